What follows belongs to an exercise in optimizing a design on an open flow for small area, a short achievable clock period and few clock cycles per item; a production flow would make more cautious choices. Where RTL was checked, it was by simulation tests only, not by an equivalence proof against the original. Runs are listed by start time; runs that overlapped did not see each other's results, and the first one shown may already differ from the original design. Some runs may be left out. An edit can pass the tests and still lose a function that they never use. Function not checked in runs 3 to 6 and 8 to 10: the RTL went through the layout flow alone. Power is estimated from default activity; no workload was simulated.

$ cat config.mk
export PLATFORM = sky130hd
export DESIGN_NAME = picycle
export DESIGN_NICKNAME = picycle
export VERILOG_FILES = /design/flow/design.v
export SDC_FILE = /design/flow/constraint.sdc
export NUM_CORES = 4
export LEC_CHECK = 0
export CAP_MARGIN = 20
export CORE_MARGIN = 2
export CORE_UTILIZATION = 40
export SLEW_MARGIN = 20
$ cat constraint.sdc
create_clock -name core_clock -period 12.0 [get_ports {clk}]
set_input_delay 2.4000 -clock core_clock [delete_from_list [all_inputs] [get_ports {clk}]]
set_output_delay 2.4000 -clock core_clock [all_outputs]
set_load 0.01 [all_outputs]
$ cat design.v
module picycle (
    input  wire         clk,
    input  wire         rst,           
    input  wire [63:0]  cmd,
    input  wire         cmd_valid,
    output wire         cmd_ready,
    output wire [31:0]  pwm_pulse,
    output reg          pwm_write,
    output wire [191:0] led,
    output wire [31:0]  seq_pos,
    output wire         seq_valid,
    output wire         seq_done,
    output wire         seq_dir,
    output wire [31:0]  seq_cycles,
    output wire         status_ill
);
    localparam signed [31:0] PULSE_LOWER    = 32'sd500000;
    localparam signed [31:0] PULSE_INTERVAL = 32'sd2000000;
    localparam signed [31:0] MAX_ANGLE      = 32'sd180;
    localparam        [31:0] MIN_STEP       = 32'd2000;
    localparam signed [31:0] PULSE_RESET    = PULSE_LOWER;
    localparam        [31:0] BLINK_DIV      = 32'd1000000;
    reg               ill;
    reg signed [31:0] act_cmd, act_cur;
    reg signed [31:0] cfg_lower, cfg_upper;
    reg        [31:0] cfg_ticks, cfg_target;
    reg signed [31:0] seq_l, seq_u;
    reg        [31:0] seq_t, seq_n;
    reg signed [95:0] seq_acc;
    reg               f_dir, f_done, f_valid;
    reg        [31:0] seq_cyc;
    reg signed [31:0] seq_out;
    reg        [23:0] dsp_color;
    reg        [7:0]  dsp_value;
    reg               blk_en, blk_phase;
    reg        [31:0] dsp_freq;
    reg        [19:0] dsp_acc;
    assign pwm_pulse  = act_cur;
    assign seq_pos    = seq_out;
    assign seq_valid  = f_valid;
    assign seq_done   = f_done;
    assign seq_dir    = f_dir;
    assign seq_cycles = seq_cyc;
    assign status_ill = ill;
    wire shown = !blk_en || blk_phase;
    genvar gi;
    generate
        for (gi = 0; gi < 8; gi = gi + 1) begin : g_led
            assign led[24*gi +: 24] = (shown && dsp_value[gi]) ? dsp_color : 24'h000000;
        end
    endgenerate
    wire [7:0]  opc = cmd[63:56];
    wire [7:0]  fn  = cmd[55:48];
    wire [15:0] rsv = cmd[47:32];
    wire [31:0] imm = cmd[31:0];
    wire rsv_ok = (rsv == 16'd0);
    wire is_nop     = rsv_ok && opc == 8'h00 && fn == 8'd0 && imm == 32'd0;
    wire is_act_tgt = rsv_ok && opc == 8'h10 && fn == 8'd0;
    wire is_act_adv = rsv_ok && opc == 8'h11 && fn == 8'd0 && imm == 32'd0;
    wire is_seq_cfg = rsv_ok && opc == 8'h20 && fn[7:3] == 5'd0;
    wire is_seq_rst = rsv_ok && opc == 8'h21 && fn[7:1] == 7'd0 && imm == 32'd0;
    wire is_seq_adv = rsv_ok && opc == 8'h22 && fn[7:1] == 7'd0 && imm == 32'd0;
    wire is_dsp_col = rsv_ok && opc == 8'h30 && fn == 8'd0;
    wire is_dsp_blk = rsv_ok && opc == 8'h31 && fn[7:1] == 7'd0;
    wire is_dsp_rnd = rsv_ok && opc == 8'h32 && fn == 8'd0;
    wire is_dsp_adv = rsv_ok && opc == 8'h33 && fn == 8'd0;
    wire is_legal   = is_nop | is_act_tgt | is_act_adv | is_seq_cfg | is_seq_rst |
                      is_seq_adv | is_dsp_col | is_dsp_blk | is_dsp_rnd | is_dsp_adv;
    reg         mul_start;
    reg  [31:0] mul_a_in, mul_b_in;
    wire [63:0] mul_p;
    wire        mul_done;
    picycle_mul u_mul (
        .clk(clk), .rst(rst), .start(mul_start),
        .a(mul_a_in), .b(mul_b_in), .p(mul_p), .done(mul_done)
    );
    reg         div_start;
    reg  [95:0] div_n_in;
    reg  [6:0]  div_bits_in;
    reg  [31:0] div_d_in;
    wire [95:0] div_q;
    wire [31:0] div_r;
    wire        div_done;
    picycle_div u_div (
        .clk(clk), .rst(rst), .start(div_start),
        .n(div_n_in), .nbits(div_bits_in), .d(div_d_in),
        .q(div_q), .r(div_r), .done(div_done)
    );
    localparam [3:0] S_IDLE    = 4'd0,
                     S_A2P     = 4'd1,    
                     S_A2P_DIV = 4'd2,
                     S_ADV_DIV = 4'd3,
                     S_RST_MUL = 4'd4,
                     S_SEQ_DIV = 4'd5,
                     S_DSP_MUL = 4'd6,
                     S_DSP_DIV = 4'd7,
                     S_SEQ_START = 4'd8;
    reg [3:0]  state;
    reg        coupled;             
    reg signed [31:0] a2p_angle;    
    reg        adv_neg;             
    reg        l_neg;               
    reg        acc_neg;             
    assign cmd_ready = (state == S_IDLE);
    wire take = cmd_valid && cmd_ready;
    wire signed [32:0] act_d   = {act_cmd[31], act_cmd} - {act_cur[31], act_cur};
    wire        [32:0] act_d_abs = act_d[32] ? -act_d : act_d;
    wire        [34:0] act_3d  = {2'b00, act_d_abs} + {1'b0, act_d_abs, 1'b0};
    wire [34:0] pd_q = div_q[34:0];
    wire [32:0] pd_2r = {div_r, 1'b0};
    wire        pd_up = (pd_2r > 33'd100) || (pd_2r == 33'd100 && pd_q[0]);
    wire [34:0] pd_mag = pd_q + {34'd0, pd_up};
    wire [31:0] pd_step = (pd_mag < {3'd0, MIN_STEP}) ? MIN_STEP : pd_mag[31:0];
    wire signed [31:0] act_next = adv_neg ? act_cur - pd_step : act_cur + pd_step;
    wire signed [95:0] seq_step = {{63{seq_u[31]}}, seq_u, 1'b0} - {{63{seq_l[31]}}, seq_l, 1'b0};
    wire signed [95:0] acc_next = f_dir ? seq_acc - seq_step : seq_acc + seq_step;
    wire        rq_rz   = (div_r == 32'd0);
    wire [95:0] rq_floor = acc_neg ? (rq_rz ? -div_q : ~div_q) : div_q;      
    wire [31:0] rq_rem   = (acc_neg && !rq_rz) ? seq_t - div_r : div_r;
    wire [32:0] rq_2r    = {rq_rem, 1'b0};
    wire        rq_up    = (rq_2r > {1'b0, seq_t}) || (rq_2r == {1'b0, seq_t} && rq_floor[0]);
    wire signed [95:0] rq_round = rq_floor + {95'd0, rq_up};
    wire rq_at_u = (rq_round == {{64{seq_u[31]}}, seq_u});
    wire rq_at_l = (rq_round == {{64{seq_l[31]}}, seq_l});
    wire [31:0] cyc_inc = seq_cyc + 32'd1;
    wire [64:0] dsp_t = {1'b0, mul_p} + {45'd0, dsp_acc};
    always @(posedge clk) begin
        mul_start <= 1'b0;
        div_start <= 1'b0;
        pwm_write <= 1'b0;
        if (rst) begin
            state      <= S_IDLE;
            ill        <= 1'b0;
            act_cmd    <= PULSE_RESET;
            act_cur    <= PULSE_RESET;
            cfg_lower  <= 32'sd0;
            cfg_upper  <= 32'sd0;
            cfg_ticks  <= 32'd1;
            cfg_target <= 32'd0;
            seq_l      <= 32'sd0;
            seq_u      <= 32'sd0;
            seq_t      <= 32'd1;
            seq_n      <= 32'd0;
            seq_acc    <= 96'sd0;
            f_dir      <= 1'b0;
            f_done     <= 1'b1;
            f_valid    <= 1'b0;
            seq_cyc    <= 32'd0;
            seq_out    <= 32'sd0;
            dsp_color  <= 24'd0;
            dsp_value  <= 8'd0;
            blk_en     <= 1'b0;
            blk_phase  <= 1'b1;
            dsp_freq   <= 32'd1000;
            dsp_acc    <= 20'd0;
            coupled    <= 1'b0;
        end else begin
            case (state)
            S_IDLE: if (take) begin
                if (!is_legal) begin
                    ill <= 1'b1;
                end else if (is_act_tgt) begin
                    a2p_angle <= imm;
                    state     <= S_A2P;
                end else if (is_act_adv) begin
                    if (act_d != 33'sd0) begin
                        adv_neg     <= act_d[32];
                        div_n_in    <= {61'd0, act_3d};
                        div_bits_in <= 7'd35;
                        div_d_in    <= 32'd100;
                        div_start   <= 1'b1;
                        state       <= S_ADV_DIV;
                    end
                end else if (is_seq_cfg) begin
                    case (fn[2:0])
                        3'd0: cfg_lower  <= imm;
                        3'd1: cfg_upper  <= imm;
                        3'd2: if (imm != 32'd0) cfg_ticks <= imm;
                        3'd3: cfg_target <= imm;
                        default: ;
                    endcase
                end else if (is_seq_rst) begin
                    seq_l   <= cfg_lower;
                    seq_u   <= cfg_upper;
                    seq_t   <= cfg_ticks;
                    seq_n   <= cfg_target;
                    f_dir   <= 1'b0;
                    seq_cyc <= 32'd0;
                    f_done  <= 1'b0;
                    seq_out <= cfg_lower;
                    f_valid <= 1'b1;
                    coupled <= fn[0];
                    l_neg   <= cfg_lower[31];
                    mul_a_in  <= cfg_lower[31] ? -cfg_lower : cfg_lower;
                    mul_b_in  <= cfg_ticks;
                    mul_start <= 1'b1;
                    state     <= S_RST_MUL;
                end else if (is_seq_adv) begin
                    if (f_done) begin
                        f_valid <= 1'b0;
                    end else begin
                        seq_acc <= acc_next;
                        coupled <= fn[0];
                        state   <= S_SEQ_START;
                    end
                end else if (is_dsp_col) begin
                    if (imm[31:24] == 8'd0) dsp_color <= imm[23:0];
                end else if (is_dsp_blk) begin
                    if (!fn[0]) begin
                        blk_en    <= 1'b0;
                        blk_phase <= 1'b1;
                        dsp_acc   <= 20'd0;
                    end else if (imm != 32'd0) begin
                        if (!blk_en) begin
                            blk_phase <= 1'b1;
                            dsp_acc   <= 20'd0;
                        end
                        blk_en   <= 1'b1;
                        dsp_freq <= imm;
                    end
                end else if (is_dsp_rnd) begin
                    if (!imm[31] && imm[30:8] == 23'd0) dsp_value <= imm[7:0];
                end else if (is_dsp_adv) begin
                    if (blk_en) begin
                        mul_a_in  <= imm;
                        mul_b_in  <= dsp_freq;
                        mul_start <= 1'b1;
                        state     <= S_DSP_MUL;
                    end
                end
            end
            S_A2P: begin
                if (a2p_angle <= 32'sd0) begin
                    act_cmd <= PULSE_LOWER;
                    state   <= S_IDLE;
                end else if (a2p_angle >= MAX_ANGLE) begin
                    act_cmd <= PULSE_LOWER + PULSE_INTERVAL;
                    state   <= S_IDLE;
                end else begin
                    div_n_in    <= {64'd0, PULSE_INTERVAL * a2p_angle};
                    div_bits_in <= 7'd32;
                    div_d_in    <= MAX_ANGLE;
                    div_start   <= 1'b1;
                    state       <= S_A2P_DIV;
                end
            end
            S_A2P_DIV: if (div_done) begin
                act_cmd <= PULSE_LOWER + div_q[31:0];
                state   <= S_IDLE;
            end
            S_ADV_DIV: if (div_done) begin
                if (pd_mag != 35'd0) begin
                    act_cur   <= act_next;
                    pwm_write <= 1'b1;
                end
                state <= S_IDLE;
            end
            S_RST_MUL: if (mul_done) begin
                seq_acc <= l_neg ? -{32'd0, mul_p} : {32'd0, mul_p};
                if (coupled) begin
                    a2p_angle <= seq_l;
                    state     <= S_A2P;
                end else begin
                    state <= S_IDLE;
                end
            end
            S_SEQ_START: begin
                acc_neg     <= seq_acc[95];
                div_n_in    <= seq_acc[95] ? -seq_acc : seq_acc;
                div_bits_in <= 7'd96;
                div_d_in    <= seq_t;
                div_start   <= 1'b1;
                state       <= S_SEQ_DIV;
            end
            S_SEQ_DIV: if (div_done) begin
                if (rq_at_u || rq_at_l) f_dir <= ~f_dir;
                if (rq_at_l) begin
                    seq_cyc <= cyc_inc;
                    if (cyc_inc == seq_n) f_done <= 1'b1;
                end
                seq_out <= rq_round[31:0];
                f_valid <= 1'b1;
                if (coupled) begin
                    a2p_angle <= rq_round[31:0];
                    state     <= S_A2P;
                end else begin
                    state <= S_IDLE;
                end
            end
            S_DSP_MUL: if (mul_done) begin
                div_n_in    <= {31'd0, dsp_t};
                div_bits_in <= 7'd65;
                div_d_in    <= BLINK_DIV;
                div_start   <= 1'b1;
                state       <= S_DSP_DIV;
            end
            S_DSP_DIV: if (div_done) begin
                dsp_acc <= div_r[19:0];
                if (div_q[0]) blk_phase <= ~blk_phase;
                state <= S_IDLE;
            end
            default: state <= S_IDLE;
            endcase
        end
    end
endmodule
module picycle_mul (
    input  wire        clk,
    input  wire        rst,
    input  wire        start,
    input  wire [31:0] a,
    input  wire [31:0] b,
    output reg  [63:0] p,
    output reg         done
);
    reg [63:0] mcand;
    reg [31:0] mplier;
    reg [5:0]  count;
    reg        busy;
    always @(posedge clk) begin
        done <= 1'b0;
        if (rst) begin
            busy <= 1'b0;
        end else if (start) begin
            mcand  <= {32'd0, a};
            mplier <= b;
            p      <= 64'd0;
            count  <= 6'd32;
            busy   <= 1'b1;
        end else if (busy) begin
            if (mplier[0]) p <= p + mcand;
            mcand  <= {mcand[62:0], 1'b0};
            mplier <= {1'b0, mplier[31:1]};
            count  <= count - 6'd1;
            if (count == 6'd1) begin
                busy <= 1'b0;
                done <= 1'b1;
            end
        end
    end
endmodule
module picycle_div (
    input  wire        clk,
    input  wire        rst,
    input  wire        start,
    input  wire [95:0] n,
    input  wire [6:0]  nbits,
    input  wire [31:0] d,
    output reg  [95:0] q,
    output wire [31:0] r,
    output reg         done
);
    reg [31:0] rem;
    reg [31:0] dvs;
    reg [6:0]  count;
    reg        busy;
    wire [32:0] rem_sh  = {rem, q[95]};
    wire        fits    = rem_sh >= {1'b0, dvs};
    assign r = rem;
    always @(posedge clk) begin
        done <= 1'b0;
        if (rst) begin
            busy <= 1'b0;
        end else if (start) begin
            q     <= n << (7'd96 - nbits);    
            rem   <= 32'd0;
            dvs   <= d;
            count <= nbits;
            busy  <= 1'b1;
        end else if (busy) begin
            rem   <= fits ? rem_sh[31:0] - dvs : rem_sh[31:0];
            q     <= {q[94:0], fits};
            count <= count - 7'd1;
            if (count == 7'd1) begin
                busy <= 1'b0;
                done <= 1'b1;
            end
        end
    end
endmodule
$ cat run.sh
#!/bin/bash
# synth_recipe.tcl (not shown) runs the flow's synth.tcl, then flattens the netlist and writes it again
# the make line also repeats each setting of config.mk as NAME=value (left out here)
make -C /OpenROAD-flow-scripts/flow DESIGN_CONFIG=/design/flow/config.mk WORK_HOME=/design/flow/orfs CLKGATE_MAP_FILE= SYNTH_SCRIPT=/design/flow/synth_recipe.tcl finish
==> summary.md, run 1 <==
| Metric | Value |
|---|---|
| Vias/cell | `~6.1` |
| Hold WC Path Type | `flop to flop` |
| Crit path time final | `around 11 ns` |
| Hold EP | `u_div.dvs[31]$_DFFE_PP_` |
| Final Cycle Share | `a little over nine tenths` |
| Remaining DRCs | `0` |
| Clock skew | `0.07915 ns` |
| Status | `timing/DRC/antenna clean` |
| Post-CTS Setup Bufs | `0` |
| CP Data Required Time | `between 10 and 15 ns` |
| Synthesized area | `around 90000 um^2` |
| Seq/Total Area, Yosys | `between 30 and 40%` |
| Worst slack, placed | `0.5900 ns` |
| Synth Area per Inst | `8.179 um^2` |
| R2R Path End | `seq_cyc[13]$_SDFFE_PP0P_` |
| Clock sinks | `1146` |
| PortBufs | `360` |
| Initial DRT Pass Iterations | `6` |
| RSZ-0062 raised after global routing | `no` |
| Least-Margin Pin Slew | `~1.3 ns` |
| I/O pin count | `~360` |
| Setup TNS | `0 ns` |
| Layout area overhead | `13.01%` |
| Hold_buf cts | `0` |
| Latest clock arrival within the worst-skew pair | `approximately 0.88 ns` |
| Post-synthesis adder-cell area fraction | `under 10%` |
| Vias | `around 85000` |
| Post-CTS sizing | `0` |
| Worst setup EP type | `flop` |
| Finish-stage setup viols | `0` |
| Root Driver | `clkbuf_16` |
| Top cells by area, synth | `edfxtp_1 19%, dfxtp_1 13%, ha_1 7.5%, nand2_1 6.4%, xnor2_1 6.1%` |
| Initial antenna violation count | `16` |
| Synth async-reset ratio | `0%` |
| Max Cap Viol | `0` |
| Core area | `between 200000 and 250000 um^2` |
| Hold slack | `roughly 0.39 ns` |
| Synth top area share | `roughly a fifth` |
| Yosys reg bits | `between 1000 and 1500` |
| CTS Buf Count | `140` |
| Fin nets | `~12000` |
| Die area | `roughly 230000 um^2` |
| Slew margin rel. | `14.67%` |
| Post-synth EDFFs | `~560` |
| Fillcell total | `between 20000 and 25000` |
| Main synth FF type | `dfxtp_1` |
| CTS HTree Levels | `4` |
| Final core occ | `between 40 and 50%` |
| Vias in the first global route | `79350` |
| First-pass GRT wire length | `roughly 530000 um` |
| Crit Path Class | `flop to flop` |
| DIE WIDTH | `between 400 and 500 um` |
| Synth area leader | `edfxtp_1` |
| GRT Overall Usage | `between 30% and 40%` |
| Pin count of the biggest net entering global routing | `about 160` |
| Final hold vios | `0` |
| Max clock buf depth | `3` |
| Std cell rows | `around 170` |
| TritonCTS clock tree | `done` |
| Hold Startpoint | `div_d_in[31]$_DFFE_PP_` |
| Worst setup SP type | `flop` |
| Detailed router's first-iteration violation count | `~9600` |
| Most frequent cells in the layout | `1510 x nand2_1, 831 x a21oi_1, 830 x nor2_1, 618 x xnor2_1, 579 x dfxtp_1` |
| Max Slew Vio Count | `0` |
| Hold depth | `0` |
| R2R setup slack | `between 0.7 and 0.8 ns` |
| DRT antenna net count | `0` |
| Share of cells above drive strength 1 | `around 6.0%` |
| Setup ws final | `0.7419 ns` |
| FMAX | `between 80 and 90 MHz` |
| Combinational family with the most area after synthesis | `simple AND/OR/NAND/NOR gates` |
| Depth of the worst register-to-register path | `38` |
| XOR/XNOR Fraction of Synth Area | `under 10%` |
| Dpl hpwl | `around 280000 um` |
| Multi-input logic area | `around 56000 um^2` |
| Post-synthesis compound-gate area fraction | `18.35%` |
| Highest-delay cell along the critical path | `or4_1` |
| Mapped Cells | `about 11000` |
| Routed wire per std cell | `26.15 um` |
| Worst Path Max Fanout | `14` |
| Final RePlAce weighted congestion | `1.038` |
| Global route total overflow | `0` |
| Worst Path Arrival | `approximately 12 ns` |
| Total routed wirelength | `roughly 370000 um` |
| Initial core utilization | `between 40% and 50%` |
| Synth Warn # | `3` |
| CTS clk-pin slew, worst paths | `0.06 ns` |
| Most common cell after layout, fill and taps aside | `nand2_1` |
| Reg area | `28600 um^2` |
| Launching point of the worst reg2reg path | `u_div.rem[1]$_SDFFCE_PP0P_` |
| Die height | `between 400 and 500 um` |
| Multiplexer share of the synthesized area | `under 10%` |
| Critical path's largest stage delay | `roughly 0.59 ns` |
| Post-synthesis simple-gate area fraction | `22.69%` |
| Post-synth cell types | `90` |
## metrics by stage
| stage | area (um^2) | instances |
|---|---|---|
| after floorplan | 88990 | 10880 |
| after global routing | 100600 | 14020 |
| after CTS | 100500 | 14020 |
| after detailed placement | 95540 | 13760 |
| after global placement | 95530 | 13760 |
| final | 100600 | 14020 |
## cell families (layout without fill, tap and decap cells)
logic type / Yosys count / after routing
adder cells (fa/ha/maj): 604 / 604
flip-flops: 1146 / 1146
buffers and inverters: 1124 / 1288
XOR/XNOR: 987 / 987
AND/OR/NAND/NOR: 4204 / 4204
multiplexers: 248 / 248
other: 0 / 4
AO/OA/AOI/OAI: 2567 / 2567
## registers in the layout, indices dropped and copies added (netlist names), 64 cells and up
signal,cells
div_n_in,96
seq_acc,96
u_div.q,96
u_mul.mcand,64
u_mul.p,64
## cells in the mapped netlist (24+ instances only)
| master | n |
|---|---|
| a211oi_1 | 90 |
| a21boi_0 | 31 |
| a21o_1 | 167 |
| a21oi_1 | 832 |
| a221o_1 | 27 |
| a221oi_1 | 35 |
| a22oi_1 | 63 |
| a31oi_1 | 108 |
| a32o_1 | 24 |
| and2_1 | 82 |
| and3_1 | 305 |
| buf_1 | 51 |
| clkbuf_1 | 562 |
| dfxtp_1 | 582 |
| edfxtp_1 | 564 |
| fa_1 | 70 |
| ha_1 | 534 |
| inv_1 | 485 |
| mux2_2 | 71 |
| mux2i_1 | 150 |
| mux4_2 | 27 |
| nand2_1 | 1513 |
| nand2b_1 | 92 |
| nand3_1 | 282 |
| nand3b_1 | 27 |
| nand4_1 | 135 |
| nor2_1 | 840 |
| nor2b_1 | 132 |
| nor3_1 | 278 |
| nor3b_1 | 25 |
| nor4_1 | 131 |
| o211ai_1 | 71 |
| o21a_1 | 114 |
| o21ai_0 | 468 |
| o21bai_1 | 58 |
| o22ai_1 | 102 |
| o31ai_1 | 106 |
| o41ai_1 | 52 |
| or2_2 | 65 |
| or3_1 | 135 |
| or4_1 | 68 |
| xnor2_1 | 618 |
| xor2_1 | 369 |
## layout make-up
cell class                      count  share of cell area (%)
Antenna cell                        4                0.009953
Clock buffer                      186                   3.851
Clock inverter                     74                   1.110
Inverter                          492                   1.836
Multi-Input combinational cell   8610                   56.11
Sequential cell                  1146                   28.44
Tap cell                         2975                   3.701
Timing Repair Buffer              536                   4.947
## per-layer routing
metal | wire length [um] | vias up | track usage [%]
met5 | 106 | - | 0
met4 | 17430 | 14 | 13.30
met3 | 32490 | 739 | 5.897
met2 | 159800 | 3978 | 48.27
met1 | 156900 | 41160 | 43.00
li1 | - | 39110 | -
## worst max path at each step
stage,start,endpoint,slack (ns),cells after the start
2_1_floorplan,cmd[41],div_bits_in[0]$_DFFE_PP_,1.86,9
3_3_place_gp,u_div.rem[1]$_SDFFCE_PP0P_,seq_cyc[31]$_SDFFE_PP0P_,0.68,38
3_5_place_dp,u_div.rem[1]$_SDFFCE_PP0P_,seq_cyc[13]$_SDFFE_PP0P_,0.59,38
4_1_cts,u_div.rem[1]$_SDFFCE_PP0P_,seq_cyc[13]$_SDFFE_PP0P_,0.60,38
5_1_grt,u_div.rem[1]$_SDFFCE_PP0P_,seq_cyc[13]$_SDFFE_PP0P_,0.004,38
6_report,u_div.rem[1]$_SDFFCE_PP0P_,seq_cyc[13]$_SDFFE_PP0P_,0.74,38
## worst max-delay path, delay by kind of cell, from the launching register on
family,cells,cell delay [ns]
buf+inv,2,0.38
flops,1,0.50
fa+ha+maj,3,0.84
mux,1,0.39
compound gates,20,4.95
simple gates,11,3.95
xor+xnor,1,0.20
Testbench counts, summed over its fixed seeds: cycles 1,276,011, commands 24,000.
Power of run 1 is not shown: the default activity estimate is doubtful for this run.
==> run 2, diff against run 1 <==
==> design.v (replaced) <==
module picycle (
    input  wire         clk,
    input  wire         rst,           
    input  wire [63:0]  cmd,
    input  wire         cmd_valid,
    output wire         cmd_ready,
    output wire [31:0]  pwm_pulse,
    output reg          pwm_write,
    output wire [191:0] led,
    output wire [31:0]  seq_pos,
    output wire         seq_valid,
    output wire         seq_done,
    output wire         seq_dir,
    output wire [31:0]  seq_cycles,
    output wire         status_ill
);
    localparam [21:0] PULSE_LOWER = 22'd500000;
    localparam [20:0] BLINK_U     = 21'd1000000;    
    localparam [21:0] BLINK_2U    = 22'd2000000;
    wire [7:0]  opc = cmd[63:56];
    wire [7:0]  fn  = cmd[55:48];
    wire [15:0] rsv = cmd[47:32];
    wire [31:0] imm = cmd[31:0];
    wire rsv_ok   = (rsv == 16'd0);
    wire fn_zero  = (fn == 8'd0);
    wire fn_hi0   = (fn[7:1] == 7'd0);
    wire imm_zero = (imm == 32'd0);
    wire is_nop     = rsv_ok && opc == 8'h00 && fn_zero && imm_zero;
    wire is_act_tgt = rsv_ok && opc == 8'h10 && fn_zero;
    wire is_act_adv = rsv_ok && opc == 8'h11 && fn_zero && imm_zero;
    wire is_seq_cfg = rsv_ok && opc == 8'h20 && fn[7:3] == 5'd0;
    wire is_seq_rst = rsv_ok && opc == 8'h21 && fn_hi0 && imm_zero;
    wire is_seq_adv = rsv_ok && opc == 8'h22 && fn_hi0 && imm_zero;
    wire is_dsp_col = rsv_ok && opc == 8'h30 && fn_zero;
    wire is_dsp_blk = rsv_ok && opc == 8'h31 && fn_hi0;
    wire is_dsp_rnd = rsv_ok && opc == 8'h32 && fn_zero;
    wire is_dsp_adv = rsv_ok && opc == 8'h33 && fn_zero;
    wire is_legal   = is_nop | is_act_tgt | is_act_adv | is_seq_cfg | is_seq_rst |
                      is_seq_adv | is_dsp_col | is_dsp_blk | is_dsp_rnd | is_dsp_adv;
    reg  busy;
    assign cmd_ready = ~busy;
    wire take = cmd_valid & ~busy;
    reg pend_act;           
    reg pend_seq;           
    reg pend_c;             
    reg [2:0] eng;          
    localparam [2:0] E_IDLE = 3'd0, E_MUL = 3'd1, E_AP1 = 3'd2, E_AP2 = 3'd3, E_FRQ = 3'd4;
    reg ill;
    assign status_ill = ill;
    reg  [7:0]  ang;           
    reg         a2p_pend;
    reg  [21:0] act_cmd, act_cur;
    reg  [20:0] act_a;         
    reg         act_sgn;       
    reg         a_stale;       
    reg  [15:0] q_r;           
    reg         q_up, q_big, q_none, q_ok;
    assign pwm_pulse = {10'd0, act_cur};
    wire [21:0] a2p_val = PULSE_LOWER + 22'd11111 * {14'd0, ang} + (({14'd0, ang} * 22'd57) >> 9);
    function [7:0] clamp_ang;
        input [31:0] x;
        begin
            if (x[31] || x == 32'd0) clamp_ang = 8'd0;
            else if (x[30:8] != 23'd0 || x[7:0] >= 8'd180) clamp_ang = 8'd180;
            else clamp_ang = x[7:0];
        end
    endfunction
    wire        adv_ready = q_ok & ~a_stale & ~a2p_pend;
    wire [15:0] delta     = q_big ? q_r + {15'd0, q_up} : 16'd2000;
    wire [21:0] cur_adv   = act_sgn ? act_cur - {6'd0, delta} : act_cur + {6'd0, delta};
    wire [21:0] a_m_d     = {1'b0, act_a} - {6'd0, delta};
    wire        a_lt_d    = a_m_d[21];
    wire [20:0] a_adv     = a_lt_d ? ({5'd0, delta} - act_a) : a_m_d[20:0];
    wire        do_adv    = adv_ready & ((take & is_act_adv) | pend_act);
    wire [22:0] dcmd  = {1'b0, act_cmd} - {1'b0, act_cur};
    wire [22:0] ndcmd = {1'b0, act_cur} - {1'b0, act_cmd};
    wire [20:0] a_new = dcmd[22] ? ndcmd[20:0] : dcmd[20:0];
    wire [47:0] q_prod = {27'd0, act_a} * 48'd128849019;
    wire        q_half = q_prod[31];
    wire        q_tie  = q_half && q_prod[30:24] == 7'd0;
    reg  [31:0] cfg_l, cfg_u, cfg_t, cfg_n;
    reg  [31:0] sl, su, st, sn;
    reg  [34:0] qa;            
    reg  [31:0] ra;            
    reg  [32:0] qm;            
    reg  [31:0] rm;            
    reg         ssign;         
    reg  [5:0]  dcnt;
    reg  [1:0]  sst;
    localparam [1:0] S_DIV = 2'd0, S_STEP = 2'd1, S_READY = 2'd2;
    reg  [31:0] seq_out, cyc;
    reg         dir, done, valid, esc;
    assign seq_pos    = seq_out;
    assign seq_valid  = valid;
    assign seq_done   = done;
    assign seq_dir    = dir;
    assign seq_cycles = cyc;
    wire [32:0] cdiff  = {cfg_u[31], cfg_u} - {cfg_l[31], cfg_l};
    wire [32:0] ncdiff = {cfg_l[31], cfg_l} - {cfg_u[31], cfg_u};
    wire [31:0] cdabs  = cdiff[32] ? ncdiff[31:0] : cdiff[31:0];
    wire [32:0] dv_r2  = {rm, qm[32]};
    wire [33:0] dv_sub = {1'b0, dv_r2} - {2'b0, st};
    wire        dv_fit = ~dv_sub[33];
    wire        dv_skip = (rm == 32'd0) && (qm[32:25] == 8'd0) && (dcnt >= 6'd8);
    wire        st_neg = dir ^ ssign;
    wire [32:0] sa1 = {1'b0, ra} + {1'b0, rm};
    wire [33:0] sa2 = {1'b0, sa1} - {2'b0, st};
    wire        sa_c = ~sa2[33];
    wire [32:0] sb1 = {1'b0, ra} - {1'b0, rm};
    wire        sb_b = sb1[32];
    wire [31:0] sb2 = sb1[31:0] + st;
    wire [31:0] ra_step = st_neg ? (sb_b ? sb2 : sb1[31:0]) : (sa_c ? sa2[31:0] : sa1[31:0]);
    wire [34:0] qa_step = st_neg ? qa - {2'b0, qm} - {34'd0, sb_b}
                                 : qa + {2'b0, qm} + {34'd0, sa_c};
    wire [32:0] ra2   = {ra, 1'b0};
    wire        r_up  = (ra2 > {1'b0, st}) || (ra2 == {1'b0, st} && qa[0]);
    wire [34:0] r_new = qa + {34'd0, r_up};
    wire        r_in  = (r_new[34:31] == 4'b0000) || (r_new[34:31] == 4'b1111);
    wire        hit_u = ~esc && r_new == {{3{su[31]}}, su};
    wire        hit_l = ~esc && r_new == {{3{sl[31]}}, sl};
    wire [31:0] cyc_inc = cyc + 32'd1;
    wire        seq_ready = (sst == S_READY);
    wire        do_seq = seq_ready & ((take & is_seq_adv & ~done) | pend_seq);
    wire        seq_c  = pend_seq ? pend_c : fn[0];
    reg  [23:0] dsp_color;
    reg  [7:0]  dsp_value;
    reg         blk_en, blk_phase;
    reg  [19:0] dv;            
    reg  [20:0] dfreq;         
    reg         vpend;         
    reg  [3:0]  vd;
    reg  [20:0] ex;            
    reg  [31:0] eimm;          
    reg  [5:0]  ecnt;
    wire shown = !blk_en || blk_phase;
    genvar gi;
    generate
        for (gi = 0; gi < 8; gi = gi + 1) begin : g_led
            assign led[24*gi +: 24] = (shown && dsp_value[gi]) ? dsp_color : 24'h000000;
        end
    endgenerate
    wire f_small  = (dfreq <= 21'd66666);      
    wire imm_small = (imm[31:4] == 28'd0);
    wire [19:0] dprod = imm[3:0] * dfreq[16:0];
    wire dflip = (dprod > dv);
    wire dsp_fast = blk_en & imm_small & f_small & ~vpend;
    wire [20:0] vx    = vpend ? (vd * dfreq[16:0]) : ((eng == E_AP1 && e_gtu) ? BLINK_U : ex);
    wire [21:0] vdiff = {2'b0, dv} - {1'b0, vx};
    wire        vneg  = vdiff[21];
    wire [19:0] v_upd = vneg ? (vdiff[19:0] + BLINK_U[19:0]) : vdiff[19:0];
    wire [22:0] et  = {1'b0, ex, 1'b0} + ((eng == E_FRQ) ? {22'd0, eimm[31]} : (eimm[31] ? {2'b0, dfreq} : 23'd0));
    wire [22:0] et4 = et - {BLINK_2U, 1'b0};
    wire [22:0] et2 = et - {1'b0, BLINK_2U};
    wire [20:0] e_red = ~et4[22] ? et4[20:0] : (~et2[22] ? et2[20:0] : et[20:0]);
    wire        e_gtu = (ex > BLINK_U);
    wire imm_f_fast = (imm[31:21] == 11'd0) && (imm[20:0] < BLINK_2U[20:0]);
    always @(posedge clk) begin
        pwm_write <= 1'b0;
        if (rst) begin
            busy      <= 1'b0;
            pend_act  <= 1'b0;
            pend_seq  <= 1'b0;
            pend_c    <= 1'b0;
            eng       <= E_IDLE;
            ill       <= 1'b0;
            ang       <= 8'd0;
            a2p_pend  <= 1'b0;
            act_cmd   <= PULSE_LOWER;
            act_cur   <= PULSE_LOWER;
            act_a     <= 21'd0;
            act_sgn   <= 1'b0;
            a_stale   <= 1'b0;
            q_ok      <= 1'b0;
            cfg_l     <= 32'd0;
            cfg_u     <= 32'd0;
            cfg_t     <= 32'd1;
            cfg_n     <= 32'd0;
            sl        <= 32'd0;
            su        <= 32'd0;
            st        <= 32'd1;
            sn        <= 32'd0;
            qa        <= 35'd0;
            ra        <= 32'd0;
            qm        <= 33'd0;
            rm        <= 32'd0;
            ssign     <= 1'b0;
            dcnt      <= 6'd0;
            sst       <= S_STEP;
            seq_out   <= 32'd0;
            cyc       <= 32'd0;
            dir       <= 1'b0;
            done      <= 1'b1;
            valid     <= 1'b0;
            esc       <= 1'b0;
            dsp_color <= 24'd0;
            dsp_value <= 8'd0;
            blk_en    <= 1'b0;
            blk_phase <= 1'b1;
            dv        <= BLINK_U[19:0] - 20'd1;
            dfreq     <= 21'd1000;
            vpend     <= 1'b0;
        end else begin
            a2p_pend <= 1'b0;
            if (a2p_pend) act_cmd <= a2p_val;
            a_stale <= a2p_pend;
            q_r    <= q_prod[47:32];
            q_up   <= q_half & ~(q_tie & ~q_prod[32]);
            q_big  <= (act_a >= 21'd66650);
            q_none <= (act_a <= 21'd16);
            q_ok   <= ~(a_stale | do_adv);
            if (a_stale) begin
                act_a   <= a_new;
                act_sgn <= dcmd[22];
            end else if (do_adv && !q_none) begin
                act_a   <= a_adv;
                act_sgn <= act_sgn ^ a_lt_d;
            end
            if (do_adv) begin
                pend_act <= 1'b0;
                if (!q_none) begin
                    act_cur   <= cur_adv;
                    pwm_write <= 1'b1;
                end
            end
            case (sst)
            S_DIV: begin
                if (dv_skip) begin
                    qm   <= {qm[24:0], 8'd0};
                    dcnt <= dcnt - 6'd8;
                    if (dcnt == 6'd8) sst <= S_STEP;
                end else begin
                    rm   <= dv_fit ? dv_sub[31:0] : dv_r2[31:0];
                    qm   <= {qm[31:0], dv_fit};
                    dcnt <= dcnt - 6'd1;
                    if (dcnt == 6'd1) sst <= S_STEP;
                end
            end
            S_STEP: begin
                qa  <= qa_step;
                ra  <= ra_step;
                sst <= S_READY;
            end
            default: ;
            endcase
            if (do_seq) begin
                pend_seq <= 1'b0;
                seq_out  <= r_new[31:0];
                valid    <= 1'b1;
                if (!r_in) esc <= 1'b1;
                if (hit_u || hit_l) dir <= ~dir;
                if (hit_l) begin
                    cyc <= cyc_inc;
                    if (cyc_inc == sn) done <= 1'b1;
                end
                if (seq_c) begin
                    ang      <= clamp_ang(r_new[31:0]);
                    a2p_pend <= 1'b1;
                end
                sst <= S_STEP;
            end
            vpend <= 1'b0;
            if (vpend) dv <= v_upd;
            case (eng)
            E_MUL, E_FRQ: begin
                ex   <= e_red;
                eimm <= {eimm[30:0], 1'b0};
                ecnt <= ecnt - 6'd1;
                if (ecnt == 6'd1) begin
                    if (eng == E_FRQ) begin
                        dfreq <= e_red;
                        eng   <= E_IDLE;
                    end else begin
                        eng <= E_AP1;
                    end
                end
            end
            E_AP1: begin
                dv <= v_upd;
                if (vneg) blk_phase <= ~blk_phase;
                ex  <= e_gtu ? ex - BLINK_U : 21'd0;
                eng <= E_AP2;
            end
            E_AP2: begin
                dv <= v_upd;
                if (vneg) blk_phase <= ~blk_phase;
                eng <= E_IDLE;
            end
            default: ;
            endcase
            if (take) begin
                if (!is_legal) begin
                    ill <= 1'b1;
                end else if (is_act_tgt) begin
                    ang      <= clamp_ang(imm);
                    a2p_pend <= 1'b1;
                end else if (is_act_adv) begin
                    if (!adv_ready) pend_act <= 1'b1;
                end else if (is_seq_cfg) begin
                    case (fn[2:0])
                        3'd0: cfg_l <= imm;
                        3'd1: cfg_u <= imm;
                        3'd2: if (!imm_zero) cfg_t <= imm;
                        3'd3: cfg_n <= imm;
                        default: ;
                    endcase
                end else if (is_seq_rst) begin
                    sl      <= cfg_l;
                    su      <= cfg_u;
                    st      <= cfg_t;
                    sn      <= cfg_n;
                    qa      <= {{3{cfg_l[31]}}, cfg_l};
                    ra      <= 32'd0;
                    qm      <= {cdabs, 1'b0};
                    rm      <= 32'd0;
                    ssign   <= cdiff[32];
                    dcnt    <= 6'd33;
                    sst     <= S_DIV;
                    seq_out <= cfg_l;
                    dir     <= 1'b0;
                    cyc     <= 32'd0;
                    done    <= 1'b0;
                    valid   <= 1'b1;
                    esc     <= 1'b0;
                    if (fn[0]) begin
                        ang      <= clamp_ang(cfg_l);
                        a2p_pend <= 1'b1;
                    end
                end else if (is_seq_adv) begin
                    if (done) valid <= 1'b0;
                    else if (!seq_ready) begin
                        pend_seq <= 1'b1;
                        pend_c   <= fn[0];
                    end
                end else if (is_dsp_col) begin
                    if (imm[31:24] == 8'd0) dsp_color <= imm[23:0];
                end else if (is_dsp_blk) begin
                    if (!fn[0]) begin
                        blk_en    <= 1'b0;
                        blk_phase <= 1'b1;
                        dv        <= BLINK_U[19:0] - 20'd1;
                    end else if (!imm_zero) begin
                        if (!blk_en) begin
                            blk_phase <= 1'b1;
                            dv        <= BLINK_U[19:0] - 20'd1;
                        end
                        blk_en <= 1'b1;
                        if (imm_f_fast) begin
                            dfreq <= imm[20:0];
                        end else begin
                            eimm <= imm;
                            ex   <= 21'd0;
                            ecnt <= 6'd32;
                            eng  <= E_FRQ;
                        end
                    end
                end else if (is_dsp_rnd) begin
                    if (!imm[31] && imm[30:8] == 23'd0) dsp_value <= imm[7:0];
                end else if (is_dsp_adv) begin
                    if (blk_en) begin
                        if (dsp_fast) begin
                            if (dflip) blk_phase <= ~blk_phase;
                            vd    <= imm[3:0];
                            vpend <= 1'b1;
                        end else begin
                            eimm <= imm;
                            ex   <= 21'd0;
                            ecnt <= 6'd32;
                            eng  <= E_MUL;
                        end
                    end
                end
            end
            busy <= 1'b0;
            if (take && is_legal) begin
                if (is_act_adv && !adv_ready) busy <= 1'b1;
                if (is_seq_adv && !done && !seq_ready) busy <= 1'b1;
                if (is_dsp_blk && fn[0] && !imm_zero && !imm_f_fast) busy <= 1'b1;
                if (is_dsp_adv && blk_en && !dsp_fast) busy <= 1'b1;
            end
            if (pend_act && !do_adv) busy <= 1'b1;
            if (pend_seq && !do_seq) busy <= 1'b1;
            if ((eng == E_MUL) || (eng == E_AP1) || (eng == E_FRQ && ecnt != 6'd1)) busy <= 1'b1;
        end
    end
endmodule
==> run 2 against run 1 <==
  * Register-to-register slack gained 2.2 ns
  * Critical path type unchanged
  * Clock-buffer cell count shrank 68
  * Worst setup slack gained 2.2 ns
  * Final area shrank 17%
  * Die area shrank 16%
  * Sequential cell count shrank 437
  * Non-clock buffer count shrank 80
  * Sequential share of layout area shrank 10 points
  * Fmax grew 24%
  * Core utilization shrank 0.23 points
==> summary.md, run 2 <==
| Metric | Value |
|---|---|
| Std cell rows | `158 (-8.7%)` |
| CP Launch Point | `rm[4]$_SDFF_PP0_` |
| Final RePlAce weighted congestion | `0.9647 (-7.1%)` |
| Max Cap Viol | `0 (unchanged)` |
| Sw Share | `40.97%` |
| Post-synth cell types | `105 (+17%)` |
| Seq pwr share | `a little over a quarter` |
| Most frequent cells in the layout | `1085 x nand2_1, 975 x inv_1, 908 x a21oi_1, 905 x ha_1, 626 x dfxtp_1` |
| Routed wire per std cell | `22.79 um (-13%)` |
| DIE WIDTH | `436.1 um (-8.3%)` |
| Cell count after placement | `11990 (-13%)` |
| Post-CTS sizing | `0 (unchanged)` |
| Finish-stage setup viols | `0 (unchanged)` |
| Clock skew | `0.03781 ns (-0.04134 ns)` |
| Worst setup EP type | `flop` |
| Initial DRT Pass Iterations | `6 (unchanged)` |
| Initial core utilization | `40.28% (+0.14 points)` |
| Synth Area per Inst | `7.847 um^2 (-4.1%)` |
| Mapped Cells | `9520 (-13%)` |
| Combinational share of power | `a little over two fifths` |
| Latest clock arrival within the worst-skew pair | `0.75 ns (-0.13 ns)` |
| Least-Margin Pin Slew | `1.161 ns (-0.1188 ns)` |
| Remaining DRCs | `0 (unchanged)` |
| Highest-delay cell along the critical path | `or4b_2` |
| Slew margin rel. | `22.48% (+7.8 points)` |
| Launching point of the worst reg2reg path | `rm[4]$_SDFF_PP0_` |
| Pint | `5.895 mW` |
| Critical path's largest stage delay | `0.60 ns (about the same)` |
| Synth Warn # | `1 (-2)` |
| Max FFs per register | `35` |
| Hold_buf cts | `0 (unchanged)` |
| DRT antenna net count | `0 (unchanged)` |
| Worst path most repeated cell | `a21oi_1` |
| Most common cell after layout, fill and taps aside | `nand2_1` |
| Seq/Total Area, Yosys | `20.10% (-12 points)` |
| Crit path time final | `9.099 ns (-2.159 ns)` |
| Dpl hpwl | `215600 um (-24%)` |
| Final Cycle Share | `75.83% (-18 points)` |
| PortBufs | `350 (-2.8%)` |
| First-pass GRT wire length | `418500 um (-22%)` |
| Synth async-reset ratio | `0% (unchanged)` |
| Root Driver | `clkbuf_16` |
| Global route total overflow | `0 (unchanged)` |
| Post-CTS Setup Bufs | `0 (unchanged)` |
| Top-count cell post-synth | `nand2_1` |
| Multi-input logic area | `54340 um^2 (-3.7%)` |
| CTS HTree Levels | `3 (-1)` |
| Vias in the first global route | `67350 (-15%)` |
| Synth area leader | `dfxtp_1` |
| Die height | `436.1 um (-8.3%)` |
| Top cells by count, synth | `1086 x nand2_1, 975 x inv_1, 909 x a21oi_1` |
| GRT Overall Usage | `28.21% (-3.2 points)` |
| Fin nets | `10910 (-5.9%)` |
| Layout area overhead | `12.06%` |
| Reg with most FFs | `qa` |
| FMAX | `109.9 MHz (+24%)` |
| Yosys reg bits | `709 (-38%)` |
| Vias/cell | `5.770 (-4.8%)` |
| PD cells | `roughly 120 nW/um^2` |
| Die area | `190200 um^2 (-16%)` |
| Crit Path Class | `flop to flop` |
| Non-filler cells, final | `12180 (-13%)` |
| Status | `timing/DRC/antenna clean` |
| Main synth FF type | `dfxtp_1` |
| CTS clk-pin slew, worst paths | `0.07 ns (about the same)` |
| Pin count of the biggest net entering global routing | `181 (+12%)` |
| Biggest regs | `qa: 35 flops, qm: 33 flops` |
| Worst VDD drop | `around 160 uV` |
| Max Slew Vio Count | `0 (unchanged)` |
| Vias | `70260 (-17%)` |
| Worst Path Arrival | `9.66 ns (-2.40 ns)` |
| Synth top area share | `16.80% (-2.2 points)` |
| Worst setup SP type | `flop` |
| Final hold vios | `0 (unchanged)` |
| Worst Path Max Fanout | `9 (-5)` |
| Share of cells above drive strength 1 | `4.151% (-1.9 points)` |
| CP Data Required Time | `12.56 ns (-0.24 ns)` |
| Setup TNS | `0 ns (unchanged)` |
| Reg area | `15020 um^2 (-47%)` |
| Max clock buf depth | `3 (unchanged)` |
| Pleak | `about 37 nW` |
| Psw | `approximately 4 mW` |
| Initial antenna violation count | `32 (+16)` |
| Top cells by area, synth | `dfxtp_1 17%, ha_1 15%, fa_1 8.8%, a21oi_1 6.1%, nand2_1 5.5%` |
| Clock sinks | `709 (-38%)` |
| Core area | `185400 um^2 (-16%)` |
| Detailed router's first-iteration violation count | `6408 (-33%)` |
| Hold WC Path Type | `flop to flop` |
| Synthesized area | `74700 um^2 (-16%)` |
| Fillcell total | `18650 (-14%)` |
| Total routed wirelength | `277600 um (-24%)` |
| Hold Startpoint | `cfg_n[24]$_SDFFE_PP0P_` |
| TritonCTS clock tree | `done` |
| Post-synth EDFFs | `82 (-85%)` |
| CTS Buf Count | `92 (-34%)` |
| I/O pin count | `361 (unchanged)` |
| Clk network pwr share | `~30%` |
| RSZ-0062 raised after global routing | `no` |
run 2: cell types whose count changed after synthesis, sizes merged, moves of 200 or more:
cell | before | now
nor2 | 840 | 622
nand2 | 1513 | 1087
fa | 70 | 330
inv | 488 | 978
xnor2 | 618 | 405
ha | 534 | 905
edfxtp | 564 | 82
xor2 | 369 | 169
run 2: worst max-delay path: cells and delay by family, from the launching register on:
| kind | cells | cell delay [ns] |
|---|---|---|
| buf+inv | 1 | 0.07 |
| simple gates | 4 | 1.18 |
| xor+xnor | 2 | 0.43 |
| fa+ha+maj | 4 | 1.66 |
| compound gates | 22 | 5.13 |
| flops | 1 | 0.44 |
run 2: kinds of logic after synthesis:
group | Yosys count | synth area share (%)
DFF | 709 | 20.10
adders and majority gates | 1235 | 24.00
and+or+nand+nor | 2990 | 19.22
xor gates and xnor gates | 574 | 6.750
other | 1 | 0.005020
AOI/OAI and AO/OA | 2377 | 20.03
muxes | 182 | 2.469
buffers and inverters | 1452 | 7.420
run 2: layout make-up:
class	count	share of cell area [%]
Antenna cell	13	0.03886
Tap cell	2480	3.707
Clock inverter	54	0.7682
Sequential cell	709	17.94
Clock buffer	118	3.073
Multi-Input combinational cell	7368	64.91
Inverter	980	4.400
Timing Repair Buffer	456	5.165
run 2: final timing paths:
| kind | end | slack, ns | depth (start not counted) |
|---|---|---|---|
| setup reg to reg | qa[30]$_SDFF_PP0_ | 2.90 | 33 |
| hold / removal | sn[24]$_SDFFE_PP0P_ | 0.45 | 2 |
| setup / recovery | qa[30]$_SDFF_PP0_ | 2.90 | 33 |
| hold reg to reg | sn[24]$_SDFFE_PP0P_ | 0.45 | 2 |
run 2: power groups by stage:
stage	sequential [mW]	combinational (mW)	clock, mW
after floorplan	2.60	3.21	0
after global placement	2.65	4.22	0
after detailed placement	2.65	4.28	0
after CTS	2.60	4.30	3.05
after global routing	2.61	4.78	3.13
final	2.60	4.39	3.00
run 2: stage by stage:
step	hold WS (ns)	setup WS (ns)	area, um^2	power (mW)	util [%]
after floorplan	0.4321	4.339	74730	5.811	-
after global placement	0.4375	3.245	80450	6.869	43.39
after detailed placement	0.4449	3.199	80460	6.926	43.39
after CTS	0.4324	3.099	83680	9.946	45.13
after global routing	0.4602	2.326	83700	10.52	45.14
final	0.4513	2.901	83710	9.986	45.14
run 2: metal layers:
metal | global-route usage (%) | vias to the layer above | wire length, um
met1 | 37.88 | 33860 | 121600
li1 | - | 33150 | -
met3 | 3.961 | 577 | 18930
met4 | 11.93 | 12 | 12630
met5 | 0 | - | 76
met2 | 45.15 | 2659 | 124400
Testbench counts for the RTL of run 2, summed over its fixed seeds: cycles 24,995, commands 24,000.
==> run 3, diff against run 2 <==
==> design.v (replaced) <==
module picycle (
    input  wire         clk,
    input  wire         rst,           
    input  wire [63:0]  cmd,
    input  wire         cmd_valid,
    output wire         cmd_ready,
    output wire [31:0]  pwm_pulse,
    output reg          pwm_write,
    output wire [191:0] led,
    output wire [31:0]  seq_pos,
    output wire         seq_valid,
    output wire         seq_done,
    output wire         seq_dir,
    output wire [31:0]  seq_cycles,
    output wire         status_ill
);
    localparam [21:0] PULSE_LOWER = 22'd500000;
    localparam [20:0] BLINK_U     = 21'd1000000;    
    localparam [21:0] BLINK_2U    = 22'd2000000;
    wire [7:0]  opc = cmd[63:56];
    wire [7:0]  fn  = cmd[55:48];
    wire [15:0] rsv = cmd[47:32];
    wire [31:0] imm = cmd[31:0];
    wire rsv_ok   = (rsv == 16'd0);
    wire fn_zero  = (fn == 8'd0);
    wire fn_hi0   = (fn[7:1] == 7'd0);
    wire imm_zero = (imm == 32'd0);
    wire is_nop     = rsv_ok && opc == 8'h00 && fn_zero && imm_zero;
    wire is_act_tgt = rsv_ok && opc == 8'h10 && fn_zero;
    wire is_act_adv = rsv_ok && opc == 8'h11 && fn_zero && imm_zero;
    wire is_seq_cfg = rsv_ok && opc == 8'h20 && fn[7:3] == 5'd0;
    wire is_seq_rst = rsv_ok && opc == 8'h21 && fn_hi0 && imm_zero;
    wire is_seq_adv = rsv_ok && opc == 8'h22 && fn_hi0 && imm_zero;
    wire is_dsp_col = rsv_ok && opc == 8'h30 && fn_zero;
    wire is_dsp_blk = rsv_ok && opc == 8'h31 && fn_hi0;
    wire is_dsp_rnd = rsv_ok && opc == 8'h32 && fn_zero;
    wire is_dsp_adv = rsv_ok && opc == 8'h33 && fn_zero;
    wire is_legal   = is_nop | is_act_tgt | is_act_adv | is_seq_cfg | is_seq_rst |
                      is_seq_adv | is_dsp_col | is_dsp_blk | is_dsp_rnd | is_dsp_adv;
    reg  busy;
    assign cmd_ready = ~busy;
    wire take = cmd_valid & ~busy;
    reg pend_act;           
    reg pend_seq;           
    reg pend_c;             
    reg ill;
    assign status_ill = ill;
    reg  [7:0]  ang;           
    reg         a2p_pend;      
    reg  [21:0] act_cur;
    reg  [21:0] act_a;         
    reg         act_sgn;       
    reg         a_raw;
    reg  [15:0] q_r;           
    reg         q_up, q_big, q_lt2k, q_none, q_ok;
    assign pwm_pulse = {10'd0, act_cur};
    function [7:0] clamp_ang;
        input [31:0] x;
        begin
            if (x[31] || x == 32'd0) clamp_ang = 8'd0;
            else if (x[30:8] != 23'd0 || x[7:0] >= 8'd180) clamp_ang = 8'd180;
            else clamp_ang = x[7:0];
        end
    endfunction
    wire [21:0] ang9   = ({14'd0, ang} * 22'd57) >> 9;
    wire [21:0] a_diff = PULSE_LOWER + {14'd0, ang} * 22'd11111 + ang9 - act_cur;
    wire [20:0] a_abs  = act_a[21] ? (21'd0 - act_a[20:0]) : act_a[20:0];
    wire [20:0] qa_in  = act_a[20:0];
    wire [26:0] q_prod = ({1'b0, qa_in, 5'd0}) - {6'd0, qa_in} - {8'd0, qa_in[20:2]}
                       - {11'd0, qa_in[20:5]} + {16'd0, qa_in[20:10]} + {18'd0, qa_in[20:12]}
                       + {21'd0, qa_in[20:15]} + 27'd2;
    wire        q_half = q_prod[9];
    wire        q_tie  = q_half && q_prod[8:3] == 6'd0;
    wire        adv_ready = q_ok & ~a2p_pend & ~a_raw;
    wire        do_adv    = adv_ready & ((take & is_act_adv) | pend_act);
    wire [21:0] adv_x     = q_big ? {6'd0, q_r} : 22'd2000;
    wire [21:0] cur_adv   = act_cur + (act_sgn ? ~adv_x : adv_x) + {21'd0, q_big ? (q_up ^ act_sgn) : act_sgn};
    wire [21:0] a_sub     = act_a + ~adv_x + {21'd0, q_big ? ~q_up : 1'b1};
    wire [10:0] a_flip    = 11'd2000 - act_a[10:0];
    wire        a_cross   = ~q_big & q_lt2k;
    reg  [31:0] cfg_l, cfg_u, cfg_t, cfg_n;
    reg  [31:0] sl, su, st, sn;
    reg  [34:0] rn;            
    reg  [34:0] gn;            
    reg  [32:0] qm;            
    reg  [31:0] rm;            
    reg         ssign;         
    reg  [5:0]  dcnt;
    reg  [2:0]  sph;
    reg         rcu, rcd;      
    localparam [2:0] P_DIFF = 3'd0, P_NEG = 3'd1, P_DIV = 3'd2, P_S1 = 3'd3,
                     P_S2 = 3'd4, P_S3 = 3'd5, P_READY = 3'd6;
    reg  [31:0] seq_out, cyc;
    reg         dir, done, valid, esc, cyc_last;
    assign seq_pos    = seq_out;
    assign seq_valid  = valid;
    assign seq_done   = done;
    assign seq_dir    = dir;
    assign seq_cycles = cyc;
    wire        s_neg  = dir ^ ssign;           
    wire        r_odd  = rn[0] ^ qm[0];         
    wire        rm_z   = (rm == 32'd0);
    wire [34:0] st2    = {2'b00, st, 1'b0};
    wire [32:0] qm_e   = (rcd & ~s_neg) | (rcu & s_neg) ? {qm[32:1], 1'b0} : qm;
    reg  [34:0] sx, sy;
    reg         sc;
    always @(*) begin
        sx = 35'd0; sy = 35'd0; sc = 1'b0;
        case (sph)
        P_DIFF: begin sx = {{3{su[31]}}, su}; sy = ~{{3{sl[31]}}, sl}; sc = 1'b1; end
        P_NEG:  begin sx = {{3{sl[31]}}, sl}; sy = ~{{3{su[31]}}, su}; sc = 1'b1; end
        P_DIV:  begin sx = {2'b00, rm, qm[32]}; sy = ~{3'b000, st}; sc = 1'b1; end
        P_S1:   begin sx = gn; sy = s_neg ? ~{2'b00, rm, 1'b0} : {2'b00, rm, 1'b0}; sc = s_neg; end
        P_S2:   begin sx = gn; sy = s_neg ? st2 : ~st2; sc = ~s_neg; end
        default: begin
            sx = rn;
            sy = s_neg ? ~{2'b00, qm_e} : {2'b00, qm_e};
            sc = s_neg ? (rcu | ~rcd) : rcu;
        end
        endcase
    end
    wire [34:0] ss = sx + sy + {34'd0, sc};
    wire        dv_skip = rm_z && (qm[32:25] == 8'd0) && (dcnt >= 6'd8);
    wire        ss_m1   = (ss == {35{1'b1}});
    wire        gn_m1   = (gn == {35{1'b1}});
    wire        gn_lo   = (gn == ~st2);
    wire        s2_up   = ~s_neg & (~gn[34] | (gn_m1 & r_odd));
    wire        s2_lo   = ~s_neg & rm_z & gn_lo & r_odd;
    wire        s2_dn   = s_neg & ss[34] & ~(ss_m1 & ~r_odd);
    wire        s2_hi   = s_neg & rm_z & gn_m1 & r_odd;
    wire        hit_u   = ~esc && rn == {{3{su[31]}}, su};
    wire        hit_l   = ~esc && rn == {{3{sl[31]}}, sl};
    wire        r_in    = (rn[34:31] == 4'b0000) || (rn[34:31] == 4'b1111);
    wire [31:0] cyc_inc = cyc + 32'd1;
    wire        seq_ready = (sph == P_READY);
    wire        do_seq  = seq_ready & ((take & is_seq_adv & ~done) | pend_seq);
    wire        seq_c   = pend_seq ? pend_c : fn[0];
    reg  [23:0] dsp_color;
    reg  [7:0]  dsp_value;
    reg         blk_en, blk_phase;
    reg  [20:0] dv;            
    reg         vfix;
    reg  [20:0] dfreq;         
    reg  [20:0] eg;            
    reg  [31:0] eimm;
    reg  [5:0]  ecnt;
    reg  [2:0]  eng;
    localparam [2:0] E_IDLE = 3'd0, E_BIT = 3'd1, E_A1 = 3'd2, E_A2 = 3'd3,
                     E_DBL = 3'd4, E_FRQ = 3'd5;
    wire shown = !blk_en || blk_phase;
    genvar gi;
    generate
        for (gi = 0; gi < 8; gi = gi + 1) begin : g_led
            assign led[24*gi +: 24] = (shown && dsp_value[gi]) ? dsp_color : 24'h000000;
        end
    endgenerate
    wire        f_small   = (dfreq <= 21'd66666);      
    wire        imm_small = (imm[31:4] == 28'd0);
    wire        dsp_fast  = f_small & imm_small & ~vfix & (eng == E_IDLE);
    wire [20:0] f1 = dfreq;
    wire [20:0] f2 = {dfreq[19:0], 1'b0};
    wire [20:0] f3 = f1 + f2;
    wire        e_big = (eg > BLINK_U);
    wire [20:0] e_x   = (eng == E_A1) ? (e_big ? BLINK_U : eg) : (eg - BLINK_U);
    reg  [20:0] pp0, pp1;
    always @(*) begin
        if (eng != E_IDLE) begin
            pp0 = e_x;
            pp1 = 21'd0;
        end else begin
            case (imm[1:0])
                2'd0: pp0 = 21'd0;
                2'd1: pp0 = f1;
                2'd2: pp0 = f2;
                default: pp0 = f3;
            endcase
            case (imm[3:2])
                2'd0: pp1 = 21'd0;
                2'd1: pp1 = {f1[18:0], 2'b00};
                2'd2: pp1 = {f2[18:0], 2'b00};
                default: pp1 = {f3[18:0], 2'b00};
            endcase
        end
    end
    wire [20:0] vdiff = dv - pp0 - pp1;
    wire        vneg  = vdiff[20];
    wire [20:0] v_fixed = dv + BLINK_U;
    wire [21:0] eg2   = {eg, 1'b0} + {21'd0, (eng == E_FRQ) ? eimm[0] : 1'b0};
    wire [21:0] eg2m  = eg2 - BLINK_2U;
    wire [20:0] eg_dbl = eg2m[21] ? eg2[20:0] : eg2m[20:0];
    wire imm_f_fast = (imm[31:21] == 11'd0) && (imm[20:0] < BLINK_2U[20:0]);
    function [31:0] rev32;
        input [31:0] x;
        integer i;
        begin
            for (i = 0; i < 32; i = i + 1) rev32[i] = x[31 - i];
        end
    endfunction
    always @(posedge clk) begin
        pwm_write <= 1'b0;
        if (rst) begin
            busy      <= 1'b0;
            pend_act  <= 1'b0;
            pend_seq  <= 1'b0;
            pend_c    <= 1'b0;
            ill       <= 1'b0;
            ang       <= 8'd0;
            a2p_pend  <= 1'b0;
            act_cur   <= PULSE_LOWER;
            act_a     <= 22'd0;
            act_sgn   <= 1'b0;
            a_raw     <= 1'b0;
            q_ok      <= 1'b0;
            cfg_l     <= 32'd0;
            cfg_u     <= 32'd0;
            cfg_t     <= 32'd1;
            cfg_n     <= 32'd0;
            sl        <= 32'd0;
            su        <= 32'd0;
            st        <= 32'd1;
            sn        <= 32'd0;
            rn        <= 35'd0;
            gn        <= ~35'd1;
            qm        <= 33'd0;
            rm        <= 32'd0;
            ssign     <= 1'b0;
            dcnt      <= 6'd0;
            sph       <= P_S1;
            seq_out   <= 32'd0;
            cyc       <= 32'd0;
            dir       <= 1'b0;
            done      <= 1'b1;
            valid     <= 1'b0;
            esc       <= 1'b0;
            dsp_color <= 24'd0;
            dsp_value <= 8'd0;
            blk_en    <= 1'b0;
            blk_phase <= 1'b1;
            dv        <= BLINK_U - 21'd1;
            vfix      <= 1'b0;
            dfreq     <= 21'd1000;
            eng       <= E_IDLE;
        end else begin
            a2p_pend <= 1'b0;
            a_raw    <= a2p_pend;
            if (a2p_pend) begin
                act_a <= a_diff;
            end else if (a_raw) begin
                act_a   <= {1'b0, a_abs};
                act_sgn <= act_a[21];
            end else if (do_adv && !q_none) begin
                act_a   <= a_cross ? {11'd0, a_flip} : a_sub;
                act_sgn <= act_sgn ^ a_cross;
            end
            q_r    <= q_prod[25:10];
            q_up   <= q_half & ~(q_tie & ~q_prod[10]);
            q_big  <= (qa_in >= 21'd66650);
            q_lt2k <= (qa_in < 21'd2000);
            q_none <= (qa_in <= 21'd16);
            q_ok   <= ~(a2p_pend | a_raw | do_adv);
            if (do_adv) begin
                pend_act <= 1'b0;
                if (!q_none) begin
                    act_cur   <= cur_adv;
                    pwm_write <= 1'b1;
                end
            end
            cyc_last <= (cyc_inc == sn);
            case (sph)
            P_DIFF: begin
                ssign <= ss[32];
                qm    <= {ss[31:0], 1'b0};
                sph   <= ss[32] ? P_NEG : P_DIV;
            end
            P_NEG: begin
                qm  <= {ss[31:0], 1'b0};
                sph <= P_DIV;
            end
            P_DIV: begin
                if (dv_skip) begin
                    qm   <= {qm[24:0], 8'd0};
                    dcnt <= dcnt - 6'd8;
                    if (dcnt == 6'd8) sph <= P_S1;
                end else begin
                    rm   <= ~ss[34] ? ss[31:0] : sx[31:0];
                    qm   <= {qm[31:0], ~ss[34]};
                    dcnt <= dcnt - 6'd1;
                    if (dcnt == 6'd1) sph <= P_S1;
                end
            end
            P_S1: begin
                gn  <= ss;
                sph <= P_S2;
            end
            P_S2: begin
                rcu <= s2_up | s2_hi;
                rcd <= s2_dn | s2_lo;
                if (s2_up || s2_dn) gn <= ss;
                else if (s2_lo) gn <= {35{1'b1}};
                else if (s2_hi) gn <= ~st2;
                sph <= P_S3;
            end
            P_S3: begin
                rn  <= ss;
                sph <= P_READY;
            end
            default: ;
            endcase
            if (do_seq) begin
                pend_seq <= 1'b0;
                seq_out  <= rn[31:0];
                valid    <= 1'b1;
                if (!r_in) esc <= 1'b1;
                if (hit_u || hit_l) dir <= ~dir;
                if (hit_l) begin
                    cyc <= cyc_inc;
                    if (cyc_last) done <= 1'b1;
                end
                if (seq_c) begin
                    ang      <= clamp_ang(rn[31:0]);
                    a2p_pend <= 1'b1;
                end
                sph <= P_S1;
            end
            vfix <= 1'b0;
            if (vfix) dv <= v_fixed;
            case (eng)
            E_BIT: begin
                if (!vfix) begin
                    if (eimm == 32'd0) eng <= E_IDLE;
                    else if (eimm[0]) eng <= E_A1;
                    else eng <= E_DBL;
                end
            end
            E_A1: begin
                if (!vfix) begin
                    dv   <= vdiff;
                    vfix <= vneg;
                    if (vneg) blk_phase <= ~blk_phase;
                    eng  <= e_big ? E_A2 : E_DBL;
                end
            end
            E_A2: begin
                if (!vfix) begin
                    dv   <= vdiff;
                    vfix <= vneg;
                    if (vneg) blk_phase <= ~blk_phase;
                    eng  <= E_DBL;
                end
            end
            E_DBL: begin
                eg   <= eg_dbl;
                eimm <= {1'b0, eimm[31:1]};
                eng  <= E_BIT;
            end
            E_FRQ: begin
                eg   <= eg_dbl;
                eimm <= {1'b0, eimm[31:1]};
                ecnt <= ecnt - 6'd1;
                if (ecnt == 6'd0) begin
                    dfreq <= eg;
                    eng   <= E_IDLE;
                end
            end
            default: ;
            endcase
            if (take) begin
                if (!is_legal) begin
                    ill <= 1'b1;
                end else if (is_act_tgt) begin
                    ang      <= clamp_ang(imm);
                    a2p_pend <= 1'b1;
                end else if (is_act_adv) begin
                    if (!adv_ready) pend_act <= 1'b1;
                end else if (is_seq_cfg) begin
                    case (fn[2:0])
                        3'd0: cfg_l <= imm;
                        3'd1: cfg_u <= imm;
                        3'd2: if (!imm_zero) cfg_t <= imm;
                        3'd3: cfg_n <= imm;
                        default: ;
                    endcase
                end else if (is_seq_rst) begin
                    sl      <= cfg_l;
                    su      <= cfg_u;
                    st      <= cfg_t;
                    sn      <= cfg_n;
                    rn      <= {{3{cfg_l[31]}}, cfg_l};
                    gn      <= ~{3'b000, cfg_t};
                    rm      <= 32'd0;
                    dcnt    <= 6'd33;
                    sph     <= P_DIFF;
                    seq_out <= cfg_l;
                    dir     <= 1'b0;
                    cyc     <= 32'd0;
                    done    <= 1'b0;
                    valid   <= 1'b1;
                    esc     <= 1'b0;
                    if (fn[0]) begin
                        ang      <= clamp_ang(cfg_l);
                        a2p_pend <= 1'b1;
                    end
                end else if (is_seq_adv) begin
                    if (done) valid <= 1'b0;
                    else if (!seq_ready) begin
                        pend_seq <= 1'b1;
                        pend_c   <= fn[0];
                    end
                end else if (is_dsp_col) begin
                    if (imm[31:24] == 8'd0) dsp_color <= imm[23:0];
                end else if (is_dsp_blk) begin
                    if (!fn[0]) begin
                        blk_en    <= 1'b0;
                        blk_phase <= 1'b1;
                        dv        <= BLINK_U - 21'd1;
                        vfix      <= 1'b0;
                    end else if (!imm_zero) begin
                        if (!blk_en) begin
                            blk_phase <= 1'b1;
                            dv        <= BLINK_U - 21'd1;
                            vfix      <= 1'b0;
                        end
                        blk_en <= 1'b1;
                        if (imm_f_fast) begin
                            dfreq <= imm[20:0];
                        end else begin
                            eimm <= rev32(imm);
                            eg   <= 21'd0;
                            ecnt <= 6'd32;
                            eng  <= E_FRQ;
                        end
                    end
                end else if (is_dsp_rnd) begin
                    if (!imm[31] && imm[30:8] == 23'd0) dsp_value <= imm[7:0];
                end else if (is_dsp_adv) begin
                    if (blk_en) begin
                        if (dsp_fast) begin
                            dv   <= vdiff;
                            vfix <= vneg;
                            if (vneg) blk_phase <= ~blk_phase;
                        end else begin
                            eimm <= imm;
                            eg   <= dfreq;
                            eng  <= E_BIT;
                        end
                    end
                end
            end
            busy <= 1'b0;
            if (take && is_legal) begin
                if (is_act_adv && !adv_ready) busy <= 1'b1;
                if (is_seq_adv && !done && !seq_ready) busy <= 1'b1;
                if (is_dsp_blk && fn[0] && !imm_zero && !imm_f_fast) busy <= 1'b1;
                if (is_dsp_adv && blk_en && !dsp_fast) busy <= 1'b1;
            end
            if (pend_act && !do_adv) busy <= 1'b1;
            if (pend_seq && !do_seq) busy <= 1'b1;
            if (eng == E_FRQ && ecnt != 6'd0) busy <= 1'b1;
            if (eng == E_A1 || eng == E_A2 || eng == E_DBL) busy <= 1'b1;
            if (eng == E_BIT && (vfix || eimm != 32'd0)) busy <= 1'b1;
        end
    end
endmodule
--- a/config.mk
+++ b/config.mk
@@ -8,4 +8,5 @@
 export CAP_MARGIN = 20
 export CORE_MARGIN = 2
 export CORE_UTILIZATION = 40
+export SETUP_SLACK_MARGIN = 5
 export SLEW_MARGIN = 20
==> run 3 against run 2 <==
  * Power rose by 44%
  * Sequential share of layout area rose by 6.2 points
  * Hold slack got worse by 0.0035 ns
  * Clock-buffer cell count fell by 1
  * Clock skew rose by 0.011 ns
  * Non-clock buffer count rose by 44
  * Fmax rose by 33%
  * Critical path type unchanged
  * Critical endpoint is now gn[27]$_SDFF_PP1_
==> summary.md, run 3 <==
| Metric | Value |
|---|---|
| Status | `timing/DRC/antenna clean` |
| Least-Margin Pin Slew | `1.163 ns (+0.002145 ns)` |
| Highest-delay cell along the critical path | `dfxtp_4` |
| Core area | `129800 um^2 (-30%)` |
| Final RePlAce weighted congestion | `1.019 (+5.6%)` |
| Total routed wirelength | `219500 um (-21%)` |
| Final core occ | `47.03% (+1.9 points)` |
| CTS Buf Count | `85 (-7.6%)` |
| Worst setup SP type | `flop` |
| Mapped Cells | `6842 (-28%)` |
| Worst setup EP type | `flop` |
| Remaining DRCs | `0 (unchanged)` |
| Vias/cell | `6.046 (+4.8%)` |
| Latest clock arrival within the worst-skew pair | `0.74 ns (about the same)` |
| PD cells | `235.9 nW/um^2 (+98%)` |
| Post-synthesis compound-gate area fraction | `22.76% (+2.7 points)` |
| Biggest regs | `gn: 35 flops, rn: 35 flops, qm: 33 flops` |
| Final hold vios | `0 (unchanged)` |
| Final Cycle Share | `57.13% (-19 points)` |
| Setup TNS | `0 ns (unchanged)` |
| Crit path time final | `6.856 ns (-2.243 ns)` |
| Hold slack | `0.4478 ns (-0.003550 ns)` |
| Top-count cell post-synth | `nand2_1` |
| First-pass GRT wire length | `325700 um (-22%)` |
| Fin nets | `7444 (-32%)` |
| TritonCTS clock tree | `done` |
| Synth Warn # | `1 (unchanged)` |
| Top cells by count, synth | `1102 x nand2_1, 818 x a21oi_1, 611 x dfxtp_1` |
| Global route total overflow | `0 (unchanged)` |
| Std cell rows | `132 (-16%)` |
| Initial DRT Pass Iterations | `10 (+4)` |
| Hold WC Path Type | `flop to flop` |
| Synth async-reset ratio | `0% (unchanged)` |
| Max clock buf depth | `3 (unchanged)` |
| Initial antenna violation count | `8 (-75%)` |
| Main synth FF type | `dfxtp_1` |
| Post-synth EDFFs | `82 (unchanged)` |
| Worst Path Max Fanout | `32 (+23)` |
| Most frequent cells in the layout | `1092 x nand2_1, 810 x a21oi_1, 601 x dfxtp_1, 545 x nor2_1, 345 x clkdlybuf4s50_1` |
| Slew margin rel. | `22.45% (-0.037 points)` |
| Vias in the first global route | `49690 (-26%)` |
| Multi-input logic area | `35070 um^2 (-35%)` |
| Power, Total | `14.41 mW (+44%)` |
| FMAX | `145.9 MHz (+33%)` |
| Reg area | `14710 um^2 (-2.0%)` |
| Pleak | `23.82 nW (-36%)` |
| Synthesized area | `52440 um^2 (-30%)` |
| CTS clk-pin slew, worst paths | `0.06 ns (about the same)` |
| Layout area overhead | `16.42%` |
| Dpl cell area | `57270 um^2 (-29%)` |
| Worst slack, placed | `3.573 ns (+0.3744 ns)` |
| Dpl hpwl | `158800 um (-26%)` |
| Synth top area share | `23.32% (+6.5 points)` |
| Share of cells above drive strength 1 | `6.337% (+2.2 points)` |
| Max Cap Viol | `0 (unchanged)` |
| Crit-path leading delay family | `compound AO/OA/AOI/OAI gates` |
| Finish-stage setup viols | `0 (unchanged)` |
| Max Slew Vio Count | `0 (unchanged)` |
| Seq/Total Area, Yosys | `28.02% (+7.9 points)` |
| I/O pin count | `361 (unchanged)` |
| Hold_buf cts | `0 (unchanged)` |
| Initial core utilization | `40.40% (+0.11 points)` |
| Crit Path Class | `flop to flop` |
| Root Driver | `clkbuf_16` |
| Design area | `61050 um^2 (-27%)` |
| Critical path's largest stage delay | `0.58 ns (-0.02 ns)` |
| Non-filler cells, final | `8738 (-28%)` |
| Synth area leader | `dfxtp_1` |
| Cell count after placement | `8547 (-29%)` |
| Worst VDD drop | `345.0 uV (+110%)` |
| Worst path most repeated cell | `buf_4` |
| Multiplexer share of the synthesized area | `2.319% (-0.15 points)` |
| DRT antenna net count | `0 (unchanged)` |
| Detailed router's first-iteration violation count | `5958 (-7.0%)` |
| XOR/XNOR Fraction of Synth Area | `7.265% (+0.51 points)` |
| GRT Overall Usage | `31.49% (+3.3 points)` |
| Post-synthesis simple-gate area fraction | `20.44% (+1.2 points)` |
| Clock skew | `0.04925 ns (+0.01144 ns)` |
| Die area | `134000 um^2 (-30%)` |
| Synth Area per Inst | `7.665 um^2 (-2.3%)` |
| DIE WIDTH | `366.1 um (-16%)` |
| Post-synth cell types | `95 (-9.5%)` |
| CP Data Required Time | `12.54 ns (-0.02 ns)` |
| Fillcell total | `12890 (-31%)` |
| Clock sinks | `693 (-2.3%)` |
| Combinational family with the most area after synthesis | `compound AO/OA/AOI/OAI gates` |
| Post-synthesis adder-cell area fraction | `12.99% (-11 points)` |
| PortBufs | `350 (unchanged)` |
| Crit path buf inv count | `5 (+4)` |
| RSZ-0062 raised after global routing | `yes` |
| Routed wire per std cell | `25.12 um (+10%)` |
| Vias | `52830 (-25%)` |
| Most common cell after layout, fill and taps aside | `nand2_1` |
| Setup ws final | `5.144 ns (+2.243 ns)` |
| Pin count of the biggest net entering global routing | `212 (+17%)` |
| Worst Path Arrival | `7.40 ns (-2.26 ns)` |
| Yosys reg bits | `693 (-2.3%)` |
| Die height | `366.1 um (-16%)` |
| CTS HTree Levels | `3 (unchanged)` |
| Crit path cell chain | `clkinvlp_4 -> buf_4 -> o21ai_4 -> buf_4 -> a21oi_1 -> o2bb2ai_1 -> ha_1 -> o21a_1 -> o31a_1 -> o41ai_4 -> buf_4 -> a31oi_1 -> a21oi_1 -> o21ai_0 -> xor2_2 -> nand3_1 -> nor4_4 -> a31oi_4 -> or3_4 -> buf_6 -> a221oi_1 -> o221ai_1` |
| Top cells by area, synth | `dfxtp_1 23%, nand2_1 7.9%, a21oi_1 7.8%, ha_1 7.4%, fa_1 5.6%` |
## run 3: cells by family after synthesis
| kind of cell | Yosys count |
|---|---|
| compound gates | 1898 |
| buf+inv | 849 |
| other cells | 1 |
| xor+xnor | 435 |
| mux | 119 |
| simple gates | 2390 |
| flops | 693 |
| fa+ha+maj | 457 |
## run 3: path summary, 6_finish.rpt
path                                from                   to  slack [ns]  depth (start not counted)
setup / recovery       sph[0]$_SDFF_PP1_    gn[27]$_SDFF_PP1_        5.14                         22
hold / removal    cfg_u[10]$_SDFFE_PP0P_  su[10]$_SDFFE_PP0P_        0.45                          2
setup reg to reg       sph[0]$_SDFF_PP1_    gn[27]$_SDFF_PP1_        5.14                         22
hold reg to reg   cfg_u[10]$_SDFFE_PP0P_  su[10]$_SDFFE_PP0P_        0.45                          2
## run 3: cell type report
| class | count | area share [%] |
|---|---|---|
| Inverter | 329 | 2.064 |
| Clock inverter | 41 | 0.7582 |
| Clock buffer | 117 | 4.051 |
| Tap cell | 1742 | 3.570 |
| Sequential cell | 693 | 24.10 |
| Multi-Input combinational cell | 5311 | 57.44 |
| Antenna cell | 5 | 0.02049 |
| Timing Repair Buffer | 500 | 7.992 |
## run 3: worst register-to-register path: stages (launching register included)
cell	delay (ns)
dfxtp_4	0.58
clkinvlp_4	0.26
buf_4	0.29
o21ai_4	0.30
buf_4	0.28
a21oi_1	0.10
o2bb2ai_1	0.39
ha_1	0.39
o21a_1	0.21
o31a_1	0.15
o41ai_4	0.53
buf_4	0.26
a31oi_1	0.12
a21oi_1	0.35
o21ai_0	0.26
xor2_2	0.39
nand3_1	0.18
nor4_4	0.36
a31oi_4	0.20
or3_4	0.43
buf_6	0.22
a221oi_1	0.28
o221ai_1	0.17
## run 3: timing repair
| action | CTS | global route |
|---|---|---|
| endpoints found under the setup margin | 71 | 47 |
| setup buffers | 11 | 12 |
| gates cloned | 3 | 2 |
| pin swaps | 5 | 10 |
| resized for setup | 68 | 75 |
## run 3: report_power, final
part	internal, mW	leakage, nW	switching, mW
sequential	2.53	5.73	0.333
clock	1.54	1.44	1.20
combinational	2.99	16.6	5.82
## run 3: layer usage
metal / track usage (%) / routed length, um / part of all wire (%)
met4: 16.98 / 14560 / 6.6
met2: 49.45 / 97100 / 44
met1: 40.48 / 89560 / 41
met5: 0 / 0 / 0
met3: 6.471 / 18240 / 8.3
==> run 4, diff against run 3 <==
--- a/design.v
+++ b/design.v
@@ -43,16 +43,16 @@
     reg pend_act;           
     reg pend_seq;           
     reg pend_c;             
+    reg pend_dsp;           
     reg ill;
     assign status_ill = ill;
     reg  [7:0]  ang;           
     reg         a2p_pend;      
     reg  [21:0] act_cur;
-    reg  [21:0] act_a;         
-    reg         act_sgn;       
-    reg         a_raw;
+    reg  [20:0] act_x;         
+    reg         act_s;         
     reg  [15:0] q_r;           
-    reg         q_up, q_big, q_lt2k, q_none, q_ok;
+    reg         q_up, q_big, q_none, q_ok;
     assign pwm_pulse = {10'd0, act_cur};
     function [7:0] clamp_ang;
         input [31:0] x;
@@ -62,26 +62,114 @@
             else clamp_ang = x[7:0];
         end
     endfunction
-    wire [21:0] ang9   = ({14'd0, ang} * 22'd57) >> 9;
-    wire [21:0] a_diff = PULSE_LOWER + {14'd0, ang} * 22'd11111 + ang9 - act_cur;
-    wire [20:0] a_abs  = act_a[21] ? (21'd0 - act_a[20:0]) : act_a[20:0];
-    wire [20:0] qa_in  = act_a[20:0];
-    wire [26:0] q_prod = ({1'b0, qa_in, 5'd0}) - {6'd0, qa_in} - {8'd0, qa_in[20:2]}
-                       - {11'd0, qa_in[20:5]} + {16'd0, qa_in[20:10]} + {18'd0, qa_in[20:12]}
-                       + {21'd0, qa_in[20:15]} + 27'd2;
-    wire        q_half = q_prod[9];
-    wire        q_tie  = q_half && q_prod[8:3] == 6'd0;
-    wire        adv_ready = q_ok & ~a2p_pend & ~a_raw;
+    function [21:0] a2p_th;
+        input [3:0] h;
+        begin
+            a2p_th =
+                ({22{h == 4'd0}} & 22'd500000) |
+                ({22{h == 4'd1}} & 22'd677777) |
+                ({22{h == 4'd2}} & 22'd855555) |
+                ({22{h == 4'd3}} & 22'd1033333) |
+                ({22{h == 4'd4}} & 22'd1211111) |
+                ({22{h == 4'd5}} & 22'd1388888) |
+                ({22{h == 4'd6}} & 22'd1566666) |
+                ({22{h == 4'd7}} & 22'd1744444) |
+                ({22{h == 4'd8}} & 22'd1922222) |
+                ({22{h == 4'd9}} & 22'd2100000) |
+                ({22{h == 4'd10}} & 22'd2277777) |
+                ({22{h == 4'd11}} & 22'd2455555);
+        end
+    endfunction
+    function [21:0] a2p_tl;
+        input [3:0] l;
+        begin
+            a2p_tl =
+                ({22{l == 4'd0}} & 22'd0) |
+                ({22{l == 4'd1}} & 22'd11111) |
+                ({22{l == 4'd2}} & 22'd22222) |
+                ({22{l == 4'd3}} & 22'd33333) |
+                ({22{l == 4'd4}} & 22'd44444) |
+                ({22{l == 4'd5}} & 22'd55555) |
+                ({22{l == 4'd6}} & 22'd66666) |
+                ({22{l == 4'd7}} & 22'd77777) |
+                ({22{l == 4'd8}} & 22'd88888) |
+                ({22{l == 4'd9}} & 22'd100000) |
+                ({22{l == 4'd10}} & 22'd111111) |
+                ({22{l == 4'd11}} & 22'd122222) |
+                ({22{l == 4'd12}} & 22'd133333) |
+                ({22{l == 4'd13}} & 22'd144444) |
+                ({22{l == 4'd14}} & 22'd155555) |
+                ({22{l == 4'd15}} & 22'd166666);
+        end
+    endfunction
+    function a2p_c;
+        input [3:0] h;
+        input [3:0] l;
+        reg [3:0] rh, rl;
+        begin
+            case (h)
+            4'd0: rh = 4'd0;  4'd1: rh = 4'd7;  4'd2: rh = 4'd5;  4'd3: rh = 4'd3;
+            4'd4: rh = 4'd1;  4'd5: rh = 4'd8;  4'd6: rh = 4'd6;  4'd7: rh = 4'd4;
+            4'd8: rh = 4'd2;  4'd9: rh = 4'd0;  4'd10: rh = 4'd7; default: rh = 4'd5;
+            endcase
+            rl = (l >= 4'd9) ? l - 4'd9 : l;
+            a2p_c = ({1'b0, rh} + {1'b0, rl}) >= 5'd9;
+        end
+    endfunction
+    wire        sgn_d  = act_s;
+    wire [21:0] act_d  = {act_s, act_x ^ {21{act_s}}};
+    wire        adv_ready = q_ok & ~a2p_pend;
     wire        do_adv    = adv_ready & ((take & is_act_adv) | pend_act);
+    wire        adv_go    = do_adv & ~q_none;
     wire [21:0] adv_x     = q_big ? {6'd0, q_r} : 22'd2000;
-    wire [21:0] cur_adv   = act_cur + (act_sgn ? ~adv_x : adv_x) + {21'd0, q_big ? (q_up ^ act_sgn) : act_sgn};
-    wire [21:0] a_sub     = act_a + ~adv_x + {21'd0, q_big ? ~q_up : 1'b1};
-    wire [10:0] a_flip    = 11'd2000 - act_a[10:0];
-    wire        a_cross   = ~q_big & q_lt2k;
+    wire [21:0] cur_adv   = act_cur + (sgn_d ? ~adv_x : adv_x) + {21'd0, q_big ? (q_up ^ sgn_d) : sgn_d};
+    wire [21:0] t_th = a2p_th(ang[7:4]);
+    wire [21:0] t_tl = a2p_tl(ang[3:0]);
+    wire [21:0] t_nc = ~act_cur;
+    wire [21:0] csa_s = t_th ^ t_tl ^ t_nc;
+    wire [21:0] csa_c = {(t_th[20:0] & t_tl[20:0]) | (t_th[20:0] & t_nc[20:0]) | (t_tl[20:0] & t_nc[20:0]),
+                         a2p_c(ang[7:4], ang[3:0])};
+    wire [21:0] dd_a  = a2p_pend ? csa_s : act_d;
+    wire [21:0] dd_b  = a2p_pend ? csa_c : (sgn_d ? adv_x : ~adv_x);
+    wire        dd_ci = a2p_pend ? 1'b1 : (sgn_d ? (q_big & q_up) : (q_big ? ~q_up : 1'b1));
+    wire [21:0] d_new = dd_a + dd_b + {21'd0, dd_ci};
+    wire [20:0] qx     = act_x;
+    wire        qc2    = &qx[1:0];
+    wire        qc5    = &qx[4:0];
+    wire        qc10   = &qx[9:0];
+    wire        qc12   = &qx[11:0];
+    wire        qc15   = &qx[14:0];
+    wire [5:0]  q_k6   = !sgn_d ? 6'd5 : qc15 ? 6'd37 : qc12 ? 6'd36 : qc10 ? 6'd35 :
+                         qc5 ? 6'd34 : qc2 ? 6'd35 : 6'd36;
+    localparam [26:0] Q_C0 = 27'd131530755;    
+    wire [26:0] qt1 = {1'b0, qx, 5'd0};
+    wire [26:0] qt2 = {6'd0, ~qx};
+    wire [26:0] qt3 = {8'd0, ~qx[20:2]};
+    wire [26:0] qt4 = {11'd0, ~qx[20:5]};
+    wire [26:0] qt5 = {16'd0, qx[20:10]};
+    wire [26:0] qt6 = {18'd0, qx[20:12]};
+    wire [26:0] qt7 = {21'd0, qx[20:15]};
+    wire [26:0] qt8 = {Q_C0[26:6], q_k6};
+    wire [26:0] qs1 = qt1 ^ qt2 ^ qt3;
+    wire [26:0] qc1 = {(qt1[25:0] & qt2[25:0]) | (qt1[25:0] & qt3[25:0]) | (qt2[25:0] & qt3[25:0]), 1'b0};
+    wire [26:0] qs2 = qt4 ^ qt5 ^ qt6;
+    wire [26:0] qc2v = {(qt4[25:0] & qt5[25:0]) | (qt4[25:0] & qt6[25:0]) | (qt5[25:0] & qt6[25:0]), 1'b0};
+    wire [26:0] qs3 = qs1 ^ qc1 ^ qs2;
+    wire [26:0] qc3 = {(qs1[25:0] & qc1[25:0]) | (qs1[25:0] & qs2[25:0]) | (qc1[25:0] & qs2[25:0]), 1'b0};
+    wire [26:0] qs4 = qc2v ^ qt7 ^ qt8;
+    wire [26:0] qc4 = {(qc2v[25:0] & qt7[25:0]) | (qc2v[25:0] & qt8[25:0]) | (qt7[25:0] & qt8[25:0]), 1'b0};
+    wire [26:0] qs5 = qs3 ^ qc3 ^ qs4;
+    wire [26:0] qc5v = {(qs3[25:0] & qc3[25:0]) | (qs3[25:0] & qs4[25:0]) | (qc3[25:0] & qs4[25:0]), 1'b0};
+    wire [26:0] qs6 = qs5 ^ qc5v ^ qc4;
+    wire [26:0] qc6 = {(qs5[25:0] & qc5v[25:0]) | (qs5[25:0] & qc4[25:0]) | (qc5v[25:0] & qc4[25:0]), 1'b0};
+    wire [26:0] q_prod = qs6 + qc6;
+    wire        q_half = q_prod[9];
+    wire        q_tie  = q_half && q_prod[8:3] == 6'd0;
     reg  [31:0] cfg_l, cfg_u, cfg_t, cfg_n;
     reg  [31:0] sl, su, st, sn;
     reg  [34:0] rn;            
     reg  [34:0] gn;            
+    reg         tlo;           
     reg  [32:0] qm;            
     reg  [31:0] rm;            
     reg         ssign;         
@@ -91,7 +179,7 @@
     localparam [2:0] P_DIFF = 3'd0, P_NEG = 3'd1, P_DIV = 3'd2, P_S1 = 3'd3,
                      P_S2 = 3'd4, P_S3 = 3'd5, P_READY = 3'd6;
     reg  [31:0] seq_out, cyc;
-    reg         dir, done, valid, esc, cyc_last;
+    reg         dir, done, valid, esc;
     assign seq_pos    = seq_out;
     assign seq_valid  = valid;
     assign seq_done   = done;
@@ -112,26 +200,27 @@
         P_DIV:  begin sx = {2'b00, rm, qm[32]}; sy = ~{3'b000, st}; sc = 1'b1; end
         P_S1:   begin sx = gn; sy = s_neg ? ~{2'b00, rm, 1'b0} : {2'b00, rm, 1'b0}; sc = s_neg; end
         P_S2:   begin sx = gn; sy = s_neg ? st2 : ~st2; sc = ~s_neg; end
-        default: begin
+        P_S3: begin
             sx = rn;
             sy = s_neg ? ~{2'b00, qm_e} : {2'b00, qm_e};
             sc = s_neg ? (rcu | ~rcd) : rcu;
         end
+        default: begin sx = {3'b000, cyc}; sy = 35'd0; sc = 1'b1; end
         endcase
     end
     wire [34:0] ss = sx + sy + {34'd0, sc};
     wire        dv_skip = rm_z && (qm[32:25] == 8'd0) && (dcnt >= 6'd8);
     wire        ss_m1   = (ss == {35{1'b1}});
     wire        gn_m1   = (gn == {35{1'b1}});
-    wire        gn_lo   = (gn == ~st2);
     wire        s2_up   = ~s_neg & (~gn[34] | (gn_m1 & r_odd));
-    wire        s2_lo   = ~s_neg & rm_z & gn_lo & r_odd;
+    wire        s2_lo   = ~s_neg & rm_z & tlo & r_odd;
     wire        s2_dn   = s_neg & ss[34] & ~(ss_m1 & ~r_odd);
     wire        s2_hi   = s_neg & rm_z & gn_m1 & r_odd;
+    wire        s2_tlo  = s_neg ? (s2_hi | (~s2_dn & ss_m1)) : (s2_up ? gn_m1 : (~s2_lo & rm_z & tlo));
     wire        hit_u   = ~esc && rn == {{3{su[31]}}, su};
     wire        hit_l   = ~esc && rn == {{3{sl[31]}}, sl};
     wire        r_in    = (rn[34:31] == 4'b0000) || (rn[34:31] == 4'b1111);
-    wire [31:0] cyc_inc = cyc + 32'd1;
+    wire        cyc_end = (ss[31:0] == sn);       
     wire        seq_ready = (sph == P_READY);
     wire        do_seq  = seq_ready & ((take & is_seq_adv & ~done) | pend_seq);
     wire        seq_c   = pend_seq ? pend_c : fn[0];
@@ -140,6 +229,8 @@
     reg         blk_en, blk_phase;
     reg  [20:0] dv;            
     reg         vfix;
+    reg         vpend;         
+    reg  [3:0]  vd;
     reg  [20:0] dfreq;         
     reg  [20:0] eg;            
     reg  [31:0] eimm;
@@ -154,27 +245,28 @@
             assign led[24*gi +: 24] = (shown && dsp_value[gi]) ? dsp_color : 24'h000000;
         end
     endgenerate
-    wire        f_small   = (dfreq <= 21'd66666);      
+    wire        f_small   = (dfreq <= 21'd66666);           
+    wire        may_flip  = ({4'd0, dv} < {dfreq, 4'd0});    
     wire        imm_small = (imm[31:4] == 28'd0);
-    wire        dsp_fast  = f_small & imm_small & ~vfix & (eng == E_IDLE);
+    wire        dsp_fast  = f_small & imm_small & (eng == E_IDLE);
+    wire        v_run     = vpend & ~vfix;                  
     wire [20:0] f1 = dfreq;
     wire [20:0] f2 = {dfreq[19:0], 1'b0};
     wire [20:0] f3 = f1 + f2;
     wire        e_big = (eg > BLINK_U);
-    wire [20:0] e_x   = (eng == E_A1) ? (e_big ? BLINK_U : eg) : (eg - BLINK_U);
     reg  [20:0] pp0, pp1;
     always @(*) begin
-        if (eng != E_IDLE) begin
-            pp0 = e_x;
-            pp1 = 21'd0;
+        if (!vpend) begin
+            pp0 = (eng == E_A1) ? (e_big ? BLINK_U : eg) : eg;
+            pp1 = (eng == E_A1) ? 21'd0 : (21'd0 - BLINK_U);
         end else begin
-            case (imm[1:0])
+            case (vd[1:0])
                 2'd0: pp0 = 21'd0;
                 2'd1: pp0 = f1;
                 2'd2: pp0 = f2;
                 default: pp0 = f3;
             endcase
-            case (imm[3:2])
+            case (vd[3:2])
                 2'd0: pp1 = 21'd0;
                 2'd1: pp1 = {f1[18:0], 2'b00};
                 2'd2: pp1 = {f2[18:0], 2'b00};
@@ -182,7 +274,11 @@
             endcase
         end
     end
-    wire [20:0] vdiff = dv - pp0 - pp1;
+    wire [20:0] vn0 = ~pp0;
+    wire [20:0] vn1 = ~pp1;
+    wire [20:0] vcs = dv ^ vn0 ^ vn1;
+    wire [20:0] vcc = {(dv[19:0] & vn0[19:0]) | (dv[19:0] & vn1[19:0]) | (vn0[19:0] & vn1[19:0]), 1'b1};
+    wire [20:0] vdiff = vcs + vcc + 21'd1;
     wire        vneg  = vdiff[20];
     wire [20:0] v_fixed = dv + BLINK_U;
     wire [21:0] eg2   = {eg, 1'b0} + {21'd0, (eng == E_FRQ) ? eimm[0] : 1'b0};
@@ -197,19 +293,25 @@
         end
     endfunction
     always @(posedge clk) begin
+        q_r    <= q_prod[25:10];
+        q_up   <= q_half & ~(q_tie & ~q_prod[10]);
+        q_big  <= sgn_d ? (qx >= 21'd66649) : (qx >= 21'd66650);
+        q_none <= sgn_d ? (qx <= 21'd15) : (qx <= 21'd16);
+    end
+    always @(posedge clk) begin
         pwm_write <= 1'b0;
         if (rst) begin
             busy      <= 1'b0;
             pend_act  <= 1'b0;
             pend_seq  <= 1'b0;
             pend_c    <= 1'b0;
+            pend_dsp  <= 1'b0;
             ill       <= 1'b0;
             ang       <= 8'd0;
             a2p_pend  <= 1'b0;
             act_cur   <= PULSE_LOWER;
-            act_a     <= 22'd0;
-            act_sgn   <= 1'b0;
-            a_raw     <= 1'b0;
+            act_x     <= 21'd0;
+            act_s     <= 1'b0;
             q_ok      <= 1'b0;
             cfg_l     <= 32'd0;
             cfg_u     <= 32'd0;
@@ -221,6 +323,7 @@
             sn        <= 32'd0;
             rn        <= 35'd0;
             gn        <= ~35'd1;
+            tlo       <= 1'b0;
             qm        <= 33'd0;
             rm        <= 32'd0;
             ssign     <= 1'b0;
@@ -238,26 +341,16 @@
             blk_phase <= 1'b1;
             dv        <= BLINK_U - 21'd1;
             vfix      <= 1'b0;
+            vpend     <= 1'b0;
             dfreq     <= 21'd1000;
             eng       <= E_IDLE;
         end else begin
             a2p_pend <= 1'b0;
-            a_raw    <= a2p_pend;
-            if (a2p_pend) begin
-                act_a <= a_diff;
-            end else if (a_raw) begin
-                act_a   <= {1'b0, a_abs};
-                act_sgn <= act_a[21];
-            end else if (do_adv && !q_none) begin
-                act_a   <= a_cross ? {11'd0, a_flip} : a_sub;
-                act_sgn <= act_sgn ^ a_cross;
-            end
-            q_r    <= q_prod[25:10];
-            q_up   <= q_half & ~(q_tie & ~q_prod[10]);
-            q_big  <= (qa_in >= 21'd66650);
-            q_lt2k <= (qa_in < 21'd2000);
-            q_none <= (qa_in <= 21'd16);
-            q_ok   <= ~(a2p_pend | a_raw | do_adv);
+            if (a2p_pend || adv_go) begin
+                act_s <= d_new[21];
+                act_x <= d_new[20:0] ^ {21{d_new[21]}};
+            end
+            q_ok   <= ~(a2p_pend | adv_go);
             if (do_adv) begin
                 pend_act <= 1'b0;
                 if (!q_none) begin
@@ -265,7 +358,6 @@
                     pwm_write <= 1'b1;
                 end
             end
-            cyc_last <= (cyc_inc == sn);
             case (sph)
             P_DIFF: begin
                 ssign <= ss[32];
@@ -295,6 +387,7 @@
             P_S2: begin
                 rcu <= s2_up | s2_hi;
                 rcd <= s2_dn | s2_lo;
+                tlo <= s2_tlo;
                 if (s2_up || s2_dn) gn <= ss;
                 else if (s2_lo) gn <= {35{1'b1}};
                 else if (s2_hi) gn <= ~st2;
@@ -313,8 +406,8 @@
                 if (!r_in) esc <= 1'b1;
                 if (hit_u || hit_l) dir <= ~dir;
                 if (hit_l) begin
-                    cyc <= cyc_inc;
-                    if (cyc_last) done <= 1'b1;
+                    cyc <= ss[31:0];
+                    if (cyc_end) done <= 1'b1;
                 end
                 if (seq_c) begin
                     ang      <= clamp_ang(rn[31:0]);
@@ -324,9 +417,16 @@
             end
             vfix <= 1'b0;
             if (vfix) dv <= v_fixed;
+            if (v_run) begin
+                dv       <= vdiff;
+                vfix     <= vneg;
+                vpend    <= 1'b0;
+                pend_dsp <= 1'b0;
+                if (vneg) blk_phase <= ~blk_phase;
+            end
             case (eng)
             E_BIT: begin
-                if (!vfix) begin
+                if (!vfix && !vpend) begin
                     if (eimm == 32'd0) eng <= E_IDLE;
                     else if (eimm[0]) eng <= E_A1;
                     else eng <= E_DBL;
@@ -387,6 +487,7 @@
                     sn      <= cfg_n;
                     rn      <= {{3{cfg_l[31]}}, cfg_l};
                     gn      <= ~{3'b000, cfg_t};
+                    tlo     <= 1'b0;
                     rm      <= 32'd0;
                     dcnt    <= 6'd33;
                     sph     <= P_DIFF;
@@ -414,11 +515,13 @@
                         blk_phase <= 1'b1;
                         dv        <= BLINK_U - 21'd1;
                         vfix      <= 1'b0;
+                        vpend     <= 1'b0;
                     end else if (!imm_zero) begin
                         if (!blk_en) begin
                             blk_phase <= 1'b1;
                             dv        <= BLINK_U - 21'd1;
                             vfix      <= 1'b0;
+                            vpend     <= 1'b0;
                         end
                         blk_en <= 1'b1;
                         if (imm_f_fast) begin
@@ -435,9 +538,9 @@
                 end else if (is_dsp_adv) begin
                     if (blk_en) begin
                         if (dsp_fast) begin
-                            dv   <= vdiff;
-                            vfix <= vneg;
-                            if (vneg) blk_phase <= ~blk_phase;
+                            vd    <= imm[3:0];
+                            vpend <= 1'b1;
+                            if (may_flip || vpend || vfix) pend_dsp <= 1'b1;
                         end else begin
                             eimm <= imm;
                             eg   <= dfreq;
@@ -451,13 +554,14 @@
                 if (is_act_adv && !adv_ready) busy <= 1'b1;
                 if (is_seq_adv && !done && !seq_ready) busy <= 1'b1;
                 if (is_dsp_blk && fn[0] && !imm_zero && !imm_f_fast) busy <= 1'b1;
-                if (is_dsp_adv && blk_en && !dsp_fast) busy <= 1'b1;
+                if (is_dsp_adv && blk_en && (!dsp_fast || may_flip || vpend || vfix)) busy <= 1'b1;
             end
             if (pend_act && !do_adv) busy <= 1'b1;
             if (pend_seq && !do_seq) busy <= 1'b1;
+            if (pend_dsp && !v_run) busy <= 1'b1;
             if (eng == E_FRQ && ecnt != 6'd0) busy <= 1'b1;
             if (eng == E_A1 || eng == E_A2 || eng == E_DBL) busy <= 1'b1;
-            if (eng == E_BIT && (vfix || eimm != 32'd0)) busy <= 1'b1;
+            if (eng == E_BIT && (vfix || vpend || eimm != 32'd0)) busy <= 1'b1;
         end
     end
 endmodule
==> run 4 against run 3 <==
  * Worst setup slack improved by 0.071 ns
  * Final area fell by 5.6%
  * Core utilization fell by 0.48 points
  * Combinational power fell by 35%
  * Register-to-register slack improved by 0.07 ns
  * Power fell by 22%
  * Synthesized cell count fell by 6.3%
  * First-iteration DRC count rose by 8.7%
  * Sequential share of layout area rose by 1.4 points
  * Die area fell by 4.7%
  * Final cell count fell by 6.2%
  * Clock-buffer cell count rose by 6
==> summary.md, run 4 <==
| Metric | Value |
|---|---|
| Synth area leader | `dfxtp_1` |
| Initial core utilization | `40.36% (about the same)` |
| Max clock buf depth | `3 (unchanged)` |
| Main synth FF type | `dfxtp_1` |
| Top-count cell post-synth | `nand2_1` |
| Multi-input logic area | `32420 um^2 (-7.6%)` |
| Hold slack | `0.4442 ns (-0.003512 ns)` |
| Reg area | `14670 um^2 (-0.28%)` |
| Detailed router's first-iteration violation count | `6479 (+8.7%)` |
| Dpl hpwl | `159900 um (+0.68%)` |
| CP Data Required Time | `12.61 ns (+0.07 ns)` |
| PortBufs | `350 (unchanged)` |
| Routed wire per std cell | `26.74 um (+6.5%)` |
| Status | `timing/DRC/antenna clean` |
| Synth Area per Inst | `7.792 um^2 (+1.7%)` |
| FMAX | `147.4 MHz (+1.0%)` |
| Hold Startpoint | `cfg_u[17]$_SDFFE_PP0P_` |
| Biggest regs | `gn: 35 flops, rn: 35 flops, qm: 33 flops` |
| TritonCTS clock tree | `done` |
| Seq/Total Area, Yosys | `29.35% (+1.3 points)` |
| CTS clk-pin slew, worst paths | `0.06 ns (about the same)` |
| Top cells by count, synth | `956 x nand2_1, 635 x dfxtp_1, 580 x nor2_1` |
| Synth top area share | `25.44% (+2.1 points)` |
| Latest clock arrival within the worst-skew pair | `0.71 ns (-0.03 ns)` |
| First-pass GRT wire length | `318400 um (-2.3%)` |
| Crit path time final | `6.785 ns (-0.07094 ns)` |
| Std cell rows | `129 (-2.3%)` |
| Worst Path Max Fanout | `36 (+13%)` |
| Root Driver | `clkbuf_16` |
| Worst setup EP type | `flop` |
| Initial DRT Pass Iterations | `8 (-2)` |
| Synthesized area | `49970 um^2 (-4.7%)` |
| Share of cells above drive strength 1 | `6.362% (+0.025 points)` |
| Worst setup SP type | `flop` |
| DRT antenna net count | `0 (unchanged)` |
| Worst Path Arrival | `7.40 ns (about the same)` |
| GRT Overall Usage | `33.24% (+1.7 points)` |
| Dpl cell area | `54670 um^2 (-4.6%)` |
| Worst VDD drop | `313.4 uV (-9.2%)` |
| Power, Total | `11.23 mW (-22%)` |
| I/O pin count | `361 (unchanged)` |
| Vias in the first global route | `46320 (-6.8%)` |
| Least-Margin Pin Slew | `1.126 ns (-0.03685 ns)` |
| Yosys reg bits | `700 (+1.0%)` |
| Global route total overflow | `0 (unchanged)` |
| Finish-stage setup viols | `0 (unchanged)` |
| Final hold vios | `0 (unchanged)` |
| Final RePlAce weighted congestion | `1.036 (+1.7%)` |
| Highest-delay cell along the critical path | `fa_1` |
| Pleak | `22.84 nW (-4.1%)` |
| Top cells by area, synth | `dfxtp_1 25%, nand2_1 7.2%, ha_1 6.2%, a21oi_1 5.3%, mux2i_1 5.0%` |
| Synth Warn # | `1 (unchanged)` |
| Die height | `357.4 um (-2.4%)` |
| Die area | `127800 um^2 (-4.7%)` |
| PD cells | `194.9 nW/um^2 (-17%)` |
| Pin count of the biggest net entering global routing | `169 (-20%)` |
| Layout area overhead | `15.33%` |
| Launching point of the worst reg2reg path | `sph[0]$_SDFF_PP1_` |
| Hold WC Path Type | `flop to flop` |
| Total routed wirelength | `219200 um (-0.14%)` |
| Synth async-reset ratio | `0% (unchanged)` |
| Remaining DRCs | `0 (unchanged)` |
| Crit Path Class | `flop to flop` |
| Most frequent cells in the layout | `949 x nand2_1, 630 x dfxtp_1, 570 x nor2_1, 529 x a21oi_1, 349 x clkdlybuf4s50_1` |
| Final Cycle Share | `56.54% (-0.59 points)` |
| Vias | `50120 (-5.1%)` |
| CP Launch Point | `sph[0]$_SDFF_PP1_` |
| Fin nets | `6894 (-7.4%)` |
| Critical path's largest stage delay | `0.58 ns (about the same)` |
| Post-synth EDFFs | `65 (-21%)` |
| Core area | `123800 um^2 (-4.6%)` |
| Max Cap Viol | `0 (unchanged)` |
| Max Slew Vio Count | `0 (unchanged)` |
| Clock skew | `0.02311 ns (-0.02614 ns)` |
| Setup TNS | `0 ns (unchanged)` |
| RSZ-0062 raised after global routing | `yes` |
| Fillcell total | `12360 (-4.1%)` |
| Slew margin rel. | `22.96% (+0.51 points)` |
| Initial antenna violation count | `8 (unchanged)` |
| Design area | `57630 um^2 (-5.6%)` |
| Vias/cell | `6.116 (+1.2%)` |
| CTS HTree Levels | `3 (unchanged)` |
| Clock sinks | `700 (+1.0%)` |
| Post-synth cell types | `116 (+22%)` |
| Most common cell after layout, fill and taps aside | `nand2_1` |
| CTS Buf Count | `87 (+2.4%)` |
| Crit path cell chain | `buf_4 -> nand2_1 -> or2_2 -> nand2_2 -> buf_6 -> nand2_1 -> nand4_1 -> o21ai_0 -> fa_1 -> fa_1 -> nor2b_1 -> o31a_2 -> o2111a_1 -> o21ai_1 -> and2b_1 -> xnor2_2 -> buf_4 -> nand4_1 -> nor4_4 -> nand3_1 -> o311ai_4 -> buf_6 -> o311ai_0 -> a32oi_1` |
| DIE WIDTH | `357.4 um (-2.4%)` |
| Mapped Cells | `6413 (-6.3%)` |
run 4: timing repair:
item                                   in CTS  in global routing
hold buffers                                0                  0
endpoints found under the hold margin       0                  0
setup buffers                               0                  4
setup endpoints to repair                  32                 98
cloned                                      1                  2
resized for setup                           2                 24
pin swaps                                   1                  3
run 4: final cells by class:
cell class | instances | area share, %
well taps | 1637 | 3.554
flip-flops and latches | 700 | 25.46
repair buffers | 482 | 7.936
clock inverters | 34 | 0.5233
clock buffers | 123 | 4.368
inverters | 288 | 1.880
diodes | 3 | 0.01303
multi-input cells | 4928 | 56.26
run 4: logic make-up after synthesis:
logic type / count (synthesis) / synth area share, %
AO/OA/AOI/OAI: 1634 / 21.57
XOR/XNOR: 350 / 6.195
adder cells (fa/ha/maj): 341 / 9.946
buffers and inverters: 797 / 6.403
flip-flops: 700 / 29.35
multiplexers: 259 / 5.216
other: 1 / 0.007505
AND/OR/NAND/NOR: 2331 / 21.31
run 4: power by group:
part | switching, mW | internal (mW) | total, mW
registers | 0.319 | 2.54 | 2.86
logic | 3.88 | 1.83 | 5.71
clock network | 1.14 | 1.51 | 2.66
run 4: metrics by stage:
step | utilization [%] | worst slack (ns) | cells
4_1_cts | 46.45 | 5.008 | 8186
6_report | 46.55 | 5.215 | 8195
2_1_floorplan | - | 6.425 | 6422
5_1_grt | 46.54 | 5.001 | 8192
3_5_place_dp | 44.16 | 4.405 | 8028
3_3_place_gp | 44.15 | 4.357 | 8028
run 4: worst max-delay path, delay by kind of cell, from the launching register on:
family / cells / cell delay, ns
and+or+nand+nor: 10 / 2.26
buffers and inverters: 4 / 1.28
adders and majority gates: 2 / 1.09
xor gates and xnor gates: 1 / 0.11
AOI/OAI and AO/OA: 7 / 1.55
DFF: 1 / 0.33
run 4: path summary, 6_finish.rpt:
| path | end | cells past startpoint | slack, ns |
|---|---|---|---|
| worst max register to register | gn[26]$_SDFF_PP1_ | 24 | 5.22 |
| worst max-delay path | gn[26]$_SDFF_PP1_ | 24 | 5.22 |
| worst min register to register | su[17]$_SDFFE_PP0P_ | 2 | 0.44 |
| worst min-delay path | su[17]$_SDFFE_PP0P_ | 2 | 0.44 |
run 4: metal layers:
layer	routed length, um	track usage (%)	vias to the layer above	share of wire [%]
met4	11750	15.60	8	5.4
met1	91050	44.73	24050	42
met3	22660	8.056	495	10
li1	-	-	22880	-
met5	53	0	-	0.024
met2	93650	49.93	2690	43
==> run 5, diff against run 4 <==
--- a/design.v
+++ b/design.v
@@ -172,12 +172,12 @@
     reg         tlo;           
     reg  [32:0] qm;            
     reg  [31:0] rm;            
-    reg         ssign;         
+    reg         sneg;          
     reg  [5:0]  dcnt;
     reg  [2:0]  sph;
     reg         rcu, rcd;      
     localparam [2:0] P_DIFF = 3'd0, P_NEG = 3'd1, P_DIV = 3'd2, P_S1 = 3'd3,
-                     P_S2 = 3'd4, P_S3 = 3'd5, P_READY = 3'd6;
+                     P_S2 = 3'd4, P_S3 = 3'd5, P_READY = 3'd6, P_LOAD = 3'd7;
     reg  [31:0] seq_out, cyc;
     reg         dir, done, valid, esc;
     assign seq_pos    = seq_out;
@@ -185,7 +185,7 @@
     assign seq_done   = done;
     assign seq_dir    = dir;
     assign seq_cycles = cyc;
-    wire        s_neg  = dir ^ ssign;           
+    wire        s_neg  = sneg;
     wire        r_odd  = rn[0] ^ qm[0];         
     wire        rm_z   = (rm == 32'd0);
     wire [34:0] st2    = {2'b00, st, 1'b0};
@@ -224,7 +224,7 @@
     wire        seq_ready = (sph == P_READY);
     wire        do_seq  = seq_ready & ((take & is_seq_adv & ~done) | pend_seq);
     wire        seq_c   = pend_seq ? pend_c : fn[0];
-    reg  [23:0] dsp_color;
+    reg  [23:0] dsp_ncolor;    
     reg  [7:0]  dsp_value;
     reg         blk_en, blk_phase;
     reg  [20:0] dv;            
@@ -242,7 +242,7 @@
     genvar gi;
     generate
         for (gi = 0; gi < 8; gi = gi + 1) begin : g_led
-            assign led[24*gi +: 24] = (shown && dsp_value[gi]) ? dsp_color : 24'h000000;
+            assign led[24*gi +: 24] = ~(dsp_ncolor | {24{~(shown & dsp_value[gi])}});
         end
     endgenerate
     wire        f_small   = (dfreq <= 21'd66666);           
@@ -293,6 +293,44 @@
         end
     endfunction
     always @(posedge clk) begin
+        if (sph == P_LOAD) begin
+            sl   <= cfg_l;
+            su   <= cfg_u;
+            st   <= cfg_t;
+            sn   <= cfg_n;
+            rn   <= {{3{cfg_l[31]}}, cfg_l};
+            gn   <= ~{3'b000, cfg_t};
+            tlo  <= 1'b0;
+            rm   <= 32'd0;
+            dcnt <= 6'd33;
+        end else begin
+            case (sph)
+            P_DIFF, P_NEG: qm <= {ss[31:0], 1'b0};
+            P_DIV: begin
+                if (dv_skip) begin
+                    qm   <= {qm[24:0], 8'd0};
+                    dcnt <= dcnt - 6'd8;
+                end else begin
+                    rm   <= ~ss[34] ? ss[31:0] : sx[31:0];
+                    qm   <= {qm[31:0], ~ss[34]};
+                    dcnt <= dcnt - 6'd1;
+                end
+            end
+            P_S1: gn <= ss;
+            P_S2: begin
+                rcu <= s2_up | s2_hi;
+                rcd <= s2_dn | s2_lo;
+                tlo <= s2_tlo;
+                if (s2_up || s2_dn) gn <= ss;
+                else if (s2_lo) gn <= {35{1'b1}};
+                else if (s2_hi) gn <= ~st2;
+            end
+            P_S3: rn <= ss;
+            default: ;
+            endcase
+        end
+    end
+    always @(posedge clk) begin
         q_r    <= q_prod[25:10];
         q_up   <= q_half & ~(q_tie & ~q_prod[10]);
         q_big  <= sgn_d ? (qx >= 21'd66649) : (qx >= 21'd66650);
@@ -317,17 +355,6 @@
             cfg_u     <= 32'd0;
             cfg_t     <= 32'd1;
             cfg_n     <= 32'd0;
-            sl        <= 32'd0;
-            su        <= 32'd0;
-            st        <= 32'd1;
-            sn        <= 32'd0;
-            rn        <= 35'd0;
-            gn        <= ~35'd1;
-            tlo       <= 1'b0;
-            qm        <= 33'd0;
-            rm        <= 32'd0;
-            ssign     <= 1'b0;
-            dcnt      <= 6'd0;
             sph       <= P_S1;
             seq_out   <= 32'd0;
             cyc       <= 32'd0;
@@ -335,7 +362,7 @@
             done      <= 1'b1;
             valid     <= 1'b0;
             esc       <= 1'b0;
-            dsp_color <= 24'd0;
+            dsp_ncolor <= 24'hffffff;
             dsp_value <= 8'd0;
             blk_en    <= 1'b0;
             blk_phase <= 1'b1;
@@ -360,43 +387,17 @@
             end
             case (sph)
             P_DIFF: begin
-                ssign <= ss[32];
-                qm    <= {ss[31:0], 1'b0};
+                sneg  <= ss[32];
                 sph   <= ss[32] ? P_NEG : P_DIV;
             end
-            P_NEG: begin
-                qm  <= {ss[31:0], 1'b0};
-                sph <= P_DIV;
-            end
+            P_NEG: sph <= P_DIV;
             P_DIV: begin
-                if (dv_skip) begin
-                    qm   <= {qm[24:0], 8'd0};
-                    dcnt <= dcnt - 6'd8;
-                    if (dcnt == 6'd8) sph <= P_S1;
-                end else begin
-                    rm   <= ~ss[34] ? ss[31:0] : sx[31:0];
-                    qm   <= {qm[31:0], ~ss[34]};
-                    dcnt <= dcnt - 6'd1;
-                    if (dcnt == 6'd1) sph <= P_S1;
-                end
-            end
-            P_S1: begin
-                gn  <= ss;
-                sph <= P_S2;
-            end
-            P_S2: begin
-                rcu <= s2_up | s2_hi;
-                rcd <= s2_dn | s2_lo;
-                tlo <= s2_tlo;
-                if (s2_up || s2_dn) gn <= ss;
-                else if (s2_lo) gn <= {35{1'b1}};
-                else if (s2_hi) gn <= ~st2;
-                sph <= P_S3;
-            end
-            P_S3: begin
-                rn  <= ss;
-                sph <= P_READY;
+                if (dv_skip ? (dcnt == 6'd8) : (dcnt == 6'd1)) sph <= P_S1;
             end
+            P_S1: sph <= P_S2;
+            P_S2: sph <= P_S3;
+            P_S3: sph <= P_READY;
+            P_LOAD: sph <= P_DIFF;
             default: ;
             endcase
             if (do_seq) begin
@@ -404,7 +405,10 @@
                 seq_out  <= rn[31:0];
                 valid    <= 1'b1;
                 if (!r_in) esc <= 1'b1;
-                if (hit_u || hit_l) dir <= ~dir;
+                if (hit_u || hit_l) begin
+                    dir  <= ~dir;
+                    sneg <= ~sneg;
+                end
                 if (hit_l) begin
                     cyc <= ss[31:0];
                     if (cyc_end) done <= 1'b1;
@@ -481,16 +485,7 @@
                         default: ;
                     endcase
                 end else if (is_seq_rst) begin
-                    sl      <= cfg_l;
-                    su      <= cfg_u;
-                    st      <= cfg_t;
-                    sn      <= cfg_n;
-                    rn      <= {{3{cfg_l[31]}}, cfg_l};
-                    gn      <= ~{3'b000, cfg_t};
-                    tlo     <= 1'b0;
-                    rm      <= 32'd0;
-                    dcnt    <= 6'd33;
-                    sph     <= P_DIFF;
+                    sph     <= P_LOAD;
                     seq_out <= cfg_l;
                     dir     <= 1'b0;
                     cyc     <= 32'd0;
@@ -508,7 +503,7 @@
                         pend_c   <= fn[0];
                     end
                 end else if (is_dsp_col) begin
-                    if (imm[31:24] == 8'd0) dsp_color <= imm[23:0];
+                    if (imm[31:24] == 8'd0) dsp_ncolor <= ~imm[23:0];
                 end else if (is_dsp_blk) begin
                     if (!fn[0]) begin
                         blk_en    <= 1'b0;
==> run 5 against run 4 <==
  * Wire length decreased by 13%
  * Fmax shrank 0.26%
  * Clock skew grew 0.0092 ns
  * Still clean
  * Die area shrank 4.5%
  * Critical endpoint is now gn[19]$_DFFE_PP_
  * Synthesized cell count down 14%
  * Largest cell class unchanged
  * Area after synthesis is 4.6% lower
  * Largest power group unchanged
==> summary.md, run 5 <==
| Metric | Value |
|---|---|
| PD cells | `254.7 nW/um^2 (+31%)` |
| Share of cells above drive strength 1 | `6.115% (-0.25 points)` |
| Hold slack | `0.4242 ns (-0.02006 ns)` |
| FMAX | `147.0 MHz (-0.26%)` |
| Vias in the first global route | `41630 (-10%)` |
| Yosys reg bits | `700 (unchanged)` |
| Clock sinks | `700 (unchanged)` |
| Std cell rows | `126 (-2.3%)` |
| Crit path time final | `6.802 ns (+0.01756 ns)` |
| Synth Warn # | `1 (unchanged)` |
| Most frequent cells in the layout | `748 x nor2_1, 465 x nand2_1, 398 x dfxtp_1, 349 x clkdlybuf4s50_1, 307 x a21oi_1` |
| Dpl hpwl | `140800 um (-12%)` |
| I/O pin count | `361 (unchanged)` |
| Initial DRT Pass Iterations | `6 (-2)` |
| Total routed wirelength | `190000 um (-13%)` |
| Max Slew Vio Count | `0 (unchanged)` |
| Synthesized area | `47670 um^2 (-4.6%)` |
| Status | `timing/DRC/antenna clean` |
| Biggest regs | `gn: 35 flops, rn: 35 flops, qm: 33 flops` |
| Crit path buf inv count | `4 (unchanged)` |
| Worst setup EP type | `flop` |
| Fillcell total | `11320 (-8.4%)` |
| Crit path cell chain | `inv_2 -> nor2_4 -> buf_6 -> buf_4 -> a22o_1 -> a221oi_1 -> a31oi_1 -> ha_1 -> and3_2 -> and2_4 -> o211ai_2 -> a21boi_2 -> o21a_1 -> nor2_1 -> xor2_1 -> buf_4 -> or4_1 -> or4_4 -> or4_4 -> and2_2 -> a222oi_1` |
| Vias/cell | `6.030 (-1.4%)` |
| Crit Path Class | `flop to flop` |
| Top-count cell post-synth | `nor2_1` |
| Cell count after placement | `7098 (-12%)` |
| Layout area overhead | `16.76%` |
| Diode count | `0 (-3)` |
| R2R setup slack | `5.20 ns (-0.02 ns)` |
| Hold WC Path Type | `flop to flop` |
| Synth area leader | `edfxtp_1` |
| Pin count of the biggest net entering global routing | `107 (-37%)` |
| Top cells by count, synth | `757 x nor2_1, 469 x nand2_1, 403 x dfxtp_1` |
| Synth async-reset ratio | `0% (unchanged)` |
| Hold_buf cts | `0 (unchanged)` |
| Combinational share of power | `53.8% (+2.9 points)` |
| Least-Margin Pin Slew | `1.096 ns (-0.03093 ns)` |
| Clk network pwr share | `19.4% (-4.3 points)` |
| Routed wire per std cell | `26.16 um (-2.2%)` |
| DIE WIDTH | `349.2 um (-2.3%)` |
| Crit-path leading delay family | `simple AND/OR/NAND/NOR gates` |
| CP Data Required Time | `12.47 ns (-0.14 ns)` |
| Mapped Cells | `5498 (-14%)` |
| Pleak | `21.85 nW (-4.3%)` |
| Max clock buf depth | `3 (unchanged)` |
| Post-synthesis simple-gate area fraction | `16.52% (-4.8 points)` |
| Highest-delay cell along the critical path | `or4_4` |
| Seq/Total Area, Yosys | `35.63% (+6.3 points)` |
| Seq pwr share | `26.8% (+1.3 points)` |
| Sw Share | `47.63% (about the same)` |
| Root Driver | `clkbuf_16` |
| Finish-stage setup viols | `0 (unchanged)` |
| Final RePlAce weighted congestion | `1.053 (+1.6%)` |
| CTS HTree Levels | `3 (unchanged)` |
| First-pass GRT wire length | `278900 um (-12%)` |
| Slew margin rel. | `26.79% (+3.8 points)` |
| Power, Total | `14.18 mW (+26%)` |
| Initial antenna violation count | `5 (-3)` |
| XOR/XNOR Fraction of Synth Area | `6.301% (+0.11 points)` |
| Top cells by area, synth | `edfxtp_1 19%, dfxtp_1 17%, ha_1 6.5%, nor2_1 6.0%, mux2i_1 5.7%` |
| Max Cap Viol | `0 (unchanged)` |
| TritonCTS clock tree | `done` |
| Die area | `122000 um^2 (-4.5%)` |
| Final hold vios | `0 (unchanged)` |
| Detailed router's first-iteration violation count | `4905 (-24%)` |
| Psw | `6.752 mW (+26%)` |
| Fin nets | `6062 (-12%)` |
| RSZ-0062 raised after global routing | `no` |
| Worst VDD drop | `246.5 uV (-21%)` |
| Reg area | `17000 um^2 (+16%)` |
| Design area | `55660 um^2 (-3.4%)` |
| Worst Path Arrival | `7.28 ns (-0.12 ns)` |
| CTS Buf Count | `84 (-3.4%)` |
| Synth top area share | `18.71% (-6.7 points)` |
| Initial core utilization | `40.37% (about the same)` |
| Latest clock arrival within the worst-skew pair | `0.69 ns (-0.02 ns)` |
| CTS clk-pin slew, worst paths | `0.06 ns (about the same)` |
| Worst setup SP type | `flop` |
| Final Cycle Share | `56.69% (+0.15 points)` |
| Remaining DRCs | `0 (unchanged)` |
| Critical path's largest stage delay | `0.61 ns (+0.03 ns)` |
| Dpl cell area | `52470 um^2 (-4.0%)` |
| Post-synth cell types | `101 (-13%)` |
| Core area | `118100 um^2 (-4.6%)` |
| Setup TNS | `0 ns (unchanged)` |
| Global route total overflow | `0 (unchanged)` |
| Worst Path Max Fanout | `27 (-25%)` |
| Vias | `43780 (-13%)` |
| DRT antenna net count | `0 (unchanged)` |
| Clock skew | `0.03229 ns (+0.009178 ns)` |
| GRT Overall Usage | `30.34% (-2.9 points)` |
| PortBufs | `350 (unchanged)` |
| Multi-input logic area | `28340 um^2 (-13%)` |
| Die height | `349.2 um (-2.3%)` |
| Non-filler cells, final | `7260 (-11%)` |
| Pint | `7.425 mW (+26%)` |
| Multiplexer share of the synthesized area | `5.947% (+0.73 points)` |
| Main synth FF type | `dfxtp_1` |
| Combinational family with the most area after synthesis | `compound AO/OA/AOI/OAI gates` |
| Synth Area per Inst | `8.671 um^2 (+11%)` |
| Post-synthesis adder-cell area fraction | `10.40% (+0.46 points)` |
| Post-synthesis compound-gate area fraction | `19.60% (-2.0 points)` |
| Most common cell after layout, fill and taps aside | `nor2_1` |
| Post-synth EDFFs | `297 (+360%)` |
run 5: stage by stage:
step                worst slack, ns  util [%]
floorplan                     5.782         -
global placement              3.923     44.42
detailed placement            3.677     44.43
CTS                           5.011     47.05
global route                  4.995     47.14
finish                        5.198     47.14
run 5: kinds of logic (layout without fill, tap and decap cells):
family,count (synthesis),in the layout
AND/OR/NAND/NOR,1768,1768
adder cells (fa/ha/maj),340,340
AO/OA/AOI/OAI,1378,1379
XOR/XNOR,340,340
buffers and inverters,689,905
multiplexers,282,282
flip-flops,700,700
other,1,10
run 5: final cells by class:
class	instances	area share, %
well taps	1536	3.453
repair buffers	452	7.759
inverters	298	2.034
clock buffers	110	4.345
flip-flops and latches	700	30.54
multi-input cells	4119	50.91
clock inverters	45	0.9553
run 5: power groups by stage:
stage	Sequential [mW]	Clock, mW	Combinational [mW]
2_1_floorplan	3.47	0	4.72
3_3_place_gp	3.81	0	7.24
3_5_place_dp	3.80	0	7.25
4_1_cts	3.75	2.79	7.35
5_1_grt	3.79	2.88	8.04
6_report	3.80	2.75	7.62
run 5: routing by layer:
layer,part of all wire (%),vias to the layer above,global-route usage (%)
met5,0.022,-,0
met3,9.1,375,5.823
met2,45,2240,47.87
met4,4.3,8,11.92
met1,42,21110,40.85
li1,-,20040,-
run 5: repair_timing:
action                                  CTS  global route
cloned                                    1             0
gates resized for setup                  21            15
setup buffers                             3             2
pin swaps                                 0             3
endpoints found under the setup margin   76            83
run 5: final timing paths:
kind / start / to / depth (start not counted)
max reg2reg: sph[0]$_SDFF_PP1_ / gn[19]$_DFFE_PP_ / 21
max: sph[0]$_SDFF_PP1_ / gn[19]$_DFFE_PP_ / 21
min reg2reg: cfg_n[26]$_SDFFE_PP0P_ / sn[26]$_DFFE_PP_ / 0
min: cfg_n[26]$_SDFFE_PP0P_ / sn[26]$_DFFE_PP_ / 0
==> run 6, diff against run 5 <==
==> flow/run.sh (new file) <==
#!/bin/bash
# The standard layout, with timing repair aimed at a larger setup margin.
set -euo pipefail
bash standard.sh SETUP_SLACK_MARGIN=7 finish > standard_flow.log 2>&1
==> standard.sh (new file) <==
#!/bin/bash
# synth_recipe.tcl (not shown) runs the flow's synth.tcl, then flattens the netlist and writes it again
# the make line also repeats each setting of config.mk as NAME=value (left out here)
make -C /OpenROAD-flow-scripts/flow DESIGN_CONFIG=/design/flow/config.mk WORK_HOME=/design/flow/orfs CLKGATE_MAP_FILE= SYNTH_SCRIPT=/design/flow/synth_recipe.tcl "${@:-finish}"
removed: run.sh
==> run 6 against run 5 <==
  * Via count up 7.7%
  * Largest power group unchanged
  * Sequential cell count unchanged
  * Fmax up 17%
  * Hold slack worse by 0.012 ns
  * Final cell count up 4.8%
  * Core utilization up 6.2 points
  * Non-clock buffer count up 350
  * Synthesized cell count unchanged
  * Combinational power up 28%
==> summary.md, run 6 <==
| Metric | Value |
|---|---|
| Status | `timing/DRC/antenna clean` |
| Main synth FF type | `dfxtp_1` |
| Layout area overhead | `32.14%` |
| Die height | `349.2 um (unchanged)` |
| Most frequent cells in the layout | `715 x nor2_1, 413 x nand2_1, 371 x dfxtp_1, 297 x edfxtp_1, 296 x clkdlybuf4s50_1` |
| Dpl cell area | `53100 um^2 (+1.2%)` |
| Most common cell after layout, fill and taps aside | `nor2_1` |
| Die area | `122000 um^2 (unchanged)` |
| Max clock buf depth | `3 (unchanged)` |
| I/O pin count | `361 (unchanged)` |
| Slew margin rel. | `18.51% (-8.3 points)` |
| Initial DRT Pass Iterations | `8 (+2)` |
| Max Slew Vio Count | `0 (unchanged)` |
| Crit path time final | `5.815 ns (-0.9871 ns)` |
| Initial antenna violation count | `6 (+1)` |
| Post-synth cell types | `101 (unchanged)` |
| Detailed router's first-iteration violation count | `5885 (+20%)` |
| CP Data Required Time | `12.46 ns (about the same)` |
| Synth Area per Inst | `8.671 um^2 (unchanged)` |
| Fin nets | `6414 (+5.8%)` |
| Seq/Total Area, Yosys | `35.63% (unchanged)` |
| PD cells | `258.3 nW/um^2 (+1.4%)` |
| Crit Path Class | `flop to flop` |
| Final hold vios | `0 (unchanged)` |
| Worst setup EP type | `flop` |
| Hold WC Path Type | `flop to flop` |
| RSZ-0062 raised after global routing | `yes` |
| Hold slack | `0.4119 ns (-0.01227 ns)` |
| Latest clock arrival within the worst-skew pair | `0.68 ns (about the same)` |
| Dpl hpwl | `143900 um (+2.2%)` |
| Final Cycle Share | `48.46% (-8.2 points)` |
| DRT antenna net count | `0 (unchanged)` |
| GRT Overall Usage | `33.40% (+3.1 points)` |
| DIE WIDTH | `349.2 um (unchanged)` |
| Worst setup SP type | `flop` |
| Setup ws final | `6.185 ns (+0.9871 ns)` |
| Global route total overflow | `0 (unchanged)` |
| Final RePlAce weighted congestion | `0.9961 (-5.4%)` |
| Pleak | `25.08 nW (+15%)` |
| PortBufs | `350 (unchanged)` |
| Multiplexer share of the synthesized area | `5.947% (unchanged)` |
| Vias | `47170 (+7.7%)` |
| Power, Total | `16.27 mW (+15%)` |
| Post-synthesis simple-gate area fraction | `16.52% (unchanged)` |
| CP Launch Point | `sph[2]$_SDFF_PP0_` |
| Vias in the first global route | `44550 (+7.0%)` |
| First-pass GRT wire length | `302500 um (+8.5%)` |
| Launching point of the worst reg2reg path | `sph[2]$_SDFF_PP0_` |
| Routed wire per std cell | `28.22 um (+7.9%)` |
| Synthesized area | `47670 um^2 (unchanged)` |
| Setup TNS | `0 ns (unchanged)` |
| Max Cap Viol | `0 (unchanged)` |
| Multi-input logic area | `31350 um^2 (+11%)` |
| Pin count of the biggest net entering global routing | `122 (+14%)` |
| Global Route met1 Usage | `40.64% (-0.20 points)` |
| Synth area leader | `edfxtp_1` |
| CTS clk-pin slew, worst paths | `0.06 ns (about the same)` |
| Mapped Cells | `5498 (unchanged)` |
| Hold Startpoint | `cfg_n[23]$_SDFFE_PP0P_` |
| Worst slack, placed | `4.310 ns (+0.6326 ns)` |
| Fillcell total | `10600 (-6.3%)` |
| Top cells by area, synth | `edfxtp_1 19%, dfxtp_1 17%, ha_1 6.5%, nor2_1 6.0%, mux2i_1 5.7%` |
| Vias/cell | `6.197 (+2.8%)` |
| CTS HTree Levels | `3 (unchanged)` |
| Clock skew | `0.03021 ns (-0.002078 ns)` |
| Root Driver | `clkbuf_16` |
| Top-count cell post-synth | `nor2_1` |
| Clock sinks | `700 (unchanged)` |
| Yosys reg bits | `700 (unchanged)` |
| Remaining DRCs | `0 (unchanged)` |
| Post-synth EDFFs | `297 (unchanged)` |
| Synth top area share | `18.71% (unchanged)` |
| TritonCTS clock tree | `done` |
| Initial core utilization | `40.37% (unchanged)` |
| Post-synthesis compound-gate area fraction | `19.60% (unchanged)` |
| Busiest grt layer | `met2` |
| Worst Path Arrival | `6.27 ns (-1.01 ns)` |
| FMAX | `172.0 MHz (+17%)` |
| Std cell rows | `126 (unchanged)` |
| Worst Path Max Fanout | `15 (-44%)` |
| Non-filler cells, final | `7612 (+4.8%)` |
| Final core occ | `53.35% (+6.2 points)` |
| Finish-stage setup viols | `0 (unchanged)` |
| Post-synthesis adder-cell area fraction | `10.40% (unchanged)` |
| Met3 Usage GRT | `6.494% (+0.67 points)` |
| Reg area | `17070 um^2 (+0.42%)` |
| Share of cells above drive strength 1 | `19.69% (+14 points)` |
| Total routed wirelength | `214800 um (+13%)` |
| Worst VDD drop | `498.3 uV (+100%)` |
| Top cells by count, synth | `757 x nor2_1, 469 x nand2_1, 403 x dfxtp_1` |
| Biggest regs | `gn: 35 flops, rn: 35 flops, qm: 33 flops` |
| CTS Buf Count | `82 (-2.4%)` |
| Core area | `118100 um^2 (unchanged)` |
| Combinational family with the most area after synthesis | `compound AO/OA/AOI/OAI gates` |
| Design area | `63000 um^2 (+13%)` |
| Synth async-reset ratio | `0% (unchanged)` |
| Global Route met2 Usage | `54.90% (+7.0 points)` |
| Cell count after placement | `7098 (unchanged)` |
| Least-Margin Pin Slew | `1.192 ns (+0.09604 ns)` |
| Synth Warn # | `1 (unchanged)` |
| XOR/XNOR Fraction of Synth Area | `6.301% (unchanged)` |
| Hold_buf cts | `0 (unchanged)` |
[run 6: repair_timing]
action                                  in CTS  in global routing
resized for setup                          584                366
setup buffers                              207                109
gates cloned                                34                 11
endpoints found under the setup margin     669                282
pin swaps                                  183                199
[run 6: power breakdown]
group,switching [mW],internal [mW],total [mW],leakage [nW]
sequential,0.603,3.20,3.80,6.19
combinational,5.94,3.83,9.77,17.5
clock,1.10,1.61,2.71,1.38
[run 6: cell type report]
class	instances	area share, %
diodes	2	0.007944
clock buffers	113	3.724
clock inverters	38	0.7746
inverters	298	1.891
multi-input cells	4123	49.76
flip-flops and latches	700	27.10
well taps	1536	3.051
repair buffers	802	13.69
[run 6: cells by family after synthesis]
kind of cell	Yosys count
and+or+nand+nor	1768
xor gates and xnor gates	340
AOI/OAI and AO/OA	1378
muxes	282
DFF	700
adders and majority gates	340
buffers and inverters	689
other	1
[run 6: worst max-delay path, stage by stage (launching register included)]
cell	delay (ns)
dfxtp_4	0.47
nand2b_4	0.09
nor2_4	0.30
buf_6	0.16
buf_16	0.16
a22o_1	0.15
a221oi_1	0.05
a31oi_1	0.21
buf_4	0.16
ha_4	0.22
a21o_1	0.16
a21o_1	0.17
a21o_1	0.22
xnor2_1	0.23
nor3b_2	0.30
nand4_1	0.25
or4_4	0.58
or4_4	0.48
or4_4	0.64
and2_4	0.22
a222oi_1	0.36
[run 6: final timing paths]
check / to / slack (ns) / cells past startpoint
setup / recovery: gn[13]$_DFFE_PP_ / 6.18 / 20
setup reg to reg: gn[13]$_DFFE_PP_ / 6.18 / 20
hold / removal: sn[23]$_DFFE_PP_ / 0.41 / 0
hold reg to reg: sn[23]$_DFFE_PP_ / 0.41 / 0
[run 6: routing by layer]
layer	vias to the layer above	part of all wire (%)
met1	22780	37
met2	2852	46
met5	-	0.017
li1	20790	-
met3	739	9.5
met4	6	7.4
==> run 7, diff against run 6 <==
--- a/design.v
+++ b/design.v
@@ -177,10 +177,10 @@
     reg  [2:0]  sph;
     reg         rcu, rcd;      
     localparam [2:0] P_DIFF = 3'd0, P_NEG = 3'd1, P_DIV = 3'd2, P_S1 = 3'd3,
-                     P_S2 = 3'd4, P_S3 = 3'd5, P_READY = 3'd6, P_LOAD = 3'd7;
-    reg  [31:0] seq_out, cyc;
+                     P_S2 = 3'd4, P_READY = 3'd6;
+    reg  [31:0] cyc;
     reg         dir, done, valid, esc;
-    assign seq_pos    = seq_out;
+    assign seq_pos    = rn[31:0];
     assign seq_valid  = valid;
     assign seq_done   = done;
     assign seq_dir    = dir;
@@ -195,17 +195,16 @@
     always @(*) begin
         sx = 35'd0; sy = 35'd0; sc = 1'b0;
         case (sph)
-        P_DIFF: begin sx = {{3{su[31]}}, su}; sy = ~{{3{sl[31]}}, sl}; sc = 1'b1; end
+        P_DIFF: begin sx = {{3{cfg_u[31]}}, cfg_u}; sy = ~{{3{cfg_l[31]}}, cfg_l}; sc = 1'b1; end
         P_NEG:  begin sx = {{3{sl[31]}}, sl}; sy = ~{{3{su[31]}}, su}; sc = 1'b1; end
         P_DIV:  begin sx = {2'b00, rm, qm[32]}; sy = ~{3'b000, st}; sc = 1'b1; end
         P_S1:   begin sx = gn; sy = s_neg ? ~{2'b00, rm, 1'b0} : {2'b00, rm, 1'b0}; sc = s_neg; end
         P_S2:   begin sx = gn; sy = s_neg ? st2 : ~st2; sc = ~s_neg; end
-        P_S3: begin
+        default: begin
             sx = rn;
             sy = s_neg ? ~{2'b00, qm_e} : {2'b00, qm_e};
             sc = s_neg ? (rcu | ~rcd) : rcu;
         end
-        default: begin sx = {3'b000, cyc}; sy = 35'd0; sc = 1'b1; end
         endcase
     end
     wire [34:0] ss = sx + sy + {34'd0, sc};
@@ -217,10 +216,11 @@
     wire        s2_dn   = s_neg & ss[34] & ~(ss_m1 & ~r_odd);
     wire        s2_hi   = s_neg & rm_z & gn_m1 & r_odd;
     wire        s2_tlo  = s_neg ? (s2_hi | (~s2_dn & ss_m1)) : (s2_up ? gn_m1 : (~s2_lo & rm_z & tlo));
-    wire        hit_u   = ~esc && rn == {{3{su[31]}}, su};
-    wire        hit_l   = ~esc && rn == {{3{sl[31]}}, sl};
-    wire        r_in    = (rn[34:31] == 4'b0000) || (rn[34:31] == 4'b1111);
-    wire        cyc_end = (ss[31:0] == sn);       
+    wire        hit_u   = ~esc && ss == {{3{su[31]}}, su};
+    wire        hit_l   = ~esc && ss == {{3{sl[31]}}, sl};
+    wire        r_in    = (ss[34:31] == 4'b0000) || (ss[34:31] == 4'b1111);
+    wire [31:0] cyc_inc = cyc + 32'd1;
+    wire        cyc_end = (cyc_inc == sn);
     wire        seq_ready = (sph == P_READY);
     wire        do_seq  = seq_ready & ((take & is_seq_adv & ~done) | pend_seq);
     wire        seq_c   = pend_seq ? pend_c : fn[0];
@@ -250,35 +250,20 @@
     wire        imm_small = (imm[31:4] == 28'd0);
     wire        dsp_fast  = f_small & imm_small & (eng == E_IDLE);
     wire        v_run     = vpend & ~vfix;                  
-    wire [20:0] f1 = dfreq;
-    wire [20:0] f2 = {dfreq[19:0], 1'b0};
-    wire [20:0] f3 = f1 + f2;
     wire        e_big = (eg > BLINK_U);
-    reg  [20:0] pp0, pp1;
-    always @(*) begin
-        if (!vpend) begin
-            pp0 = (eng == E_A1) ? (e_big ? BLINK_U : eg) : eg;
-            pp1 = (eng == E_A1) ? 21'd0 : (21'd0 - BLINK_U);
-        end else begin
-            case (vd[1:0])
-                2'd0: pp0 = 21'd0;
-                2'd1: pp0 = f1;
-                2'd2: pp0 = f2;
-                default: pp0 = f3;
-            endcase
-            case (vd[3:2])
-                2'd0: pp1 = 21'd0;
-                2'd1: pp1 = {f1[18:0], 2'b00};
-                2'd2: pp1 = {f2[18:0], 2'b00};
-                default: pp1 = {f3[18:0], 2'b00};
-            endcase
-        end
-    end
-    wire [20:0] vn0 = ~pp0;
-    wire [20:0] vn1 = ~pp1;
-    wire [20:0] vcs = dv ^ vn0 ^ vn1;
-    wire [20:0] vcc = {(dv[19:0] & vn0[19:0]) | (dv[19:0] & vn1[19:0]) | (vn0[19:0] & vn1[19:0]), 1'b1};
-    wire [20:0] vdiff = vcs + vcc + 21'd1;
+    wire        e_a1 = (eng == E_A1);
+    wire [20:0] vr0 = vpend ? (dfreq & {21{vd[0]}}) : (e_a1 ? (e_big ? BLINK_U : eg) : eg);
+    wire [20:0] vr1 = vpend ? ({dfreq[19:0], 1'b0} & {21{vd[1]}}) : (e_a1 ? 21'd0 : (21'd0 - BLINK_U));
+    wire [20:0] vr2 = {dfreq[18:0], 2'b00} & {21{vpend & vd[2]}};
+    wire [20:0] vr3 = {dfreq[17:0], 3'b000} & {21{vpend & vd[3]}};
+    wire [20:0] va = ~vr0, vb = ~vr1, vc = ~vr2, ve = ~vr3;
+    wire [20:0] vs1 = dv ^ va ^ vb;
+    wire [20:0] vc1 = {(dv[19:0] & va[19:0]) | (dv[19:0] & vb[19:0]) | (va[19:0] & vb[19:0]), 1'b1};
+    wire [20:0] vs2 = vs1 ^ vc1 ^ vc;
+    wire [20:0] vc2 = {(vs1[19:0] & vc1[19:0]) | (vs1[19:0] & vc[19:0]) | (vc1[19:0] & vc[19:0]), 1'b1};
+    wire [20:0] vs3 = vs2 ^ vc2 ^ ve;
+    wire [20:0] vc3 = {(vs2[19:0] & vc2[19:0]) | (vs2[19:0] & ve[19:0]) | (vc2[19:0] & ve[19:0]), 1'b1};
+    wire [20:0] vdiff = vs3 + vc3 + 21'd1;
     wire        vneg  = vdiff[20];
     wire [20:0] v_fixed = dv + BLINK_U;
     wire [21:0] eg2   = {eg, 1'b0} + {21'd0, (eng == E_FRQ) ? eimm[0] : 1'b0};
@@ -293,19 +278,25 @@
         end
     endfunction
     always @(posedge clk) begin
-        if (sph == P_LOAD) begin
+        if (do_seq) ang <= clamp_ang(ss[31:0]);
+        else ang <= opc[0] ? clamp_ang(cfg_l) : clamp_ang(imm);
+        if (!pend_seq) pend_c <= fn[0];
+        if (!vpend || v_run) vd <= imm[3:0];
+    end
+    always @(posedge clk) begin
+        if (sph == P_DIFF) begin
+            qm   <= {ss[31:0], 1'b0};
             sl   <= cfg_l;
             su   <= cfg_u;
             st   <= cfg_t;
             sn   <= cfg_n;
-            rn   <= {{3{cfg_l[31]}}, cfg_l};
             gn   <= ~{3'b000, cfg_t};
             tlo  <= 1'b0;
             rm   <= 32'd0;
             dcnt <= 6'd33;
         end else begin
             case (sph)
-            P_DIFF, P_NEG: qm <= {ss[31:0], 1'b0};
+            P_NEG: qm <= {ss[31:0], 1'b0};
             P_DIV: begin
                 if (dv_skip) begin
                     qm   <= {qm[24:0], 8'd0};
@@ -325,7 +316,6 @@
                 else if (s2_lo) gn <= {35{1'b1}};
                 else if (s2_hi) gn <= ~st2;
             end
-            P_S3: rn <= ss;
             default: ;
             endcase
         end
@@ -342,10 +332,8 @@
             busy      <= 1'b0;
             pend_act  <= 1'b0;
             pend_seq  <= 1'b0;
-            pend_c    <= 1'b0;
             pend_dsp  <= 1'b0;
             ill       <= 1'b0;
-            ang       <= 8'd0;
             a2p_pend  <= 1'b0;
             act_cur   <= PULSE_LOWER;
             act_x     <= 21'd0;
@@ -356,7 +344,7 @@
             cfg_t     <= 32'd1;
             cfg_n     <= 32'd0;
             sph       <= P_S1;
-            seq_out   <= 32'd0;
+            rn        <= 35'd0;
             cyc       <= 32'd0;
             dir       <= 1'b0;
             done      <= 1'b1;
@@ -395,14 +383,12 @@
                 if (dv_skip ? (dcnt == 6'd8) : (dcnt == 6'd1)) sph <= P_S1;
             end
             P_S1: sph <= P_S2;
-            P_S2: sph <= P_S3;
-            P_S3: sph <= P_READY;
-            P_LOAD: sph <= P_DIFF;
+            P_S2: sph <= P_READY;
             default: ;
             endcase
             if (do_seq) begin
                 pend_seq <= 1'b0;
-                seq_out  <= rn[31:0];
+                rn       <= ss;
                 valid    <= 1'b1;
                 if (!r_in) esc <= 1'b1;
                 if (hit_u || hit_l) begin
@@ -410,11 +396,10 @@
                     sneg <= ~sneg;
                 end
                 if (hit_l) begin
-                    cyc <= ss[31:0];
+                    cyc <= cyc_inc;
                     if (cyc_end) done <= 1'b1;
                 end
                 if (seq_c) begin
-                    ang      <= clamp_ang(rn[31:0]);
                     a2p_pend <= 1'b1;
                 end
                 sph <= P_S1;
@@ -429,6 +414,11 @@
                 if (vneg) blk_phase <= ~blk_phase;
             end
             case (eng)
+            E_IDLE: begin
+                eimm <= opc[1] ? imm : rev32(imm);
+                eg   <= opc[1] ? dfreq : 21'd0;
+                ecnt <= 6'd32;
+            end
             E_BIT: begin
                 if (!vfix && !vpend) begin
                     if (eimm == 32'd0) eng <= E_IDLE;
@@ -472,7 +462,6 @@
                 if (!is_legal) begin
                     ill <= 1'b1;
                 end else if (is_act_tgt) begin
-                    ang      <= clamp_ang(imm);
                     a2p_pend <= 1'b1;
                 end else if (is_act_adv) begin
                     if (!adv_ready) pend_act <= 1'b1;
@@ -485,22 +474,20 @@
                         default: ;
                     endcase
                 end else if (is_seq_rst) begin
-                    sph     <= P_LOAD;
-                    seq_out <= cfg_l;
+                    sph     <= P_DIFF;
+                    rn      <= {{3{cfg_l[31]}}, cfg_l};
                     dir     <= 1'b0;
                     cyc     <= 32'd0;
                     done    <= 1'b0;
                     valid   <= 1'b1;
                     esc     <= 1'b0;
                     if (fn[0]) begin
-                        ang      <= clamp_ang(cfg_l);
                         a2p_pend <= 1'b1;
                     end
                 end else if (is_seq_adv) begin
                     if (done) valid <= 1'b0;
                     else if (!seq_ready) begin
                         pend_seq <= 1'b1;
-                        pend_c   <= fn[0];
                     end
                 end else if (is_dsp_col) begin
                     if (imm[31:24] == 8'd0) dsp_ncolor <= ~imm[23:0];
@@ -519,26 +506,17 @@
                             vpend     <= 1'b0;
                         end
                         blk_en <= 1'b1;
-                        if (imm_f_fast) begin
-                            dfreq <= imm[20:0];
-                        end else begin
-                            eimm <= rev32(imm);
-                            eg   <= 21'd0;
-                            ecnt <= 6'd32;
-                            eng  <= E_FRQ;
-                        end
+                        if (imm_f_fast) dfreq <= imm[20:0];
+                        else eng <= E_FRQ;
                     end
                 end else if (is_dsp_rnd) begin
                     if (!imm[31] && imm[30:8] == 23'd0) dsp_value <= imm[7:0];
                 end else if (is_dsp_adv) begin
                     if (blk_en) begin
                         if (dsp_fast) begin
-                            vd    <= imm[3:0];
                             vpend <= 1'b1;
                             if (may_flip || vpend || vfix) pend_dsp <= 1'b1;
                         end else begin
-                            eimm <= imm;
-                            eg   <= dfreq;
                             eng  <= E_BIT;
                         end
                     end
==> run.sh (new file) <==
#!/bin/bash
# synth_recipe.tcl (not shown) runs the flow's synth.tcl, then flattens the netlist and writes it again
# the make line also repeats each setting of config.mk as NAME=value (left out here)
make -C /OpenROAD-flow-scripts/flow DESIGN_CONFIG=/design/flow/config.mk WORK_HOME=/design/flow/orfs CLKGATE_MAP_FILE= SYNTH_SCRIPT=/design/flow/synth_recipe.tcl finish
removed: flow/run.sh
removed: standard.sh
==> run 7 against run 6 <==
  * Clock skew up 0.014 ns
  * Core utilization is 6.2 points lower
  * Area after synthesis rose by 0.77%
  * Die area up 0.76%
  * Sequential power down 17%
  * Sequential cell count decreased by 32
  * Largest power group unchanged
==> summary.md, run 7 <==
| Metric | Value |
|---|---|
| Worst Path Max Fanout | `18 (+3)` |
| DIE WIDTH | `350.6 um (+0.38%)` |
| Vias | `45490 (-3.6%)` |
| Synth async-reset ratio | `0% (unchanged)` |
| Hold slack | `0.4265 ns (+0.01455 ns)` |
| CP Data Required Time | `12.60 ns (+0.14 ns)` |
| Fin nets | `6370 (-0.69%)` |
| Main synth FF type | `dfxtp_1` |
| PD cells | `235.3 nW/um^2 (-8.9%)` |
| Least-Margin Pin Slew | `1.231 ns (+0.03938 ns)` |
| Clock skew | `0.04391 ns (+0.01370 ns)` |
| FMAX | `144.2 MHz (-16%)` |
| Global route total overflow | `0 (unchanged)` |
| Status | `timing/DRC/antenna clean` |
| Crit path time final | `6.934 ns (+1.119 ns)` |
| TritonCTS clock tree | `done` |
| Detailed router's first-iteration violation count | `5174 (-12%)` |
| Layout area overhead | `17.36%` |
| Highest-delay cell along the critical path | `or4_1` |
| DRT antenna net count | `0 (unchanged)` |
| Max clock buf depth | `3 (unchanged)` |
| Clock sinks | `668 (-4.6%)` |
| Top-count cell post-synth | `nand2_1` |
| Share of cells above drive strength 1 | `7.601% (-12 points)` |
| Worst setup EP type | `flop` |
| Latest clock arrival within the worst-skew pair | `0.69 ns (about the same)` |
| Worst VDD drop | `266.4 uV (-47%)` |
| Crit Path Class | `primary input to flop` |
| Worst Path Arrival | `7.54 ns (+1.27 ns)` |
| Dpl cell area | `52550 um^2 (-1.0%)` |
| Slew margin rel. | `17.18% (-1.3 points)` |
| Most frequent cells in the layout | `745 x nand2_1, 645 x nor2_1, 453 x a21oi_1, 402 x dfxtp_1, 345 x clkdlybuf4s50_1` |
| Setup TNS | `0 ns (unchanged)` |
| Top cells by count, synth | `746 x nand2_1, 653 x nor2_1, 456 x a21oi_1` |
| Mapped Cells | `5847 (+6.3%)` |
| Final Cycle Share | `57.79% (+9.3 points)` |
| Std cell rows | `127 (+0.79%)` |
| Top cells by area, synth | `dfxtp_1 17%, edfxtp_1 16%, nand2_1 5.8%, fa_1 5.4%, ha_1 5.3%` |
| CTS Buf Count | `83 (+1.2%)` |
| Synth Warn # | `1 (unchanged)` |
| RSZ-0062 raised after global routing | `yes` |
| Finish-stage setup viols | `0 (unchanged)` |
| Core area | `119500 um^2 (+1.2%)` |
| Dpl hpwl | `143800 um (about the same)` |
| Vias/cell | `5.942 (-4.1%)` |
| Power, Total | `13.27 mW (-18%)` |
| CTS clk-pin slew, worst paths | `0.06 ns (about the same)` |
| Post-synth cell types | `101 (unchanged)` |
| Critical path's largest stage delay | `0.70 ns (+0.06 ns)` |
| Die height | `350.6 um (+0.38%)` |
| Initial antenna violation count | `5 (-1)` |
| Max Cap Viol | `0 (unchanged)` |
| CTS HTree Levels | `3 (unchanged)` |
| Max Slew Vio Count | `0 (unchanged)` |
| PortBufs | `350 (unchanged)` |
| Seq/Total Area, Yosys | `33.27% (-2.4 points)` |
| Die area | `122900 um^2 (+0.76%)` |
| Hold_buf cts | `0 (unchanged)` |
| Most common cell after layout, fill and taps aside | `nand2_1` |
| Crit path buf inv count | `2 (-1)` |
| Vias in the first global route | `43160 (-3.1%)` |
| Final core occ | `47.19% (-6.2 points)` |
| Yosys reg bits | `668 (-4.6%)` |
| Hold WC Path Type | `flop to flop` |
| Biggest regs | `gn: 35 flops, rn: 35 flops, qm: 33 flops` |
| Post-synth EDFFs | `261 (-12%)` |
| First-pass GRT wire length | `286900 um (-5.2%)` |
| Final hold vios | `0 (unchanged)` |
| Final RePlAce weighted congestion | `0.9938 (-0.23%)` |
| I/O pin count | `361 (unchanged)` |
| Initial DRT Pass Iterations | `8 (unchanged)` |
| Crit-path leading delay family | `simple AND/OR/NAND/NOR gates` |
| Synth Area per Inst | `8.217 um^2 (-5.2%)` |
| Routed wire per std cell | `25.60 um (-9.3%)` |
| Root Driver | `clkbuf_16` |
| Pleak | `21.12 nW (-16%)` |
| Synth area leader | `dfxtp_1` |
| Pin count of the biggest net entering global routing | `91 (-25%)` |
| Remaining DRCs | `0 (unchanged)` |
| Synthesized area | `48040 um^2 (+0.77%)` |
| Worst setup SP type | `primary input` |
| Design area | `56380 um^2 (-11%)` |
| Total routed wirelength | `195900 um (-8.8%)` |
| Crit path cell chain | `clkdlybuf4s50_1 -> or4_1 -> or3_1 -> nor3_4 -> a41o_2 -> nand3_4 -> a211oi_2 -> nand4_1 -> nor4b_4 -> nand4_1 -> buf_4 -> or3_2 -> or3_1 -> a21oi_1` |
| Synth top area share | `16.96% (-1.7 points)` |
| GRT Overall Usage | `31.10% (-2.3 points)` |
| Initial core utilization | `40.20% (-0.17 points)` |
[run 7: changes by cell type after synthesis, sizes merged, moves of 49 or more]
cell,previous run,this run
a21oi,309,458
a22o,55,6
buf,78,132
mux2i,272,129
nand2,469,746
nand3,73,122
nor2,757,653
nor3,103,192
o21ai,197,315
o22ai,109,40
[run 7: final timing paths]
check                            end  cells past startpoint  slack (ns)                   start
hold / removal      sn[30]$_DFFE_PP_                      0        0.43  cfg_n[30]$_SDFFE_PP0P_
setup / recovery  cyc[28]$_SDFF_PP0_                     14        5.07                 cmd[51]
setup reg to reg      sneg$_DFFE_PN_                     20        5.11       sph[0]$_SDFF_PP1_
hold reg to reg     sn[30]$_DFFE_PP_                      0        0.43  cfg_n[30]$_SDFFE_PP0P_
[run 7: timing repair]
item,CTS,global route
setup endpoints to repair,127,117
gates cloned,2,1
hold endpoints to repair,0,0
pin swaps,10,4
setup buffers,20,17
resized for setup,62,58
[run 7: cell families after synthesis]
| logic type | after synthesis | synth area share (%) |
|---|---|---|
| xor+xnor | 350 | 6.438 |
| flops | 668 | 33.27 |
| other cells | 1 | 0.007806 |
| simple gates | 2212 | 21.09 |
| mux | 179 | 4.610 |
| compound gates | 1341 | 17.45 |
| buf+inv | 762 | 6.412 |
| fa+ha+maj | 334 | 10.71 |
[run 7: report_power, final]
part           leakage [nW]  total, mW  internal [mW]  switching, mW
clock                  1.43       2.70           1.59           1.11
sequential             5.93       3.16           2.79          0.375
combinational          13.8       7.40           2.55           4.85
total                  21.1       13.3           6.93           6.34
[run 7: area by class of cell]
| cell class | instances | area [um^2] |
|---|---|---|
| tap | 1612 | 2017 |
| clock buffer | 113 | 2439 |
| fill | 11760 | 63110 |
| sequential | 668 | 16000 |
| antenna | 4 | 10.01 |
| inverter | 304 | 1151 |
| timing repair buffer | 484 | 4669 |
| clock inverter | 42 | 505.5 |
| multi-input combinational | 4428 | 29590 |
[run 7: layer usage]
layer	share of wire, %	wire [um]	track usage [%]
met5	0	0	0.03925
met4	4.9	9582	13.95
met3	9.7	19000	6.314
met2	44	86510	48.32
met1	41	80840	41.64
[run 7: metrics by stage]
stage / worst slack [ns] / instances
floorplan: 5.288 / 5856
global placement: 3.591 / 7454
detailed placement: 3.505 / 7455
CTS: 5.020 / 7632
global route: 4.947 / 7655
finish: 5.066 / 7655
Testbench counts for the RTL of run 7, summed over its fixed seeds: cycles 25,463, commands 24,000.
==> run 8, diff against run 7 <==
--- a/design.v
+++ b/design.v
@@ -177,7 +177,7 @@
     reg  [2:0]  sph;
     reg         rcu, rcd;      
     localparam [2:0] P_DIFF = 3'd0, P_NEG = 3'd1, P_DIV = 3'd2, P_S1 = 3'd3,
-                     P_S2 = 3'd4, P_READY = 3'd6;
+                     P_S2 = 3'd4, P_S3 = 3'd5, P_READY = 3'd6;
     reg  [31:0] cyc;
     reg         dir, done, valid, esc;
     assign seq_pos    = rn[31:0];
@@ -216,11 +216,22 @@
     wire        s2_dn   = s_neg & ss[34] & ~(ss_m1 & ~r_odd);
     wire        s2_hi   = s_neg & rm_z & gn_m1 & r_odd;
     wire        s2_tlo  = s_neg ? (s2_hi | (~s2_dn & ss_m1)) : (s2_up ? gn_m1 : (~s2_lo & rm_z & tlo));
-    wire        hit_u   = ~esc && ss == {{3{su[31]}}, su};
-    wire        hit_l   = ~esc && ss == {{3{sl[31]}}, sl};
-    wire        r_in    = (ss[34:31] == 4'b0000) || (ss[34:31] == 4'b1111);
+    reg         f_hu, f_hl, f_in, f_ce;
+    reg  [7:0]  f_ang;
+    always @(posedge clk) begin
+        if (sph == P_S3) begin
+            f_hu  <= ss == {{3{su[31]}}, su};
+            f_hl  <= ss == {{3{sl[31]}}, sl};
+            f_in  <= (ss[34:31] == 4'b0000) || (ss[34:31] == 4'b1111);
+            f_ang <= clamp_ang(ss[31:0]);
+        end
+        f_ce <= (cyc_inc == sn);
+    end
+    wire        hit_u   = ~esc & f_hu;
+    wire        hit_l   = ~esc & f_hl;
+    wire        r_in    = f_in;
     wire [31:0] cyc_inc = cyc + 32'd1;
-    wire        cyc_end = (cyc_inc == sn);
+    wire        cyc_end = f_ce;
     wire        seq_ready = (sph == P_READY);
     wire        do_seq  = seq_ready & ((take & is_seq_adv & ~done) | pend_seq);
     wire        seq_c   = pend_seq ? pend_c : fn[0];
@@ -278,7 +289,7 @@
         end
     endfunction
     always @(posedge clk) begin
-        if (do_seq) ang <= clamp_ang(ss[31:0]);
+        if (do_seq) ang <= f_ang;
         else ang <= opc[0] ? clamp_ang(cfg_l) : clamp_ang(imm);
         if (!pend_seq) pend_c <= fn[0];
         if (!vpend || v_run) vd <= imm[3:0];
@@ -383,7 +394,8 @@
                 if (dv_skip ? (dcnt == 6'd8) : (dcnt == 6'd1)) sph <= P_S1;
             end
             P_S1: sph <= P_S2;
-            P_S2: sph <= P_READY;
+            P_S2: sph <= P_S3;
+            P_S3: sph <= P_READY;
             default: ;
             endcase
             if (do_seq) begin
==> flow/run.sh (new file) <==
#!/bin/bash
# The standard layout, with timing repair aimed at a larger setup margin.
set -euo pipefail
bash standard.sh SETUP_SLACK_MARGIN=7 finish > standard_flow.log 2>&1
==> standard.sh (new file) <==
#!/bin/bash
# synth_recipe.tcl (not shown) runs the flow's synth.tcl, then flattens the netlist and writes it again
# the make line also repeats each setting of config.mk as NAME=value (left out here)
make -C /OpenROAD-flow-scripts/flow DESIGN_CONFIG=/design/flow/config.mk WORK_HOME=/design/flow/orfs CLKGATE_MAP_FILE= SYNTH_SCRIPT=/design/flow/synth_recipe.tcl "${@:-finish}"
removed: run.sh
==> run 8 against run 7 <==
  * Critical path depth rose by 12
  * Sequential power barely moved
  * Sequential cell count rose by 12
  * Critical endpoint is now dv[17]$_SDFF_PP1_
  * Largest cell class unchanged
==> summary.md, run 8 <==
| Metric | Value |
|---|---|
| Mapped Cells | `5755 (-1.6%)` |
| Max Slew Vio Count | `0 (unchanged)` |
| Remaining DRCs | `0 (unchanged)` |
| Std cell rows | `126 (-0.79%)` |
| PD cells | `245.1 nW/um^2 (+4.2%)` |
| Pint | `8.504 mW (+23%)` |
| Vias in the first global route | `44540 (+3.2%)` |
| Pleak | `24.21 nW (+15%)` |
| Pin count of the biggest net entering global routing | `92 (+1.1%)` |
| Worst setup EP type | `flop` |
| Psw | `6.931 mW (+9.4%)` |
| Crit-path leading delay family | `adder cells` |
| Fin nets | `6641 (+4.3%)` |
| Finish-stage setup viols | `0 (unchanged)` |
| Most frequent cells in the layout | `707 x nand2_1, 695 x nor2_1, 377 x dfxtp_1, 332 x a21oi_1, 307 x clkdlybuf4s50_1` |
| Status | `timing/DRC/antenna clean` |
| Clock skew | `0.05112 ns (+0.007202 ns)` |
| Top cells by area, synth | `dfxtp_1 17%, edfxtp_1 17%, nand2_1 5.8%, nor2_1 5.7%, fa_1 5.4%` |
| Final Cycle Share | `48.59% (-9.2 points)` |
| I/O pin count | `361 (unchanged)` |
| GRT Overall Usage | `32.21% (+1.1 points)` |
| Die height | `349.9 um (-0.19%)` |
| Power, Total | `15.43 mW (+16%)` |
| Biggest regs | `gn: 35 flops, rn: 35 flops, qm: 33 flops` |
| Setup TNS | `0 ns (unchanged)` |
| Crit Path Class | `flop to flop` |
| Max clock buf depth | `3 (unchanged)` |
| Post-synth cell types | `116 (+15%)` |
| DIE WIDTH | `349.9 um (-0.19%)` |
| Worst Path Max Fanout | `6 (-12)` |
| Initial antenna violation count | `0 (-5)` |
| Synth Area per Inst | `8.315 um^2 (+1.2%)` |
| Clk network pwr share | `17.7% (-2.7 points)` |
| Clock sinks | `680 (+1.8%)` |
| Seq pwr share | `20.6% (-3.2 points)` |
| Total routed wirelength | `205500 um (+4.9%)` |
| Critical path's largest stage delay | `0.54 ns (-0.16 ns)` |
| Max Cap Viol | `0 (unchanged)` |
| DRT antenna net count | `0 (unchanged)` |
| CTS HTree Levels | `3 (unchanged)` |
| Post-synth EDFFs | `272 (+4.2%)` |
| Hold_buf cts | `0 (unchanged)` |
| Worst VDD drop | `247.2 uV (-7.2%)` |
| Die area | `122400 um^2 (-0.38%)` |
| Synth area leader | `dfxtp_1` |
| Yosys reg bits | `680 (+1.8%)` |
| Seq/Total Area, Yosys | `34.14% (+0.86 points)` |
| Final RePlAce weighted congestion | `0.9915 (-0.23%)` |
| RSZ-0062 raised after global routing | `yes` |
| Crit path buf inv count | `4 (+2)` |
| Most common cell after layout, fill and taps aside | `nand2_1` |
| Dpl hpwl | `135800 um (-5.6%)` |
| Vias | `47550 (+4.5%)` |
| Routed wire per std cell | `25.99 um (+1.6%)` |
| Top-count cell post-synth | `nand2_1` |
| Final hold vios | `0 (unchanged)` |
| Hold slack | `0.4190 ns (-0.007428 ns)` |
| Synth Warn # | `1 (unchanged)` |
| Core area | `118400 um^2 (-0.92%)` |
| CTS clk-pin slew, worst paths | `0.06 ns (about the same)` |
| PortBufs | `350 (unchanged)` |
| Least-Margin Pin Slew | `1.265 ns (+0.03373 ns)` |
| Global route total overflow | `0 (unchanged)` |
| Share of cells above drive strength 1 | `18.67% (+11 points)` |
| Slew margin rel. | `14.36% (-2.8 points)` |
| Initial DRT Pass Iterations | `6 (-2)` |
| Top cells by count, synth | `741 x nand2_1, 729 x nor2_1, 408 x dfxtp_1` |
| Root Driver | `clkbuf_16` |
| Detailed router's first-iteration violation count | `5323 (+2.9%)` |
| Main synth FF type | `dfxtp_1` |
| Combinational share of power | `61.7% (+5.9 points)` |
| FMAX | `171.5 MHz (+19%)` |
| Crit path time final | `5.831 ns (-1.103 ns)` |
| Initial core utilization | `40.42% (+0.21 points)` |
| Layout area overhead | `31.57%` |
| Worst path most repeated cell | `fa_1` |
| Hold WC Path Type | `flop to flop` |
| Highest-delay cell along the critical path | `fa_1` |
| Synth async-reset ratio | `0% (unchanged)` |
| Latest clock arrival within the worst-skew pair | `0.70 ns (about the same)` |
| Worst setup SP type | `flop` |
| Synth top area share | `17.07% (+0.11 points)` |
| CP Data Required Time | `12.49 ns (-0.11 ns)` |
| Vias/cell | `6.015 (+1.2%)` |
| CTS Buf Count | `80 (-3.6%)` |
| Worst Path Arrival | `6.32 ns (-1.22 ns)` |
| First-pass GRT wire length | `296400 um (+3.3%)` |
| Sw Share | `44.90% (-2.8 points)` |
| Synthesized area | `47850 um^2 (-0.39%)` |
| TritonCTS clock tree | `done` |
[run 8: changes by cell type in the layout (fill, tap and decap cells not counted), moves of 44 or more]
cell,delta
nor3_1,-100
o21ai_1,+44
nor4_1,-58
nor2_1,+50
buf_12,+55
buf_4,+191
a21oi_1,-121
[run 8: layout make-up]
cell class                      count  area (um^2)
Fill cell                       10680        55430
Multi-Input combinational cell   4365        31780
Sequential cell                   680        16410
Timing Repair Buffer              813         8657
Clock buffer                      102         2237
Tap cell                         1600         2002
Inverter                          297         1174
Clock inverter                     45        686.9
Timing Repair inverter              2        17.52
Antenna cell                        1        2.502
[run 8: power by group through the flow]
| stage | clock network, mW | registers, mW | logic, mW |
|---|---|---|---|
| after floorplan | 0 | 3.01 | 4.07 |
| after global placement | 0 | 3.20 | 5.95 |
| after detailed placement | 0 | 3.20 | 5.95 |
| after CTS | 2.76 | 3.15 | 8.04 |
| after global routing | 2.84 | 3.18 | 9.80 |
| final | 2.73 | 3.18 | 9.52 |
[run 8: what timing repair did]
action	4_1_cts	5_1_grt
setup endpoints to repair	503	345
setup buffers	224	106
gates resized for setup	636	302
cloned	36	8
pin swaps	255	170
[run 8: cell families (layout without fill, tap and decap cells)]
| group | Yosys count | count (layout) | synth area share, % |
|---|---|---|---|
| buf+inv | 734 | 1259 | 6.291 |
| other cells | 1 | 11 | 0.007836 |
| xor+xnor | 363 | 363 | 6.769 |
| simple gates | 2095 | 2109 | 19.44 |
| compound gates | 1359 | 1360 | 18.61 |
| fa+ha+maj | 335 | 335 | 10.78 |
| flops | 680 | 680 | 34.14 |
| mux | 188 | 188 | 3.956 |
[run 8: worst paths after layout]
| check | to | start | cells past startpoint | slack, ns |
|---|---|---|---|---|
| min | sn[0]$_DFFE_PP_ | cfg_n[0]$_SDFFE_PP0P_ | 0 | 0.42 |
| max | dv[17]$_SDFF_PP1_ | eg[11]$_DFFE_PP_ | 26 | 6.17 |
| max reg2reg | dv[17]$_SDFF_PP1_ | eg[11]$_DFFE_PP_ | 26 | 6.17 |
| min reg2reg | sn[0]$_DFFE_PP_ | cfg_n[0]$_SDFFE_PP0P_ | 0 | 0.42 |
[run 8: through the flow]
step | cell area [um^2] | std cells | utilization, % | setup slack (ns)
after global routing | 62960 | 7904 | 53.18 | 5.929
after floorplan | 48420 | 5764 | - | 6.406
final | 62960 | 7905 | 53.18 | 6.169
after detailed placement | 52690 | 7381 | 44.51 | 3.963
after global placement | 52670 | 7380 | 44.48 | 3.922
after CTS | 60820 | 7788 | 51.37 | 6.169
[run 8: worst register-to-register path: cells and delay by family (launching register included)]
| kind | cells | cell delay (ns) |
|---|---|---|
| AO/OA/AOI/OAI | 12 | 1.76 |
| XOR/XNOR | 1 | 0.15 |
| adder cells (fa/ha/maj) | 5 | 2.05 |
| buffers and inverters | 4 | 0.43 |
| flip-flops | 1 | 0.45 |
| AND/OR/NAND/NOR | 4 | 0.85 |
[run 8: metal layers]
metal | vias up | GRT usage [%] | part of all wire [%]
met2 | 2881 | 49.55 | 43
met5 | - | 0 | 0
met4 | 0 | 16.41 | 6.4
met3 | 665 | 7.638 | 11
li1 | 21190 | - | -
met1 | 22820 | 42.13 | 39
==> run 9, diff against run 8 <==
--- a/design.v
+++ b/design.v
@@ -169,7 +169,6 @@
     reg  [31:0] sl, su, st, sn;
     reg  [34:0] rn;            
     reg  [34:0] gn;            
-    reg         tlo;           
     reg  [32:0] qm;            
     reg  [31:0] rm;            
     reg         sneg;          
@@ -209,13 +208,12 @@
     end
     wire [34:0] ss = sx + sy + {34'd0, sc};
     wire        dv_skip = rm_z && (qm[32:25] == 8'd0) && (dcnt >= 6'd8);
-    wire        ss_m1   = (ss == {35{1'b1}});
+    wire        gn_lo   = (gn == ~st2);            
     wire        gn_m1   = (gn == {35{1'b1}});
     wire        s2_up   = ~s_neg & (~gn[34] | (gn_m1 & r_odd));
-    wire        s2_lo   = ~s_neg & rm_z & tlo & r_odd;
-    wire        s2_dn   = s_neg & ss[34] & ~(ss_m1 & ~r_odd);
+    wire        s2_lo   = ~s_neg & rm_z & gn_lo & r_odd;
+    wire        s2_dn   = s_neg & ss[34] & ~(gn_lo & ~r_odd);
     wire        s2_hi   = s_neg & rm_z & gn_m1 & r_odd;
-    wire        s2_tlo  = s_neg ? (s2_hi | (~s2_dn & ss_m1)) : (s2_up ? gn_m1 : (~s2_lo & rm_z & tlo));
     reg         f_hu, f_hl, f_in, f_ce;
     reg  [7:0]  f_ang;
     always @(posedge clk) begin
@@ -302,7 +300,6 @@
             st   <= cfg_t;
             sn   <= cfg_n;
             gn   <= ~{3'b000, cfg_t};
-            tlo  <= 1'b0;
             rm   <= 32'd0;
             dcnt <= 6'd33;
         end else begin
@@ -322,7 +319,6 @@
             P_S2: begin
                 rcu <= s2_up | s2_hi;
                 rcd <= s2_dn | s2_lo;
-                tlo <= s2_tlo;
                 if (s2_up || s2_dn) gn <= ss;
                 else if (s2_lo) gn <= {35{1'b1}};
                 else if (s2_hi) gn <= ~st2;
==> flow/run.sh (replaced) <==
#!/bin/bash
# The standard layout, with timing repair aimed at a larger setup margin.
set -euo pipefail
bash standard.sh SETUP_SLACK_MARGIN=6 finish > standard_flow.log 2>&1
==> run 9 against run 8 <==
  * Final area is 8.1% lower
  * Die area is 2.6% higher
  * Final cell count is 1.3% lower
  * Via count is 1.7% lower
  * Clock skew is 0.013 ns higher
  * Power is 16% lower
  * Wire length is 0.29% lower
  * Sequential share of layout area is 2.2 points higher
  * Synthesized cell count is 3.4% higher
  * Fmax is 2.1% lower
  * Sequential power is 2% higher
  * Critical path type unchanged
  * Critical endpoint is now dv[19]$_SDFF_PP1_
  * Largest cell class unchanged
  * Largest power group unchanged
==> summary.md, run 9 <==
| Metric | Value |
|---|---|
| Remaining DRCs | `0 (unchanged)` |
| First-pass GRT wire length | `297700 um (+0.44%)` |
| CTS Buf Count | `79 (-1.3%)` |
| Slew margin rel. | `22.43% (+8.1 points)` |
| Top-count cell post-synth | `nand2_1` |
| Launching point of the worst reg2reg path | `eg[3]$_DFFE_PP_` |
| Worst Path Arrival | `6.48 ns (+0.16 ns)` |
| Core area | `121900 um^2 (+2.9%)` |
| Most frequent cells in the layout | `744 x nand2_1, 730 x nor2_1, 495 x a21oi_1, 399 x dfxtp_1, 333 x clkdlybuf4s50_1` |
| CP Data Required Time | `12.53 ns (+0.04 ns)` |
| Synth top area share | `16.63% (-0.44 points)` |
| Post-synth cell types | `110 (-5.2%)` |
| FMAX | `167.9 MHz (-2.1%)` |
| Max Cap Viol | `0 (unchanged)` |
| Fillcell total | `11700 (+9.6%)` |
| Final hold vios | `0 (unchanged)` |
| Depth of the worst register-to-register path | `25 (-3.8%)` |
| CTS clk-pin slew, worst paths | `0.06 ns (about the same)` |
| Initial antenna violation count | `5 (+5)` |
| Die height | `354.4 um (+1.3%)` |
| R2R Path End | `dv[19]$_SDFF_PP1_` |
| DIE WIDTH | `354.4 um (+1.3%)` |
| Dpl hpwl | `149100 um (+9.8%)` |
| Die area | `125600 um^2 (+2.6%)` |
| Worst VDD drop | `385.8 uV (+56%)` |
| Hold WC Path Type | `flop to flop` |
| Max clock buf depth | `3 (unchanged)` |
| Fin nets | `6511 (-2.0%)` |
| Status | `timing/DRC/antenna clean` |
| RSZ-0062 raised after global routing | `yes` |
| Clock sinks | `679 (-0.15%)` |
| Least-Margin Pin Slew | `1.155 ns (-0.1095 ns)` |
| TritonCTS clock tree | `done` |
| Total routed wirelength | `204900 um (-0.29%)` |
| Hold_buf cts | `0 (unchanged)` |
| Setup ws final | `6.043 ns (-0.1261 ns)` |
| Clock skew | `0.06427 ns (+0.01315 ns)` |
| Hold Startpoint | `cfg_n[8]$_SDFFE_PP0P_` |
| Vias/cell | `5.991 (-0.40%)` |
| Hold depth | `0 (unchanged)` |
| Pin count of the biggest net entering global routing | `113 (+23%)` |
| PD cells | `225.4 nW/um^2 (-8.0%)` |
| Pleak | `22.15 nW (-8.5%)` |
| Root Driver | `clkbuf_16` |
| Vias in the first global route | `44600 (+0.15%)` |
| Mapped Cells | `5949 (+3.4%)` |
| Synthesized area | `49110 um^2 (+2.6%)` |
| DRT antenna net count | `0 (unchanged)` |
| Vias | `46750 (-1.7%)` |
| Final Cycle Share | `49.65% (+1.1 points)` |
| Worst setup EP type | `flop` |
| Biggest regs | `gn: 35 flops, rn: 35 flops, qm: 33 flops` |
| Routed wire per std cell | `26.26 um (+1.0%)` |
| Hold EP | `sn[8]$_DFFE_PP_` |
| Share of cells above drive strength 1 | `8.209% (-10 points)` |
| Synth Area per Inst | `8.255 um^2 (-0.73%)` |
| Finish-stage setup viols | `0 (unchanged)` |
| Max Slew Vio Count | `0 (unchanged)` |
| Layout area overhead | `17.80%` |
| R2R setup slack | `6.04 ns (-0.13 ns)` |
| Seq/Total Area, Yosys | `33.22% (-0.91 points)` |
| Crit Path Class | `flop to flop` |
| Top cells by count, synth | `748 x nand2_1, 735 x nor2_1, 506 x a21oi_1` |
| Worst slack, placed | `3.879 ns (-0.08343 ns)` |
| Std cell rows | `128 (+1.6%)` |
| Initial DRT Pass Iterations | `8 (+2)` |
| Most common cell after layout, fill and taps aside | `nand2_1` |
| Synth Warn # | `1 (unchanged)` |
| Synth async-reset ratio | `0% (unchanged)` |
| I/O pin count | `361 (unchanged)` |
| Crit path time final | `5.957 ns (+0.1261 ns)` |
| Latest clock arrival within the worst-skew pair | `0.73 ns (+0.03 ns)` |
| GRT Overall Usage | `31.47% (-0.74 points)` |
| Yosys reg bits | `679 (-0.15%)` |
| Worst setup SP type | `flop` |
| Global route total overflow | `0 (unchanged)` |
| CTS HTree Levels | `3 (unchanged)` |
| Top cells by area, synth | `edfxtp_1 17%, dfxtp_1 17%, nand2_1 5.7%, nor2_1 5.6%, fa_1 5.3%` |
| PortBufs | `350 (unchanged)` |
| Worst Path Max Fanout | `4 (-2)` |
| Detailed router's first-iteration violation count | `5355 (+0.60%)` |
| Initial core utilization | `40.29% (-0.13 points)` |
| Post-synth EDFFs | `272 (unchanged)` |
| Setup TNS | `0 ns (unchanged)` |
| Main synth FF type | `dfxtp_1` |
| Final RePlAce weighted congestion | `1.049 (+5.7%)` |
| Synth area leader | `edfxtp_1` |
run 9: cell types whose count changed in the layout (fill, tap and decap cells not counted), sizes merged, moves of 22 or more:
cell | previous run | this run
buf | 453 | 160
a21oi | 377 | 508
o21ai | 344 | 264
nor3 | 106 | 164
a211oi | 132 | 168
a32oi | 34 | 2
nand3 | 107 | 134
clkdlybuf4s50 | 307 | 333
mux2i | 179 | 157
run 9: critical path, stage by stage (launching register included):
cell,delay (ns)
edfxtp_1,0.43
nor4_4,0.32
nand4_1,0.18
nor4b_4,0.29
a211o_1,0.19
a21oi_2,0.06
and2_4,0.17
nor2_4,0.16
a22oi_2,0.08
fa_1,0.53
inv_2,0.05
fa_1,0.50
fa_1,0.55
ha_2,0.20
inv_2,0.04
fa_2,0.34
a21o_1,0.20
a21oi_2,0.16
o21bai_1,0.10
a21oi_2,0.22
o21ai_4,0.09
a211o_1,0.34
nand3_1,0.08
and4b_1,0.21
xor2_1,0.16
o211ai_1,0.09
run 9: timing repair:
| action | CTS | global route |
|---|---|---|
| gates resized for setup | 104 | 81 |
| setup buffers | 26 | 24 |
| pin swaps | 22 | 29 |
| gates cloned | 7 | 2 |
| endpoints found under the setup margin | 319 | 233 |
run 9: worst max path at each step:
stage / from / end / cells after the start
floorplan: eg[11]$_DFFE_PP_ / dv[15]$_SDFF_PP0_ / 27
global placement: sph[1]$_SDFF_PP1_ / gn[31]$_DFFE_PP_ / 22
detailed placement: sph[1]$_SDFF_PP1_ / gn[27]$_DFFE_PP_ / 22
CTS: cmd[29] / act_cur[21]$_SDFFE_PP0P_ / 12
global route: eg[3]$_DFFE_PP_ / dv[19]$_SDFF_PP1_ / 25
finish: eg[3]$_DFFE_PP_ / dv[19]$_SDFF_PP1_ / 25
run 9: cells by family after synthesis:
family | Yosys count | share of synthesized area, %
AO/OA/AOI/OAI | 1407 | 18.55
buffers and inverters | 763 | 6.372
adder cells (fa/ha/maj) | 335 | 10.51
AND/OR/NAND/NOR | 2187 | 19.96
flip-flops | 679 | 33.22
multiplexers | 170 | 3.506
other | 1 | 0.007636
XOR/XNOR | 407 | 7.870
run 9: power by group:
part	internal (mW)	leakage (nW)	switching, mW
Sequential	2.83	6.00	0.398
Combinational	2.49	14.9	4.75
Clock	1.45	1.30	1.13
run 9: area by class of cell:
cell class	count	area (um^2)	share of cell area (%)
timing repair buffer	516	5114	8.840
multi-input combinational	4518	30420	52.58
inverter	315	1199	2.072
sequential	679	16330	28.23
clock inverter	34	486.7	0.8414
clock buffer	114	2261	3.908
antenna	2	5.005	0.008652
tap	1625	2033	3.515
run 9: through the flow:
| step | power, mW | hold WS (ns) | area (um^2) | util [%] | std cells |
|---|---|---|---|---|---|
| 6_report | 13.04 | 0.4222 | 57850 | 47.46 | 7803 |
| 5_1_grt | 13.44 | 0.4301 | 57840 | 47.46 | 7801 |
| 4_1_cts | 12.65 | 0.4172 | 57310 | 47.02 | 7775 |
| 3_5_place_dp | 9.808 | 0.4165 | 53750 | 44.10 | 7594 |
| 3_3_place_gp | 9.847 | 0.4124 | 53750 | 44.10 | 7594 |
| 2_1_floorplan | 7.078 | 0.4081 | 49180 | - | 5958 |
run 9: routing by layer:
layer	routed length, um	part of all wire (%)	vias up	global-route usage (%)
met1	81510	40	22480	39.78
met4	12260	6.0	2	16.64
met5	18	0.0088	-	0
met2	93370	46	2522	50.90
li1	-	-	21160	-
met3	17730	8.7	581	6.041
==> run 10, diff against run 9 <==
==> flow/run.sh (replaced) <==
#!/bin/bash
# The standard layout, with timing repair aimed at a larger setup margin.
set -euo pipefail
bash standard.sh SETUP_SLACK_MARGIN=6.5 finish > standard_flow.log 2>&1
==> run 10 against run 9 <==
  * Register-to-register slack got worse by 0.20 ns
  * Clock power is 2% higher
  * Core utilization is 2.0 points higher
  * Hold slack gained 0.0050 ns
  * Non-clock buffer count rose by 124
  * Sequential cell count is the same
  * Synthesized cell count unchanged
  * Final cell count rose by 1.7%
  * Wire length is 5.5% higher
  * Combinational power up 11%
  * Fmax is 3.3% lower
  * Clock skew increased by 0.0054 ns
  * Largest cell class unchanged
==> summary.md, run 10 <==
| Metric | Value |
|---|---|
| Initial antenna violation count | `3 (-2)` |
| Main synth FF type | `dfxtp_1` |
| Global Route met2 Usage | `51.54% (+0.64 points)` |
| Share of cells above drive strength 1 | `12.56% (+4.4 points)` |
| Layout area overhead | `22.74%` |
| DIE WIDTH | `354.4 um (unchanged)` |
| Fillcell total | `11500 (-1.7%)` |
| XOR/XNOR Fraction of Synth Area | `7.870% (unchanged)` |
| Global Route met1 Usage | `41.06% (+1.3 points)` |
| Global route total overflow | `0 (unchanged)` |
| Worst setup SP type | `flop` |
| Multiplexer share of the synthesized area | `3.506% (unchanged)` |
| PortBufs | `350 (unchanged)` |
| Max Cap Viol | `0 (unchanged)` |
| CTS Buf Count | `81 (+2.5%)` |
| First-pass GRT wire length | `308600 um (+3.7%)` |
| Detailed router's first-iteration violation count | `5373 (+0.34%)` |
| Post-synth EDFFs | `272 (unchanged)` |
| PD cells | `230.8 nW/um^2 (+2.4%)` |
| Die height | `354.4 um (unchanged)` |
| Met3 Usage GRT | `7.296% (+1.3 points)` |
| I/O pin count | `361 (unchanged)` |
| Pleak | `23.23 nW (+4.9%)` |
| Clock sinks | `679 (unchanged)` |
| TritonCTS clock tree | `done` |
| Top cells by area, synth | `edfxtp_1 17%, dfxtp_1 17%, nand2_1 5.7%, nor2_1 5.6%, fa_1 5.3%` |
| GRT Overall Usage | `32.69% (+1.2 points)` |
| Final RePlAce weighted congestion | `1.008 (-3.9%)` |
| Most frequent cells in the layout | `730 x nand2_1, 717 x nor2_1, 483 x a21oi_1, 395 x dfxtp_1, 325 x clkdlybuf4s50_1` |
| DRT antenna net count | `0 (unchanged)` |
| Core area | `121900 um^2 (unchanged)` |
| Crit path time final | `6.159 ns (+0.2012 ns)` |
| Yosys reg bits | `679 (unchanged)` |
| Top-count cell post-synth | `nand2_1` |
| Synth area leader | `edfxtp_1` |
| Least-Margin Pin Slew | `1.165 ns (+0.009746 ns)` |
| CTS clk-pin slew, worst paths | `0.06 ns (about the same)` |
| Worst setup EP type | `flop` |
| Busiest grt layer | `met2` |
| Latest clock arrival within the worst-skew pair | `0.73 ns (about the same)` |
| Most common cell after layout, fill and taps aside | `nand2_1` |
| Pin count of the biggest net entering global routing | `89 (-21%)` |
| Remaining DRCs | `0 (unchanged)` |
| Max clock buf depth | `3 (unchanged)` |
| Post-synthesis simple-gate area fraction | `19.96% (unchanged)` |
| Crit-path leading delay family | `adder cells` |
| Synth async-reset ratio | `0% (unchanged)` |
| Vias in the first global route | `45620 (+2.3%)` |
| Critical path's largest stage delay | `0.61 ns (+0.06 ns)` |
| Final hold vios | `0 (unchanged)` |
| Routed wire per std cell | `27.22 um (+3.7%)` |
| Root Driver | `clkbuf_16` |
| Combinational family with the most area after synthesis | `simple AND/OR/NAND/NOR gates` |
| Final Cycle Share | `51.32% (+1.7 points)` |
| Post-synthesis adder-cell area fraction | `10.51% (unchanged)` |
| Finish-stage setup viols | `0 (unchanged)` |
| Dpl cell area | `53780 um^2 (about the same)` |
| Vias/cell | `6.056 (+1.1%)` |
| Hold_buf cts | `0 (unchanged)` |
| Synth Warn # | `1 (unchanged)` |
| Setup TNS | `0 ns (unchanged)` |
| Post-synth cell types | `110 (unchanged)` |
| Crit Path Class | `flop to flop` |
| Hold WC Path Type | `flop to flop` |
| Synthesized area | `49110 um^2 (unchanged)` |
| Worst VDD drop | `376.5 uV (-2.4%)` |
| CP Data Required Time | `12.53 ns (about the same)` |
| Synth top area share | `16.63% (unchanged)` |
| Fin nets | `6646 (+2.1%)` |
| Seq/Total Area, Yosys | `33.22% (unchanged)` |
| Mapped Cells | `5949 (unchanged)` |
| Die area | `125600 um^2 (unchanged)` |
| Max Slew Vio Count | `0 (unchanged)` |
| Biggest regs | `gn: 35 flops, rn: 35 flops, qm: 33 flops` |
| CTS HTree Levels | `3 (unchanged)` |
| Worst Path Arrival | `6.69 ns (+0.21 ns)` |
| Clock skew | `0.06971 ns (+0.005440 ns)` |
| Design area | `60280 um^2 (+4.2%)` |
| Initial core utilization | `40.29% (unchanged)` |
| Worst Path Max Fanout | `5 (+1)` |
| Vias | `48080 (+2.8%)` |
| Top cells by count, synth | `748 x nand2_1, 735 x nor2_1, 506 x a21oi_1` |
| RSZ-0062 raised after global routing | `yes` |
| Crit path buf inv count | `2 (unchanged)` |
| Post-synthesis compound-gate area fraction | `18.55% (unchanged)` |
| FMAX | `162.4 MHz (-3.3%)` |
| Highest-delay cell along the critical path | `fa_1` |
| Initial DRT Pass Iterations | `6 (-2)` |
| Total routed wirelength | `216100 um (+5.5%)` |
| Dpl hpwl | `151000 um (+1.2%)` |
| Synth Area per Inst | `8.255 um^2 (unchanged)` |
| Status | `timing/DRC/antenna clean` |
| Slew margin rel. | `22.34% (-0.096 points)` |
| Std cell rows | `128 (unchanged)` |
==> run 10: changes by cell type in the layout (fill, tap and decap cells not counted), moves of 13 or more <==
cell / before / now
nor2_1: 730 / 717
ha_1: 194 / 181
buf_4: 136 / 202
nor3_2: 8 / 29
nand2_1: 744 / 730
buf_6: 8 / 43
nor3_1: 155 / 130
o21ai_1: 12 / 26
o21ai_0: 245 / 228
buf_12: 9 / 25
==> run 10: where the power goes <==
part / total (mW) / switching [mW] / internal, mW
registers: 3.23 / 0.404 / 2.83
clock network: 2.64 / 1.16 / 1.48
logic: 8.04 / 5.11 / 2.94
total: 13.9 / 6.67 / 7.25
==> run 10: timing repair <==
| item | 4_1_cts | 5_1_grt |
|---|---|---|
| setup buffers | 114 | 55 |
| endpoints found under the setup margin | 373 | 262 |
| resized for setup | 224 | 237 |
| cloned | 11 | 13 |
| pin swaps | 61 | 96 |
==> run 10: per-layer routing <==
metal  routed length [um]  part of all wire (%)  up-vias
met3                20980                   9.7      705
met5                   32                 0.015        -
met2                96150                    44     2770
li1                     -                     -    21440
met1                83320                    39    23160
met4                15610                   7.2        4
==> run 10: final timing paths <==
check	to	depth (start not counted)	slack, ns	start
worst min-delay path	sn[5]$_DFFE_PP_	0	0.43	cfg_n[5]$_SDFFE_PP0P_
worst min register to register	sn[5]$_DFFE_PP_	0	0.43	cfg_n[5]$_SDFFE_PP0P_
worst max register to register	dv[19]$_SDFF_PP1_	25	5.84	eg[15]$_DFFE_PP_
worst max-delay path	dv[19]$_SDFF_PP1_	25	5.84	eg[15]$_DFFE_PP_
==> run 10: stage by stage <==
step                      hold slack, ns  cells  worst slack, ns  util [%]  power [mW]
after global placement            0.4127   7590            4.342     44.10       9.770
final                             0.4272   7939            5.841     49.46       13.91
after floorplan                   0.4081   5958            6.336         -       7.086
after CTS                         0.4294   7868            6.039     48.10       13.00
after detailed placement          0.4146   7591            4.237     44.12       9.747
after global routing              0.4338   7939            5.595     49.46       14.28
==> run 10: cell type report <==
class	instances	area [um^2]	area share, %
clock buffers	108	2220	3.682
well taps	1625	2033	3.373
inverters	315	1195	1.982
flip-flops and latches	679	16340	27.10
diodes	1	2.502	0.004151
clock inverters	44	571.8	0.9486
repair buffers	640	6477	10.75
multi-input cells	4527	31440	52.16
==> run 10: logic make-up (layout without fill, tap and decap cells) <==
logic type | Yosys count | count (layout)
adders and majority gates | 335 | 335
xor gates and xnor gates | 407 | 407
muxes | 170 | 170
buffers and inverters | 763 | 1107
other | 1 | 11
DFF | 679 | 679
AOI/OAI and AO/OA | 1407 | 1407
and+or+nand+nor | 2187 | 2198
==> run 11, diff against run 10 <==
--- a/design.v
+++ b/design.v
@@ -259,7 +259,8 @@
     wire        imm_small = (imm[31:4] == 28'd0);
     wire        dsp_fast  = f_small & imm_small & (eng == E_IDLE);
     wire        v_run     = vpend & ~vfix;                  
-    wire        e_big = (eg > BLINK_U);
+    reg         e_big;         
+    always @(posedge clk) e_big <= (eg > BLINK_U);
     wire        e_a1 = (eng == E_A1);
     wire [20:0] vr0 = vpend ? (dfreq & {21{vd[0]}}) : (e_a1 ? (e_big ? BLINK_U : eg) : eg);
     wire [20:0] vr1 = vpend ? ({dfreq[19:0], 1'b0} & {21{vd[1]}}) : (e_a1 ? 21'd0 : (21'd0 - BLINK_U));
==> flow/run.sh (replaced) <==
#!/bin/bash
# The standard layout, with timing repair aimed at a larger setup margin.
set -euo pipefail
bash standard.sh SETUP_SLACK_MARGIN=6 finish > standard_flow.log 2>&1
--- a/config.mk
+++ b/config.mk
@@ -7,6 +7,6 @@
 export LEC_CHECK = 0
 export CAP_MARGIN = 20
 export CORE_MARGIN = 2
-export CORE_UTILIZATION = 40
+export CORE_UTILIZATION = 55
 export SETUP_SLACK_MARGIN = 5
 export SLEW_MARGIN = 20
==> run 11 against run 10 <==
  * Non-clock buffer count fell by 156
  * Worst setup slack improved by 0.13 ns
  * Global-route usage rose by 8.5 points
  * Clock-buffer cell count fell by 10
  * Sequential cell count rose by 1
  * Area after synthesis fell by 2.9%
  * Synthesized cell count fell by 2.7%
  * Die area fell by 29%
  * Largest power group unchanged
  * Core utilization rose by 16 points
  * Sequential share of layout area rose by 2.3 points
  * Final area fell by 7.8%
  * First-iteration DRC count rose by 20%
==> summary.md, run 11 <==
| Metric | Value |
|---|---|
| Status | `timing/DRC/antenna clean` |
| Core area | `85550 um^2 (-30%)` |
| GRT Overall Usage | `41.22% (+8.5 points)` |
| Launching point of the worst reg2reg path | `sph[2]$_SDFF_PP0_` |
| Hold WC Path Type | `flop to flop` |
| Finish-stage setup viols | `0 (unchanged)` |
| Worst Path Max Fanout | `36 (+31)` |
| Total routed wirelength | `190200 um (-12%)` |
| Hold depth | `0 (unchanged)` |
| Slew margin rel. | `11.16% (-11 points)` |
| Vias/cell | `6.506 (+7.4%)` |
| Reg area | `16350 um^2 (about the same)` |
| Least-Margin Pin Slew | `1.320 ns (+0.1555 ns)` |
| Setup ws final | `5.973 ns (+0.1318 ns)` |
| Synth area leader | `dfxtp_1` |
| Die area | `89080 um^2 (-29%)` |
| Final RePlAce weighted congestion | `1.054 (+4.6%)` |
| Synth Area per Inst | `8.242 um^2 (-0.16%)` |
| FMAX | `165.9 MHz (+2.2%)` |
| Initial DRT Pass Iterations | `17 (+11)` |
| Routed wire per std cell | `26.73 um (-1.8%)` |
| Top-count cell post-synth | `nand2_1` |
| TritonCTS clock tree | `done` |
| DIE WIDTH | `298.5 um (-16%)` |
| Remaining DRCs | `0 (unchanged)` |
| Multi-input logic area | `28970 um^2 (-7.9%)` |
| Vias | `46310 (-3.7%)` |
| R2R Path End | `f_ang[2]$_SDFFCE_PP0P_` |
| Dpl hpwl | `135200 um (-10%)` |
| Top cells by count, synth | `813 x nand2_1, 604 x nor2_1, 417 x a21oi_1` |
| Worst VDD drop | `362.3 uV (-3.8%)` |
| Global route total overflow | `0 (unchanged)` |
| Top cells by area, synth | `dfxtp_1 17%, edfxtp_1 17%, nand2_1 6.4%, fa_1 5.4%, ha_1 5.4%` |
| Hold Startpoint | `cfg_n[26]$_SDFFE_PP0P_` |
| R2R setup slack | `5.97 ns (+0.13 ns)` |
| Synth top area share | `17.13% (+0.50 points)` |
| Synth async-reset ratio | `0% (unchanged)` |
| Main synth FF type | `dfxtp_1` |
| PD cells | `248.4 nW/um^2 (+7.6%)` |
| Most frequent cells in the layout | `808 x nand2_1, 593 x nor2_1, 410 x a21oi_1, 399 x dfxtp_1, 346 x clkdlybuf4s50_1` |
| Die height | `298.5 um (-16%)` |
| RSZ-0062 raised after global routing | `yes` |
| Worst setup EP type | `flop` |
| Initial core utilization | `55.74% (+15 points)` |
| Vias in the first global route | `43210 (-5.3%)` |
| Depth of the worst register-to-register path | `17 (-32%)` |
| Pin count of the biggest net entering global routing | `81 (-9.0%)` |
| Seq/Total Area, Yosys | `34.26% (+1.0 points)` |
| Post-synth EDFFs | `272 (unchanged)` |
| CTS clk-pin slew, worst paths | `0.07 ns (about the same)` |
| Detailed router's first-iteration violation count | `6435 (+20%)` |
| Biggest regs | `gn: 35 flops, rn: 35 flops, qm: 33 flops` |
| Hold_buf cts | `0 (unchanged)` |
| CTS Buf Count | `78 (-3.7%)` |
| Clock sinks | `680 (+0.15%)` |
| CP Data Required Time | `12.36 ns (-0.17 ns)` |
| CTS HTree Levels | `3 (unchanged)` |
| Max clock buf depth | `3 (unchanged)` |
| DRT antenna net count | `0 (unchanged)` |
| Latest clock arrival within the worst-skew pair | `0.69 ns (-0.04 ns)` |
| Std cell rows | `107 (-16%)` |
| Yosys reg bits | `680 (+0.15%)` |
| Max Slew Vio Count | `0 (unchanged)` |
| Hold EP | `sn[26]$_DFFE_PP_` |
| I/O pin count | `361 (unchanged)` |
| First-pass GRT wire length | `279200 um (-9.5%)` |
| Worst slack, placed | `4.432 ns (+0.1948 ns)` |
| Max Cap Viol | `0 (unchanged)` |
| Clock skew | `0.04555 ns (-0.02416 ns)` |
| Post-synth cell types | `96 (-13%)` |
| Worst Path Arrival | `6.39 ns (-0.30 ns)` |
| Layout area overhead | `16.60%` |
| Pleak | `21.01 nW (-9.6%)` |
| Final Cycle Share | `50.22% (-1.1 points)` |
| Crit Path Class | `flop to flop` |
| Initial antenna violation count | `2 (-1)` |
| Synth Warn # | `1 (unchanged)` |
| Worst setup SP type | `flop` |
| Root Driver | `clkbuf_16` |
| PortBufs | `350 (unchanged)` |
| Fillcell total | `7273 (-37%)` |
| Cell count after placement | `6934 (-8.7%)` |
| Fin nets | `6308 (-5.1%)` |
| Setup TNS | `0 ns (unchanged)` |
| Synthesized area | `47690 um^2 (-2.9%)` |
| Crit path time final | `6.027 ns (-0.1318 ns)` |
| Final hold vios | `0 (unchanged)` |
| Non-filler cells, final | `7118 (-10%)` |
| Mapped Cells | `5786 (-2.7%)` |
| Most common cell after layout, fill and taps aside | `nand2_1` |
| Share of cells above drive strength 1 | `7.201% (-5.4 points)` |
-- run 11: cell types whose count changed after synthesis, moves of 39 or more --
cell / change
buf_2: -39
a211oi_1: -56
nor3_1: -48
o21ai_0: +64
a21oi_1: -89
mux2i_1: -62
o211ai_1: +40
clkbuf_1: +63
nor2_1: -131
nand2_1: +65
-- run 11: where the power goes --
group | internal, mW | switching, mW
Clock | 1.52 | 1.09
Sequential | 2.88 | 0.407
Combinational | 2.74 | 5.16
Total | 7.15 | 6.66
-- run 11: critical path: stages (launching register included) --
cell        delay (ns)
dfxtp_4           0.53
clkinvlp_4        0.19
buf_4             0.18
nand2_1           0.07
buf_6             0.33
nand2_1           0.14
a31oi_1           0.47
ha_1              0.39
o21ai_0           0.41
o21ai_1           0.23
a41o_1            0.32
a21oi_2           0.36
o21ai_0           0.21
a21oi_1           0.27
xor2_1            0.52
nand4_1           0.44
nor2_1            0.45
a31oi_1           0.16
-- run 11: per-layer routing --
| metal | up-vias | share of wire (%) | track usage (%) |
|---|---|---|---|
| li1 | 20620 | - | - |
| met1 | 21900 | 37 | 53.15 |
| met2 | 3001 | 44 | 63.69 |
| met3 | 794 | 11 | 9.858 |
| met4 | 0 | 7.3 | 22.96 |
| met5 | - | 0 | 0 |
-- run 11: cells by family after synthesis --
| kind of cell | after synthesis | share of synthesized area, % |
|---|---|---|
| simple gates | 2048 | 19.09 |
| compound gates | 1456 | 19.81 |
| buf+inv | 771 | 6.423 |
| flops | 680 | 34.26 |
| xor+xnor | 387 | 7.299 |
| fa+ha+maj | 337 | 10.86 |
| mux | 106 | 2.254 |
| other cells | 1 | 0.007864 |
-- run 11: final cells by class --
type | count | area share [%]
timing repair buffer | 484 | 8.718
sequential | 680 | 29.41
clock buffer | 98 | 3.850
tap | 1144 | 2.574
inverter | 316 | 2.165
clock inverter | 47 | 1.161
antenna | 3 | 0.01350
multi-input combinational | 4346 | 52.11
-- run 11: timing repair --
action                                  4_1_cts  5_1_grt
setup buffers                                14       13
hold endpoints to repair                      0        0
endpoints found under the setup margin      254      188
gates cloned                                  4        4
gates resized for setup                      78       88
pin swaps                                     7       10
-- run 11: worst max-delay path by stage --
stage                                  from  depth (start not counted)                     end  slack [ns]
final                     sph[2]$_SDFF_PP0_                         17  f_ang[2]$_SDFFCE_PP0P_        5.97
after global routing         ang[1]$_DFF_P_                         22   act_x[6]$_SDFFE_PP0N_        5.88
after CTS                    ang[1]$_DFF_P_                         22   act_x[6]$_SDFFE_PP0N_        5.98
after detailed placement            cmd[27]                         11      cyc[29]$_SDFF_PP0_        4.43
after global placement    sph[1]$_SDFF_PP1_                         20          f_hu$_DFFE_PP_        4.65
after floorplan              sneg$_DFFE_PN_                         19         gn[0]$_DFFE_PP_        6.02
-- run 11: through the flow --
step           instance area, um^2  util (%)  hold slack (ns)  power (mW)
6_report                     55600     65.00           0.4248       13.81
5_1_grt                      55600     64.99           0.4476       14.17
4_1_cts                      55040     64.34           0.4270       13.15
3_5_place_dp                 51700     60.43           0.4146       10.28
3_3_place_gp                 51690     60.43           0.4120       10.30
2_1_floorplan                47780         -           0.4081       7.579
Testbench counts for the RTL of run 11, summed over its fixed seeds: cycles 25,575, commands 24,000.
==> run 12, diff against run 11 <==
==> flow/run.sh (replaced) <==
#!/bin/bash
# The standard layout, with timing repair aimed at a larger setup margin.
set -euo pipefail
bash standard.sh SETUP_SLACK_MARGIN=7 finish > standard_flow.log 2>&1
==> run 12 against run 11 <==
  * Fmax up 7.8%
  * Die area stayed put
  * Global-route usage grew 2.1 points
  * Clock-buffer cell count is 1 lower
  * Register-to-register slack gained 0.43 ns
  * Hold slack better by 0.0012 ns
  * First-iteration DRC count up 9.7%
  * Power grew 12%
==> summary.md, run 12 <==
| Metric | Value |
|---|---|
| Routed wire per std cell | `27.70 um (+3.6%)` |
| TritonCTS clock tree | `done` |
| Dpl hpwl | `135000 um (-0.15%)` |
| Worst setup SP type | `flop` |
| Remaining DRCs | `0 (unchanged)` |
| Layout area overhead | `25.53%` |
| Design area | `59860 um^2 (+7.7%)` |
| Std cell rows | `107 (unchanged)` |
| Setup TNS | `0 ns (unchanged)` |
| Worst VDD drop | `820.8 uV (+130%)` |
| PD cells | `257.3 nW/um^2 (+3.6%)` |
| CTS Buf Count | `77 (-1.3%)` |
| Max clock buf depth | `3 (unchanged)` |
| Multi-input logic area | `30640 um^2 (+5.8%)` |
| Seq/Total Area, Yosys | `34.26% (unchanged)` |
| RSZ-0062 raised after global routing | `yes` |
| Pin count of the biggest net entering global routing | `83 (+2.5%)` |
| Initial antenna violation count | `5 (+3)` |
| Fillcell total | `6753 (-7.1%)` |
| Max Slew Vio Count | `0 (unchanged)` |
| Clock skew | `0.03752 ns (-0.008029 ns)` |
| Core area | `85550 um^2 (unchanged)` |
| Least-Margin Pin Slew | `1.229 ns (-0.09126 ns)` |
| Busiest grt layer | `met2` |
| Synth async-reset ratio | `0% (unchanged)` |
| Status | `timing/DRC/antenna clean` |
| Power, Total | `15.40 mW (+12%)` |
| Synth Area per Inst | `8.242 um^2 (unchanged)` |
| Fin nets | `6540 (+3.7%)` |
| First-pass GRT wire length | `292600 um (+4.8%)` |
| Setup ws final | `6.407 ns (+0.4337 ns)` |
| Global Route met2 Usage | `65.93% (+2.2 points)` |
| Vias | `48570 (+4.9%)` |
| FMAX | `178.8 MHz (+7.8%)` |
| Max Cap Viol | `0 (unchanged)` |
| Initial DRT Pass Iterations | `10 (-7)` |
| DIE WIDTH | `298.5 um (unchanged)` |
| Pleak | `22.94 nW (+9.2%)` |
| DRT antenna net count | `0 (unchanged)` |
| Synth area leader | `dfxtp_1` |
| Slew margin rel. | `17.30% (+6.1 points)` |
| Finish-stage setup viols | `0 (unchanged)` |
| Main synth FF type | `dfxtp_1` |
| Top cells by area, synth | `dfxtp_1 17%, edfxtp_1 17%, nand2_1 6.4%, fa_1 5.4%, ha_1 5.4%` |
| Dpl cell area | `51850 um^2 (+0.29%)` |
| Crit Path Class | `flop to flop` |
| Post-synth EDFFs | `272 (unchanged)` |
| Worst Path Max Fanout | `35 (-2.8%)` |
| Yosys reg bits | `680 (unchanged)` |
| Final RePlAce weighted congestion | `1.049 (-0.51%)` |
| Die height | `298.5 um (unchanged)` |
| Mapped Cells | `5786 (unchanged)` |
| Vias in the first global route | `44780 (+3.6%)` |
| Synth Warn # | `1 (unchanged)` |
| Root Driver | `clkbuf_16` |
| Detailed router's first-iteration violation count | `7061 (+9.7%)` |
| PortBufs | `350 (unchanged)` |
| Top-count cell post-synth | `nand2_1` |
| Most common cell after layout, fill and taps aside | `nand2_1` |
| Crit path time final | `5.593 ns (-0.4337 ns)` |
| I/O pin count | `361 (unchanged)` |
| Reg area | `16420 um^2 (+0.42%)` |
| Share of cells above drive strength 1 | `14.59% (+7.4 points)` |
| CP Data Required Time | `12.51 ns (+0.15 ns)` |
| Synthesized area | `47690 um^2 (unchanged)` |
| Worst setup EP type | `flop` |
| Final Cycle Share | `46.61% (-3.6 points)` |
| Latest clock arrival within the worst-skew pair | `0.68 ns (about the same)` |
| Biggest regs | `gn: 35 flops, rn: 35 flops, qm: 33 flops` |
| GRT Overall Usage | `43.29% (+2.1 points)` |
| Die area | `89080 um^2 (unchanged)` |
| Met3 Usage GRT | `10.96% (+1.1 points)` |
| Final hold vios | `0 (unchanged)` |
| Worst slack, placed | `4.735 ns (+0.3033 ns)` |
| Vias/cell | `6.609 (+1.6%)` |
| Initial core utilization | `55.74% (unchanged)` |
| Hold_buf cts | `0 (unchanged)` |
| Post-synth cell types | `96 (unchanged)` |
| Total routed wirelength | `203600 um (+7.0%)` |
| Synth top area share | `17.13% (unchanged)` |
| Clock sinks | `680 (unchanged)` |
| Global Route met1 Usage | `55.17% (+2.0 points)` |
| Worst Path Arrival | `6.10 ns (-0.29 ns)` |
| CTS clk-pin slew, worst paths | `0.06 ns (about the same)` |
| Most frequent cells in the layout | `794 x nand2_1, 582 x nor2_1, 393 x a21oi_1, 374 x dfxtp_1, 319 x clkdlybuf4s50_1` |
| CTS HTree Levels | `3 (unchanged)` |
| Top cells by count, synth | `813 x nand2_1, 604 x nor2_1, 417 x a21oi_1` |
| Hold WC Path Type | `flop to flop` |
| Global route total overflow | `0 (unchanged)` |
==> run 12: cell counts after synthesis <==
Identical to the previous run, type by type.
==> run 12: cell families (layout without fill, tap and decap cells) <==
group,Yosys count,after routing,synth area share (%)
mux,106,106,2.254
compound gates,1456,1456,19.81
buf+inv,771,1171,6.423
xor+xnor,387,387,7.299
simple gates,2048,2055,19.09
other cells,1,13,0.007864
flops,680,680,34.26
fa+ha+maj,337,337,10.86
==> run 12: timing repair <==
action / 4_1_cts / 5_1_grt
cloned: 29 / 12
endpoints found under the hold margin: 0 / 0
pin swaps: 91 / 144
setup buffers: 120 / 105
setup endpoints to repair: 599 / 531
resized for setup: 378 / 257
==> run 12: area by class of cell <==
type / instances / area share, %
diodes: 3 / 0.01254
well taps: 1144 / 2.391
repair inverters: 1 / 0.02717
clock buffers: 97 / 3.501
repair buffers: 711 / 12.63
inverters: 316 / 2.075
multi-input cells: 4351 / 51.18
clock inverters: 46 / 0.7462
flip-flops and latches: 680 / 27.43
==> run 12: path summary, 6_finish.rpt <==
path	from	to	slack [ns]	depth (start not counted)
max	sph[2]$_SDFF_PP0_	f_hl$_DFFE_PP_	6.41	18
min	cfg_n[3]$_SDFFE_PP0P_	sn[3]$_DFFE_PP_	0.43	0
max reg2reg	sph[2]$_SDFF_PP0_	f_hl$_DFFE_PP_	6.41	18
min reg2reg	cfg_n[3]$_SDFFE_PP0P_	sn[3]$_DFFE_PP_	0.43	0
==> run 12: metal layers <==
metal | vias to the layer above | share of wire, %
li1 | 21110 | -
met1 | 23100 | 37
met2 | 3425 | 43
met3 | 929 | 12
met4 | 6 | 7.9
met5 | - | 0.019
==> run 12: report_power, final <==
group,internal [mW],switching [mW]
sequential,2.88,0.394
clock,1.36,1.09
combinational,3.72,5.95
==> run 12: metrics by stage <==
step           utilization [%]  hold slack (ns)  cells
3_5_place_dp             60.61           0.4146   6933
5_1_grt                  69.97           0.4373   7346
3_3_place_gp             60.59           0.4111   6932
6_report                 69.98           0.4260   7349
4_1_cts                  67.43           0.4259   7225
2_1_floorplan                -           0.4081   5795
==> run 12: worst max-delay path, cell delays in order (launching register included) <==
cell        delay [ns]
dfxtp_4           0.40
clkinvlp_4        0.12
buf_12            0.18
nand2_1           0.14
buf_6             0.32
nand2_1           0.14
a31oi_2           0.58
ha_4              0.33
and3_4            0.19
a221o_1           0.42
a21oi_4           0.22
buf_6             0.16
a31oi_1           0.08
mux2_2            0.32
nor4bb_2          0.30
nand4_1           0.23
or4_1             0.54
or4_4             0.49
nor4b_2           0.26
==> run 13, diff against run 12 <==
--- a/design.v
+++ b/design.v
@@ -174,6 +174,9 @@
     reg         sneg;          
     reg  [5:0]  dcnt;
     reg  [2:0]  sph;
+    reg  [6:0]  phx;           
+    wire        p_diff = phx[0], p_neg = phx[1], p_div = phx[2], p_s1 = phx[3],
+                p_s2 = phx[4], p_s3 = phx[5], p_rdy = phx[6];
     reg         rcu, rcd;      
     localparam [2:0] P_DIFF = 3'd0, P_NEG = 3'd1, P_DIV = 3'd2, P_S1 = 3'd3,
                      P_S2 = 3'd4, P_S3 = 3'd5, P_READY = 3'd6;
@@ -192,19 +195,19 @@
     reg  [34:0] sx, sy;
     reg         sc;
     always @(*) begin
-        sx = 35'd0; sy = 35'd0; sc = 1'b0;
-        case (sph)
-        P_DIFF: begin sx = {{3{cfg_u[31]}}, cfg_u}; sy = ~{{3{cfg_l[31]}}, cfg_l}; sc = 1'b1; end
-        P_NEG:  begin sx = {{3{sl[31]}}, sl}; sy = ~{{3{su[31]}}, su}; sc = 1'b1; end
-        P_DIV:  begin sx = {2'b00, rm, qm[32]}; sy = ~{3'b000, st}; sc = 1'b1; end
-        P_S1:   begin sx = gn; sy = s_neg ? ~{2'b00, rm, 1'b0} : {2'b00, rm, 1'b0}; sc = s_neg; end
-        P_S2:   begin sx = gn; sy = s_neg ? st2 : ~st2; sc = ~s_neg; end
-        default: begin
-            sx = rn;
-            sy = s_neg ? ~{2'b00, qm_e} : {2'b00, qm_e};
-            sc = s_neg ? (rcu | ~rcd) : rcu;
-        end
-        endcase
+        sx = ({35{p_diff}} & {{3{cfg_u[31]}}, cfg_u})
+           | ({35{p_neg}} & {{3{sl[31]}}, sl})
+           | ({35{p_div}} & {2'b00, rm, qm[32]})
+           | ({35{p_s1 | p_s2}} & gn)
+           | ({35{p_s3 | p_rdy}} & rn);
+        sy = ({35{p_diff}} & ~{{3{cfg_l[31]}}, cfg_l})
+           | ({35{p_neg}} & ~{{3{su[31]}}, su})
+           | ({35{p_div}} & ~{3'b000, st})
+           | ({35{p_s1}} & ({2'b00, rm, 1'b0} ^ {35{s_neg}}))
+           | ({35{p_s2}} & (st2 ^ {35{~s_neg}}))
+           | ({35{p_s3 | p_rdy}} & ({2'b00, qm_e} ^ {35{s_neg}}));
+        sc = p_diff | p_neg | p_div | (p_s1 & s_neg) | (p_s2 & ~s_neg)
+           | ((p_s3 | p_rdy) & (s_neg ? (rcu | ~rcd) : rcu));
     end
     wire [34:0] ss = sx + sy + {34'd0, sc};
     wire        dv_skip = rm_z && (qm[32:25] == 8'd0) && (dcnt >= 6'd8);
@@ -217,7 +220,7 @@
     reg         f_hu, f_hl, f_in, f_ce;
     reg  [7:0]  f_ang;
     always @(posedge clk) begin
-        if (sph == P_S3) begin
+        if (p_s3) begin
             f_hu  <= ss == {{3{su[31]}}, su};
             f_hl  <= ss == {{3{sl[31]}}, sl};
             f_in  <= (ss[34:31] == 4'b0000) || (ss[34:31] == 4'b1111);
@@ -230,7 +233,7 @@
     wire        r_in    = f_in;
     wire [31:0] cyc_inc = cyc + 32'd1;
     wire        cyc_end = f_ce;
-    wire        seq_ready = (sph == P_READY);
+    wire        seq_ready = p_rdy;
     wire        do_seq  = seq_ready & ((take & is_seq_adv & ~done) | pend_seq);
     wire        seq_c   = pend_seq ? pend_c : fn[0];
     reg  [23:0] dsp_ncolor;    
@@ -287,6 +290,26 @@
             for (i = 0; i < 32; i = i + 1) rev32[i] = x[31 - i];
         end
     endfunction
+    reg [2:0] sph_n;
+    always @(*) begin
+        sph_n = sph;
+        case (sph)
+        P_DIFF: sph_n = ss[32] ? P_NEG : P_DIV;
+        P_NEG:  sph_n = P_DIV;
+        P_DIV:  if (dv_skip ? (dcnt == 6'd8) : (dcnt == 6'd1)) sph_n = P_S1;
+        P_S1:   sph_n = P_S2;
+        P_S2:   sph_n = P_S3;
+        P_S3:   sph_n = P_READY;
+        default: ;
+        endcase
+        if (do_seq) sph_n = P_S1;
+        if (take && is_seq_rst) sph_n = P_DIFF;
+        if (rst) sph_n = P_S1;
+    end
+    always @(posedge clk) begin
+        sph <= sph_n;
+        phx <= 7'd1 << sph_n;
+    end
     always @(posedge clk) begin
         if (do_seq) ang <= f_ang;
         else ang <= opc[0] ? clamp_ang(cfg_l) : clamp_ang(imm);
@@ -294,7 +317,7 @@
         if (!vpend || v_run) vd <= imm[3:0];
     end
     always @(posedge clk) begin
-        if (sph == P_DIFF) begin
+        if (p_diff) begin
             qm   <= {ss[31:0], 1'b0};
             sl   <= cfg_l;
             su   <= cfg_u;
@@ -304,9 +327,9 @@
             rm   <= 32'd0;
             dcnt <= 6'd33;
         end else begin
-            case (sph)
-            P_NEG: qm <= {ss[31:0], 1'b0};
-            P_DIV: begin
+            case (1'b1)
+            p_neg: qm <= {ss[31:0], 1'b0};
+            p_div: begin
                 if (dv_skip) begin
                     qm   <= {qm[24:0], 8'd0};
                     dcnt <= dcnt - 6'd8;
@@ -316,8 +339,8 @@
                     dcnt <= dcnt - 6'd1;
                 end
             end
-            P_S1: gn <= ss;
-            P_S2: begin
+            p_s1: gn <= ss;
+            p_s2: begin
                 rcu <= s2_up | s2_hi;
                 rcd <= s2_dn | s2_lo;
                 if (s2_up || s2_dn) gn <= ss;
@@ -351,7 +374,6 @@
             cfg_u     <= 32'd0;
             cfg_t     <= 32'd1;
             cfg_n     <= 32'd0;
-            sph       <= P_S1;
             rn        <= 35'd0;
             cyc       <= 32'd0;
             dir       <= 1'b0;
@@ -381,20 +403,7 @@
                     pwm_write <= 1'b1;
                 end
             end
-            case (sph)
-            P_DIFF: begin
-                sneg  <= ss[32];
-                sph   <= ss[32] ? P_NEG : P_DIV;
-            end
-            P_NEG: sph <= P_DIV;
-            P_DIV: begin
-                if (dv_skip ? (dcnt == 6'd8) : (dcnt == 6'd1)) sph <= P_S1;
-            end
-            P_S1: sph <= P_S2;
-            P_S2: sph <= P_S3;
-            P_S3: sph <= P_READY;
-            default: ;
-            endcase
+            if (p_diff) sneg <= ss[32];
             if (do_seq) begin
                 pend_seq <= 1'b0;
                 rn       <= ss;
@@ -411,7 +420,6 @@
                 if (seq_c) begin
                     a2p_pend <= 1'b1;
                 end
-                sph <= P_S1;
             end
             vfix <= 1'b0;
             if (vfix) dv <= v_fixed;
@@ -483,7 +491,6 @@
                         default: ;
                     endcase
                 end else if (is_seq_rst) begin
-                    sph     <= P_DIFF;
                     rn      <= {{3{cfg_l[31]}}, cfg_l};
                     dir     <= 1'b0;
                     cyc     <= 32'd0;
==> run 13 against run 12 <==
  * Wire length shrank 5.6%
  * Clock-buffer cell count increased by 12
  * Worst setup slack improved by 0.41 ns
  * Register-to-register slack better by 0.41 ns
  * First-iteration DRC count down 9.0%
  * Final area fell by 2.8%
  * Area after synthesis barely moved
  * Clock power is 3% higher
  * Power up 5.3%
  * Global-route usage decreased by 2.1 points
  * Sequential cell count grew 7
  * Core utilization down 1.9 points
==> summary.md, run 13 <==
| Metric | Value |
|---|---|
| Final hold vios | `0 (unchanged)` |
| Multi-input logic area | `30150 um^2 (-1.6%)` |
| FMAX | `192.8 MHz (+7.8%)` |
| Global route total overflow | `0 (unchanged)` |
| Top-count cell post-synth | `nand2_1` |
| Post-synth EDFFs | `272 (unchanged)` |
| Power, Total | `16.22 mW (+5.3%)` |
| Synth top area share | `17.42% (+0.29 points)` |
| Synth async-reset ratio | `0% (unchanged)` |
| Fillcell total | `6938 (+2.7%)` |
| Worst VDD drop | `431.8 uV (-47%)` |
| CTS clk-pin slew, worst paths | `0.06 ns (about the same)` |
| Die height | `298.5 um (about the same)` |
| Status | `timing/DRC/antenna clean` |
| Mapped Cells | `5588 (-3.4%)` |
| Max Cap Viol | `0 (unchanged)` |
| First-pass GRT wire length | `278200 um (-4.9%)` |
| Critical path's largest stage delay | `0.52 ns (-0.06 ns)` |
| Share of cells above drive strength 1 | `12.99% (-1.6 points)` |
| Crit path cell chain | `buf_12 -> clkinvlp_4 -> buf_12 -> o22ai_1 -> a221oi_2 -> nand2_1 -> ha_4 -> a21o_1 -> a21o_1 -> a2111oi_4 -> nand3_4 -> a31oi_4 -> xor2_4 -> nand4_1 -> or4_4 -> nor4_4 -> buf_6 -> nor4b_4` |
| Detailed router's first-iteration violation count | `6422 (-9.0%)` |
| Root Driver | `clkbuf_16` |
| PortBufs | `350 (unchanged)` |
| Final RePlAce weighted congestion | `1.062 (+1.2%)` |
| Vias in the first global route | `43210 (-3.5%)` |
| Std cell rows | `107 (unchanged)` |
| Max Slew Vio Count | `0 (unchanged)` |
| Biggest regs | `gn: 35 flops, rn: 35 flops, qm: 33 flops` |
| Worst Path Arrival | `5.69 ns (-0.41 ns)` |
| Clock skew | `0.04989 ns (+0.01237 ns)` |
| Top cells by count, synth | `739 x nand2_1, 562 x nor2_1, 415 x dfxtp_1` |
| Top cells by area, synth | `dfxtp_1 17%, edfxtp_1 17%, nand2_1 5.8%, fa_1 5.4%, ha_1 5.4%` |
| Highest-delay cell along the critical path | `or4_4` |
| Remaining DRCs | `0 (unchanged)` |
| Layout area overhead | `22.06%` |
| Crit Path Class | `flop to flop` |
| Latest clock arrival within the worst-skew pair | `0.70 ns (+0.02 ns)` |
| Pleak | `22.26 nW (-3.0%)` |
| Crit path time final | `5.188 ns (-0.4055 ns)` |
| Worst setup EP type | `flop` |
| Initial DRT Pass Iterations | `18 (+8)` |
| Seq/Total Area, Yosys | `34.55% (+0.29 points)` |
| PD cells | `278.7 nW/um^2 (+8.3%)` |
| DIE WIDTH | `298.5 um (about the same)` |
| Slew margin rel. | `23.32% (+6.0 points)` |
| Synthesized area | `47690 um^2 (about the same)` |
| Total routed wirelength | `192100 um (-5.6%)` |
| Main synth FF type | `dfxtp_1` |
| Most common cell after layout, fill and taps aside | `nand2_1` |
| Final Cycle Share | `43.23% (-3.4 points)` |
| TritonCTS clock tree | `done` |
| Most frequent cells in the layout | `723 x nand2_1, 533 x nor2_1, 378 x dfxtp_1, 338 x inv_1, 326 x a21oi_1` |
| Initial antenna violation count | `6 (+1)` |
| Core area | `85550 um^2 (unchanged)` |
| CTS Buf Count | `78 (+1.3%)` |
| Clock sinks | `687 (+1.0%)` |
| Worst setup SP type | `flop` |
| CTS HTree Levels | `3 (unchanged)` |
| Finish-stage setup viols | `0 (unchanged)` |
| Setup TNS | `0 ns (unchanged)` |
| Pin count of the biggest net entering global routing | `181 (+120%)` |
| Routed wire per std cell | `27.16 um (-1.9%)` |
| Post-synth cell types | `107 (+11%)` |
| Least-Margin Pin Slew | `1.146 ns (-0.08280 ns)` |
| Vias | `45880 (-5.6%)` |
| Max clock buf depth | `3 (unchanged)` |
| Worst Path Max Fanout | `32 (-8.6%)` |
| Initial core utilization | `55.75% (about the same)` |
| Hold WC Path Type | `flop to flop` |
| Synth area leader | `dfxtp_1` |
| Vias/cell | `6.486 (-1.9%)` |
| DRT antenna net count | `0 (unchanged)` |
| Fin nets | `6262 (-4.3%)` |
| Dpl hpwl | `133000 um (-1.4%)` |
| Reg area | `16570 um^2 (+0.92%)` |
| CP Data Required Time | `12.50 ns (about the same)` |
| Die area | `89090 um^2 (about the same)` |
| Synth Area per Inst | `8.535 um^2 (+3.6%)` |
| I/O pin count | `361 (unchanged)` |
| RSZ-0062 raised after global routing | `yes` |
| GRT Overall Usage | `41.17% (-2.1 points)` |
| Synth Warn # | `1 (unchanged)` |
| Yosys reg bits | `687 (+1.0%)` |
[run 13: cell count changes after synthesis, moves of 29 or more]
cell	delta
a222oi_1	+40
xor2_1	+29
inv_1	+40
o21ai_0	-116
o221ai_1	-40
a22oi_1	+41
clkbuf_1	-57
o22ai_1	+39
nand2_1	-74
o211ai_1	-40
a21oi_1	-73
nor2_1	-42
[run 13: cells by family after synthesis]
logic type	Yosys count	share of synthesized area [%]
buf+inv	776	6.635
simple gates	1945	18.48
fa+ha+maj	337	10.86
xor+xnor	452	8.920
compound gates	1276	18.15
flops	687	34.55
other cells	1	0.007863
mux	114	2.403
[run 13: worst paths after layout]
check                           slack [ns]                  start                     end  depth (start not counted)
worst max-delay path                  6.81      phx[2]$_SDFF_PP0_  f_ang[0]$_SDFFCE_PP0P_                         18
worst min-delay path                  0.42  cfg_n[8]$_SDFFE_PP0P_         sn[8]$_DFFE_PP_                          0
worst max register to register        6.81      phx[2]$_SDFF_PP0_  f_ang[0]$_SDFFCE_PP0P_                         18
worst min register to register        0.42  cfg_n[8]$_SDFFE_PP0P_         sn[8]$_DFFE_PP_                          0
[run 13: critical path: cells and delay by family, from the launching register on]
kind                     cells  cell delay (ns)
AO/OA/AOI/OAI                6             1.58
XOR/XNOR                     1             0.28
adder cells (fa/ha/maj)      1             0.34
buffers and inverters        4             0.75
flip-flops                   1             0.43
AND/OR/NAND/NOR              6             1.56
[run 13: per-layer routing]
metal  global-route usage [%]  part of all wire, %  routed length [um]
met1                    52.20                   37               70990
met2                    63.79                   44               84030
met3                    10.45                   12               22770
met4                    23.86                  7.4               14300
met5                        0                0.022                  42
[run 13: through the flow]
| step | area, um^2 | hold slack [ns] | std cells | util (%) | setup WS, ns |
|---|---|---|---|---|---|
| 3_5_place_dp | 51810 | 0.4146 | 6760 | 60.56 | 4.562 |
| 4_1_cts | 56480 | 0.4291 | 7007 | 66.02 | 6.986 |
| 6_report | 58210 | 0.4241 | 7073 | 68.05 | 6.812 |
| 3_3_place_gp | 51800 | 0.4149 | 6760 | 60.55 | 4.692 |
| 2_1_floorplan | 48100 | 0.4081 | 5597 | - | 6.698 |
| 5_1_grt | 58210 | 0.4335 | 7071 | 68.04 | 6.732 |
[run 13: area by class of cell]
cell class / count / area share (%)
multi-input cells: 4144 / 51.79
flip-flops and latches: 687 / 28.47
repair buffers: 593 / 10.38
clock buffers: 109 / 3.744
well taps: 1144 / 2.459
inverters: 356 / 2.319
clock inverters: 37 / 0.8210
diodes: 3 / 0.01290
[run 13: repair_timing]
action / CTS / global route
resized for setup: 274 / 247
gates cloned: 13 / 11
setup endpoints to repair: 540 / 261
pin swaps: 73 / 111
hold buffers: 0 / 0
setup buffers: 88 / 52
[run 13: power breakdown]
| part | total (mW) | internal (mW) | switching (mW) |
|---|---|---|---|
| sequential | 3.55 | 3.03 | 0.526 |
| clock | 2.52 | 1.42 | 1.10 |
| combinational | 10.1 | 3.54 | 6.61 |
| total | 16.2 | 7.99 | 8.24 |
Testbench counts for the RTL of run 13, summed over its fixed seeds: cycles 25,575, commands 24,000.
==> run 14, diff against run 13 <==
==> flow/run.sh (replaced) <==
#!/bin/bash
# The standard layout, with timing repair aimed at a larger setup margin.
set -euo pipefail
bash standard.sh SETUP_SLACK_MARGIN=6 finish > standard_flow.log 2>&1
==> run 14 against run 13 <==
  * Still clean on timing, DRC and antenna
  * Clock power increased by 2%
  * Die area unchanged
  * Area after synthesis unchanged
  * Final cell count decreased by 2.0%
  * Critical path depth increased by 2
  * Core utilization decreased by 3.9 points
  * Hold slack improved by 0.0029 ns
  * Global-route usage decreased by 2.4 points
  * Register-to-register slack got worse by 0.77 ns
  * Combinational power decreased by 9.7%
  * First-iteration DRC count decreased by 0.89%
  * Synthesized cell count unchanged
  * Critical path type unchanged
  * Critical endpoint is now f_ang[1]$_SDFFCE_PP0P_
  * Largest cell class unchanged
  * Largest power group unchanged
==> summary.md, run 14 <==
| Metric | Value |
|---|---|
| Status | `timing/DRC/antenna clean` |
| Synth area leader | `dfxtp_1` |
| Synth Area per Inst | `8.535 um^2 (unchanged)` |
| PD cells | `277.6 nW/um^2 (-0.37%)` |
| Synthesized area | `47690 um^2 (unchanged)` |
| Vias/cell | `6.393 (-1.4%)` |
| Hold_buf cts | `0 (unchanged)` |
| Layout area overhead | `15.07%` |
| Final RePlAce weighted congestion | `1.063 (about the same)` |
| Post-synth cell types | `107 (unchanged)` |
| CTS Buf Count | `79 (+1.3%)` |
| Worst Path Max Fanout | `40 (+25%)` |
| Hold depth | `0 (unchanged)` |
| Worst VDD drop | `538.5 uV (+25%)` |
| Post-synthesis compound-gate area fraction | `18.15% (unchanged)` |
| Yosys reg bits | `687 (unchanged)` |
| Crit path cell chain | `clkbuf_8 -> or2_4 -> buf_4 -> a22oi_1 -> nand2_1 -> fa_1 -> fa_2 -> a211o_1 -> a2111oi_4 -> buf_4 -> o2111ai_2 -> a31oi_4 -> o21ai_2 -> a21oi_2 -> xnor2_1 -> buf_4 -> or4_4 -> nor4_4 -> buf_4 -> nor4b_1` |
| CTS clk-pin slew, worst paths | `0.06 ns (about the same)` |
| Crit path buf inv count | `5 (+1)` |
| Top cells by count, synth | `739 x nand2_1, 562 x nor2_1, 415 x dfxtp_1` |
| Combinational family with the most area after synthesis | `simple AND/OR/NAND/NOR gates` |
| Fin nets | `6120 (-2.3%)` |
| Remaining DRCs | `0 (unchanged)` |
| Max Cap Viol | `0 (unchanged)` |
| Clock skew | `0.04542 ns (-0.004466 ns)` |
| Crit Path Class | `flop to flop` |
| Crit path time final | `5.956 ns (+0.7680 ns)` |
| Final hold vios | `0 (unchanged)` |
| Most common cell after layout, fill and taps aside | `nand2_1` |
| Top cells by area, synth | `dfxtp_1 17%, edfxtp_1 17%, nand2_1 5.8%, fa_1 5.4%, ha_1 5.4%` |
| XOR/XNOR Fraction of Synth Area | `8.920% (unchanged)` |
| Initial antenna violation count | `0 (-6)` |
| Worst path most repeated cell | `buf_4` |
| Met3 Usage GRT | `8.215% (-2.2 points)` |
| Pin count of the biggest net entering global routing | `108 (-40%)` |
| Seq/Total Area, Yosys | `34.55% (unchanged)` |
| Max Slew Vio Count | `0 (unchanged)` |
| Worst setup SP type | `flop` |
| Crit-path leading delay family | `compound AO/OA/AOI/OAI gates` |
| First-pass GRT wire length | `263800 um (-5.2%)` |
| Root Driver | `clkbuf_16` |
| Global Route met2 Usage | `60.41% (-3.4 points)` |
| CP Data Required Time | `12.47 ns (-0.03 ns)` |
| Psw | `7.700 mW (-6.5%)` |
| Clk network pwr share | `16.9% (+1.4 points)` |
| Highest-delay cell along the critical path | `or4_4` |
| Fillcell total | `7399 (+6.6%)` |
| Final core occ | `64.15% (-3.9 points)` |
| Mapped Cells | `5588 (unchanged)` |
| Die height | `298.5 um (unchanged)` |
| CTS HTree Levels | `3 (unchanged)` |
| Post-synthesis adder-cell area fraction | `10.86% (unchanged)` |
| Synth Warn # | `1 (unchanged)` |
| Sw Share | `50.54% (-0.23 points)` |
| Hold WC Path Type | `flop to flop` |
| Critical path's largest stage delay | `0.50 ns (-0.02 ns)` |
| Final Cycle Share | `49.63% (+6.4 points)` |
| Post-synth EDFFs | `272 (unchanged)` |
| Pleak | `20.87 nW (-6.2%)` |
| Most frequent cells in the layout | `738 x nand2_1, 551 x nor2_1, 403 x dfxtp_1, 352 x inv_1, 345 x clkdlybuf4s50_1` |
| I/O pin count | `361 (unchanged)` |
| Launching point of the worst reg2reg path | `phx[3]$_SDFF_PP0_` |
| Initial core utilization | `55.75% (unchanged)` |
| Worst Path Arrival | `6.43 ns (+0.74 ns)` |
| Max clock buf depth | `3 (unchanged)` |
| Finish-stage setup viols | `0 (unchanged)` |
| Die area | `89090 um^2 (unchanged)` |
| Seq pwr share | `23.3% (+1.4 points)` |
| Multiplexer share of the synthesized area | `2.403% (unchanged)` |
| Global Route met1 Usage | `51.07% (-1.1 points)` |
| Post-synthesis simple-gate area fraction | `18.48% (unchanged)` |
| Hold Startpoint | `cfg_n[13]$_SDFFE_PP0P_` |
| RSZ-0062 raised after global routing | `yes` |
| Synth async-reset ratio | `0% (unchanged)` |
| Depth of the worst register-to-register path | `20 (+2)` |
| CP Launch Point | `phx[3]$_SDFF_PP0_` |
| TritonCTS clock tree | `done` |
| Pint | `7.536 mW (-5.6%)` |
| Setup TNS | `0 ns (unchanged)` |
| Detailed router's first-iteration violation count | `6365 (-0.89%)` |
| Std cell rows | `107 (unchanged)` |
| Biggest regs | `gn: 35 flops, rn: 35 flops, qm: 33 flops` |
| Share of cells above drive strength 1 | `6.379% (-6.6 points)` |
| Top-count cell post-synth | `nand2_1` |
| Vias | `44300 (-3.4%)` |
| Total routed wirelength | `179500 um (-6.6%)` |
| Hold slack | `0.4270 ns (+0.002878 ns)` |
| Global route total overflow | `0 (unchanged)` |
| Latest clock arrival within the worst-skew pair | `0.67 ns (-0.03 ns)` |
| Least-Margin Pin Slew | `1.146 ns (-0.0005315 ns)` |
| Combinational share of power | `59.9% (-2.7 points)` |
| DRT antenna net count | `0 (unchanged)` |
| Busiest grt layer | `met2` |
| Worst setup EP type | `flop` |
| Initial DRT Pass Iterations | `10 (-8)` |
| Clock sinks | `687 (unchanged)` |
| Routed wire per std cell | `25.91 um (-4.6%)` |
| Main synth FF type | `dfxtp_1` |
| Core area | `85550 um^2 (unchanged)` |
| DIE WIDTH | `298.5 um (unchanged)` |
| Synth top area share | `17.42% (unchanged)` |
| Slew margin rel. | `23.51% (+0.19 points)` |
| FMAX | `167.9 MHz (-13%)` |
| GRT Overall Usage | `38.80% (-2.4 points)` |
| Diode count | `0 (-3)` |
| Crit. path cell count | `20 (+2)` |
| PortBufs | `350 (unchanged)` |
| Vias in the first global route | `41480 (-4.0%)` |
| Dpl hpwl | `132100 um (-0.72%)` |
==> run 14: layout make-up <==
type / instances / area (um^2) / share of cell area (%)
Clock buffer: 115 / 2350 / 4.282
Clock inverter: 33 / 407.9 / 0.7432
Inverter: 356 / 1336 / 2.435
Multi-Input combinational cell: 4136 / 28460 / 51.85
Sequential cell: 687 / 16500 / 30.06
Tap cell: 1144 / 1431 / 2.608
Timing Repair Buffer: 458 / 4403 / 8.023
==> run 14: cell families after synthesis <==
kind of cell / Yosys count
AOI/OAI and AO/OA: 1276
xor gates and xnor gates: 452
adders and majority gates: 337
buffers and inverters: 776
DFF: 687
muxes: 114
other: 1
and+or+nand+nor: 1945
==> run 14: through the flow <==
| stage | cells | setup WS (ns) | instance area (um^2) | total power, mW |
|---|---|---|---|---|
| 5_1_grt | 6929 | 5.984 | 54880 | 15.64 |
| 3_3_place_gp | 6757 | 4.352 | 51580 | 11.81 |
| 6_report | 6929 | 6.044 | 54880 | 15.24 |
| 3_5_place_dp | 6757 | 4.205 | 51580 | 11.82 |
| 4_1_cts | 6909 | 6.007 | 54530 | 14.50 |
| 2_1_floorplan | 5597 | 6.341 | 47730 | 8.823 |
==> run 14: final timing paths <==
path,slack [ns],end
worst max-delay path,6.04,f_ang[1]$_SDFFCE_PP0P_
worst min-delay path,0.43,sn[13]$_DFFE_PP_
worst max register to register,6.04,f_ang[1]$_SDFFCE_PP0P_
worst min register to register,0.43,sn[13]$_DFFE_PP_
==> run 14: power groups by stage <==
stage / logic (mW) / clock network (mW) / registers, mW
5_1_grt: 9.41 / 2.67 / 3.55
3_5_place_dp: 8.25 / 0 / 3.57
4_1_cts: 8.42 / 2.58 / 3.50
3_3_place_gp: 8.25 / 0 / 3.57
2_1_floorplan: 5.46 / 0 / 3.36
6_report: 9.12 / 2.57 / 3.54
==> run 14: timing repair <==
item                       CTS  global route
setup buffers                4            16
pin swaps                    3            12
resized for setup           28            56
cloned                       0             4
setup endpoints to repair  152           123
==> run 14: metal layers <==
metal | up-vias | part of all wire (%)
li1 | 19990 | -
met1 | 21100 | 39
met2 | 2668 | 44
met3 | 534 | 11
met4 | 0 | 6.3
met5 | - | 0
==> run 15, diff against run 14 <==
==> flow/run.sh (replaced) <==
#!/bin/bash
# The standard layout, with timing repair aimed at a larger setup margin.
set -euo pipefail
bash standard.sh SETUP_SLACK_MARGIN=7.5 finish > standard_flow.log 2>&1
==> run 15 against run 14 <==
  * Global-route usage up 6.2 points
  * Worst setup slack improved by 0.78 ns
  * Via count rose by 11%
  * Combinational power increased by about 40%
==> summary.md, run 15 <==
| Metric | Value |
|---|---|
| Multi-input logic area | `32690 um^2 (+15%)` |
| Synth Warn # | `1 (unchanged)` |
| Top cells by count, synth | `739 x nand2_1, 562 x nor2_1, 415 x dfxtp_1` |
| Cell count after placement | `6754 (-0.044%)` |
| Final hold vios | `0 (unchanged)` |
| Std cell rows | `107 (unchanged)` |
| Worst setup EP type | `flop` |
| Reg area | `16600 um^2 (+0.65%)` |
| DRT antenna net count | `0 (unchanged)` |
| Dpl hpwl | `134200 um (+1.6%)` |
| Remaining DRCs | `0 (unchanged)` |
| Global Route met2 Usage | `68.19% (+7.8 points)` |
| RSZ-0062 raised after global routing | `yes` |
| Fillcell total | `6251 (-16%)` |
| Most frequent cells in the layout | `696 x nand2_1, 458 x nor2_1, 368 x dfxtp_1, 325 x inv_1, 302 x a21oi_1` |
| Power, Total | `19.00 mW (+25%)` |
| Worst Path Max Fanout | `5 (-88%)` |
| Share of cells above drive strength 1 | `23.29% (+17 points)` |
| Hold WC Path Type | `flop to flop` |
| Non-filler cells, final | `7311 (+5.5%)` |
| Hold slack | `0.4255 ns (-0.001558 ns)` |
| PD cells | `301.0 nW/um^2 (+8.4%)` |
| Setup TNS | `0 ns (unchanged)` |
| Max Slew Vio Count | `0 (unchanged)` |
| Initial DRT Pass Iterations | `13 (+3)` |
| Vias | `49100 (+11%)` |
| Total routed wirelength | `217600 um (+21%)` |
| Final RePlAce weighted congestion | `1.058 (-0.39%)` |
| Top-count cell post-synth | `nand2_1` |
| Pin count of the biggest net entering global routing | `147 (+36%)` |
| Fin nets | `6496 (+6.1%)` |
| Die height | `298.5 um (unchanged)` |
| Core area | `85550 um^2 (unchanged)` |
| Post-synth cell types | `107 (unchanged)` |
| Pleak | `25.05 nW (+20%)` |
| Post-synth EDFFs | `272 (unchanged)` |
| R2R setup slack | `6.82 ns (+0.78 ns)` |
| Crit Path Class | `flop to flop` |
| FMAX | `193.1 MHz (+15%)` |
| Top cells by area, synth | `dfxtp_1 17%, edfxtp_1 17%, nand2_1 5.8%, fa_1 5.4%, ha_1 5.4%` |
| Final core occ | `73.80% (+9.6 points)` |
| Clock sinks | `687 (unchanged)` |
| Detailed router's first-iteration violation count | `6827 (+7.3%)` |
| Yosys reg bits | `687 (unchanged)` |
| Routed wire per std cell | `29.76 um (+15%)` |
| Worst slack, placed | `5.131 ns (+0.9267 ns)` |
| Latest clock arrival within the worst-skew pair | `0.69 ns (+0.02 ns)` |
| Crit path time final | `5.180 ns (-0.7760 ns)` |
| CTS clk-pin slew, worst paths | `0.08 ns (+0.02 ns)` |
| Status | `timing/DRC/antenna clean` |
| Die area | `89090 um^2 (unchanged)` |
| Met3 Usage GRT | `12.88% (+4.7 points)` |
| Initial antenna violation count | `10 (+10)` |
| TritonCTS clock tree | `done` |
| Global Route met1 Usage | `56.38% (+5.3 points)` |
| Busiest grt layer | `met2` |
| Design area | `63130 um^2 (+15%)` |
| Layout area overhead | `32.37%` |
| PortBufs | `350 (unchanged)` |
| Global route total overflow | `0 (unchanged)` |
| Least-Margin Pin Slew | `1.144 ns (-0.002026 ns)` |
| CP Data Required Time | `12.46 ns (about the same)` |
| Max clock buf depth | `3 (unchanged)` |
| Synth async-reset ratio | `0% (unchanged)` |
| Slew margin rel. | `23.56% (+0.055 points)` |
| Finish-stage setup viols | `0 (unchanged)` |
| Setup ws final | `6.820 ns (+0.7760 ns)` |
| Biggest regs | `gn: 35 flops, rn: 35 flops, qm: 33 flops` |
| Synth area leader | `dfxtp_1` |
| Synth top area share | `17.42% (unchanged)` |
| Most common cell after layout, fill and taps aside | `nand2_1` |
| Hold_buf cts | `0 (unchanged)` |
| Main synth FF type | `dfxtp_1` |
| I/O pin count | `361 (unchanged)` |
| Dpl cell area | `52510 um^2 (+1.8%)` |
| Worst Path Arrival | `5.64 ns (-0.79 ns)` |
| Max Cap Viol | `0 (unchanged)` |
| Vias/cell | `6.715 (+5.0%)` |
| Clock skew | `0.04442 ns (-0.001005 ns)` |
| Root Driver | `clkbuf_16` |
| Synthesized area | `47690 um^2 (unchanged)` |
| DIE WIDTH | `298.5 um (unchanged)` |
| Seq/Total Area, Yosys | `34.55% (unchanged)` |
| Vias in the first global route | `45210 (+9.0%)` |
| First-pass GRT wire length | `300100 um (+14%)` |
| GRT Overall Usage | `44.95% (+6.2 points)` |
| Final Cycle Share | `43.16% (-6.5 points)` |
| Worst setup SP type | `flop` |
| Initial core utilization | `55.75% (unchanged)` |
| Worst VDD drop | `516.7 uV (-4.0%)` |
| Synth Area per Inst | `8.535 um^2 (unchanged)` |
| CTS Buf Count | `80 (+1.3%)` |
| Mapped Cells | `5588 (unchanged)` |
| CTS HTree Levels | `3 (unchanged)` |
## run 15: repair_timing
action	4_1_cts	5_1_grt
gates resized for setup	976	556
setup buffers	231	107
endpoints found under the setup margin	701	486
pin swaps	237	205
gates cloned	42	22
## run 15: per-layer routing
layer	vias to the layer above	wire length [um]	part of all wire, %
li1	20830	-	-
met4	14	18910	8.7
met2	3849	93240	43
met1	23350	75170	35
met3	1050	30130	14
met5	-	105	0.048
## run 15: cell families after synthesis
kind of cell	share of synthesized area, %
AOI/OAI and AO/OA	18.15
adders and majority gates	10.86
xor gates and xnor gates	8.920
and+or+nand+nor	18.48
other	0.007863
DFF	34.55
buffers and inverters	6.635
muxes	2.403
## run 15: cell type report
class / count / area share (%)
Antenna cell: 5 / 0.01982
Inverter: 356 / 2.198
Clock buffer: 110 / 3.544
Timing Repair Buffer: 808 / 13.06
Sequential cell: 687 / 26.30
Multi-Input combinational cell: 4160 / 51.78
Clock inverter: 40 / 0.8126
Timing Repair inverter: 1 / 0.01189
Tap cell: 1144 / 2.267
## run 15: final timing paths
check / cells after the start / endpoint / from
min: 0 / sn[6]$_DFFE_PP_ / cfg_n[6]$_SDFFE_PP0P_
max: 17 / f_hl$_DFFE_PP_ / phx[3]$_SDFF_PP0_
max reg2reg: 17 / f_hl$_DFFE_PP_ / phx[3]$_SDFF_PP0_
min reg2reg: 0 / sn[6]$_DFFE_PP_ / cfg_n[6]$_SDFFE_PP0P_
## run 15: worst max-delay path: stages, from the launching register on
cell	delay [ns]
dfxtp_2	0.42
or2_4	0.32
buf_12	0.14
a22oi_1	0.15
nand2_1	0.14
fa_2	0.42
fa_2	0.45
buf_4	0.17
xor2_1	0.17
xnor2_1	0.45
o311ai_1	0.34
nor4b_2	0.39
nand4_1	0.21
nor4_2	0.25
o2111ai_1	0.25
nor4_1	0.22
nand4b_1	0.21
a2111oi_2	0.28
## run 15: report_power, final
part	leakage (nW)	internal, mW	switching [mW]
clock	1.33	1.46	1.14
sequential	5.94	3.02	0.543
combinational	17.8	4.82	8.02
total	25.1	9.30	9.70
==> run 16, diff against run 15 <==
==> flow/run.sh (replaced) <==
#!/bin/bash
# The standard layout, with timing repair aimed at a larger setup margin.
set -euo pipefail
bash standard.sh SETUP_SLACK_MARGIN=7 finish > standard_flow.log 2>&1
--- a/config.mk
+++ b/config.mk
@@ -7,6 +7,6 @@
 export LEC_CHECK = 0
 export CAP_MARGIN = 20
 export CORE_MARGIN = 2
-export CORE_UTILIZATION = 55
+export CORE_UTILIZATION = 60
 export SETUP_SLACK_MARGIN = 5
 export SLEW_MARGIN = 20
==> run 16 against run 15 <==
  * Non-clock buffer count is 173 lower
  * Core utilization grew 1.0 points
  * First-iteration DRC count rose by 11%
  * Hold slack improved by 0.0054 ns
  * Critical path type unchanged
  * Critical endpoint is now f_ang[3]$_SDFFCE_PP0P_
  * Largest cell class unchanged
==> summary.md, run 16 <==
| Metric | Value |
|---|---|
| Status | `timing/DRC/antenna clean` |
| Slew margin rel. | `23.11% (-0.45 points)` |
| Initial core utilization | `60.47% (+4.7 points)` |
| Post-synth cell types | `107 (unchanged)` |
| Mapped Cells | `5588 (unchanged)` |
| Hold WC Path Type | `flop to flop` |
| Dpl cell area | `51630 um^2 (-1.7%)` |
| Cell count after placement | `6656 (-1.5%)` |
| Worst Path Arrival | `5.79 ns (+0.15 ns)` |
| CTS clk-pin slew, worst paths | `0.06 ns (-0.02 ns)` |
| Sw Share | `50.59% (-0.45 points)` |
| Vias/cell | `6.705 (-0.16%)` |
| Psw | `8.512 mW (-12%)` |
| Clock skew | `0.04799 ns (+0.003567 ns)` |
| Synthesized area | `47690 um^2 (unchanged)` |
| CP Data Required Time | `12.48 ns (+0.02 ns)` |
| Crit path to | `f_ang[3]$_SDFFCE_PP0P_` |
| Total routed wirelength | `193000 um (-11%)` |
| Least-Margin Pin Slew | `1.149 ns (+0.005607 ns)` |
| Vias | `47040 (-4.2%)` |
| Core area | `78870 um^2 (-7.8%)` |
| Detailed router's first-iteration violation count | `7582 (+11%)` |
| Root Driver | `clkbuf_16` |
| Synth top area share | `17.42% (unchanged)` |
| Layout area overhead | `23.71%` |
| Top cells by count, synth | `739 x nand2_1, 562 x nor2_1, 415 x dfxtp_1` |
| CP Launch Point | `phx[4]$_SDFF_PN0_` |
| Clk network pwr share | `15.3% (+1.6 points)` |
| Post-synth EDFFs | `272 (unchanged)` |
| TritonCTS clock tree | `done` |
| Depth of the worst register-to-register path | `17 (unchanged)` |
| Seq/Total Area, Yosys | `34.55% (unchanged)` |
| Hold depth | `0 (unchanged)` |
| Finish-stage setup viols | `0 (unchanged)` |
| Clock sinks | `687 (unchanged)` |
| PD cells | `285.1 nW/um^2 (-5.3%)` |
| RSZ-0062 raised after global routing | `yes` |
| Most common cell after layout, fill and taps aside | `nand2_1` |
| Synth area leader | `dfxtp_1` |
| FMAX | `188.3 MHz (-2.5%)` |
| Vias in the first global route | `43930 (-2.8%)` |
| Share of cells above drive strength 1 | `14.02% (-9.3 points)` |
| Setup ws final | `6.689 ns (-0.1309 ns)` |
| Global route total overflow | `0 (unchanged)` |
| Pleak | `22.76 nW (-9.2%)` |
| Launching point of the worst reg2reg path | `phx[4]$_SDFF_PN0_` |
| Power, Total | `16.82 mW (-11%)` |
| Hold slack | `0.4308 ns (+0.005350 ns)` |
| CTS HTree Levels | `3 (unchanged)` |
| Seq pwr share | `21.1% (+2.3 points)` |
| Max Slew Vio Count | `0 (unchanged)` |
| Die area | `81760 um^2 (-8.2%)` |
| Pin count of the biggest net entering global routing | `136 (-7.5%)` |
| Fin nets | `6300 (-3.0%)` |
| I/O pin count | `361 (unchanged)` |
| Routed wire per std cell | `27.51 um (-7.5%)` |
| Setup TNS | `0 ns (unchanged)` |
| Max Cap Viol | `0 (unchanged)` |
| Die height | `285.9 um (-4.2%)` |
| CTS Buf Count | `78 (-2.5%)` |
| Worst Path Max Fanout | `9 (+4)` |
| Synth async-reset ratio | `0% (unchanged)` |
| Most frequent cells in the layout | `721 x nand2_1, 529 x nor2_1, 377 x dfxtp_1, 334 x inv_1, 326 x a21oi_1` |
| GRT Overall Usage | `44.72% (-0.23 points)` |
| Top cells by area, synth | `dfxtp_1 17%, edfxtp_1 17%, nand2_1 5.8%, fa_1 5.4%, ha_1 5.4%` |
| Final Cycle Share | `44.26% (+1.1 points)` |
| Main synth FF type | `dfxtp_1` |
| Std cell rows | `103 (-3.7%)` |
| Final hold vios | `0 (unchanged)` |
| Max clock buf depth | `3 (unchanged)` |
| Pint | `8.312 mW (-11%)` |
| Worst setup SP type | `flop` |
| Synth Area per Inst | `8.535 um^2 (unchanged)` |
| Worst VDD drop | `349.3 uV (-32%)` |
| Synth Warn # | `1 (unchanged)` |
| Yosys reg bits | `687 (unchanged)` |
| Crit path time final | `5.311 ns (+0.1309 ns)` |
| R2R Path End | `f_ang[3]$_SDFFCE_PP0P_` |
| Final core occ | `74.80% (+1.0 points)` |
| Initial antenna violation count | `5 (-5)` |
| Worst setup EP type | `flop` |
| Biggest regs | `gn: 35 flops, rn: 35 flops, qm: 33 flops` |
| Top-count cell post-synth | `nand2_1` |
| Combinational share of power | `63.6% (-4.0 points)` |
| PortBufs | `350 (unchanged)` |
| First-pass GRT wire length | `276400 um (-7.9%)` |
| Non-filler cells, final | `7016 (-4.0%)` |
| Dpl hpwl | `130400 um (-2.8%)` |
| Latest clock arrival within the worst-skew pair | `0.67 ns (-0.02 ns)` |
| Worst slack, placed | `4.694 ns (-0.4377 ns)` |
| Remaining DRCs | `0 (unchanged)` |
| R2R setup slack | `6.69 ns (-0.13 ns)` |
| Final RePlAce weighted congestion | `1.036 (-2.1%)` |
| DRT antenna net count | `0 (unchanged)` |
| DIE WIDTH | `285.9 um (-4.2%)` |
| Design area | `59000 um^2 (-6.5%)` |
| Initial DRT Pass Iterations | `13 (unchanged)` |
| Crit Path Class | `flop to flop` |
## run 16: changes by cell type in the layout (fill, tap and decap cells not counted), moves of 26 or more
cell / before / now
a211oi_1: 32 / 74
a211oi_2: 49 / 11
buf_12: 55 / 21
buf_4: 291 / 213
buf_6: 75 / 16
clkbuf_2: 72 / 3
clkdlybuf4s15_1: 34 / 0
clkdlybuf4s50_1: 97 / 318
dlygate4sd2_1: 95 / 4
nor2_1: 458 / 529
nor2_2: 43 / 17
nor2_4: 62 / 16
o21ai_0: 152 / 184
## run 16: metal layers
metal	part of all wire [%]	vias to the layer above	global-route usage (%)	wire length, um
met5	0.0093	-	0	18
met4	8.1	4	27.93	15700
met3	14	842	13.19	26430
met2	43	3540	67.64	82350
met1	36	22270	56.21	68530
li1	-	20390	-	-
## run 16: how the worst min path moves through the flow
stage | start | end | slack, ns
2_1_floorplan | cfg_n[0]$_SDFFE_PP0P_ | sn[0]$_DFFE_PP_ | 0.41
6_report | cfg_n[17]$_SDFFE_PP0P_ | sn[17]$_DFFE_PP_ | 0.43
4_1_cts | cfg_n[17]$_SDFFE_PP0P_ | sn[17]$_DFFE_PP_ | 0.43
3_5_place_dp | cfg_n[17]$_SDFFE_PP0P_ | sn[17]$_DFFE_PP_ | 0.41
5_1_grt | cfg_n[17]$_SDFFE_PP0P_ | sn[17]$_DFFE_PP_ | 0.45
3_3_place_gp | cfg_n[9]$_SDFFE_PP0P_ | sn[9]$_DFFE_PP_ | 0.41
## run 16: logic make-up (layout without fill, tap and decap cells)
kind of cell / Yosys count / count (layout) / share of synthesized area [%]
AND/OR/NAND/NOR: 1945 / 1947 / 18.48
AO/OA/AOI/OAI: 1276 / 1279 / 18.15
buffers and inverters: 776 / 1138 / 6.635
flip-flops: 687 / 687 / 34.55
XOR/XNOR: 452 / 452 / 8.920
adder cells (fa/ha/maj): 337 / 337 / 10.86
multiplexers: 114 / 114 / 2.403
other: 1 / 12 / 0.007863
## run 16: layout make-up
| type | instances | area, um^2 |
|---|---|---|
| Multi-Input combinational cell | 4139 | 30390 |
| Fill cell | 5760 | 19870 |
| Sequential cell | 687 | 16580 |
| Timing Repair Buffer | 635 | 6626 |
| Clock buffer | 100 | 2106 |
| Inverter | 356 | 1359 |
| Tap cell | 1050 | 1314 |
| Clock inverter | 46 | 614.3 |
| Timing Repair inverter | 1 | 7.507 |
| Antenna cell | 2 | 5.005 |
## run 16: repair_timing
| item | 4_1_cts | 5_1_grt |
|---|---|---|
| hold buffers | 0 | 0 |
| endpoints found under the setup margin | 589 | 353 |
| cloned | 19 | 8 |
| endpoints found under the hold margin | 0 | 0 |
| pin swaps | 72 | 140 |
| resized for setup | 317 | 275 |
| setup buffers | 88 | 97 |
## run 16: critical path, stage by stage, from the launching register on
cell       delay, ns
dfxtp_4         0.35
buf_12          0.14
or2_4           0.28
buf_4           0.19
a22oi_1         0.42
nand2_1         0.19
ha_1            0.42
a21o_1          0.20
a21o_1          0.21
a2111oi_4       0.40
nand3_4         0.21
and2_2          0.29
xnor2_4         0.33
nand4_2         0.15
or4_4           0.55
nor4_4          0.31
buf_12          0.19
nor4b_2         0.27
## run 16: power by group through the flow
stage | registers [mW] | clock network [mW] | logic, mW
2_1_floorplan | 3.36 | 0 | 5.53
3_3_place_gp | 3.53 | 0 | 8.18
3_5_place_dp | 3.53 | 0 | 8.19
4_1_cts | 3.49 | 2.55 | 9.26
5_1_grt | 3.55 | 2.65 | 10.9
6_report | 3.55 | 2.57 | 10.7

## what the ideal ports hide
How much do the figures lean on ideal ports? The routed layouts below were timed once more, with nothing changed but the port constraints.
Step 1 sets driving cells, clkbuf_16 on the clock port and buf_2 on the other inputs (assumed; they add their load-dependent delay and slew).
Step 2 also shifts input and output timing later by t, the mid clock arrival at the registers, as if the neighbouring blocks saw the same clock.
Slacks: ideal ports / drivers / drivers and shift; pairs: ideal ports / drivers.
run | t (ns) | setup slack, ns | worst setup path at the end | clock arrival spread, ns
run 1 | 0.942 | 0.742 / 0.742 / 0.742 | register to register | 0.080 / 0.081
run 2 | 0.809 | 2.901 / 2.901 / 2.901 | register to register | 0.042 / 0.042
run 3 | 0.785 | 5.144 / 5.144 / 4.504 | input to register | 0.054 / 0.054
run 4 | 0.778 | 5.215 / 5.215 / 4.550 | input to register | 0.026 / 0.025
run 5 | 0.746 | 5.198 / 5.198 / 4.562 | input to register | 0.038 / 0.038
run 6 | 0.733 | 6.185 / 6.185 / 6.030 | input to register | 0.031 / 0.030
run 7 | 0.755 | 5.066 / 5.111 / 4.374 | input to register | 0.047 / 0.048
run 8 | 0.748 | 6.169 / 6.169 / 6.169 | register to register | 0.051 / 0.051
run 9 | 0.775 | 6.043 / 6.043 / 5.383 | input to register | 0.064 / 0.064
run 10 | 0.768 | 5.841 / 5.841 / 5.490 | input to register | 0.071 / 0.071
run 11 | 0.736 | 5.973 / 5.973 / 5.394 | input to register | 0.047 / 0.047
run 12 | 0.733 | 6.407 / 6.407 / 6.323 | input to register | 0.037 / 0.038
run 13 | 0.736 | 6.812 / 6.812 / 6.327 | input to register | 0.063 / 0.063
run 14 | 0.719 | 6.044 / 6.044 / 5.506 | input to register | 0.050 / 0.050
run 15 | 0.748 | 6.820 / 6.820 / 6.573 | input to register | 0.045 / 0.045
run 16 | 0.715 | 6.689 / 6.689 / 6.298 | input to register | 0.049 / 0.050
After both steps every run listed still meets setup and hold. For run 7, which loses most, drivers alone change the setup slack by +0.045 ns; drivers and shift together by -0.692 ns.
